Background: an optimization exercise with open tools, aiming at a short achievable clock period and few clock cycles. Do not read the settings as production practice. RTL that was checked went through simulation tests only; none was proved equivalent to the original. Order is by start time. A run may have started before the one above it ended, and the first run may already hold edits. Not every run is shown, and edits may drop behaviour that the tests do not exercise. For runs 1, 5 to 8, 13 to 16 and 22, only the layout was checked, not whether the RTL still works. Power is estimated from default activity; no workload was simulated.

===== constraint.sdc =====
create_clock -name core_clock -period 6.0 [get_ports {clk}]
set_input_delay 1.2000 -clock core_clock [delete_from_list [all_inputs] [get_ports {clk}]]
set_output_delay 1.2000 -clock core_clock [all_outputs]
set_load 0.01 [all_outputs]

===== run.sh =====
#!/bin/bash
# synth_recipe.tcl (not shown) runs the flow's synth.tcl, then flattens the netlist and writes it again
# the make line also repeats each setting of config.mk as NAME=value (left out here)
make -C /OpenROAD-flow-scripts/flow DESIGN_CONFIG=/design/flow/config.mk WORK_HOME=/design/flow/orfs CLKGATE_MAP_FILE= SYNTH_SCRIPT=/design/flow/synth_recipe.tcl finish

===== design.v =====
module flz_decomp (
    input  wire        clk,
    input  wire        rst,         
    input  wire        start,
    input  wire        abort,
    input  wire [15:0] in_off,
    input  wire [15:0] in_len,
    output wire [15:0] in_addr,
    input  wire [7:0]  in_rdata,
    output wire        out_we,
    output wire [14:0] out_waddr,
    output wire [7:0]  out_wdata,
    output wire [14:0] out_raddr,
    input  wire [7:0]  out_rdata,
    output wire [1:0]  st,
    output reg  [1:0]  err,
    output reg  [2:0]  cause,
    output reg  [15:0] op
);
    localparam [1:0] ST_IDLE = 2'd0, ST_RUN = 2'd1, ST_DONE = 2'd2, ST_FAULT = 2'd3;
    localparam [1:0] E_NONE = 2'd0, E_UNSUPPORTED = 2'd1, E_CORRUPT = 2'd2;
    localparam [2:0] C_NONE = 3'd0, C_LEVEL = 3'd1, C_TRUNC_HDR = 3'd2, C_TRUNC_LIT = 3'd3,
                     C_TRUNC_MATCH = 3'd4, C_UNDERFLOW = 3'd5, C_OVERFLOW_LIT = 3'd6,
                     C_OVERFLOW_MATCH = 3'd7;
    localparam [17:0] MAX_OUT = 18'd32768;
    localparam [3:0] S_IDLE     = 4'd0,
                     S_DONE     = 4'd1,
                     S_FAULT    = 4'd2,
                     S_CTRL_REQ = 4'd3,    
                     S_CTRL     = 4'd4,    
                     S_EXT_REQ  = 4'd5,
                     S_EXT      = 4'd6,    
                     S_OFS_REQ  = 4'd7,
                     S_OFS      = 4'd8,    
                     S_LIT_REQ  = 4'd9,
                     S_LIT_WR   = 4'd10,   
                     S_CPY_REQ  = 4'd11,
                     S_CPY_WR   = 4'd12;   
    reg [3:0]  state;
    reg [16:0] ip;         
    reg [16:0] in_end;     
    reg        first;      
    reg [8:0]  cnt;        
    reg [8:0]  mlen;       
    reg [4:0]  ofs_hi;     
    reg [13:0] mdist;       
    assign st = (state == S_IDLE)  ? ST_IDLE :
                (state == S_DONE)  ? ST_DONE :
                (state == S_FAULT) ? ST_FAULT : ST_RUN;
    assign in_addr   = ip[15:0];
    assign out_waddr = op[14:0];
    assign out_raddr = op[14:0] - {1'b0, mdist};
    assign out_we    = (state == S_LIT_WR) || (state == S_CPY_WR);
    assign out_wdata = (state == S_LIT_WR) ? in_rdata : out_rdata;
    wire [7:0]  ctrl      = in_rdata;
    wire [5:0]  run       = {1'b0, ctrl[4:0]} + 6'd1;
    wire [17:0] ip_next   = {1'b0, ip} + 18'd1;           
    wire [17:0] lit_need  = ip_next + {12'd0, run};
    wire [17:0] op_lit    = {2'b0, op} + {12'd0, run};
    wire [13:0] ofs_dist  = {1'b0, ofs_hi, in_rdata} + 14'd1;
    wire [17:0] op_match  = {2'b0, op} + {9'd0, mlen};
    task automatic fault(input [1:0] e, input [2:0] c);
        begin
            err   <= e;
            cause <= c;
            state <= S_FAULT;
        end
    endtask
    always @(posedge clk) begin
        if (rst) begin
            state <= S_IDLE;
            err   <= E_NONE;
            cause <= C_NONE;
            op    <= 16'd0;
            ip    <= 17'd0;
            first <= 1'b0;
            mdist <= 14'd0;
        end else if (abort) begin
            state <= S_IDLE;
            err   <= E_NONE;
            cause <= C_NONE;
        end else begin
            case (state)
                S_IDLE, S_DONE, S_FAULT: begin
                    if (start) begin
                        ip     <= {1'b0, in_off};
                        in_end <= {1'b0, in_off} + {1'b0, in_len};
                        op     <= 16'd0;
                        first  <= 1'b1;
                        err    <= E_NONE;
                        cause  <= C_NONE;
                        state  <= S_CTRL_REQ;
                    end
                end
                S_CTRL_REQ: begin
                    if (ip == in_end) begin
                        if (first) fault(E_CORRUPT, C_TRUNC_HDR);
                        else       state <= S_DONE;
                    end else begin
                        state <= S_CTRL;
                    end
                end
                S_CTRL: begin
                    if (first && ctrl[7:5] != 3'd0) begin
                        fault(E_UNSUPPORTED, C_LEVEL);
                    end else begin
                        first <= 1'b0;
                        if (ctrl[7:5] == 3'd0) begin
                            if (lit_need > {1'b0, in_end})
                                fault(E_CORRUPT, C_TRUNC_LIT);
                            else if (op_lit > MAX_OUT)
                                fault(E_CORRUPT, C_OVERFLOW_LIT);
                            else begin
                                ip    <= ip_next[16:0];
                                cnt   <= {3'd0, run};
                                state <= S_LIT_REQ;
                            end
                        end else if (ctrl[7:5] != 3'd7) begin
                            if (ip_next + 18'd1 > {1'b0, in_end})
                                fault(E_CORRUPT, C_TRUNC_MATCH);
                            else begin
                                ip     <= ip_next[16:0];
                                mlen   <= {6'd0, ctrl[7:5]} + 9'd2;
                                ofs_hi <= ctrl[4:0];
                                state  <= S_OFS_REQ;
                            end
                        end else begin
                            if (ip_next + 18'd2 > {1'b0, in_end})
                                fault(E_CORRUPT, C_TRUNC_MATCH);
                            else begin
                                ip     <= ip_next[16:0];
                                ofs_hi <= ctrl[4:0];
                                state  <= S_EXT_REQ;
                            end
                        end
                    end
                end
                S_EXT_REQ: state <= S_EXT;
                S_EXT: begin
                    mlen  <= {1'b0, in_rdata} + 9'd9;
                    ip    <= ip + 17'd1;
                    state <= S_OFS_REQ;
                end
                S_OFS_REQ: state <= S_OFS;
                S_OFS: begin
                    ip <= ip + 17'd1;
                    if ({2'b0, ofs_dist} > op)
                        fault(E_CORRUPT, C_UNDERFLOW);
                    else if (op_match > MAX_OUT)
                        fault(E_CORRUPT, C_OVERFLOW_MATCH);
                    else begin
                        mdist  <= ofs_dist;
                        cnt   <= mlen;
                        state <= S_CPY_REQ;
                    end
                end
                S_LIT_REQ: state <= S_LIT_WR;
                S_LIT_WR: begin
                    ip  <= ip + 17'd1;
                    op  <= op + 16'd1;
                    cnt <= cnt - 9'd1;
                    state <= (cnt == 9'd1) ? S_CTRL_REQ : S_LIT_REQ;
                end
                S_CPY_REQ: state <= S_CPY_WR;
                S_CPY_WR: begin
                    op  <= op + 16'd1;
                    cnt <= cnt - 9'd1;
                    state <= (cnt == 9'd1) ? S_CTRL_REQ : S_CPY_REQ;
                end
                default: state <= S_IDLE;
            endcase
        end
    end
endmodule

===== config.mk =====
export PLATFORM = sky130hd
export DESIGN_NAME = flz_decomp
export DESIGN_NICKNAME = flz_decomp
export VERILOG_FILES = /design/flow/design.v
export SDC_FILE = /design/flow/constraint.sdc
export NUM_CORES = 4
export LEC_CHECK = 0
export CAP_MARGIN = 20
export CORE_MARGIN = 2
export CORE_UTILIZATION = 40
export SLEW_MARGIN = 20

==> flow_summary_export.csv, run 1 <==
group,metric,value,unit
logic_synthesis,synth-async-reset-ratio,0,%
floorplan,start_util,40.9,%
clocking,clk_latency,0.36,ns
worst_hold_path,min_path_type,"flop to flop",
logic_synthesis,yosys.area.top_type,"ha_1",
clocking,cts_buffers,9,
clocking,cts_root_buf,"clkbuf_16",
sta,finalHoldViolCount,0,
place,placed_cell_area,12400,µm²
setup_path,startpoint,"ip[1]$_SDFFE_PP0P_",
logic_synthesis,seq_area_frac_synth,21.8,%
logic_synthesis,netlist_area,10700,µm²
logic_synthesis,ys_warn_count,1,
grt,grt_max_degree,36,
logic_synthesis,synthTopCellsByCount,"nor2_1, ha_1, nand2_1, xnor2_1, inv_1",
logic_synthesis,ys_ff_latch,97,
setup_path,end_kind,"flop",
logic_synthesis,netlist_instances,1311,
power,p_leak,4.99,nW
sta,post-route-min-period,5.69,ns
cells_and_area,syn2layout_area_growth,18.8,%
floorplan,core_area,26200,µm²
sta,rsz0062_at_grt,"no",
routing,drc,0,
clocking,cts_sinks,97,
logic_synthesis,netlist_top_cells_area,"ha_1, edfxtp_1, dfxtp_1",
place,port_buffers,129,
power,peakVddDrop,0.134,mV
routing,viasPerCell,5.66,
sta,slew_violations,0,
routing,drtIter0Drc,791,
setup_path,reg2reg_from,"ip[1]$_SDFFE_PP0P_",
floorplan,die-area,28100,µm²
cells_and_area,diodes,0,
cells_and_area,final_core_util,48.6,%
sta,final-setup-viol-count,0,
clocking,path_clk_slew,0.07,ns
logic_synthesis,yosys.area.top_type_share,14.5,%
floorplan,num_rows,59,
sta,finalCritPeriodShare,94.8,%
setup_path,critPathKind,"flop to flop",
place,placedCellCount,1756,
setup_path,rrSetupSlack,0.31,ns
routing,wl_per_cell,19.3,µm
sta,fmax,0.176,GHz
grt,grt_pass1_wl,53.3,mm
outcome,status,"timing/DRC/antenna clean",
logic_synthesis,ys.flop_type,"dfxtp_1",
logic_synthesis,synth.avg_cell_area,8.18,µm²
place,dpl.hpwl,27.5,mm
floorplan,fp.dieW,168,µm
floorplan,top_level_ports,130,
grt,grt_pass1_vias,9742,
cells_and_area,stdcell_count,1776,
setup_path,worst_path_max_delay_cell,"or4_4",
worst_hold_path,hold_path_startpoint,"cause[0]$_SDFFE_PP0P_",
logic_synthesis,synth_edf_count,40,
power,p_total,0.00175,W
logic_synthesis,yosysMostFrequentCell,"nor2_1",
grt,grt_overflow,0,
setup_path,path_cells,"ha_1 -> nand3_2 -> or4_4 -> o22ai_2 -> o21ai_2 -> or3_4 -> or2_2 -> nor3_1 -> xnor2_1 -> ha_1 -> nand4_1 -> nor2_1 -> nand4b_1 -> a211oi_1 -> o21ai_0 -> o21ai_0 -> a221o_1 -> and3b_2 -> buf_4 -> mux2i_1 -> nor2_1",
cells_and_area,stdcell_area,12700,µm²
routing,drt-total-wl,34.2,mm
floorplan,fp.dieH,168,µm
cells_and_area,drive_above_1_share,9.30,%
setup_path,startpoint_type,"flop",
clocking,hold_buffers,0,
logic_synthesis,synth_cell_types,90,
routing,vias,10100,
sta,slew_headroom,30.2,%
logic_synthesis,synthesis.nets,1492,
sta,worst_pin_slew,1.05,ns
cells_and_area,nets,1617,
routing,firstDrtPassIters,5,
routing,ant_nets,0,
setup_path,cpPeakStageDelay,0.56,ns
setup_path,required,6.23,ns
clocking,clock_path_buffers,2,
power,p_per_area,137,nW/µm²
clocking,cts_htree_levels,3,
run,maxCapViolCount,0,
setup_path,cp.arrival,5.92,ns
clocking,cts_tree,"done",
setup_path,path_max_fanout,7,
grt,antenna_found_initial,1,
place,gp_congestion,0.913,
grt,track_usage,24.1,%
sta,skew,0.00778,ns
-- power breakdown --
group / leakage [nW] / total (W) / internal (W) / switching, W
Sequential: 0.816 / 0.000728 / 0.000705 / 0.0000232
Clock: 0.132 / 0.000563 / 0.000284 / 0.000279
Combinational: 4.04 / 0.000455 / 0.000213 / 0.000242
-- worst max-delay path: cells and delay by family, from the launching register on --
family | cells | cell delay [ns]
and+or+nand+nor | 10 | 2.89
AOI/OAI and AO/OA | 6 | 1.09
adders and majority gates | 2 | 0.56
DFF | 1 | 0.46
buffers and inverters | 1 | 0.23
muxes | 1 | 0.21
xor gates and xnor gates | 1 | 0.11
-- cell families (layout without fill, tap and decap cells) --
kind of cell	Yosys count	count (layout)	synth area share [%]
buf+inv	170	300	7.63
simple gates	454	454	21.6
fa+ha+maj	131	131	15.6
xor+xnor	140	140	11.6
compound gates	282	282	18.1
mux	37	37	3.55
flops	97	97	21.8
-- path summary, 6_finish.rpt --
path,endpoint,cells after the start
setup reg to reg,ip[16]$_SDFFE_PP0P_,21
setup / recovery,ip[16]$_SDFFE_PP0P_,21
hold reg to reg,cause[0]$_SDFFE_PP0P_,2
hold / removal,cause[0]$_SDFFE_PP0P_,2
-- layout make-up --
cell class	count	area (µm²)
Timing Repair Buffer	192	1780
Inverter	92	345
Tap cell	335	419
Multi-Input combinational cell	1044	7580
Clock buffer	10	230
Fill cell	2562	13500
Clock inverter	6	42.5
Sequential cell	97	2340
-- stage by stage --
stage / setup WS (ns) / hold slack (ns) / TNS, ns
final: 0.313 / 0.468 / 0
after global routing: 0.0448 / 0.482 / 0
after CTS: 0.240 / 0.470 / 0
after detailed placement: -0.117 / 0.459 / -0.973
after global placement: 0.0293 / 0.448 / 0
after floorplan: 0.560 / 0.460 / 0
-- placed cells by master, fill, tap and decap left out, types with 17 or more instances in the layout --
cell               n
ha_1             124
a21oi_1           57
nand2_1           93
nand4_1           22
mux2i_1           29
clkdlybuf4s50_1  129
inv_1             90
xor2_1            46
xnor2_1           90
a21o_1            17
nor2b_1           18
buf_4             62
nor3_1            34
edfxtp_1          40
dfxtp_1           57
nand3_1           31
o21ai_0           70
nor2_1           140
-- registers in the layout, indices dropped and copies added (netlist names) --
register  count
ip           17
state         4
mdist        14
in_end       17
first         1
cause         3
cnt           9
mlen          9
ofs_hi        5
op           16
err           2
-- repair_timing --
item                                    CTS  global route
endpoints found under the setup margin    0            25
resized for setup                         0             5
setup buffers                             0             4
-- layer usage --
layer | vias up | part of all wire [%] | track usage [%] | wire [µm]
met5 | - | 0.038 | 0 | 13
met4 | 2 | 2.8 | 8.24 | 968
met3 | 62 | 5.0 | 3.73 | 1710
met2 | 321 | 49 | 42.7 | 16700
met1 | 4729 | 43 | 29.7 | 14800
li1 | 4945 | - | - | -
==> inputs of run 2 (changes only) <==
==> design.v (replaced) <==
module flz_decomp (
    input  wire        clk,
    input  wire        rst,         
    input  wire        start,
    input  wire        abort,
    input  wire [15:0] in_off,
    input  wire [15:0] in_len,
    output wire [15:0] in_addr,
    input  wire [7:0]  in_rdata,
    output wire        out_we,
    output wire [14:0] out_waddr,
    output wire [7:0]  out_wdata,
    output wire [14:0] out_raddr,
    input  wire [7:0]  out_rdata,
    output wire [1:0]  st,
    output reg  [1:0]  err,
    output reg  [2:0]  cause,
    output reg  [15:0] op
);
    localparam [1:0] ST_IDLE = 2'd0, ST_RUN = 2'd1, ST_DONE = 2'd2, ST_FAULT = 2'd3;
    localparam [1:0] E_NONE = 2'd0, E_UNSUPPORTED = 2'd1, E_CORRUPT = 2'd2;
    localparam [2:0] C_NONE = 3'd0, C_LEVEL = 3'd1, C_TRUNC_HDR = 3'd2, C_TRUNC_LIT = 3'd3,
                     C_TRUNC_MATCH = 3'd4, C_UNDERFLOW = 3'd5, C_OVERFLOW_LIT = 3'd6,
                     C_OVERFLOW_MATCH = 3'd7;
    localparam [2:0] P_CTRL = 3'd0,    
                     P_EXT  = 3'd1,    
                     P_LO   = 3'd2,    
                     P_CHK  = 3'd3,    
                     P_WAIT = 3'd4;    
    localparam [1:0] X_IDLE = 2'd0, X_LIT = 2'd1, X_COPY = 2'd2;
    localparam [1:0] D_LIT = 2'd0, D_MEM = 2'd1, D_H1 = 2'd2, D_H2 = 2'd3;
    reg  [1:0]  st_r;
    assign st = st_r;
    wire running = (st_r == ST_RUN);
    reg  [15:0] ip;           
    reg         iv;           
    reg  [2:0]  cred;         
    reg  [7:0]  q0, q1, q2, q3;
    reg  [1:0]  qw, qr;
    reg  [2:0]  qn;           
    wire        qne  = (qn != 3'd0);
    wire [7:0]  head = (qr == 2'd0) ? q0 : (qr == 2'd1) ? q1 : (qr == 2'd2) ? q2 : q3;
    wire        issue = running && (cred != 3'd0);
    assign in_addr = ip;
    reg  [2:0]  p_st;
    reg         first;
    reg  [15:0] left;         
    reg  [15:0] op_p;         
    reg  [15:0] space;        
    reg  [4:0]  p_hi;
    reg  [7:0]  p_lo;
    reg  [8:0]  p_n;
    reg  [1:0]  p_err;
    reg  [2:0]  p_cause;
    reg  [1:0]  x_mode;
    reg  [8:0]  x_cnt;
    reg         x_last;       
    reg  [14:0] x_rp;
    reg  [1:0]  x_dsel;
    wire        x_free = (x_mode == X_IDLE) || ((x_mode == X_COPY) && x_last);
    reg         d_v;
    reg  [1:0]  d_sel;
    reg  [7:0]  d_lit;
    reg         w_v;
    reg  [7:0]  w_data;
    reg  [7:0]  h2;
    assign out_raddr = x_rp;
    assign out_we    = w_v;
    assign out_waddr = op[14:0];
    assign out_wdata = w_data;
    wire [2:0]  c_len   = head[7:5];
    wire [5:0]  c_run   = {1'b0, head[4:0]} + 6'd1;
    wire        left_hi = (left[15:6] != 10'd0);
    wire        left_0  = (left == 16'd0);
    wire        tr_lit  = !left_hi && (left[5:0] <= c_run);
    wire        tr_sm   = !left_hi && (left[5:0] < 6'd2);
    wire        tr_lm   = !left_hi && (left[5:0] < 6'd3);
    wire        sp_hi   = (space[15:9] != 7'd0);
    wire        ov_lit  = !sp_hi && (space[8:0] < {3'd0, c_run});
    wire        ov_m    = !sp_hi && (space[8:0] < p_n);
    wire [12:0] ofs     = {p_hi, p_lo};
    wire [16:0] src     = {1'b0, op_p} + {4'b1111, ~ofs};
    wire        uflow   = src[16];
    wire        p_ctrl_ok = running && (p_st == P_CTRL) && (x_mode != X_LIT) && !left_0 && qne &&
                            !(first && c_len != 3'd0);
    wire        p_pop = p_ctrl_ok && ((c_len == 3'd0) ? (!tr_lit && !ov_lit && x_free) :
                                      (c_len == 3'd7) ? !tr_lm : !tr_sm)
                      || (running && (p_st == P_EXT || p_st == P_LO) && qne);
    wire        x_pop = (x_mode == X_LIT) && qne;
    wire        pop   = p_pop || x_pop;
    always @(posedge clk) begin
        if (rst || abort) begin
            st_r   <= ST_IDLE;
            err    <= E_NONE;
            cause  <= C_NONE;
            x_mode <= X_IDLE;
            d_v    <= 1'b0;
            w_v    <= 1'b0;
            iv     <= 1'b0;
            p_st   <= P_CTRL;
            if (rst) op <= 16'd0;
        end else begin
            iv <= issue;
            if (issue) ip <= ip + 16'd1;
            if (iv) begin
                case (qw)
                    2'd0: q0 <= in_rdata;
                    2'd1: q1 <= in_rdata;
                    2'd2: q2 <= in_rdata;
                    default: q3 <= in_rdata;
                endcase
                qw <= qw + 2'd1;
            end
            if (pop) begin
                qr   <= qr + 2'd1;
                left <= left - 16'd1;
            end
            qn   <= qn + {2'd0, iv} - {2'd0, pop};
            cred <= cred - {2'd0, issue} + {2'd0, pop};
            w_v <= d_v;
            if (d_v) begin
                case (d_sel)
                    D_LIT:   w_data <= d_lit;
                    D_MEM:   w_data <= out_rdata;
                    D_H1:    w_data <= w_data;
                    default: w_data <= h2;
                endcase
                h2 <= w_data;
            end
            if (w_v) op <= op + 16'd1;
            d_v <= 1'b0;
            case (x_mode)
                X_COPY: begin
                    d_v    <= 1'b1;
                    d_sel  <= x_dsel;
                    x_rp   <= x_rp + 15'd1;
                    x_cnt  <= x_cnt - 9'd1;
                    x_last <= (x_cnt == 9'd2);
                    if (x_last) x_mode <= X_IDLE;
                end
                X_LIT: begin
                    if (qne) begin
                        d_v    <= 1'b1;
                        d_sel  <= D_LIT;
                        d_lit  <= head;
                        x_cnt  <= x_cnt - 9'd1;
                        x_last <= (x_cnt == 9'd2);
                        if (x_last) x_mode <= X_IDLE;
                    end
                end
                default: ;
            endcase
            if (running) case (p_st)
                P_CTRL: begin
                    if (x_mode != X_LIT) begin
                        if (left_0) begin
                            p_err   <= first ? E_CORRUPT : E_NONE;
                            p_cause <= first ? C_TRUNC_HDR : C_NONE;
                            p_st    <= P_WAIT;
                        end else if (qne) begin
                            if (first && c_len != 3'd0) begin
                                p_err   <= E_UNSUPPORTED;
                                p_cause <= C_LEVEL;
                                p_st    <= P_WAIT;
                            end else if (c_len == 3'd0) begin
                                if (tr_lit) begin
                                    p_err   <= E_CORRUPT;
                                    p_cause <= C_TRUNC_LIT;
                                    p_st    <= P_WAIT;
                                end else if (ov_lit) begin
                                    p_err   <= E_CORRUPT;
                                    p_cause <= C_OVERFLOW_LIT;
                                    p_st    <= P_WAIT;
                                end else if (x_free) begin
                                    first  <= 1'b0;
                                    x_mode <= X_LIT;
                                    x_cnt  <= {3'd0, c_run};
                                    x_last <= (head[4:0] == 5'd0);
                                    op_p   <= op_p + {10'd0, c_run};
                                    space  <= space - {10'd0, c_run};
                                end
                            end else if (c_len == 3'd7) begin
                                if (tr_lm) begin
                                    p_err   <= E_CORRUPT;
                                    p_cause <= C_TRUNC_MATCH;
                                    p_st    <= P_WAIT;
                                end else begin
                                    first <= 1'b0;
                                    p_hi  <= head[4:0];
                                    p_st  <= P_EXT;
                                end
                            end else begin
                                if (tr_sm) begin
                                    p_err   <= E_CORRUPT;
                                    p_cause <= C_TRUNC_MATCH;
                                    p_st    <= P_WAIT;
                                end else begin
                                    first <= 1'b0;
                                    p_hi  <= head[4:0];
                                    p_n   <= {6'd0, c_len} + 9'd2;
                                    p_st  <= P_LO;
                                end
                            end
                        end
                    end
                end
                P_EXT: if (qne) begin
                    p_n  <= {1'b0, head} + 9'd9;
                    p_st <= P_LO;
                end
                P_LO: if (qne) begin
                    p_lo <= head;
                    p_st <= P_CHK;
                end
                P_CHK: begin
                    if (uflow) begin
                        p_err   <= E_CORRUPT;
                        p_cause <= C_UNDERFLOW;
                        p_st    <= P_WAIT;
                    end else if (ov_m) begin
                        p_err   <= E_CORRUPT;
                        p_cause <= C_OVERFLOW_MATCH;
                        p_st    <= P_WAIT;
                    end else if (x_free) begin
                        x_mode <= X_COPY;
                        x_cnt  <= p_n;
                        x_last <= 1'b0;             
                        x_rp   <= src[14:0];
                        x_dsel <= (ofs == 13'd0) ? D_H1 : (ofs == 13'd1) ? D_H2 : D_MEM;
                        op_p   <= op_p + {7'd0, p_n};
                        space  <= space - {7'd0, p_n};
                        p_st   <= P_CTRL;
                    end
                end
                default: begin    
                    if (x_mode == X_IDLE && !d_v) begin
                        st_r  <= (p_err == E_NONE) ? ST_DONE : ST_FAULT;
                        err   <= p_err;
                        cause <= p_cause;
                        p_st  <= P_CTRL;
                    end
                end
            endcase
            if (start && !running) begin
                st_r   <= ST_RUN;
                err    <= E_NONE;
                cause  <= C_NONE;
                op     <= 16'd0;
                ip     <= in_off;
                left   <= in_len;
                iv     <= 1'b0;
                cred   <= 3'd4;
                qw     <= 2'd0;
                qr     <= 2'd0;
                qn     <= 3'd0;
                first  <= 1'b1;
                op_p   <= 16'd0;
                space  <= 16'd32768;
                p_st   <= P_CTRL;
                x_mode <= X_IDLE;
                d_v    <= 1'b0;
                w_v    <= 1'b0;
            end
        end
    end
endmodule
==> run 2 against run 1 <==
  * Sequential cell count rose by 121
  * Utilization about the same
  * Critical endpoint is now cred[2]$_SDFFCE_PP1P_
  * Final area is 20% higher
  * Area after synthesis rose by 18%
  * Critical path depth is 3 higher
  * Critical path type unchanged
  * Via count is 5.9% lower
  * Non-clock buffer count is 45 lower
==> flow_summary_export.csv, run 2 <==
group,metric,value,unit
power,intPower,0.00291,W
setup_path,cp.arrival,5.82,ns
logic_synthesis,ys.flop_type,"edfxtp_1",
logic_synthesis,seq_area_frac_synth,50.4,%
grt,grt_overflow,0,
worst_hold_path,min_path_type,"flop to flop",
floorplan,fp.dieH,182,µm
routing,viasPerCell,5.34,
logic_synthesis,ys_ff_latch,218,
cells_and_area,nets,1477,
power,pwr-share-comb,9.3,%
logic_synthesis,synth-simple-area-share,16.1,%
logic_synthesis,netlist_area,12700,µm²
floorplan,start_util,40.4,%
clocking,clock_path_buffers,3,
power,p_seq_share,45.9,%
power,swShare,23.5,%
sta,worst_pin_slew,0.997,ns
sta,slew_violations,0,
logic_synthesis,synthXorXnorAreaFrac,6.89,%
place,dpl.hpwl,22.5,mm
clocking,cts_htree_levels,1,
logic_synthesis,synthTopCellsByCount,"edfxtp_1, nor2_1, nand2_1, inv_1, o21ai_0",
grt,grt_pass1_vias,9079,
grt,grt_max_degree,62,
setup_path,startpoint_type,"flop",
routing,drtIter0Drc,690,
clocking,cts_sinks,218,
logic_synthesis,synthesis.nets,1360,
setup_path,crit_top_cell,"inv_1",
sta,finalHoldViolCount,0,
sta,slew_headroom,33.5,%
setup_path,r2r_cells,24,
floorplan,core_area,31400,µm²
power,clkPwrFrac,44.8,%
cells_and_area,drive_above_1_share,6.78,%
sta,fmax,0.180,GHz
power,p_per_area,249,nW/µm²
logic_synthesis,synth_edf_count,203,
routing,ant_nets,0,
clocking,cts_root_buf,"clkbuf_16",
power,power.switching,0.000893,W
logic_synthesis,synthAdderAreaFrac,7.49,%
logic_synthesis,synth-async-reset-ratio,0,%
cells_and_area,layout_commonest_cell,"edfxtp_1",
logic_synthesis,yosys.area.top_type_share,48.0,%
worst_hold_path,hold_depth,0,
cells_and_area,syn2layout_area_growth,20.4,%
logic_synthesis,synth.avg_cell_area,10.3,µm²
logic_synthesis,netlist_top_cells_area,"edfxtp_1, ha_1, nor2_1",
clocking,path_clk_slew,0.06,ns
cells_and_area,regArea,6400,µm²
routing,firstDrtPassIters,5,
routing,vias,9467,
power,peakVddDrop,0.216,mV
grt,use_met3,2.55,%
worst_hold_path,hold_path_startpoint,"w_data[1]$_DFFE_PP_",
grt,use_met2,29.1,%
setup_path,path_cells,"inv_1 -> ha_2 -> mux2i_1 -> a221o_1 -> inv_2 -> and4_1 -> nor2_1 -> inv_1 -> ha_1 -> nand2_1 -> or4_1 -> mux2_4 -> o32ai_1 -> o211a_1 -> o31ai_1 -> a21oi_2 -> ha_1 -> inv_1 -> ha_1 -> inv_1 -> fa_1 -> xor2_1 -> xnor2_1 -> nand2_1",
cells_and_area,multi_input_area,5700,µm²
floorplan,top_level_ports,130,
routing,wl_per_cell,17.2,µm
setup_path,worst_path_max_delay_cell,"edfxtp_1",
setup_path,rrSetupSlack,0.45,ns
sta,finalCritPeriodShare,92.4,%
logic_synthesis,synth_mux_area_share,2.89,%
sta,fin_tns_setup,0,ns
cells_and_area,final_core_util,48.7,%
routing,drt-total-wl,30.6,mm
sta,rsz0062_at_grt,"no",
place,gp_congestion,0.875,
setup_path,rr_endpoint,"cred[2]$_SDFFCE_PP1P_",
routing,drc,0,
floorplan,die-area,33200,µm²
sta,hold_ws,0.449,ns
cells_and_area,diodes,0,
setup_path,critPathKind,"flop to flop",
run,maxCapViolCount,0,
logic_synthesis,yosysMostFrequentCell,"edfxtp_1",
clocking,cts_tree,"done",
clocking,clk_latency,0.53,ns
setup_path,reg2reg_from,"qr[0]$_SDFFCE_PP0P_",
power,p_leak,5.69,nW
logic_synthesis,synth_compound_area_share,11.4,%
sta,skew,0.00936,ns
sta,post-route-min-period,5.55,ns
cells_and_area,layout_common_cells,"edfxtp_1, nor2_1, clkdlybuf4s50_1, nand2_1, o21ai_0",
cells_and_area,fillers,2911,
outcome,status,"timing/DRC/antenna clean",
logic_synthesis,yosys.area.top_type,"edfxtp_1",
place,port_buffers,129,
grt,track_usage,18.2,%
grt,antenna_found_initial,0,
setup_path,path_max_fanout,10,
logic_synthesis,ys_warn_count,1,
floorplan,fp.dieW,182,µm
logic_synthesis,netlist_instances,1235,
worst_hold_path,min_to,"h2[1]$_DFFE_PP_",
setup_path,end_kind,"flop",
setup_path,cpPeakStageDelay,0.42,ns
clocking,post_cts_buffers,0,
grt,use_met1,25.5,%
setup_path,required,6.27,ns
clocking,cts_buffers,26,
floorplan,num_rows,65,
logic_synthesis,synth_cell_types,68,
grt,top_usage_layer,"met2",
grt,grt_pass1_wl,48.4,mm
sta,final-setup-viol-count,0,
logic_synthesis,synth_comb_area_leader,"simple AND/OR/NAND/NOR gates",
run 2: cell count changes after synthesis, sizes merged, moves of 34 or more:
cell,before,now
buf,55,21
dfxtp,57,15
edfxtp,40,203
ha,124,68
nand2,93,127
xnor2,93,54
run 2: power by group through the flow:
stage | registers (W) | logic, W | clock network [W]
3_5_place_dp | 0.00178 | 0.000354 | 0
5_1_grt | 0.00175 | 0.000396 | 0.00180
4_1_cts | 0.00174 | 0.000356 | 0.00174
2_1_floorplan | 0.00177 | 0.000215 | 0
3_3_place_gp | 0.00177 | 0.000348 | 0
6_report | 0.00174 | 0.000354 | 0.00170
run 2: worst max-delay path by stage:
stage                             start                     to  slack (ns)  cells past startpoint
CTS                 qr[0]$_SDFFCE_PP0P_  cred[2]$_SDFFCE_PP1P_        0.21                     24
global route        qr[0]$_SDFFCE_PP0P_  cred[2]$_SDFFCE_PP1P_        0.03                     24
floorplan           qr[0]$_SDFFCE_PP0P_  cred[2]$_SDFFCE_PP1P_        1.11                     26
finish              qr[0]$_SDFFCE_PP0P_  cred[2]$_SDFFCE_PP1P_        0.45                     24
detailed placement  qr[0]$_SDFFCE_PP0P_  cred[2]$_SDFFCE_PP1P_        0.21                     24
global placement    qr[0]$_SDFFCE_PP0P_  cred[2]$_SDFFCE_PP1P_        0.54                     24
run 2: through the flow:
stage / total power [W] / setup WS (ns) / instance area [µm²] / cells
2_1_floorplan: 0.00199 / 1.11 / 12700 / 1235
3_3_place_gp: 0.00212 / 0.541 / 14300 / 1726
3_5_place_dp: 0.00213 / 0.209 / 14300 / 1726
4_1_cts: 0.00384 / 0.212 / 15300 / 1774
5_1_grt: 0.00394 / 0.0271 / 15300 / 1774
6_report: 0.00380 / 0.454 / 15300 / 1774
run 2: kinds of logic after synthesis:
family / count (synthesis)
AOI/OAI and AO/OA: 237
xor gates and xnor gates: 99
adders and majority gates: 73
buffers and inverters: 141
DFF: 218
muxes: 35
and+or+nand+nor: 432
run 2: area by class of cell:
cell class / count / share of cell area, %
multi-input cells: 876 / 37.3
well taps: 402 / 3.29
clock buffers: 27 / 4.42
clock inverters: 21 / 1.71
repair buffers: 147 / 9.34
flip-flops and latches: 218 / 41.9
inverters: 83 / 2.04
run 2: critical path: cells and delay by family (launching register included):
family	cells	cell delay [ns]
buffers and inverters	5	0.48
adders and majority gates	5	1.45
muxes	2	0.54
DFF	1	0.42
AOI/OAI and AO/OA	5	1.11
and+or+nand+nor	5	1.01
xor gates and xnor gates	2	0.30
run 2: per-layer routing:
metal | vias to the layer above | routed length [µm] | share of wire, %
met5 | - | 0 | 0
met4 | 0 | 1060 | 3.5
met3 | 63 | 1520 | 5.0
met2 | 281 | 13700 | 45
met1 | 4498 | 14300 | 47
li1 | 4625 | - | -
run 2: timing repair:
action,in CTS,in global routing
hold buffers,0,0
endpoints found under the setup margin,0,3
gates resized for setup,0,4
Testbench counts for the RTL of run 2, summed over its fixed seeds: cycles 304,411.
==> inputs of run 3 (changes only) <==
--- a/config.mk
+++ b/config.mk
@@ -10,2 +10,3 @@
 export CORE_UTILIZATION = 40
+export SETUP_SLACK_MARGIN = 4
 export SLEW_MARGIN = 20
==> run 3 against run 2 <==
  * Still clean on timing, DRC and antenna
  * Via count up 15%
  * Die area unchanged
  * Clock-buffer cell count up 10
  * Sequential cell count unchanged
  * Clock power down 5%
  * Clock skew up 0.014 ns
  * Critical path depth up 3
  * Maximum frequency up 13%
  * Final area up 23%
  * Worst setup slack better by 0.63 ns
  * Wire length up 27%
  * Largest power group unchanged
  * Highest routed layer unchanged
==> flow_summary_export.csv, run 3 <==
group,metric,value,unit
outcome,status,"timing/DRC/antenna clean",
sta,rsz0062_at_grt,"yes",
place,dpl.hpwl,22.5,mm
sta,finalHoldViolCount,0,
run,maxCapViolCount,0,
setup_path,worst_path_max_delay_cell,"or4_4",
floorplan,start_util,40.4,%
cells_and_area,fillers,2541,
grt,top_usage_layer,"met2",
sta,slew_violations,0,
floorplan,fp.dieH,182,µm
cells_and_area,syn2layout_area_growth,48.1,%
logic_synthesis,synthesis.nets,1360,
routing,drt-total-wl,38.7,mm
grt,use_met3,3.65,%
cells_and_area,layout_commonest_cell,"edfxtp_1",
clocking,clock_path_buffers,3,
sta,final-setup-viol-count,0,
power,p_per_area,210,nW/µm²
setup_path,cp.arrival,5.17,ns
cells_and_area,drive_above_1_share,36.7,%
setup_path,path_max_fanout,6,
setup_path,cpPeakStageDelay,0.58,ns
clocking,cts_root_buf,"clkbuf_16",
setup_path,startpoint_type,"flop",
logic_synthesis,yosys.area.top_type,"edfxtp_1",
logic_synthesis,synth_cell_types,68,
routing,drc,0,
worst_hold_path,hold_depth,0,
clocking,cts_buffers,26,
floorplan,die-area,33200,µm²
routing,firstDrtPassIters,6,
grt,grt_pass1_vias,10400,
setup_path,crit_top_cell,"buf_6",
clocking,cts_htree_levels,1,
clocking,cts_sinks,218,
worst_hold_path,min_path_type,"flop to flop",
setup_path,r2r_cells,27,
grt,grt_max_degree,33,
cells_and_area,stdcell_area,18800,µm²
cells_and_area,final_core_util,59.9,%
floorplan,num_rows,65,
logic_synthesis,synth.avg_cell_area,10.3,µm²
logic_synthesis,seq_area_frac_synth,50.4,%
logic_synthesis,ys_warn_count,1,
cells_and_area,layout_common_cells,"edfxtp_1, buf_4, nor2_1, nand2_1, buf_6",
logic_synthesis,ys.flop_type,"edfxtp_1",
setup_path,critPathKind,"flop to flop",
logic_synthesis,netlist_area,12700,µm²
place,placed_cell_area,14600,µm²
setup_path,crit_buf_inv,12,
grt,use_met2,36.4,%
power,p_leak,7.35,nW
routing,viasPerCell,5.42,
clocking,clk_latency,0.54,ns
sta,worst_pin_slew,1.08,ns
sta,fin_tns_setup,0,ns
grt,track_usage,21.7,%
clocking,path_clk_slew,0.06,ns
floorplan,top_level_ports,130,
routing,wl_per_cell,19.2,µm
routing,drtIter0Drc,1033,
logic_synthesis,netlist_top_cells_area,"edfxtp_1, ha_1, nor2_1",
grt,grt_overflow,0,
cells_and_area,diodes,0,
setup_path,cp_top_family,"buffers and inverters",
clocking,cts_tree,"done",
place,port_buffers,129,
sta,slew_headroom,27.4,%
cells_and_area,nets,1717,
logic_synthesis,ys_ff_latch,218,
logic_synthesis,synth-async-reset-ratio,0,%
sta,skew,0.0230,ns
floorplan,core_area,31400,µm²
power,peakVddDrop,0.196,mV
grt,antenna_found_initial,0,
setup_path,end_kind,"flop",
logic_synthesis,netlist_instances,1235,
sta,finalCritPeriodShare,81.9,%
logic_synthesis,synthTopCellsByCount,"edfxtp_1, nor2_1, nand2_1, inv_1, o21ai_0",
setup_path,required,6.26,ns
place,gp_congestion,0.901,
logic_synthesis,yosys.area.top_type_share,48.0,%
grt,use_met1,28.3,%
routing,ant_nets,0,
sta,fmax,0.203,GHz
logic_synthesis,yosysMostFrequentCell,"edfxtp_1",
logic_synthesis,synth_edf_count,203,
routing,vias,10900,
sta,post-route-min-period,4.91,ns
setup_path,cp.depth,27,
grt,grt_pass1_wl,56.5,mm
floorplan,fp.dieW,182,µm
==> run 3: kinds of logic after synthesis <==
| logic type | count (synthesis) | synth area share, % |
|---|---|---|
| fa+ha+maj | 73 | 7.49 |
| buf+inv | 141 | 4.82 |
| mux | 35 | 2.89 |
| xor+xnor | 99 | 6.89 |
| flops | 218 | 50.4 |
| compound gates | 237 | 11.4 |
| simple gates | 432 | 16.1 |
==> run 3: per-layer routing <==
layer	wire, µm	up-vias
met5	0	-
met4	1410	0
met3	2620	110
met2	18700	411
met1	15900	5249
li1	-	5150
==> run 3: through the flow <==
stage          setup slack, ns  std cells  hold WS [ns]  total power, W
2_1_floorplan             1.27       1235         0.472         0.00202
3_3_place_gp             0.583       1715         0.436         0.00214
3_5_place_dp             0.369       1715         0.443         0.00214
4_1_cts                   1.22       1944         0.445         0.00389
5_1_grt                  0.930       2014         0.452         0.00408
6_report                  1.09       2014         0.449         0.00395
==> run 3: timing repair <==
action	in CTS	in global routing
endpoints found under the setup margin	434	335
pin swaps	56	48
setup buffers	167	62
resized for setup	528	123
gates cloned	14	7
hold buffers	0	0
==> run 3: layout make-up <==
| cell class | count | area [µm²] | area share (%) |
|---|---|---|---|
| Sequential cell | 218 | 6410 | 34.1 |
| Timing Repair inverter | 5 | 73.8 | 0.393 |
| Multi-Input combinational cell | 882 | 7070 | 37.6 |
| Clock inverter | 11 | 111 | 0.593 |
| Inverter | 83 | 353 | 1.88 |
| Tap cell | 402 | 503 | 2.68 |
| Timing Repair Buffer | 376 | 3510 | 18.7 |
| Clock buffer | 37 | 763 | 4.06 |
==> run 3: power by group <==
part	internal (W)	switching [W]
Clock	0.000968	0.000639
Sequential	0.00170	0.0000326
Combinational	0.000308	0.000296
Total	0.00298	0.000968
==> run 3: worst paths after layout <==
path,to,slack [ns],startpoint
max,op_p[13]$_SDFFCE_PP0P_,1.09,qr[0]$_SDFFCE_PP0P_
min,h2[7]$_DFFE_PP_,0.45,w_data[7]$_DFFE_PP_
min reg2reg,h2[7]$_DFFE_PP_,0.45,w_data[7]$_DFFE_PP_
max reg2reg,op_p[13]$_SDFFCE_PP0P_,1.09,qr[0]$_SDFFCE_PP0P_
==> inputs of run 4 (changes only) <==
==> design.v (replaced) <==
module flz_decomp (
    input  wire        clk,
    input  wire        rst,         
    input  wire        start,
    input  wire        abort,
    input  wire [15:0] in_off,
    input  wire [15:0] in_len,
    output wire [15:0] in_addr,
    input  wire [7:0]  in_rdata,
    output wire        out_we,
    output wire [14:0] out_waddr,
    output wire [7:0]  out_wdata,
    output wire [14:0] out_raddr,
    input  wire [7:0]  out_rdata,
    output wire [1:0]  st,
    output reg  [1:0]  err,
    output reg  [2:0]  cause,
    output reg  [15:0] op
);
    localparam [1:0] ST_IDLE = 2'd0, ST_RUN = 2'd1, ST_DONE = 2'd2, ST_FAULT = 2'd3;
    localparam [1:0] E_NONE = 2'd0, E_UNSUPPORTED = 2'd1, E_CORRUPT = 2'd2;
    localparam [2:0] C_NONE = 3'd0, C_LEVEL = 3'd1, C_TRUNC_HDR = 3'd2, C_TRUNC_LIT = 3'd3,
                     C_TRUNC_MATCH = 3'd4, C_UNDERFLOW = 3'd5, C_OVERFLOW_LIT = 3'd6,
                     C_OVERFLOW_MATCH = 3'd7;
    localparam [2:0] T_CTRL = 3'd0, T_EXT = 3'd1, T_LO = 3'd2, T_LIT = 3'd3, T_STOP = 3'd4;
    localparam [1:0] K_LIT = 2'd0, K_MATCH = 2'd1, K_FIN = 2'd2;
    localparam [1:0] X_IDLE = 2'd0, X_LIT = 2'd1, X_COPY = 2'd2, X_FIN = 2'd3;
    localparam [1:0] D_LIT = 2'd0, D_MEM = 2'd1, D_H1 = 2'd2, D_H2 = 2'd3;
    reg  [1:0]  st_r;
    assign st = st_r;
    wire running = (st_r == ST_RUN);
    wire go      = start && !running;       
    reg  [15:0] ip;           
    reg  [15:0] fleft;        
    reg         fnz;          
    reg         f1_v;         
    reg  [5:0]  f1_tag;       
    reg  [7:0]  iq;
    reg         iq_v;
    reg  [5:0]  iq_tag;
    reg  [7:0]  lq [0:7];
    reg  [2:0]  lq_w, lq_r;
    reg  [3:0]  lq_n;
    reg  [1:0]  cq_type [0:3];
    reg  [8:0]  cq_cnt  [0:3];
    reg         cq_one  [0:3];
    reg  [14:0] cq_rp   [0:3];
    reg  [1:0]  cq_dsel [0:3];
    reg  [1:0]  cq_err  [0:3];
    reg  [2:0]  cq_cause[0:3];
    reg  [1:0]  cq_w, cq_r;
    reg  [2:0]  cq_n;
    reg  [2:0]  t_st;
    reg         t_first;
    reg         t_end;        
    reg  [4:0]  t_cnt;        
    reg  [4:0]  t_hi;
    reg  [8:0]  t_n;
    reg         k_v;
    reg  [1:0]  k_type;
    reg  [8:0]  k_n;
    reg         k_one;
    reg  [12:0] k_ofs;
    reg  [1:0]  k_err;
    reg  [2:0]  k_cause;
    reg         c_stop;
    reg  [15:0] op_p;         
    reg  [15:0] space;        
    reg  [1:0]  x_mode;
    reg  [8:0]  x_cnt;
    reg         x_last;       
    reg  [14:0] x_rp;
    reg  [1:0]  x_dsel;
    reg  [1:0]  x_err;
    reg  [2:0]  x_cause;
    reg         d_v;
    reg  [1:0]  d_sel;
    reg  [7:0]  d_lit;
    reg         w_v;
    reg  [7:0]  w_data;
    reg  [7:0]  h2;
    assign in_addr   = ip;
    assign out_raddr = x_rp;
    assign out_we    = w_v;
    assign out_waddr = op[14:0];
    assign out_wdata = w_data;
    wire [2:0]  cq_occ  = cq_n + {2'd0, k_v} + {2'd0, iq_v} + {2'd0, f1_v};
    wire [3:0]  lq_occ  = lq_n + {3'd0, iq_v} + {3'd0, f1_v};
    wire        fetch   = running && fnz && (t_st != T_STOP) &&
                          (cq_occ <= 3'd3) && (lq_occ <= 4'd7);
    wire [5:0]  f_tag   = (fleft[15:6] != 10'd0) ? 6'd63 : (fleft[5:0] - 6'd1);
    wire [2:0]  c_len   = iq[7:5];
    wire        tr_lit  = (iq_tag <= {1'b0, iq[4:0]});
    wire        tr_sm   = (iq_tag == 6'd0);
    wire        tr_lm   = (iq_tag[5:1] == 5'd0);
    wire        t_lit   = running && iq_v && (t_st == T_LIT);
    wire        t_fin   = running && (t_st == T_CTRL) && t_end && (cq_n + {2'd0, k_v} <= 3'd3);
    wire        uflow   = ({3'd0, k_ofs} >= op_p);
    wire        ovf     = (space[15:9] == 7'd0) && (space[8:0] < k_n);
    wire [14:0] k_src   = op_p[14:0] + {2'b11, ~k_ofs};
    wire        c_push  = running && k_v && !c_stop;
    wire        lq_ne   = (lq_n != 4'd0);
    wire        cq_ne   = (cq_n != 3'd0);
    wire        x_lpop  = (x_mode == X_LIT) && lq_ne;
    wire        x_free  = (x_mode == X_IDLE) || (x_last && ((x_mode == X_COPY) || x_lpop));
    wire        x_load  = running && x_free && cq_ne;
    integer i;
    always @(posedge clk) begin
        f1_v   <= fetch;
        f1_tag <= f_tag;
        iq     <= in_rdata;
        iq_v   <= f1_v;
        iq_tag <= f1_tag;
        if (fetch) begin
            ip    <= ip + 16'd1;
            fleft <= fleft - 16'd1;
            fnz   <= (fleft != 16'd1);
        end
        if (t_lit) begin
            lq[lq_w] <= iq;
            lq_w     <= lq_w + 3'd1;
        end
        if (x_lpop) lq_r <= lq_r + 3'd1;
        lq_n <= lq_n + {3'd0, t_lit} - {3'd0, x_lpop};
        k_v <= 1'b0;
        if (running) begin
            case (t_st)
                T_CTRL: begin
                    if (t_fin) begin
                        k_v     <= 1'b1;
                        k_type  <= K_FIN;
                        k_err   <= t_first ? E_CORRUPT : E_NONE;
                        k_cause <= t_first ? C_TRUNC_HDR : C_NONE;
                        t_st    <= T_STOP;
                    end else if (iq_v) begin
                        t_first <= 1'b0;
                        t_hi    <= iq[4:0];
                        k_n     <= {4'd0, iq[4:0]} + 9'd1;
                        k_one   <= (iq[4:0] == 5'd0);
                        t_cnt   <= iq[4:0];
                        t_n     <= {6'd0, c_len} + 9'd2;
                        k_err   <= E_CORRUPT;
                        k_type  <= K_FIN;
                        if (t_first && c_len != 3'd0) begin
                            k_v     <= 1'b1;
                            k_err   <= E_UNSUPPORTED;
                            k_cause <= C_LEVEL;
                            t_st    <= T_STOP;
                        end else if (c_len == 3'd0) begin
                            k_v     <= 1'b1;
                            k_cause <= C_TRUNC_LIT;
                            if (tr_lit) t_st <= T_STOP;
                            else begin
                                k_type <= K_LIT;
                                t_st   <= T_LIT;
                            end
                        end else begin
                            k_cause <= C_TRUNC_MATCH;
                            if ((c_len == 3'd7) ? tr_lm : tr_sm) begin
                                k_v  <= 1'b1;
                                t_st <= T_STOP;
                            end else
                                t_st <= (c_len == 3'd7) ? T_EXT : T_LO;
                        end
                    end
                end
                T_EXT: if (iq_v) begin
                    t_n  <= {1'b0, iq} + 9'd9;
                    t_st <= T_LO;
                end
                T_LO: if (iq_v) begin
                    k_v    <= 1'b1;
                    k_type <= K_MATCH;
                    k_n    <= t_n;
                    k_one  <= 1'b0;
                    k_ofs  <= {t_hi, iq};
                    t_st   <= T_CTRL;
                end
                T_LIT: if (iq_v) begin
                    t_cnt <= t_cnt - 5'd1;
                    if (t_cnt == 5'd0) t_st <= T_CTRL;
                end
                default: ;
            endcase
            if (iq_v && iq_tag == 6'd0) t_end <= 1'b1;
        end
        if (c_push) begin
            op_p  <= op_p + {7'd0, k_n};
            space <= space - {7'd0, k_n};
            cq_cnt[cq_w]   <= k_n;
            cq_one[cq_w]   <= k_one;
            cq_rp[cq_w]    <= k_src;
            cq_dsel[cq_w]  <= (k_ofs == 13'd0) ? D_H1 : (k_ofs == 13'd1) ? D_H2 : D_MEM;
            cq_err[cq_w]   <= k_err;
            cq_cause[cq_w] <= k_cause;
            cq_type[cq_w]  <= k_type;
            if (k_type == K_FIN) c_stop <= 1'b1;
            if (k_type == K_LIT && ovf) begin
                cq_type[cq_w]  <= K_FIN;
                cq_err[cq_w]   <= E_CORRUPT;
                cq_cause[cq_w] <= C_OVERFLOW_LIT;
                c_stop         <= 1'b1;
            end
            if (k_type == K_MATCH && (uflow || ovf)) begin
                cq_type[cq_w]  <= K_FIN;
                cq_err[cq_w]   <= E_CORRUPT;
                cq_cause[cq_w] <= uflow ? C_UNDERFLOW : C_OVERFLOW_MATCH;
                c_stop         <= 1'b1;
            end
            cq_w <= cq_w + 2'd1;
        end
        if (x_load) cq_r <= cq_r + 2'd1;
        cq_n <= cq_n + {2'd0, c_push} - {2'd0, x_load};
        w_v <= d_v;
        if (d_v) begin
            case (d_sel)
                D_LIT:   w_data <= d_lit;
                D_MEM:   w_data <= out_rdata;
                D_H1:    w_data <= w_data;
                default: w_data <= h2;
            endcase
            h2 <= w_data;
        end
        if (w_v) op <= op + 16'd1;
        d_v <= 1'b0;
        case (x_mode)
            X_COPY: begin
                d_v    <= 1'b1;
                d_sel  <= x_dsel;
                x_rp   <= x_rp + 15'd1;
                x_cnt  <= x_cnt - 9'd1;
                x_last <= (x_cnt == 9'd2);
                if (x_last) x_mode <= X_IDLE;
            end
            X_LIT: begin
                if (lq_ne) begin
                    d_v    <= 1'b1;
                    d_sel  <= D_LIT;
                    d_lit  <= lq[lq_r];
                    x_cnt  <= x_cnt - 9'd1;
                    x_last <= (x_cnt == 9'd2);
                    if (x_last) x_mode <= X_IDLE;
                end
            end
            X_FIN: begin
                if (!d_v) begin
                    st_r   <= (x_err == E_NONE) ? ST_DONE : ST_FAULT;
                    err    <= x_err;
                    cause  <= x_cause;
                    x_mode <= X_IDLE;
                end
            end
            default: ;
        endcase
        if (x_load) begin
            x_mode  <= (cq_type[cq_r] == K_LIT) ? X_LIT : (cq_type[cq_r] == K_MATCH) ? X_COPY : X_FIN;
            x_cnt   <= cq_cnt[cq_r];
            x_last  <= cq_one[cq_r];
            x_rp    <= cq_rp[cq_r];
            x_dsel  <= cq_dsel[cq_r];
            x_err   <= cq_err[cq_r];
            x_cause <= cq_cause[cq_r];
        end
        if (rst || abort || go) begin
            f1_v   <= 1'b0;
            iq_v   <= 1'b0;
            k_v    <= 1'b0;
            lq_w   <= 3'd0;
            lq_r   <= 3'd0;
            lq_n   <= 4'd0;
            cq_w   <= 2'd0;
            cq_r   <= 2'd0;
            cq_n   <= 3'd0;
            x_mode <= X_IDLE;
            d_v    <= 1'b0;
            w_v    <= 1'b0;
            t_st   <= T_STOP;
            c_stop <= 1'b1;
            fnz    <= 1'b0;
        end
        if (rst || abort) begin
            st_r  <= ST_IDLE;
            err   <= E_NONE;
            cause <= C_NONE;
            if (rst) op <= 16'd0;
        end else if (go) begin
            st_r    <= ST_RUN;
            err     <= E_NONE;
            cause   <= C_NONE;
            op      <= 16'd0;
            ip      <= in_off;
            fleft   <= in_len;
            fnz     <= (in_len != 16'd0);
            t_st    <= T_CTRL;
            t_first <= 1'b1;
            t_end   <= (in_len == 16'd0);
            c_stop  <= 1'b0;
            op_p    <= 16'd0;
            space   <= 16'd32768;
        end
    end
endmodule
==> run 4 against run 3 <==
  * Critical path type unchanged
  * Final cell count grew 33%
  * Largest power group unchanged
  * Clock-buffer cell count up 32
  * Synthesized cell count grew 31%
  * First-iteration DRC count is 30% lower
  * Highest routed layer unchanged
==> flow_summary_export.csv, run 4 <==
group,metric,value,unit
setup_path,cp.arrival,2.72,ns
logic_synthesis,synth_edf_count,307,
logic_synthesis,yosys.area.top_type,"edfxtp_1",
clocking,cts_tree,"done",
logic_synthesis,ys_ff_latch,447,
sta,skew,0.0119,ns
routing,met3_length,1.58,mm
cells_and_area,syn2layout_area_growth,37.7,%
cells_and_area,diodes,0,
routing,viasPerCell,5.15,
logic_synthesis,netlist_instances,1624,
place,gp_congestion,0.784,
clocking,cts_sinks,447,
cells_and_area,final_core_util,55.5,%
setup_path,cpPeakStageDelay,0.45,ns
clocking,cts_buffers,47,
sta,hold_ws,0.325,ns
setup_path,rrSetupSlack,3.57,ns
sta,slew_headroom,43.0,%
outcome,status,"timing/DRC/antenna clean",
setup_path,startpoint_type,"flop",
power,peakVddDrop,0.178,mV
logic_synthesis,yosys.area.top_type_share,45.9,%
logic_synthesis,synthTopCellsByCount,"edfxtp_1, nand2_1, dfxtp_1, nor2_1, o21ai_0",
routing,drc,0,
place,dpl.hpwl,29.6,mm
power,p_leak,9.90,nW
grt,grt_pass1_wl,77.6,mm
logic_synthesis,synth.avg_cell_area,12.4,µm²
setup_path,reg2reg_from,"k_ofs[0]$_DFFE_PP_",
setup_path,r2r_cells,11,
setup_path,endpoint,"cq_cause[3][0]$_DFFE_PP_",
routing,wl_per_cell,18.7,µm
cells_and_area,fillers,4070,
logic_synthesis,netlist_top_cells_area,"edfxtp_1, dfxtp_1, mux4_2",
grt,grt_pass1_vias,13800,
routing,vias,13800,
setup_path,rr_endpoint,"cq_cause[3][0]$_DFFE_PP_",
clocking,cts_htree_levels,2,
worst_hold_path,min_path_type,"flop to flop",
place,port_buffers,129,
logic_synthesis,synthesis.nets,1762,
routing,ant_nets,0,
run,maxCapViolCount,0,
clocking,clk_latency,0.57,ns
routing,detail_route.wirelength.met1,22.0,mm
cells_and_area,nets,2106,
clocking,path_clk_slew,0.06,ns
floorplan,fp.dieH,228,µm
floorplan,start_util,40.3,%
setup_path,worst_path_max_delay_cell,"edfxtp_1",
logic_synthesis,netlist_area,20100,µm²
cells_and_area,drive_above_1_share,38.9,%
routing,routed-wl-met2,25.6,mm
clocking,hold_buffers,0,
sta,fmax,0.411,GHz
sta,slew_violations,0,
cells_and_area,layout_common_cells,"edfxtp_1, buf_4, nand2_1, buf_6, nor2_1",
power,p_per_area,241,nW/µm²
floorplan,fp.dieW,228,µm
cells_and_area,layout_commonest_cell,"edfxtp_1",
setup_path,path_cells,"inv_2 -> ha_4 -> inv_2 -> fa_2 -> buf_6 -> a21oi_2 -> o21ai_2 -> nand2b_1 -> a221oi_4 -> buf_12 -> a311o_1",
routing,top_layer,"met4",
setup_path,critPathKind,"flop to flop",
setup_path,required,6.28,ns
sta,finalCritPeriodShare,40.5,%
sta,finalHoldViolCount,0,
routing,drt-total-wl,50.2,mm
sta,post-route-min-period,2.43,ns
logic_synthesis,seq_area_frac_synth,59.8,%
routing,firstDrtPassIters,8,
logic_synthesis,ys_warn_count,1,
routing,drtIter0Drc,719,
floorplan,top_level_ports,130,
sta,rsz0062_at_grt,"yes",
cells_and_area,largest_reg_flops,64,
sta,fin_tns_setup,0,ns
grt,grt_max_degree,29,
logic_synthesis,yosysMostFrequentCell,"edfxtp_1",
logic_synthesis,synth-async-reset-ratio,0,%
sta,worst_pin_slew,0.854,ns
logic_synthesis,ys.flop_type,"edfxtp_1",
clocking,clock_path_buffers,3,
setup_path,end_kind,"flop",
grt,grt_overflow,0,
setup_path,startpoint,"k_ofs[0]$_DFFE_PP_",
sta,final-setup-viol-count,0,
setup_path,crit_top_cell,"inv_2",
floorplan,num_rows,82,
floorplan,die-area,52000,µm²
floorplan,core_area,49900,µm²
logic_synthesis,synth_cell_types,76,
setup_path,path_max_fanout,5,
clocking,cts_root_buf,"clkbuf_16",
grt,track_usage,18.8,%
grt,antenna_found_initial,1,
[run 4: cell types whose count changed in the layout (fill, tap and decap cells not counted), sizes merged, moves of 11 or more]
cell | before | now
clkbuf | 48 | 69
dfxtp | 15 | 140
edfxtp | 203 | 307
ha | 68 | 79
mux2i | 28 | 16
mux4 | 0 | 50
nand2 | 131 | 178
nand3 | 28 | 40
nor2 | 133 | 112
o21ai | 83 | 103
xor2 | 45 | 56
[run 4: cell families after synthesis]
group / Yosys count / synth area share, %
simple gates: 500 / 12.1
flops: 447 / 59.8
compound gates: 247 / 7.34
buf+inv: 159 / 3.31
xor+xnor: 110 / 4.93
fa+ha+maj: 86 / 5.62
mux: 75 / 6.91
[run 4: how the worst min path moves through the flow]
stage,from,endpoint,cells after the start,slack (ns)
after detailed placement,f1_tag[4]$_SDFF_PP1_,iq_tag[4]$_DFF_P_,0,0.31
after global placement,f1_tag[2]$_SDFF_PP1_,iq_tag[2]$_DFF_P_,0,0.31
after global routing,f1_tag[2]$_SDFF_PP1_,iq_tag[2]$_DFF_P_,0,0.33
after CTS,f1_tag[4]$_SDFF_PP1_,iq_tag[4]$_DFF_P_,0,0.33
final,f1_tag[5]$_SDFF_PP1_,iq_tag[5]$_DFF_P_,0,0.32
after floorplan,f1_tag[0]$_SDFF_PP1_,iq_tag[0]$_DFF_P_,0,0.31
[run 4: timing repair]
action                                 in CTS  in global routing
gates resized for setup                   722                 98
pin swaps                                 119                 83
setup buffers                             155                 52
endpoints found under the hold margin       0                  0
setup endpoints to repair                 532                409
cloned                                     18                  0
[run 4: per-stage QoR]
step | total power (W) | instance area [µm²] | setup slack (ns) | instances
2_1_floorplan | 0.00360 | 20700 | 3.26 | 1624
3_3_place_gp | 0.00372 | 22400 | 2.68 | 2366
3_5_place_dp | 0.00373 | 22400 | 2.65 | 2366
4_1_cts | 0.00669 | 26700 | 3.55 | 2626
5_1_grt | 0.00689 | 27700 | 3.51 | 2678
6_report | 0.00668 | 27700 | 3.57 | 2678
[run 4: final cells by class]
cell class | count | area, µm² | area share [%]
flip-flops and latches | 447 | 12200 | 44.0
multi-input cells | 1021 | 9110 | 32.9
repair buffers | 361 | 3660 | 13.2
clock buffers | 69 | 1360 | 4.93
well taps | 672 | 841 | 3.04
inverters | 90 | 348 | 1.26
clock inverters | 18 | 173 | 0.624
[run 4: power breakdown]
part           internal (W)  switching, W
Clock               0.00171       0.00119
Combinational      0.000215      0.000186
Sequential          0.00332     0.0000668
[run 4: critical path, delay by kind of cell (launching register included)]
| family | cells | cell delay [ns] |
|---|---|---|
| fa+ha+maj | 2 | 0.51 |
| buf+inv | 4 | 0.44 |
| simple gates | 1 | 0.13 |
| compound gates | 4 | 0.63 |
| flops | 1 | 0.45 |
[run 4: layer usage]
metal | global-route usage, % | vias to the layer above
met3 | 2.61 | 61
met1 | 24.2 | 6930
met2 | 33.0 | 214
met5 | 0 | -
li1 | - | 6593
met4 | 5.70 | 0
Testbench counts for the RTL of run 4, summed over its fixed seeds: cycles 297,313.
==> inputs of run 5 (changes only) <==
--- a/design.v
+++ b/design.v
@@ -35,2 +35,4 @@
     reg         fnz;          
+    reg         room_c;       
+    reg         room_l;       
     reg         f1_v;         
@@ -40,14 +42,12 @@
     reg  [5:0]  iq_tag;
-    reg  [7:0]  lq [0:7];
-    reg  [2:0]  lq_w, lq_r;
-    reg  [3:0]  lq_n;
-    reg  [1:0]  cq_type [0:3];
-    reg  [8:0]  cq_cnt  [0:3];
-    reg         cq_one  [0:3];
-    reg  [14:0] cq_rp   [0:3];
-    reg  [1:0]  cq_dsel [0:3];
-    reg  [1:0]  cq_err  [0:3];
-    reg  [2:0]  cq_cause[0:3];
-    reg  [1:0]  cq_w, cq_r;
-    reg  [2:0]  cq_n;
+    reg  [7:0]  lq [0:15];
+    reg  [3:0]  lq_w, lq_r;
+    reg  [4:0]  lq_n;
+    reg  [1:0]  cq_type [0:7];
+    reg  [8:0]  cq_cnt  [0:7];     
+    reg         cq_one  [0:7];
+    reg  [14:0] cq_rp   [0:7];
+    reg  [1:0]  cq_dsel [0:7];
+    reg  [2:0]  cq_w, cq_r;
+    reg  [3:0]  cq_n;
     reg  [2:0]  t_st;
@@ -65,2 +65,12 @@
     reg  [2:0]  k_cause;
+    reg         c1_v;
+    reg  [1:0]  c1_type;
+    reg  [8:0]  c1_n;
+    reg         c1_one;
+    reg  [14:0] c1_src;
+    reg  [1:0]  c1_dsel;
+    reg  [1:0]  c1_err;
+    reg  [2:0]  c1_cause;
+    reg         c1_uf;
+    reg         c1_ovf;
     reg         c_stop;
@@ -80,3 +90,4 @@
     reg  [7:0]  w_data;
-    reg  [7:0]  h2;
+    reg  [7:0]  h1;           
+    reg  [7:0]  h2;           
     assign in_addr   = ip;
@@ -86,6 +97,6 @@
     assign out_wdata = w_data;
-    wire [2:0]  cq_occ  = cq_n + {2'd0, k_v} + {2'd0, iq_v} + {2'd0, f1_v};
-    wire [3:0]  lq_occ  = lq_n + {3'd0, iq_v} + {3'd0, f1_v};
-    wire        fetch   = running && fnz && (t_st != T_STOP) &&
-                          (cq_occ <= 3'd3) && (lq_occ <= 4'd7);
+    wire        fetch   = running && fnz && room_c && room_l;
+    wire [3:0]  cq_occ  = cq_n + {3'd0, c1_v} + {3'd0, k_v} + {3'd0, iq_v} + {3'd0, f1_v} +
+                          {3'd0, fetch};
+    wire [4:0]  lq_occ  = lq_n + {4'd0, iq_v} + {4'd0, f1_v} + {4'd0, fetch};
     wire [5:0]  f_tag   = (fleft[15:6] != 10'd0) ? 6'd63 : (fleft[5:0] - 6'd1);
@@ -96,3 +107,3 @@
     wire        t_lit   = running && iq_v && (t_st == T_LIT);
-    wire        t_fin   = running && (t_st == T_CTRL) && t_end && (cq_n + {2'd0, k_v} <= 3'd3);
+    wire        t_fin   = running && (t_st == T_CTRL) && t_end && (cq_n + {3'd0, k_v} + {3'd0, c1_v} <= 4'd7);
     wire        uflow   = ({3'd0, k_ofs} >= op_p);
@@ -100,5 +111,5 @@
     wire [14:0] k_src   = op_p[14:0] + {2'b11, ~k_ofs};
-    wire        c_push  = running && k_v && !c_stop;
-    wire        lq_ne   = (lq_n != 4'd0);
-    wire        cq_ne   = (cq_n != 3'd0);
+    wire        c_push  = running && c1_v && !c_stop;
+    wire        lq_ne   = (lq_n != 5'd0);
+    wire        cq_ne   = (cq_n != 4'd0);
     wire        x_lpop  = (x_mode == X_LIT) && lq_ne;
@@ -106,2 +117,5 @@
     wire        x_load  = running && x_free && cq_ne;
+    wire [7:0]  d_byte  = (d_sel == D_LIT) ? d_lit :
+                          (d_sel == D_MEM) ? out_rdata :
+                          (d_sel == D_H1)  ? h1 : h2;
     integer i;
@@ -113,4 +127,6 @@
         iq_tag <= f1_tag;
+        ip     <= ip + {15'd0, fetch};
+        room_c <= (cq_occ <= 4'd7);
+        room_l <= (lq_occ <= 5'd15);
         if (fetch) begin
-            ip    <= ip + 16'd1;
             fleft <= fleft - 16'd1;
@@ -120,6 +136,6 @@
             lq[lq_w] <= iq;
-            lq_w     <= lq_w + 3'd1;
+            lq_w     <= lq_w + 4'd1;
         end
-        if (x_lpop) lq_r <= lq_r + 3'd1;
-        lq_n <= lq_n + {3'd0, t_lit} - {3'd0, x_lpop};
+        if (x_lpop) lq_r <= lq_r + 4'd1;
+        lq_n <= lq_n + {4'd0, t_lit} - {4'd0, x_lpop};
         k_v <= 1'b0;
@@ -186,41 +202,47 @@
         end
-        if (c_push) begin
+        c1_v     <= running && k_v;
+        c1_type  <= k_type;
+        c1_n     <= k_n;
+        c1_one   <= k_one;
+        c1_src   <= k_src;
+        c1_dsel  <= (k_ofs == 13'd0) ? D_H1 : (k_ofs == 13'd1) ? D_H2 : D_MEM;
+        c1_err   <= k_err;
+        c1_cause <= k_cause;
+        c1_uf    <= uflow;
+        c1_ovf   <= ovf;
+        if (k_v) begin
             op_p  <= op_p + {7'd0, k_n};
             space <= space - {7'd0, k_n};
-            cq_cnt[cq_w]   <= k_n;
-            cq_one[cq_w]   <= k_one;
-            cq_rp[cq_w]    <= k_src;
-            cq_dsel[cq_w]  <= (k_ofs == 13'd0) ? D_H1 : (k_ofs == 13'd1) ? D_H2 : D_MEM;
-            cq_err[cq_w]   <= k_err;
-            cq_cause[cq_w] <= k_cause;
-            cq_type[cq_w]  <= k_type;
-            if (k_type == K_FIN) c_stop <= 1'b1;
-            if (k_type == K_LIT && ovf) begin
+        end
+        if (c_push) begin
+            cq_cnt[cq_w]   <= c1_n;
+            cq_one[cq_w]   <= c1_one;
+            cq_rp[cq_w]    <= c1_src;
+            cq_dsel[cq_w]  <= c1_dsel;
+            cq_type[cq_w]  <= c1_type;
+            if (c1_type == K_FIN) cq_cnt[cq_w] <= {4'd0, c1_err, c1_cause};
+            if (c1_type == K_FIN) c_stop <= 1'b1;
+            if (c1_type == K_LIT && c1_ovf) begin
                 cq_type[cq_w]  <= K_FIN;
-                cq_err[cq_w]   <= E_CORRUPT;
-                cq_cause[cq_w] <= C_OVERFLOW_LIT;
+                cq_cnt[cq_w]   <= {4'd0, E_CORRUPT, C_OVERFLOW_LIT};
                 c_stop         <= 1'b1;
             end
-            if (k_type == K_MATCH && (uflow || ovf)) begin
+            if (c1_type == K_MATCH && (c1_uf || c1_ovf)) begin
                 cq_type[cq_w]  <= K_FIN;
-                cq_err[cq_w]   <= E_CORRUPT;
-                cq_cause[cq_w] <= uflow ? C_UNDERFLOW : C_OVERFLOW_MATCH;
+                cq_cnt[cq_w]   <= {4'd0, E_CORRUPT, c1_uf ? C_UNDERFLOW : C_OVERFLOW_MATCH};
                 c_stop         <= 1'b1;
             end
-            cq_w <= cq_w + 2'd1;
+            cq_w <= cq_w + 3'd1;
         end
-        if (x_load) cq_r <= cq_r + 2'd1;
-        cq_n <= cq_n + {2'd0, c_push} - {2'd0, x_load};
-        w_v <= d_v;
+        if (x_load) cq_r <= cq_r + 3'd1;
+        cq_n <= cq_n + {3'd0, c_push} - {3'd0, x_load};
+        w_v    <= d_v;
+        w_data <= d_byte;
         if (d_v) begin
-            case (d_sel)
-                D_LIT:   w_data <= d_lit;
-                D_MEM:   w_data <= out_rdata;
-                D_H1:    w_data <= w_data;
-                default: w_data <= h2;
-            endcase
-            h2 <= w_data;
+            h1 <= d_byte;
+            h2 <= h1;
         end
-        if (w_v) op <= op + 16'd1;
-        d_v <= 1'b0;
+        op <= op + {15'd0, w_v};
+        d_v  <= 1'b0;
+        x_rp <= x_rp + {14'd0, x_mode == X_COPY};
         case (x_mode)
@@ -229,3 +251,2 @@
                 d_sel  <= x_dsel;
-                x_rp   <= x_rp + 15'd1;
                 x_cnt  <= x_cnt - 9'd1;
@@ -260,4 +281,4 @@
             x_dsel  <= cq_dsel[cq_r];
-            x_err   <= cq_err[cq_r];
-            x_cause <= cq_cause[cq_r];
+            x_err   <= cq_cnt[cq_r][4:3];
+            x_cause <= cq_cnt[cq_r][2:0];
         end
@@ -267,8 +288,8 @@
             k_v    <= 1'b0;
-            lq_w   <= 3'd0;
-            lq_r   <= 3'd0;
-            lq_n   <= 4'd0;
-            cq_w   <= 2'd0;
-            cq_r   <= 2'd0;
-            cq_n   <= 3'd0;
+            lq_w   <= 4'd0;
+            lq_r   <= 4'd0;
+            lq_n   <= 5'd0;
+            cq_w   <= 3'd0;
+            cq_r   <= 3'd0;
+            cq_n   <= 4'd0;
             x_mode <= X_IDLE;
@@ -278,3 +299,6 @@
             c_stop <= 1'b1;
+            c1_v   <= 1'b0;
             fnz    <= 1'b0;
+            room_c <= 1'b0;
+            room_l <= 1'b0;
         end
@@ -293,2 +317,4 @@
             fnz     <= (in_len != 16'd0);
+            room_c  <= 1'b1;
+            room_l  <= 1'b1;
             t_st    <= T_CTRL;
==> run 5 against run 4 <==
  * Still clean on timing, DRC and antenna
  * Register-to-register slack worse by 0.02 ns
  * Area after synthesis up 37%
  * Sequential cell count up 214
  * Sequential share of layout area up 3.9 points
  * Final area up 36%
  * Combinational power up 8.2%
  * Largest cell class unchanged
  * Largest power group unchanged
==> flow_summary_export.csv, run 5 <==
group,metric,value,unit
cells_and_area,drive_above_1_share,40.7,%
floorplan,fp.dieH,267,µm
power,clkPwrFrac,46.1,%
logic_synthesis,ys_ff_latch,661,
logic_synthesis,synthesis.nets,2106,
cells_and_area,largest_reg_flops,128,
sta,worst_pin_slew,0.796,ns
cells_and_area,layout_commonest_cell,"edfxtp_1",
sta,fmax,0.409,GHz
clocking,cts_root_buf,"clkbuf_16",
logic_synthesis,yosysMostFrequentCell,"edfxtp_1",
sta,slew_headroom,46.5,%
logic_synthesis,ys_warn_count,1,
routing,wl_per_cell,21.2,µm
floorplan,fp.dieW,267,µm
grt,grt_pass1_vias,17600,
power,intPower,0.00792,W
sta,fin_tns_setup,0,ns
place,gp_congestion,0.839,
setup_path,startpoint_type,"flop",
sta,finalHoldViolCount,0,
logic_synthesis,synth_cell_types,60,
sta,slew_violations,0,
floorplan,top_level_ports,130,
place,port_buffers,129,
cells_and_area,nets,2528,
setup_path,endpoint,"lq_n[4]$_SDFF_PN0_",
clocking,clock_path_buffers,3,
logic_synthesis,synth.avg_cell_area,14.1,µm²
sta,hold_ws,0.325,ns
sta,final-setup-viol-count,0,
sta,finalCritPeriodShare,40.8,%
grt,grt_max_degree,41,
setup_path,critPathKind,"flop to flop",
logic_synthesis,synth_edf_count,452,
clocking,cts_buffers,72,
sta,rsz0062_at_grt,"yes",
clocking,clk_latency,0.63,ns
logic_synthesis,netlist_instances,1953,
logic_synthesis,synth-async-reset-ratio,0,%
logic_synthesis,synth_comb_area_leader,"multiplexers",
logic_synthesis,netlist_top_cells_area,"edfxtp_1, dfxtp_1, mux4_2",
setup_path,path_max_fanout,2,
worst_hold_path,hold_path_startpoint,"f1_tag[3]$_SDFF_PP1_",
setup_path,rr_endpoint,"lq_n[4]$_SDFF_PN0_",
clocking,cts_sinks,661,
logic_synthesis,synth_mux_area_share,10.3,%
worst_hold_path,min_path_type,"flop to flop",
routing,viasPerCell,5.29,
setup_path,cp.arrival,3.01,ns
setup_path,required,6.56,ns
routing,firstDrtPassIters,5,
power,swShare,21.1,%
clocking,cts_htree_levels,3,
clocking,path_clk_slew,0.06,ns
cells_and_area,regArea,18000,µm²
logic_synthesis,netlist_area,27600,µm²
outcome,status,"timing/DRC/antenna clean",
setup_path,end_kind,"flop",
routing,drt-total-wl,70.3,mm
logic_synthesis,ys.flop_type,"edfxtp_1",
cells_and_area,diodes,0,
logic_synthesis,synth-simple-area-share,8.35,%
run,maxCapViolCount,0,
floorplan,die-area,71100,µm²
power,peakVddDrop,0.208,mV
power,p_leak,13.1,nW
grt,grt_pass1_wl,104,mm
routing,ant_nets,0,
setup_path,r2r_cells,15,
floorplan,num_rows,96,
logic_synthesis,synthAdderAreaFrac,4.85,%
logic_synthesis,yosys.area.top_type,"edfxtp_1",
cells_and_area,fillers,5370,
sta,skew,0.0272,ns
clocking,hold_buffers,0,
sta,post-route-min-period,2.45,ns
routing,drtIter0Drc,1095,
setup_path,rrSetupSlack,3.55,ns
clocking,cts_tree,"done",
logic_synthesis,synthTopCellsByCount,"edfxtp_1, dfxtp_1, nor2_1, nand2_1, mux4_2",
routing,vias,17600,
cells_and_area,syn2layout_area_growth,35.9,%
grt,grt_overflow,0,
setup_path,startpoint,"lq_n[3]$_SDFF_PN0_",
grt,antenna_found_initial,1,
setup_path,reg2reg_from,"lq_n[3]$_SDFF_PN0_",
power,power.switching,0.00212,W
grt,track_usage,19.2,%
logic_synthesis,seq_area_frac_synth,64.3,%
cells_and_area,layout_common_cells,"edfxtp_1, buf_4, buf_6, nor2_1, dfxtp_1",
logic_synthesis,synth_compound_area_share,5.30,%
routing,drc,0,
place,dpl.hpwl,39.1,mm
floorplan,start_util,40.3,%
cells_and_area,multi_input_area,11000,µm²
logic_synthesis,yosys.area.top_type_share,49.2,%
power,p_seq_share,49.5,%
logic_synthesis,synthXorXnorAreaFrac,4.03,%
power,pwr-share-comb,4.3,%
power,p_per_area,268,nW/µm²
floorplan,core_area,68500,µm²
[run 5: cell count changes after synthesis, sizes merged, moves of 34 or more]
cell | previous run | this run
dfxtp | 140 | 209
o21ai | 103 | 69
mux4 | 50 | 106
edfxtp | 307 | 452
nand2 | 178 | 132
nor2 | 111 | 161
[run 5: final cells by class]
type | count | area share [%]
clock buffer | 96 | 5.31
tap | 882 | 2.94
inverter | 92 | 1.01
clock inverter | 38 | 1.36
sequential | 661 | 47.8
multi-input combinational | 1124 | 29.4
timing repair buffer | 424 | 12.1
[run 5: timing repair]
item | CTS | global route
setup buffers | 189 | 74
gates cloned | 18 | 11
resized for setup | 763 | 174
setup endpoints to repair | 785 | 513
pin swaps | 113 | 140
[run 5: per-stage QoR]
step	instances	instance area (µm²)	setup slack, ns	power [W]	utilization, %
detailed placement	2891	30000	2.45	0.00537	43.9
global route	3317	37500	3.45	0.0104	54.8
CTS	3232	35900	3.56	0.0101	52.4
global placement	2891	30000	2.50	0.00536	43.9
floorplan	1953	28000	3.67	0.00522	-
finish	3317	37500	3.55	0.0100	54.8
[run 5: worst min path at each step]
stage,endpoint,slack (ns),cells after the start
after floorplan,iq_tag[0]$_DFF_P_,0.31,0
after global placement,iq_tag[1]$_DFF_P_,0.31,0
after detailed placement,iq_tag[4]$_DFF_P_,0.31,0
after CTS,iq_tag[4]$_DFF_P_,0.33,0
after global routing,iq_tag[3]$_DFF_P_,0.33,0
final,iq_tag[3]$_DFF_P_,0.33,0
[run 5: cells by family (layout without fill, tap and decap cells)]
kind of cell	after synthesis	after routing
xor gates and xnor gates	127	127
buffers and inverters	180	650
DFF	661	661
AOI/OAI and AO/OA	243	243
and+or+nand+nor	490	502
adders and majority gates	101	101
muxes	151	151
[run 5: power by group through the flow]
| stage | logic (W) | registers (W) | clock network, W |
|---|---|---|---|
| floorplan | 0.000153 | 0.00507 | 0 |
| global placement | 0.000281 | 0.00508 | 0 |
| detailed placement | 0.000287 | 0.00509 | 0 |
| CTS | 0.000399 | 0.00497 | 0.00471 |
| global route | 0.000469 | 0.00498 | 0.00490 |
| finish | 0.000434 | 0.00497 | 0.00463 |
[run 5: worst max-delay path, cell delays in order (launching register included)]
cell,delay [ns]
dfxtp_2,0.33
inv_2,0.06
ha_1,0.13
nor4b_4,0.27
nor2b_4,0.10
buf_12,0.14
ha_4,0.25
inv_2,0.04
ha_4,0.15
inv_2,0.05
fa_2,0.20
inv_1,0.05
a21oi_2,0.10
nor2_1,0.06
or3_1,0.35
a21oi_2,0.12
[run 5: layer usage]
layer / up-vias / share of wire, % / global-route usage, %
met2: 425 / 51 / 33.5
met1: 8972 / 42 / 25.1
met5: - / 0 / 0
li1: 8045 / - / -
met4: 0 / 2.5 / 5.51
met3: 121 / 4.1 / 2.51
==> inputs of run 6 (changes only) <==
--- a/design.v
+++ b/design.v
@@ -35,4 +35,4 @@
     reg         fnz;          
-    reg         room_c;       
-    reg         room_l;       
+    reg         c_le6, c_le7;   
+    reg         l_le14, l_le15;  
     reg         f1_v;         
@@ -43,4 +43,3 @@
     reg  [7:0]  lq [0:15];
-    reg  [3:0]  lq_w, lq_r;
-    reg  [4:0]  lq_n;
+    reg  [4:0]  lq_w, lq_r;   
     reg  [1:0]  cq_type [0:7];
@@ -50,4 +49,3 @@
     reg  [1:0]  cq_dsel [0:7];
-    reg  [2:0]  cq_w, cq_r;
-    reg  [3:0]  cq_n;
+    reg  [3:0]  cq_w, cq_r;
     reg  [2:0]  t_st;
@@ -97,6 +95,5 @@
     assign out_wdata = w_data;
-    wire        fetch   = running && fnz && room_c && room_l;
-    wire [3:0]  cq_occ  = cq_n + {3'd0, c1_v} + {3'd0, k_v} + {3'd0, iq_v} + {3'd0, f1_v} +
-                          {3'd0, fetch};
-    wire [4:0]  lq_occ  = lq_n + {4'd0, iq_v} + {4'd0, f1_v} + {4'd0, fetch};
+    wire        fetch   = running && fnz && (f1_v ? (c_le6 && l_le14) : (c_le7 && l_le15));
+    wire [3:0]  cq_occ  = (cq_w - cq_r) + {3'd0, c1_v} + {3'd0, k_v} + {3'd0, iq_v} + {3'd0, f1_v};
+    wire [4:0]  lq_occ  = (lq_w - lq_r) + {4'd0, iq_v} + {4'd0, f1_v};
     wire [5:0]  f_tag   = (fleft[15:6] != 10'd0) ? 6'd63 : (fleft[5:0] - 6'd1);
@@ -107,3 +104,3 @@
     wire        t_lit   = running && iq_v && (t_st == T_LIT);
-    wire        t_fin   = running && (t_st == T_CTRL) && t_end && (cq_n + {3'd0, k_v} + {3'd0, c1_v} <= 4'd7);
+    wire        t_fin   = running && (t_st == T_CTRL) && t_end && c_le7;
     wire        uflow   = ({3'd0, k_ofs} >= op_p);
@@ -112,4 +109,4 @@
     wire        c_push  = running && c1_v && !c_stop;
-    wire        lq_ne   = (lq_n != 5'd0);
-    wire        cq_ne   = (cq_n != 4'd0);
+    wire        lq_ne   = (lq_w != lq_r);
+    wire        cq_ne   = (cq_w != cq_r);
     wire        x_lpop  = (x_mode == X_LIT) && lq_ne;
@@ -128,4 +125,6 @@
         ip     <= ip + {15'd0, fetch};
-        room_c <= (cq_occ <= 4'd7);
-        room_l <= (lq_occ <= 5'd15);
+        c_le6  <= (cq_occ <= 4'd6);
+        c_le7  <= (cq_occ <= 4'd7);
+        l_le14 <= (lq_occ <= 5'd14);
+        l_le15 <= (lq_occ <= 5'd15);
         if (fetch) begin
@@ -135,7 +134,6 @@
         if (t_lit) begin
-            lq[lq_w] <= iq;
-            lq_w     <= lq_w + 4'd1;
+            lq[lq_w[3:0]] <= iq;
+            lq_w     <= lq_w + 5'd1;
         end
-        if (x_lpop) lq_r <= lq_r + 4'd1;
-        lq_n <= lq_n + {4'd0, t_lit} - {4'd0, x_lpop};
+        lq_r <= lq_r + {4'd0, x_lpop};
         k_v <= 1'b0;
@@ -217,12 +215,12 @@
         if (c_push) begin
-            cq_cnt[cq_w]   <= c1_n;
-            cq_one[cq_w]   <= c1_one;
-            cq_rp[cq_w]    <= c1_src;
-            cq_dsel[cq_w]  <= c1_dsel;
-            cq_type[cq_w]  <= c1_type;
-            if (c1_type == K_FIN) cq_cnt[cq_w] <= {4'd0, c1_err, c1_cause};
+            cq_cnt[cq_w[2:0]]   <= c1_n;
+            cq_one[cq_w[2:0]]   <= c1_one;
+            cq_rp[cq_w[2:0]]    <= c1_src;
+            cq_dsel[cq_w[2:0]]  <= c1_dsel;
+            cq_type[cq_w[2:0]]  <= c1_type;
+            if (c1_type == K_FIN) cq_cnt[cq_w[2:0]] <= {4'd0, c1_err, c1_cause};
             if (c1_type == K_FIN) c_stop <= 1'b1;
             if (c1_type == K_LIT && c1_ovf) begin
-                cq_type[cq_w]  <= K_FIN;
-                cq_cnt[cq_w]   <= {4'd0, E_CORRUPT, C_OVERFLOW_LIT};
+                cq_type[cq_w[2:0]]  <= K_FIN;
+                cq_cnt[cq_w[2:0]]   <= {4'd0, E_CORRUPT, C_OVERFLOW_LIT};
                 c_stop         <= 1'b1;
@@ -230,10 +228,9 @@
             if (c1_type == K_MATCH && (c1_uf || c1_ovf)) begin
-                cq_type[cq_w]  <= K_FIN;
-                cq_cnt[cq_w]   <= {4'd0, E_CORRUPT, c1_uf ? C_UNDERFLOW : C_OVERFLOW_MATCH};
+                cq_type[cq_w[2:0]]  <= K_FIN;
+                cq_cnt[cq_w[2:0]]   <= {4'd0, E_CORRUPT, c1_uf ? C_UNDERFLOW : C_OVERFLOW_MATCH};
                 c_stop         <= 1'b1;
             end
-            cq_w <= cq_w + 3'd1;
+            cq_w <= cq_w + 4'd1;
         end
-        if (x_load) cq_r <= cq_r + 3'd1;
-        cq_n <= cq_n + {3'd0, c_push} - {3'd0, x_load};
+        cq_r <= cq_r + {3'd0, x_load};
         w_v    <= d_v;
@@ -259,3 +256,3 @@
                     d_sel  <= D_LIT;
-                    d_lit  <= lq[lq_r];
+                    d_lit  <= lq[lq_r[3:0]];
                     x_cnt  <= x_cnt - 9'd1;
@@ -276,9 +273,9 @@
         if (x_load) begin
-            x_mode  <= (cq_type[cq_r] == K_LIT) ? X_LIT : (cq_type[cq_r] == K_MATCH) ? X_COPY : X_FIN;
-            x_cnt   <= cq_cnt[cq_r];
-            x_last  <= cq_one[cq_r];
-            x_rp    <= cq_rp[cq_r];
-            x_dsel  <= cq_dsel[cq_r];
-            x_err   <= cq_cnt[cq_r][4:3];
-            x_cause <= cq_cnt[cq_r][2:0];
+            x_mode  <= (cq_type[cq_r[2:0]] == K_LIT) ? X_LIT : (cq_type[cq_r[2:0]] == K_MATCH) ? X_COPY : X_FIN;
+            x_cnt   <= cq_cnt[cq_r[2:0]];
+            x_last  <= cq_one[cq_r[2:0]];
+            x_rp    <= cq_rp[cq_r[2:0]];
+            x_dsel  <= cq_dsel[cq_r[2:0]];
+            x_err   <= cq_cnt[cq_r[2:0]][4:3];
+            x_cause <= cq_cnt[cq_r[2:0]][2:0];
         end
@@ -288,8 +285,6 @@
             k_v    <= 1'b0;
-            lq_w   <= 4'd0;
-            lq_r   <= 4'd0;
-            lq_n   <= 5'd0;
-            cq_w   <= 3'd0;
-            cq_r   <= 3'd0;
-            cq_n   <= 4'd0;
+            lq_w   <= 5'd0;
+            lq_r   <= 5'd0;
+            cq_w   <= 4'd0;
+            cq_r   <= 4'd0;
             x_mode <= X_IDLE;
@@ -301,4 +296,6 @@
             fnz    <= 1'b0;
-            room_c <= 1'b0;
-            room_l <= 1'b0;
+            c_le6  <= 1'b0;
+            c_le7  <= 1'b0;
+            l_le14 <= 1'b0;
+            l_le15 <= 1'b0;
         end
@@ -317,4 +314,6 @@
             fnz     <= (in_len != 16'd0);
-            room_c  <= 1'b1;
-            room_l  <= 1'b1;
+            c_le6   <= 1'b1;
+            c_le7   <= 1'b1;
+            l_le14  <= 1'b1;
+            l_le15  <= 1'b1;
             t_st    <= T_CTRL;
==> run 6 against run 5 <==
  * Via count fell by 1.9%
  * Non-clock buffer count shrank 73
  * Global-route usage down 0.67 points
  * First-iteration DRC count up 9.9%
  * Area after synthesis shrank 0.54%
  * Clock skew is 0.0017 ns lower
  * Highest routed layer unchanged
  * Final cell count fell by 1.5%
  * Still clean
==> flow_summary_export.csv, run 6 <==
group,metric,value,unit
outcome,status,"timing/DRC/antenna clean",
place,dpl.hpwl,38.0,mm
place,port_buffers,129,
grt,track_usage,18.5,%
setup_path,required,6.50,ns
sta,rsz0062_at_grt,"yes",
power,peakVddDrop,0.187,mV
routing,firstDrtPassIters,5,
grt,antenna_found_initial,1,
sta,worst_pin_slew,0.801,ns
setup_path,crit_top_cell,"fa_2",
clocking,clock_path_buffers,3,
grt,grt_overflow,0,
routing,vias,17200,
logic_synthesis,netlist_area,27500,µm²
sta,slew_violations,0,
sta,fin_tns_setup,0,ns
sta,finalHoldViolCount,0,
grt,grt_max_degree,62,
logic_synthesis,yosys.area.top_type,"edfxtp_1",
sta,post-route-min-period,2.39,ns
logic_synthesis,seq_area_frac_synth,64.2,%
logic_synthesis,ys_ff_latch,655,
sta,hold_ws,0.325,ns
sta,final-setup-viol-count,0,
clocking,path_clk_slew,0.06,ns
power,p_leak,12.6,nW
cells_and_area,fillers,5463,
floorplan,top_level_ports,130,
setup_path,path_max_fanout,2,
clocking,cts_htree_levels,3,
place,gp_congestion,0.778,
routing,wl_per_cell,20.8,µm
logic_synthesis,netlist_instances,1975,
logic_synthesis,netlist_top_cells_area,"edfxtp_1, dfxtp_1, mux4_2",
setup_path,startpoint_type,"flop",
grt,grt_pass1_wl,99.8,mm
worst_hold_path,min_path_type,"flop to flop",
cells_and_area,syn2layout_area_growth,32.5,%
clocking,cts_sinks,655,
floorplan,core_area,68200,µm²
floorplan,start_util,40.2,%
cells_and_area,multi_input_area,10800,µm²
routing,drc,0,
setup_path,worst_path_max_delay_cell,"fa_1",
logic_synthesis,ys.flop_type,"edfxtp_1",
cells_and_area,regArea,17900,µm²
logic_synthesis,ys_warn_count,1,
clocking,clk_latency,0.62,ns
clocking,cts_root_buf,"clkbuf_16",
cells_and_area,layout_common_cells,"edfxtp_1, nand2_1, buf_4, nor2_1, dfxtp_1",
setup_path,critPathKind,"flop to flop",
logic_synthesis,synthesis.nets,2125,
cells_and_area,diodes,0,
routing,drt-total-wl,68.0,mm
routing,ant_nets,0,
clocking,cts_tree,"done",
floorplan,num_rows,96,
setup_path,cp.arrival,2.89,ns
routing,viasPerCell,5.27,
sta,finalCritPeriodShare,39.8,%
setup_path,cpPeakStageDelay,0.42,ns
cells_and_area,layout_commonest_cell,"edfxtp_1",
power,clkPwrFrac,45.5,%
logic_synthesis,yosysMostFrequentCell,"edfxtp_1",
logic_synthesis,synth-async-reset-ratio,0,%
floorplan,fp.dieW,266,µm
floorplan,fp.dieH,266,µm
floorplan,die-area,70700,µm²
power,intPower,0.00772,W
logic_synthesis,yosys.area.top_type_share,49.4,%
place,place_ws,2.38,ns
power,power.switching,0.00209,W
routing,drtIter0Drc,1203,
power,p_seq_share,50.1,%
sta,skew,0.0254,ns
power,pwr-share-comb,4.4,%
sta,fmax,0.419,GHz
clocking,cts_buffers,72,
logic_synthesis,synth_cell_types,70,
sta,slew_headroom,46.5,%
cells_and_area,drive_above_1_share,35.9,%
cells_and_area,nets,2474,
power,p_per_area,270,nW/µm²
grt,grt_pass1_vias,17200,
power,swShare,21.3,%
setup_path,path_cells,"inv_6 -> ha_4 -> fa_1 -> fa_2 -> fa_2 -> xor2_1 -> o41a_1",
setup_path,end_kind,"flop",
run,maxCapViolCount,0,
logic_synthesis,synth_edf_count,452,
logic_synthesis,synth.avg_cell_area,13.9,µm²
sta,fin_ws,3.61,ns
logic_synthesis,synthTopCellsByCount,"edfxtp_1, dfxtp_1, nand2_1, nor2_1, mux4_2",
cells_and_area,largest_reg_flops,128,
run 6: changes by cell type after synthesis, moves of 10 or more:
| cell | delta |
|---|---|
| a211oi_1 | -12 |
| a21oi_1 | -20 |
| a31oi_1 | +14 |
| buf_1 | -10 |
| buf_2 | +12 |
| inv_1 | -10 |
| mux2_2 | -10 |
| nand2_1 | +43 |
| nand3_1 | +13 |
| nor2_1 | +13 |
| nor2b_1 | -14 |
| or3_1 | +10 |
run 6: power groups by stage:
stage | clock network, W | logic (W) | registers, W
4_1_cts | 0.00455 | 0.000380 | 0.00491
5_1_grt | 0.00475 | 0.000462 | 0.00492
2_1_floorplan | 0 | 0.000148 | 0.00502
3_5_place_dp | 0 | 0.000312 | 0.00502
6_report | 0.00446 | 0.000428 | 0.00491
3_3_place_gp | 0 | 0.000306 | 0.00502
run 6: path summary, 6_finish.rpt:
check                        from           endpoint  slack [ns]  depth (start not counted)
max reg2reg       iq_v$_SDFF_PN0_      c_le6$_DFF_P_        3.61                          7
min reg2reg  f1_tag[1]$_SDFF_PP1_  iq_tag[1]$_DFF_P_        0.32                          0
max               iq_v$_SDFF_PN0_      c_le6$_DFF_P_        3.61                          7
min          f1_tag[1]$_SDFF_PP1_  iq_tag[1]$_DFF_P_        0.32                          0
run 6: repair_timing:
| action | in CTS | in global routing |
|---|---|---|
| hold buffers | 0 | 0 |
| pin swaps | 65 | 68 |
| gates cloned | 15 | 12 |
| endpoints found under the setup margin | 755 | 486 |
| setup buffers | 141 | 44 |
| gates resized for setup | 706 | 166 |
run 6: logic make-up after synthesis:
| family | synth area share [%] |
|---|---|
| fa+ha+maj | 4.69 |
| xor+xnor | 4.04 |
| simple gates | 9.40 |
| buf+inv | 2.64 |
| flops | 64.2 |
| mux | 9.74 |
| compound gates | 5.25 |
run 6: critical path, delay by kind of cell, from the launching register on:
kind                     cells  cell delay (ns)
adder cells (fa/ha/maj)      4             1.41
XOR/XNOR                     1             0.15
AO/OA/AOI/OAI                1             0.30
buffers and inverters        1             0.04
flip-flops                   1             0.37
run 6: cell type report:
cell class | instances | area share, %
multi-input combinational | 1162 | 29.7
tap | 882 | 3.03
inverter | 82 | 0.956
sequential | 655 | 49.1
timing repair buffer | 351 | 10.6
clock buffer | 97 | 5.43
clock inverter | 37 | 1.18
run 6: stage by stage:
| step | utilization [%] | total power [W] | instance area (µm²) | instances |
|---|---|---|---|---|
| final | 53.3 | 0.00981 | 36400 | 3266 |
| after global routing | 53.3 | 0.0101 | 36400 | 3266 |
| after CTS | 51.4 | 0.00984 | 35100 | 3210 |
| after detailed placement | 43.9 | 0.00533 | 30000 | 2920 |
| after global placement | 43.9 | 0.00532 | 30000 | 2920 |
| after floorplan | - | 0.00517 | 28100 | 1975 |
run 6: routing by layer:
layer	up-vias	wire, µm	track usage, %
met5	-	0	0
met4	0	1930	7.20
li1	8016	-	-
met1	8642	28200	23.8
met3	116	3410	3.12
met2	449	34500	31.4
==> inputs of run 7 (changes only) <==
--- a/design.v
+++ b/design.v
@@ -35,4 +35,6 @@
     reg         fnz;          
-    reg         c_le6, c_le7;   
-    reg         l_le14, l_le15;  
+    reg  [3:0]  c_occ;        
+    reg  [4:0]  l_occ;        
+    reg         c_le5, c_le6, c_le7;     
+    reg         l_le13, l_le14, l_le15;  
     reg         f1_v;         
@@ -95,3 +97,5 @@
     assign out_wdata = w_data;
-    wire        fetch   = running && fnz && (f1_v ? (c_le6 && l_le14) : (c_le7 && l_le15));
+    wire        fetch   = running && fnz &&
+                          ((iq_v && f1_v)  ? (c_le5 && l_le13) :
+                           (iq_v || f1_v)  ? (c_le6 && l_le14) : (c_le7 && l_le15));
     wire [3:0]  cq_occ  = (cq_w - cq_r) + {3'd0, c1_v} + {3'd0, k_v} + {3'd0, iq_v} + {3'd0, f1_v};
@@ -125,6 +129,10 @@
         ip     <= ip + {15'd0, fetch};
-        c_le6  <= (cq_occ <= 4'd6);
-        c_le7  <= (cq_occ <= 4'd7);
-        l_le14 <= (lq_occ <= 5'd14);
-        l_le15 <= (lq_occ <= 5'd15);
+        c_occ  <= cq_occ;
+        l_occ  <= lq_occ;
+        c_le5  <= (c_occ <= 4'd5);
+        c_le6  <= (c_occ <= 4'd6);
+        c_le7  <= (c_occ <= 4'd7);
+        l_le13 <= (l_occ <= 5'd13);
+        l_le14 <= (l_occ <= 5'd14);
+        l_le15 <= (l_occ <= 5'd15);
         if (fetch) begin
@@ -296,4 +304,8 @@
             fnz    <= 1'b0;
+            c_occ  <= 4'd0;
+            l_occ  <= 5'd0;
+            c_le5  <= 1'b0;
             c_le6  <= 1'b0;
             c_le7  <= 1'b0;
+            l_le13 <= 1'b0;
             l_le14 <= 1'b0;
@@ -314,4 +326,6 @@
             fnz     <= (in_len != 16'd0);
+            c_le5   <= 1'b1;
             c_le6   <= 1'b1;
             c_le7   <= 1'b1;
+            l_le13  <= 1'b1;
             l_le14  <= 1'b1;
==> run 7 against run 6 <==
  * Still clean on timing, DRC and antenna
  * Clock power decreased by 4.9%
  * Clock-buffer cell count unchanged
  * Hold slack gained 0.0052 ns
  * Critical endpoint is now space[14]$_DFF_P_
==> flow_summary_export.csv, run 7 <==
group,metric,value,unit
logic_synthesis,seq_area_frac_synth,64.0,%
grt,antenna_found_initial,0,
sta,finalCritPeriodShare,38.9,%
logic_synthesis,netlist_area,27900,µm²
floorplan,fp.dieH,268,µm
clocking,cts_htree_levels,3,
setup_path,cp.arrival,2.84,ns
logic_synthesis,yosys.area.top_type_share,48.7,%
logic_synthesis,synthesis.nets,2180,
logic_synthesis,synth_edf_count,452,
logic_synthesis,synth-async-reset-ratio,0,%
setup_path,startpoint_type,"flop",
place,gp_congestion,0.821,
routing,firstDrtPassIters,5,
setup_path,critPathKind,"flop to flop",
logic_synthesis,synth_mux_area_share,9.57,%
floorplan,fp.dieW,268,µm
logic_synthesis,ys_warn_count,1,
clocking,clock_path_buffers,3,
routing,drtIter0Drc,1277,
clocking,clk_latency,0.63,ns
floorplan,top_level_ports,130,
floorplan,die-area,71900,µm²
clocking,cts_root_buf,"clkbuf_16",
sta,final-setup-viol-count,0,
logic_synthesis,synthTopCellsByCount,"edfxtp_1, dfxtp_1, nand2_1, nor2_1, mux4_2",
routing,ant_nets,0,
routing,drt-total-wl,69.9,mm
setup_path,end_kind,"flop",
logic_synthesis,netlist_instances,2030,
cells_and_area,nets,2528,
logic_synthesis,ys_ff_latch,666,
cells_and_area,layout_commonest_cell,"edfxtp_1",
logic_synthesis,synth.avg_cell_area,13.7,µm²
grt,grt_max_degree,51,
power,p_per_area,263,nW/µm²
cells_and_area,layout_common_cells,"edfxtp_1, nand2_1, buf_4, nor2_1, dfxtp_1",
sta,skew,0.0350,ns
sta,rsz0062_at_grt,"yes",
logic_synthesis,synthXorXnorAreaFrac,3.72,%
floorplan,num_rows,96,
cells_and_area,stdcell_area,36700,µm²
routing,drc,0,
cells_and_area,syn2layout_area_growth,31.6,%
sta,fin_tns_setup,0,ns
sta,fmax,0.428,GHz
logic_synthesis,synth_comb_area_leader,"simple AND/OR/NAND/NOR gates",
logic_synthesis,synth_cell_types,67,
grt,grt_pass1_vias,17900,
clocking,cts_sinks,666,
place,placed_cell_area,30600,µm²
setup_path,path_max_fanout,3,
sta,slew_violations,0,
worst_hold_path,min_path_type,"flop to flop",
logic_synthesis,ys.flop_type,"edfxtp_1",
sta,post-route-min-period,2.34,ns
run,maxCapViolCount,0,
grt,track_usage,19.0,%
power,peakVddDrop,0.179,mV
sta,hold_ws,0.330,ns
place,port_buffers,129,
routing,wl_per_cell,20.8,µm
logic_synthesis,synthAdderAreaFrac,4.61,%
sta,finalHoldViolCount,0,
cells_and_area,largest_reg_flops,128,
cells_and_area,diodes,0,
clocking,cts_buffers,71,
logic_synthesis,netlist_top_cells_area,"edfxtp_1, dfxtp_1, mux4_2",
place,dpl.hpwl,40.1,mm
sta,slew_headroom,43.8,%
setup_path,required,6.50,ns
grt,grt_overflow,0,
grt,grt_pass1_wl,104,mm
clocking,path_clk_slew,0.06,ns
routing,viasPerCell,5.29,
cells_and_area,drive_above_1_share,34.3,%
clocking,cts_tree,"done",
power,p_leak,12.8,nW
outcome,status,"timing/DRC/antenna clean",
clocking,hold_buffers,0,
logic_synthesis,yosysMostFrequentCell,"edfxtp_1",
logic_synthesis,yosys.area.top_type,"edfxtp_1",
logic_synthesis,synth-simple-area-share,9.75,%
logic_synthesis,synth_compound_area_share,5.74,%
floorplan,core_area,68800,µm²
routing,vias,17800,
floorplan,start_util,40.5,%
sta,worst_pin_slew,0.843,ns
==> run 7: worst max-delay path: stages, from the launching register on <==
cell and delay [ns]:
edfxtp_1 0.42, ha_2 0.22, inv_2 0.04, fa_2 0.34, a21o_1 0.20, a21oi_4 0.17
nor4_1 0.06, or4_1 0.55, mux2i_1 0.16, nand3_1 0.08
==> run 7: through the flow <==
stage	instances	worst slack (ns)	utilization, %	total power, W
after global placement	3015	2.26	44.5	0.00540
after detailed placement	3015	2.18	44.5	0.00541
after floorplan	2030	3.71	-	0.00525
final	3368	3.66	53.4	0.00965
after global routing	3368	3.54	53.4	0.00996
after CTS	3319	3.65	51.7	0.00970
==> run 7: final cells by class <==
cell class | count | area, µm²
clock inverter | 35 | 267
sequential | 666 | 18100
inverter | 82 | 324
tap | 931 | 1160
clock buffer | 97 | 1980
fill | 5570 | 32100
timing repair buffer | 355 | 3910
multi-input combinational | 1202 | 11000
==> run 7: metal layers <==
layer / share of wire [%] / routed length, µm / GRT usage (%) / up-vias
li1: - / - / - / 8230
met4: 3.2 / 2230 / 6.87 / 0
met3: 4.9 / 3410 / 3.16 / 116
met1: 43 / 30000 / 25.2 / 9040
met5: 0 / 0 / 0 / -
met2: 49 / 34300 / 31.6 / 442
==> run 7: final timing paths <==
kind                         from           endpoint  slack, ns  depth (start not counted)
max reg2reg      k_n[0]$_DFFE_PP_  space[14]$_DFF_P_       3.66                          9
min reg2reg  f1_tag[5]$_SDFF_PP1_  iq_tag[5]$_DFF_P_       0.33                          0
min          f1_tag[5]$_SDFF_PP1_  iq_tag[5]$_DFF_P_       0.33                          0
max              k_n[0]$_DFFE_PP_  space[14]$_DFF_P_       3.66                          9
==> run 7: logic make-up (layout without fill, tap and decap cells) <==
group,count (synthesis),after routing
AOI/OAI and AO/OA,262,263
xor gates and xnor gates,117,117
adders and majority gates,98,98
buffers and inverters,172,569
DFF,666,666
muxes,134,134
and+or+nand+nor,581,590
==> run 7: repair_timing <==
item / CTS / global route
setup endpoints to repair: 765 / 477
setup buffers: 158 / 41
endpoints found under the hold margin: 0 / 0
pin swaps: 78 / 74
resized for setup: 681 / 148
cloned: 14 / 8
==> run 7: report_power, final <==
group,switching [W],internal [W]
combinational,0.000188,0.000227
sequential,0.0000784,0.00492
clock,0.00183,0.00241
total,0.00209,0.00756
==> inputs of run 8 (changes only) <==
--- a/config.mk
+++ b/config.mk
@@ -9,3 +9,5 @@
 export CORE_MARGIN = 2
-export CORE_UTILIZATION = 40
+export CORE_UTILIZATION = 60
+export CTS_CLUSTER_DIAMETER = 80
+export CTS_CLUSTER_SIZE = 24
 export SETUP_SLACK_MARGIN = 4
==> run 8 against run 7 <==
  * Final cell count down 11%
  * Die area down 33%
  * Power decreased by 14%
  * Sequential cell count is the same
  * Clock power is 33% lower
  * Global-route usage up 8.7 points
  * First-iteration DRC count increased by 1.3%
  * Worst setup slack worse by 0.056 ns
==> flow_summary_export.csv, run 8 <==
group,metric,value,unit
grt,grt_pass1_vias,17300,
worst_hold_path,min_path_type,"flop to flop",
logic_synthesis,synth-async-reset-ratio,0,%
power,clkPwrFrac,34.2,%
clocking,path_clk_slew,0.10,ns
logic_synthesis,yosys.area.top_type,"edfxtp_1",
cells_and_area,layout_commonest_cell,"edfxtp_1",
logic_synthesis,netlist_top_cells_area,"edfxtp_1, dfxtp_1, mux4_2",
logic_synthesis,yosys.area.top_type_share,48.7,%
clocking,clock_path_buffers,3,
sta,finalCritPeriodShare,39.9,%
routing,vias,17800,
place,gp_congestion,0.805,
cells_and_area,drive_above_1_share,35.1,%
setup_path,critPathKind,"flop to flop",
sta,rsz0062_at_grt,"yes",
setup_path,cpPeakStageDelay,0.49,ns
power,p_leak,12.5,nW
floorplan,start_util,60.3,%
power,swShare,21.7,%
logic_synthesis,ys_warn_count,1,
setup_path,path_cells,"inv_2 -> ha_4 -> nor2b_4 -> o21a_1 -> o21a_2 -> o41a_1 -> or4_1 -> nand3_1",
place,dpl.hpwl,38.6,mm
sta,fmax,0.418,GHz
clocking,hold_buffers,0,
routing,drc,0,
power,power.switching,0.00180,W
cells_and_area,multi_input_area,11100,µm²
logic_synthesis,synth.avg_cell_area,13.7,µm²
sta,hold_ws,0.332,ns
grt,antenna_found_initial,0,
cells_and_area,fillers,2694,
cells_and_area,diodes,0,
sta,final-setup-viol-count,0,
setup_path,crit_buf_inv,1,
setup_path,cp_top_family,"compound AO/OA/AOI/OAI gates",
logic_synthesis,synth_edf_count,452,
sta,finalHoldViolCount,0,
logic_synthesis,seq_area_frac_synth,64.0,%
clocking,cts_htree_levels,2,
sta,slew_headroom,49.8,%
outcome,status,"timing/DRC/antenna clean",
routing,ant_nets,0,
setup_path,cp.arrival,2.91,ns
place,port_buffers,129,
routing,drt-total-wl,69.5,mm
floorplan,num_rows,79,
grt,track_usage,27.8,%
floorplan,fp.dieH,220,µm
cells_and_area,regArea,18100,µm²
clocking,clk_latency,0.60,ns
logic_synthesis,ys.flop_type,"edfxtp_1",
floorplan,die-area,48200,µm²
setup_path,startpoint_type,"flop",
power,peakVddDrop,0.340,mV
sta,skew,0.0279,ns
setup_path,worst_path_max_delay_cell,"or4_1",
logic_synthesis,yosysMostFrequentCell,"edfxtp_1",
sta,slew_violations,0,
power,p_per_area,232,nW/µm²
logic_synthesis,synthesis.nets,2180,
logic_synthesis,netlist_instances,2030,
floorplan,core_area,46300,µm²
routing,drtIter0Drc,1294,
power,pwr-share-comb,5.4,%
setup_path,required,6.51,ns
routing,wl_per_cell,23.1,µm
sta,fin_tns_setup,0,ns
clocking,cts_tree,"done",
routing,firstDrtPassIters,5,
grt,grt_max_degree,48,
cells_and_area,syn2layout_area_growth,27.6,%
power,intPower,0.00647,W
setup_path,path_max_fanout,5,
floorplan,top_level_ports,130,
clocking,cts_sinks,666,
logic_synthesis,synth_cell_types,67,
clocking,cts_buffers,37,
power,p_seq_share,60.4,%
floorplan,fp.dieW,220,µm
grt,grt_pass1_wl,101,mm
sta,post-route-min-period,2.39,ns
logic_synthesis,ys_ff_latch,666,
logic_synthesis,synthTopCellsByCount,"edfxtp_1, dfxtp_1, nand2_1, nor2_1, mux4_2",
grt,grt_overflow,0,
routing,viasPerCell,5.93,
setup_path,end_kind,"flop",
cells_and_area,layout_common_cells,"edfxtp_1, buf_4, nand2_1, dfxtp_1, nor2_1",
sta,worst_pin_slew,0.753,ns
clocking,cts_root_buf,"clkbuf_16",
logic_synthesis,netlist_area,27900,µm²
run,maxCapViolCount,0,
cells_and_area,largest_reg_flops,128,
cells_and_area,nets,2520,
## run 8: cell counts after synthesis
No cell type changed its count.
## run 8: power groups by stage
stage | Sequential [W] | Clock (W) | Combinational [W]
finish | 0.00499 | 0.00283 | 0.000446
global route | 0.00500 | 0.00302 | 0.000479
CTS | 0.00499 | 0.00287 | 0.000394
detailed placement | 0.00511 | 0 | 0.000297
global placement | 0.00511 | 0 | 0.000292
floorplan | 0.00510 | 0 | 0.000151
## run 8: cell type report
class                           count  area share, %
Tap cell                          607           2.13
Sequential cell                   666           50.8
Clock buffer                       54           2.96
Timing Repair Buffer              382           11.6
Multi-Input combinational cell   1201           31.2
Inverter                           82          0.932
Clock inverter                     14          0.439
## run 8: final timing paths
kind | start | end | slack (ns) | cells after the start
worst min-delay path | f1_tag[1]$_SDFF_PP1_ | iq_tag[1]$_DFF_P_ | 0.33 | 0
worst max register to register | k_n[1]$_DFFE_PP_ | space[15]$_DFF_P_ | 3.61 | 8
worst max-delay path | k_n[1]$_DFFE_PP_ | space[15]$_DFF_P_ | 3.61 | 8
worst min register to register | f1_tag[1]$_SDFF_PP1_ | iq_tag[1]$_DFF_P_ | 0.33 | 0
## run 8: what timing repair did
action / 4_1_cts / 5_1_grt
cloned: 17 / 8
pin swaps: 79 / 107
setup endpoints to repair: 755 / 534
gates resized for setup: 662 / 194
setup buffers: 155 / 66
## run 8: kinds of logic (layout without fill, tap and decap cells)
logic type	after synthesis	count (layout)	synth area share [%]
buffers and inverters	172	532	2.61
muxes	134	134	9.57
xor gates and xnor gates	117	117	3.72
AOI/OAI and AO/OA	262	263	5.74
and+or+nand+nor	581	589	9.75
adders and majority gates	98	98	4.61
DFF	666	666	64.0
## run 8: per-layer routing
layer  GRT usage [%]  vias to the layer above  share of wire [%]
li1                -                     8174                  -
met1            37.6                     9050                 41
met2            48.4                      508                 52
met3            3.46                      108                4.8
met4            6.20                        0                2.7
met5               0                        -                  0
## run 8: stage by stage
stage | instance area, µm² | util (%) | setup slack, ns | total power, W | cells
floorplan | 28700 | - | 3.71 | 0.00525 | 2030
global placement | 30200 | 65.3 | 2.44 | 0.00540 | 2692
detailed placement | 30200 | 65.3 | 2.32 | 0.00541 | 2692
CTS | 34100 | 73.7 | 3.64 | 0.00825 | 2932
global route | 35600 | 76.9 | 3.53 | 0.00850 | 3006
finish | 35600 | 76.9 | 3.61 | 0.00826 | 3006
==> inputs of run 9 (changes only) <==
--- a/design.v
+++ b/design.v
@@ -61,2 +61,3 @@
     reg  [8:0]  k_n;
+    reg  [8:0]  k_add;        
     reg         k_one;
@@ -74,6 +75,4 @@
     reg         c1_uf;
-    reg         c1_ovf;
     reg         c_stop;
     reg  [15:0] op_p;         
-    reg  [15:0] space;        
     reg  [1:0]  x_mode;
@@ -110,3 +109,3 @@
     wire        uflow   = ({3'd0, k_ofs} >= op_p);
-    wire        ovf     = (space[15:9] == 7'd0) && (space[8:0] < k_n);
+    wire        c2_ovf  = op_p[15] && (op_p[14:0] != 15'd0);
     wire [14:0] k_src   = op_p[14:0] + {2'b11, ~k_ofs};
@@ -146,3 +145,4 @@
         lq_r <= lq_r + {4'd0, x_lpop};
-        k_v <= 1'b0;
+        k_v   <= 1'b0;
+        k_add <= 9'd0;
         if (running) begin
@@ -176,2 +176,3 @@
                                 k_type <= K_LIT;
+                                k_add  <= {4'd0, iq[4:0]} + 9'd1;
                                 t_st   <= T_LIT;
@@ -196,2 +197,3 @@
                     k_n    <= t_n;
+                    k_add  <= t_n;
                     k_one  <= 1'b0;
@@ -217,7 +219,3 @@
         c1_uf    <= uflow;
-        c1_ovf   <= ovf;
-        if (k_v) begin
-            op_p  <= op_p + {7'd0, k_n};
-            space <= space - {7'd0, k_n};
-        end
+        op_p     <= op_p + {7'd0, k_add};
         if (c_push) begin
@@ -230,3 +228,3 @@
             if (c1_type == K_FIN) c_stop <= 1'b1;
-            if (c1_type == K_LIT && c1_ovf) begin
+            if (c1_type == K_LIT && c2_ovf) begin
                 cq_type[cq_w[2:0]]  <= K_FIN;
@@ -235,3 +233,3 @@
             end
-            if (c1_type == K_MATCH && (c1_uf || c1_ovf)) begin
+            if (c1_type == K_MATCH && (c1_uf || c2_ovf)) begin
                 cq_type[cq_w[2:0]]  <= K_FIN;
@@ -293,2 +291,3 @@
             k_v    <= 1'b0;
+            k_add  <= 9'd0;
             lq_w   <= 5'd0;
@@ -337,3 +336,2 @@
             op_p    <= 16'd0;
-            space   <= 16'd32768;
         end
--- a/config.mk
+++ b/config.mk
@@ -10,4 +10,2 @@
 export CORE_UTILIZATION = 60
-export CTS_CLUSTER_DIAMETER = 80
-export CTS_CLUSTER_SIZE = 24
 export SETUP_SLACK_MARGIN = 4
==> run 9 against run 8 <==
  * First-iteration DRC count increased by 13%
  * Clock skew down 0.013 ns
  * Global-route usage about the same
  * Maximum frequency is 4.4% higher
  * Clock-buffer cell count grew 37
  * Sequential cell count decreased by 8
  * Critical path type is now flop to primary output
  * Clock power is 41% higher
  * Largest power group unchanged
  * Synthesized cell count is 5.6% lower
  * Critical path depth is 7 lower
==> flow_summary_export.csv, run 9 <==
group,metric,value,unit
outcome,status,"timing/DRC/antenna clean",
sta,fin_tns_setup,0,ns
setup_path,crit_buf_inv,1,
logic_synthesis,yosys.area.top_type_share,50.3,%
cells_and_area,syn2layout_area_growth,28.7,%
logic_synthesis,yosys.area.top_type,"edfxtp_1",
logic_synthesis,synth-async-reset-ratio,0,%
power,peakVddDrop,0.221,mV
cells_and_area,stdcell_area,34700,µm²
power,p_leak,12.1,nW
sta,post-route-min-period,2.29,ns
floorplan,start_util,60.9,%
sta,slew_headroom,49.0,%
grt,antenna_found_initial,1,
setup_path,worst_path_max_delay_cell,"dfxtp_4",
cells_and_area,diodes,0,
sta,worst_pin_slew,0.765,ns
sta,skew,0.0154,ns
grt,grt_overflow,0,
cells_and_area,final_core_util,78.3,%
grt,grt_pass1_vias,17000,
setup_path,cpPeakStageDelay,0.38,ns
place,placed_cell_area,29100,µm²
worst_hold_path,hold_depth,0,
setup_path,path_cells,"buf_6",
place,gp_congestion,0.825,
logic_synthesis,synth_cell_types,62,
sta,slew_violations,0,
floorplan,fp.dieH,216,µm
clocking,path_clk_slew,0.06,ns
logic_synthesis,netlist_top_cells_area,"edfxtp_1, dfxtp_1, mux4_2",
power,power.switching,0.00200,W
routing,drt-total-wl,65.5,mm
place,dpl.hpwl,36.6,mm
logic_synthesis,synthesis.nets,2057,
setup_path,critPathKind,"flop to primary output",
grt,track_usage,27.7,%
routing,ant_nets,0,
logic_synthesis,ys_warn_count,1,
logic_synthesis,netlist_instances,1917,
grt,grt_pass1_wl,98.2,mm
place,port_buffers,129,
sta,finalCritPeriodShare,38.2,%
floorplan,core_area,44300,µm²
logic_synthesis,ys.flop_type,"edfxtp_1",
clocking,cts_htree_levels,3,
clocking,cts_root_buf,"clkbuf_16",
routing,drtIter0Drc,1467,
clocking,hold_buffers,0,
cells_and_area,layout_commonest_cell,"edfxtp_1",
cells_and_area,largest_reg_flops,128,
routing,wl_per_cell,22.7,µm
grt,grt_max_degree,51,
sta,fin_ws,3.71,ns
setup_path,end_kind,"primary output",
power,p_per_area,269,nW/µm²
routing,viasPerCell,5.88,
logic_synthesis,synth_edf_count,452,
routing,drc,0,
routing,firstDrtPassIters,5,
power,clkPwrFrac,42.6,%
place,place_ws,2.83,ns
floorplan,num_rows,77,
logic_synthesis,synthTopCellsByCount,"edfxtp_1, dfxtp_1, nand2_1, nor2_1, mux4_2",
setup_path,path_max_fanout,4,
setup_path,cp_top_family,"flip-flops",
sta,hold_ws,0.328,ns
power,swShare,21.4,%
floorplan,die-area,46700,µm²
sta,fmax,0.436,GHz
setup_path,required,4.80,ns
power,intPower,0.00735,W
logic_synthesis,seq_area_frac_synth,65.6,%
floorplan,fp.dieW,216,µm
clocking,cts_sinks,658,
setup_path,cp.arrival,1.09,ns
sta,finalHoldViolCount,0,
setup_path,r2r_cells,7,
clocking,clock_path_buffers,3,
power,pwr-share-comb,4.5,%
setup_path,startpoint_type,"flop",
cells_and_area,nets,2381,
sta,final-setup-viol-count,0,
logic_synthesis,ys_ff_latch,658,
power,p_seq_share,52.8,%
cells_and_area,layout_common_cells,"edfxtp_1, nand2_1, buf_4, nor2_1, dfxtp_1",
clocking,cts_buffers,67,
logic_synthesis,netlist_area,27000,µm²
routing,vias,17000,
run,maxCapViolCount,0,
logic_synthesis,synth.avg_cell_area,14.1,µm²
worst_hold_path,min_path_type,"flop to flop",
clocking,clk_latency,0.60,ns
cells_and_area,drive_above_1_share,34.5,%
sta,rsz0062_at_grt,"yes",
clocking,cts_tree,"done",
logic_synthesis,yosysMostFrequentCell,"edfxtp_1",
setup_path,cp.depth,1,
floorplan,top_level_ports,130,
run 9: timing repair:
action                                 CTS  global route
setup buffers                          135            49
endpoints found under the hold margin    0             0
gates cloned                            15             4
setup endpoints to repair              749           578
gates resized for setup                679           111
pin swaps                               65            68
run 9: metrics by stage:
stage,cells,total power (W)
floorplan,1917,0.00520
global placement,2561,0.00534
detailed placement,2561,0.00535
CTS,2833,0.00936
global route,2886,0.00960
finish,2886,0.00934
run 9: logic make-up after synthesis:
| logic type | after synthesis | synth area share [%] |
|---|---|---|
| buf+inv | 158 | 2.48 |
| flops | 658 | 65.6 |
| compound gates | 216 | 4.76 |
| xor+xnor | 114 | 3.70 |
| simple gates | 552 | 9.54 |
| mux | 131 | 9.62 |
| fa+ha+maj | 88 | 4.28 |
run 9: worst paths after layout:
check                       startpoint             endpoint  slack [ns]
setup reg to reg       iq_v$_SDFF_PN0_  c_occ[1]$_SDFF_PN0_        3.78
setup / recovery  st_r[1]$_SDFFE_PN0P_                st[1]        3.71
hold reg to reg   f1_tag[2]$_SDFF_PP1_    iq_tag[2]$_DFF_P_        0.33
hold / removal    f1_tag[2]$_SDFF_PP1_    iq_tag[2]$_DFF_P_        0.33
run 9: cell type report:
type	instances	area [µm²]
sequential	658	17900
multi-input combinational	1108	10000
fill	2594	9620
timing repair buffer	335	3600
clock buffer	91	1840
tap	592	741
inverter	70	303
clock inverter	31	246
timing repair inverter	1	6.26
run 9: layer usage:
| layer | wire length, µm | share of wire (%) | track usage (%) | up-vias |
|---|---|---|---|---|
| li1 | - | - | - | 7744 |
| met1 | 26700 | 41 | 37.5 | 8516 |
| met2 | 33400 | 51 | 47.0 | 570 |
| met3 | 3810 | 5.8 | 4.06 | 128 |
| met4 | 1560 | 2.4 | 8.58 | 0 |
| met5 | 0 | 0 | 0 | - |
run 9: power by group through the flow:
stage	Combinational, W	Clock, W	Sequential, W
finish	0.000422	0.00398	0.00494
floorplan	0.000150	0	0.00505
detailed placement	0.000291	0	0.00505
global placement	0.000286	0	0.00505
global route	0.000457	0.00420	0.00494
CTS	0.000397	0.00403	0.00494
Testbench counts for the RTL of run 9, summed over its fixed seeds: cycles 296,929.
==> inputs of run 10 (changes only) <==
--- a/config.mk
+++ b/config.mk
@@ -9,3 +9,3 @@
 export CORE_MARGIN = 2
-export CORE_UTILIZATION = 60
+export CORE_UTILIZATION = 40
 export SETUP_SLACK_MARGIN = 4
==> run 10 against run 9 <==
  * Critical path depth is the same
  * Combinational power rose by 5.0%
  * Wire length rose by 0.11%
  * Via count is 1.8% lower
  * Sequential cell count did not move
  * Sequential share of layout area down 1.1 points
  * Die area rose by 49%
  * Hold slack got worse by 0.0039 ns
  * Largest power group unchanged
  * Highest routed layer is now met5
==> flow_summary_export.csv, run 10 <==
group,metric,value,unit
setup_path,worst_path_max_delay_cell,"dfxtp_4",
sta,skew,0.0280,ns
place,place_ws,2.73,ns
sta,slew_violations,0,
setup_path,cpPeakStageDelay,0.36,ns
setup_path,path_cells,"buf_6",
sta,finalCritPeriodShare,38.1,%
clocking,hold_buffers,0,
logic_synthesis,synthesis.nets,2057,
cells_and_area,largest_reg_flops,128,
setup_path,reg2reg_from,"iq_v$_SDFF_PN0_",
logic_synthesis,synth.avg_cell_area,14.1,µm²
clocking,path_clk_slew,0.06,ns
cells_and_area,layout_commonest_cell,"edfxtp_1",
setup_path,path_max_fanout,3,
grt,grt_overflow,0,
setup_path,cp_top_family,"flip-flops",
grt,grt_max_degree,51,
setup_path,r2r_cells,8,
floorplan,core_area,66900,µm²
place,dpl.hpwl,37.4,mm
power,p_per_area,274,nW/µm²
grt,track_usage,18.4,%
routing,drt-total-wl,65.5,mm
cells_and_area,drive_above_1_share,34.9,%
logic_synthesis,synth_edf_count,452,
sta,post-route-min-period,2.29,ns
power,peakVddDrop,0.168,mV
setup_path,critPathKind,"flop to primary output",
clocking,cts_htree_levels,3,
grt,grt_pass1_wl,98.6,mm
sta,rsz0062_at_grt,"yes",
routing,ant_nets,0,
logic_synthesis,synth-async-reset-ratio,0,%
clocking,cts_tree,"done",
clocking,cts_buffers,69,
logic_synthesis,synth_cell_types,62,
setup_path,end_kind,"primary output",
place,port_buffers,129,
logic_synthesis,ys.flop_type,"edfxtp_1",
cells_and_area,layout_common_cells,"edfxtp_1, nand2_1, buf_4, nor2_1, dfxtp_1",
logic_synthesis,netlist_area,27000,µm²
logic_synthesis,yosys.area.top_type_share,50.3,%
sta,worst_pin_slew,0.822,ns
sta,slew_headroom,45.1,%
power,p_leak,12.2,nW
sta,fin_tns_setup,0,ns
sta,hold_ws,0.324,ns
clocking,clock_path_buffers,3,
grt,grt_pass1_vias,16700,
cells_and_area,nets,2387,
routing,viasPerCell,5.25,
logic_synthesis,yosysMostFrequentCell,"edfxtp_1",
floorplan,start_util,40.3,%
setup_path,crit_buf_inv,1,
logic_synthesis,netlist_instances,1917,
setup_path,startpoint,"x_rp[1]$_DFF_P_",
logic_synthesis,synthTopCellsByCount,"edfxtp_1, dfxtp_1, nand2_1, nor2_1, mux4_2",
setup_path,required,4.80,ns
sta,fin_ws,3.71,ns
setup_path,endpoint,"out_raddr[1]",
logic_synthesis,seq_area_frac_synth,65.6,%
routing,vias,16700,
setup_path,rrSetupSlack,3.77,ns
cells_and_area,diodes,0,
place,gp_congestion,0.803,
routing,drc,0,
logic_synthesis,ys_ff_latch,658,
setup_path,startpoint_type,"flop",
routing,drtIter0Drc,1167,
outcome,status,"timing/DRC/antenna clean",
setup_path,cp.arrival,1.09,ns
sta,fmax,0.437,GHz
logic_synthesis,ys_warn_count,1,
floorplan,die-area,69500,µm²
cells_and_area,fillers,5383,
setup_path,cp.depth,1,
setup_path,rr_endpoint,"c_occ[2]$_SDFF_PN0_",
worst_hold_path,min_path_type,"flop to flop",
floorplan,top_level_ports,130,
grt,antenna_found_initial,3,
floorplan,fp.dieH,264,µm
clocking,cts_sinks,658,
sta,finalHoldViolCount,0,
clocking,cts_root_buf,"clkbuf_16",
routing,wl_per_cell,20.7,µm
cells_and_area,syn2layout_area_growth,31.5,%
clocking,clk_latency,0.61,ns
floorplan,num_rows,95,
logic_synthesis,netlist_top_cells_area,"edfxtp_1, dfxtp_1, mux4_2",
floorplan,fp.dieW,264,µm
run,maxCapViolCount,0,
logic_synthesis,yosys.area.top_type,"edfxtp_1",
sta,final-setup-viol-count,0,
routing,firstDrtPassIters,5,
## run 10: cell counts after synthesis
Identical to the previous run, type by type.
## run 10: kinds of logic after synthesis
group	Yosys count	share of synthesized area, %
xor gates and xnor gates	114	3.70
DFF	658	65.6
and+or+nand+nor	552	9.54
muxes	131	9.62
AOI/OAI and AO/OA	216	4.76
adders and majority gates	88	4.28
buffers and inverters	158	2.48
## run 10: final cells by class
class	instances	area (µm²)	area share [%]
flip-flops and latches	658	17900	50.6
multi-input cells	1108	10100	28.4
repair buffers	339	3770	10.6
clock buffers	93	1930	5.44
well taps	873	1090	3.08
clock inverters	32	383	1.08
inverters	70	297	0.836
repair inverters	1	6.26	0.0176
## run 10: metal layers
layer  track usage [%]  up-vias  routed length, µm
li1                  -     7759                  -
met1              24.7     8365              28300
met2              31.0      438              32600
met3              2.69       86               3200
met4              5.45        6               1380
met5                 0        -                 38
## run 10: metrics by stage
| step | cell area, µm² | cells | power [W] | utilization, % |
|---|---|---|---|---|
| final | 35500 | 3174 | 0.00972 | 53.0 |
| after global routing | 35500 | 3174 | 0.0100 | 53.0 |
| after CTS | 34200 | 3109 | 0.00975 | 51.1 |
| after floorplan | 27600 | 1917 | 0.00520 | - |
| after detailed placement | 29500 | 2847 | 0.00535 | 44.0 |
| after global placement | 29500 | 2846 | 0.00534 | 44.0 |
## run 10: where the power goes
group	total, W	leakage [nW]	internal, W	switching, W
Sequential	0.00494	5.76	0.00487	0.0000688
Clock	0.00434	1.13	0.00258	0.00176
Combinational	0.000443	5.34	0.000235	0.000207
## run 10: worst min path at each step
stage                     endpoint                     start  depth (start not counted)  slack [ns]
6_report       c1_cause[2]$_DFF_P_  k_cause[2]$_SDFFCE_PP0P_                          0        0.32
5_1_grt        c1_cause[2]$_DFF_P_  k_cause[2]$_SDFFCE_PP0P_                          0        0.32
4_1_cts        c1_cause[2]$_DFF_P_  k_cause[2]$_SDFFCE_PP0P_                          0        0.32
3_5_place_dp     iq_tag[0]$_DFF_P_      f1_tag[0]$_SDFF_PP1_                          0        0.31
3_3_place_gp     iq_tag[0]$_DFF_P_      f1_tag[0]$_SDFF_PP1_                          0        0.31
2_1_floorplan    iq_tag[0]$_DFF_P_      f1_tag[0]$_SDFF_PP1_                          0        0.31
## run 10: what timing repair did
item,in CTS,in global routing
endpoints found under the setup margin,734,576
resized for setup,680,131
pin swaps,51,71
cloned,14,7
setup buffers,123,58
endpoints found under the hold margin,0,0
==> inputs of run 11 (changes only) <==
--- a/config.mk
+++ b/config.mk
@@ -9,3 +9,5 @@
 export CORE_MARGIN = 2
-export CORE_UTILIZATION = 40
+export CORE_UTILIZATION = 60
+export CTS_CLUSTER_DIAMETER = 60
+export CTS_CLUSTER_SIZE = 30
 export SETUP_SLACK_MARGIN = 4
==> run 11 against run 10 <==
  * Still clean
  * Final cell count fell by 11%
  * Non-clock buffer count fell by 5
  * Clock power fell by 24%
  * Wire length fell by 1.2%
  * First-iteration DRC count rose by 29%
  * Power fell by 11%
  * Die area fell by 33%
  * Worst setup slack got worse by 0.014 ns
  * Hold slack got worse by 0.014 ns
  * Critical path type unchanged
  * Largest cell class unchanged
  * Largest power group unchanged
==> flow_summary_export.csv, run 11 <==
group,metric,value,unit
outcome,status,"timing/DRC/antenna clean",
setup_path,path_cells,"buf_6",
place,port_buffers,129,
sta,rsz0062_at_grt,"yes",
floorplan,core_area,44300,µm²
sta,fin_tns_setup,0,ns
logic_synthesis,yosys.area.top_type,"edfxtp_1",
logic_synthesis,seq_area_frac_synth,65.6,%
clocking,cts_tree,"done",
place,dpl.hpwl,36.6,mm
logic_synthesis,ys_warn_count,1,
setup_path,cp.arrival,1.10,ns
floorplan,num_rows,77,
power,p_total,0.00866,W
clocking,clock_path_buffers,3,
run,maxCapViolCount,0,
cells_and_area,largest_reg_flops,128,
setup_path,crit_buf_inv,1,
cells_and_area,diodes,0,
sta,worst_pin_slew,0.806,ns
grt,use_met3,4.95,%
setup_path,end_kind,"primary output",
grt,antenna_found_initial,1,
grt,grt_pass1_wl,96.4,mm
setup_path,cp_top_family,"flip-flops",
sta,fmax,0.434,GHz
logic_synthesis,netlist_area,27000,µm²
cells_and_area,nets,2355,
logic_synthesis,synth.avg_cell_area,14.1,µm²
setup_path,rr_endpoint,"l_occ[4]$_SDFF_PN0_",
sta,final-setup-viol-count,0,
routing,vias,16800,
floorplan,top_level_ports,130,
logic_synthesis,synth_cell_types,62,
setup_path,reg2reg_from,"lq_r[0]$_SDFF_PN0_",
power,peakVddDrop,0.233,mV
grt,grt_max_degree,51,
setup_path,required,4.80,ns
grt,use_met1,36.4,%
routing,viasPerCell,5.91,
floorplan,start_util,60.9,%
cells_and_area,syn2layout_area_growth,26.9,%
routing,wl_per_cell,22.8,µm
cells_and_area,layout_common_cells,"edfxtp_1, nand2_1, buf_4, nor2_1, dfxtp_1",
place,placed_cell_area,29100,µm²
grt,grt_pass1_vias,16600,
logic_synthesis,synthesis.nets,2057,
clocking,cts_htree_levels,2,
cells_and_area,stdcell_area,34200,µm²
logic_synthesis,yosys.area.top_type_share,50.3,%
clocking,cts_sinks,658,
power,p_leak,11.8,nW
logic_synthesis,synth_edf_count,452,
routing,drc,0,
routing,drtIter0Drc,1504,
setup_path,rrSetupSlack,3.73,ns
routing,drt-total-wl,64.7,mm
sta,finalHoldViolCount,0,
setup_path,startpoint_type,"flop",
logic_synthesis,synthTopCellsByCount,"edfxtp_1, dfxtp_1, nand2_1, nor2_1, mux4_2",
setup_path,worst_path_max_delay_cell,"dfxtp_4",
clocking,cts_root_buf,"clkbuf_16",
setup_path,critPathKind,"flop to primary output",
cells_and_area,drive_above_1_share,34.7,%
grt,use_met2,45.5,%
sta,post-route-min-period,2.30,ns
setup_path,startpoint,"st_r[1]$_SDFFE_PN0P_",
grt,track_usage,27.3,%
setup_path,cp.depth,1,
worst_hold_path,min_path_type,"flop to flop",
place,gp_congestion,0.825,
grt,grt_overflow,0,
setup_path,path_max_fanout,4,
sta,slew_headroom,46.2,%
setup_path,endpoint,"st[1]",
power,p_per_area,253,nW/µm²
routing,ant_nets,0,
sta,finalCritPeriodShare,38.4,%
floorplan,die-area,46700,µm²
clocking,clk_latency,0.61,ns
clocking,path_clk_slew,0.09,ns
logic_synthesis,yosysMostFrequentCell,"edfxtp_1",
grt,top_usage_layer,"met2",
sta,skew,0.0355,ns
sta,slew_violations,0,
clocking,hold_buffers,0,
logic_synthesis,netlist_top_cells_area,"edfxtp_1, dfxtp_1, mux4_2",
logic_synthesis,netlist_instances,1917,
routing,firstDrtPassIters,5,
logic_synthesis,ys_ff_latch,658,
setup_path,r2r_cells,9,
logic_synthesis,synth-async-reset-ratio,0,%
setup_path,cpPeakStageDelay,0.38,ns
logic_synthesis,ys.flop_type,"edfxtp_1",
clocking,cts_buffers,42,
cells_and_area,layout_commonest_cell,"edfxtp_1",
floorplan,fp.dieH,216,µm
floorplan,fp.dieW,216,µm
==> run 11: cell counts after synthesis <==
Identical to the previous run, type by type.
==> run 11: cell families (layout without fill, tap and decap cells) <==
logic type,after synthesis,after routing,synth area share (%)
fa+ha+maj,88,88,4.28
xor+xnor,114,114,3.70
flops,658,658,65.6
simple gates,552,559,9.54
compound gates,216,216,4.76
mux,131,131,9.62
buf+inv,158,482,2.48
==> run 11: how the worst min path moves through the flow <==
stage	startpoint	endpoint	slack, ns	depth (start not counted)
2_1_floorplan	f1_tag[0]$_SDFF_PP1_	iq_tag[0]$_DFF_P_	0.31	0
3_3_place_gp	f1_tag[0]$_SDFF_PP1_	iq_tag[0]$_DFF_P_	0.31	0
3_5_place_dp	f1_tag[1]$_SDFF_PP1_	iq_tag[1]$_DFF_P_	0.31	0
4_1_cts	k_n[6]$_SDFFCE_PN0P_	c1_n[6]$_DFF_P_	0.31	0
5_1_grt	k_n[2]$_DFFE_PP_	c1_n[2]$_DFF_P_	0.32	0
6_report	k_n[6]$_SDFFCE_PN0P_	c1_n[6]$_DFF_P_	0.31	0
==> run 11: layout make-up <==
type	instances	area (µm²)
timing repair buffer	334	3590
multi-input combinational	1108	10100
timing repair inverter	1	6.26
tap	592	741
clock buffer	45	1080
clock inverter	32	454
fill	2617	10100
inverter	70	303
sequential	658	17900
==> run 11: repair_timing <==
item                       4_1_cts  5_1_grt
gates resized for setup        683      128
gates cloned                    17        3
setup buffers                  129       53
setup endpoints to repair      752      476
pin swaps                       61       60
==> run 11: metrics by stage <==
stage | hold slack (ns) | utilization [%] | std cells | setup slack [ns]
floorplan | 0.310 | - | 1917 | 3.76
global placement | 0.313 | 65.6 | 2561 | 2.89
detailed placement | 0.312 | 65.6 | 2561 | 2.83
CTS | 0.313 | 74.8 | 2784 | 3.67
global route | 0.317 | 77.2 | 2840 | 3.67
finish | 0.311 | 77.2 | 2840 | 3.70
==> run 11: where the power goes <==
part	total, W	internal [W]	switching, W
combinational	0.000441	0.000234	0.000207
sequential	0.00493	0.00486	0.0000709
clock	0.00329	0.00160	0.00170
==> run 11: per-layer routing <==
layer / up-vias / part of all wire, %
li1: 7671 / -
met4: 0 / 3.1
met2: 562 / 51
met5: - / 0
met1: 8429 / 40
met3: 125 / 6.3
==> inputs of run 12 (changes only) <==
--- a/config.mk
+++ b/config.mk
@@ -10,4 +10,4 @@
 export CORE_UTILIZATION = 60
-export CTS_CLUSTER_DIAMETER = 60
-export CTS_CLUSTER_SIZE = 30
+export CTS_CLUSTER_DIAMETER = 45
+export CTS_CLUSTER_SIZE = 50
 export SETUP_SLACK_MARGIN = 4
==> run 12 against run 11 <==
  * Power up 9.4%
  * First-iteration DRC count decreased by 10%
  * Wire length increased by 3.7%
  * Sequential cell count stayed put
  * Via count rose by 1.8%
  * Largest power group unchanged
  * Final cell count rose by 1.7%
  * Register-to-register slack got worse by 0.05 ns
  * Synthesized cell count unchanged
  * Non-clock buffer count rose by 10
  * Still clean
  * Area after synthesis did not move
==> flow_summary_export.csv, run 12 <==
group,metric,value,unit
outcome,status,"timing/DRC/antenna clean",
place,port_buffers,129,
setup_path,rr_endpoint,"l_occ[4]$_SDFF_PN0_",
logic_synthesis,synth.avg_cell_area,14.1,µm²
logic_synthesis,synth_cell_types,62,
logic_synthesis,ys.flop_type,"edfxtp_1",
logic_synthesis,netlist_top_cells_area,"edfxtp_1, dfxtp_1, mux4_2",
setup_path,startpoint_type,"flop",
cells_and_area,diodes,0,
grt,grt_pass1_wl,98.2,mm
routing,firstDrtPassIters,5,
setup_path,cp_top_family,"flip-flops",
clocking,path_clk_slew,0.07,ns
power,peakVddDrop,0.301,mV
cells_and_area,drive_above_1_share,37.0,%
setup_path,rrSetupSlack,3.68,ns
routing,drt-total-wl,67.1,mm
sta,finalHoldViolCount,0,
sta,slew_violations,0,
logic_synthesis,netlist_area,27000,µm²
place,gp_congestion,0.825,
floorplan,die-area,46700,µm²
grt,grt_pass1_vias,16800,
setup_path,cp.arrival,1.13,ns
cells_and_area,regArea,17900,µm²
clocking,clock_path_buffers,3,
clocking,clk_latency,0.64,ns
clocking,hold_buffers,0,
sta,fmax,0.429,GHz
worst_hold_path,min_path_type,"flop to flop",
sta,post-route-min-period,2.33,ns
logic_synthesis,yosys.area.top_type_share,50.3,%
sta,hold_ws,0.325,ns
setup_path,r2r_cells,9,
setup_path,path_max_fanout,4,
logic_synthesis,ys_warn_count,1,
routing,drtIter0Drc,1352,
power,p_total,0.00948,W
place,place_ws,2.83,ns
floorplan,num_rows,77,
place,placedCellCount,2561,
cells_and_area,syn2layout_area_growth,30.5,%
sta,final-setup-viol-count,0,
sta,rsz0062_at_grt,"yes",
cells_and_area,nets,2384,
place,dpl.hpwl,36.6,mm
sta,fin_ws,3.67,ns
floorplan,core_area,44300,µm²
routing,viasPerCell,5.91,
logic_synthesis,synth-async-reset-ratio,0,%
grt,antenna_found_initial,2,
setup_path,path_cells,"buf_6",
power,p_leak,12.3,nW
logic_synthesis,yosys.area.top_type,"edfxtp_1",
sta,slew_headroom,44.6,%
clocking,cts_sinks,658,
worst_hold_path,hold_path_startpoint,"f1_tag[3]$_SDFF_PP1_",
routing,ant_nets,0,
setup_path,crit_buf_inv,1,
logic_synthesis,yosysMostFrequentCell,"edfxtp_1",
floorplan,fp.dieW,216,µm
clocking,cts_root_buf,"clkbuf_16",
routing,wl_per_cell,23.2,µm
run,maxCapViolCount,0,
sta,worst_pin_slew,0.830,ns
setup_path,end_kind,"primary output",
worst_hold_path,hold_depth,0,
floorplan,fp.dieH,216,µm
logic_synthesis,synthTopCellsByCount,"edfxtp_1, dfxtp_1, nand2_1, nor2_1, mux4_2",
cells_and_area,layout_common_cells,"edfxtp_1, nand2_1, buf_4, dfxtp_1, nor2_1",
clocking,cts_htree_levels,2,
setup_path,required,4.80,ns
cells_and_area,stdcell_count,2889,
cells_and_area,multi_input_area,10300,µm²
sta,skew,0.0253,ns
sta,fin_tns_setup,0,ns
setup_path,reg2reg_from,"lq_r[0]$_SDFF_PN0_",
clocking,cts_buffers,61,
grt,track_usage,27.7,%
setup_path,critPathKind,"flop to primary output",
floorplan,start_util,60.9,%
setup_path,cpPeakStageDelay,0.38,ns
logic_synthesis,synth_edf_count,452,
cells_and_area,layout_commonest_cell,"edfxtp_1",
sta,finalCritPeriodShare,38.8,%
logic_synthesis,ys_ff_latch,658,
clocking,cts_tree,"done",
power,p_per_area,269,nW/µm²
setup_path,worst_path_max_delay_cell,"dfxtp_4",
worst_hold_path,min_to,"iq_tag[3]$_DFF_P_",
cells_and_area,largest_reg_flops,128,
floorplan,top_level_ports,130,
grt,grt_overflow,0,
routing,drc,0,
logic_synthesis,synthesis.nets,2057,
logic_synthesis,seq_area_frac_synth,65.6,%
routing,vias,17100,
cells_and_area,fillers,2433,
logic_synthesis,netlist_instances,1917,
grt,grt_max_degree,51,
setup_path,startpoint,"st_r[0]$_SDFFE_PN0P_",
-- run 12: changes by cell type in the layout (fill, tap and decap cells not counted), moves of 5 or more --
cell / delta
buf_4: -5
buf_6: +17
clkbuf_16: +23
clkinv_8: +5
inv_6: +5
nor2_1: -15
nor2_4: +17
xnor2_1: -5
xnor2_2: +5
-- run 12: cells by family after synthesis --
kind of cell / synth area share, %
AOI/OAI and AO/OA: 4.76
xor gates and xnor gates: 3.70
adders and majority gates: 4.28
buffers and inverters: 2.48
DFF: 65.6
muxes: 9.62
and+or+nand+nor: 9.54
-- run 12: what timing repair did --
item | 4_1_cts | 5_1_grt
endpoints found under the setup margin | 750 | 563
cloned | 14 | 7
resized for setup | 680 | 191
setup buffers | 135 | 56
pin swaps | 64 | 101
-- run 12: worst max path at each step --
| stage | end | slack (ns) | depth (start not counted) |
|---|---|---|---|
| global placement | fleft[3]$_DFF_P_ | 2.89 | 5 |
| finish | st[0] | 3.67 | 1 |
| floorplan | cq_dsel[0][0]$_DFFE_PP_ | 3.76 | 6 |
| detailed placement | c_occ[3]$_SDFF_PN0_ | 2.83 | 4 |
| CTS | st[1] | 3.63 | 1 |
| global route | st[0] | 3.63 | 1 |
-- run 12: power by group --
part	internal [W]	leakage, nW	switching (W)	total, W
combinational	0.000235	5.44	0.000214	0.000448
sequential	0.00486	5.76	0.0000717	0.00493
clock	0.00219	1.07	0.00191	0.00410
total	0.00728	12.3	0.00220	0.00948
-- run 12: through the flow --
step | area [µm²] | utilization (%)
2_1_floorplan | 27600 | -
3_3_place_gp | 29100 | 65.6
3_5_place_dp | 29100 | 65.6
4_1_cts | 33800 | 76.2
5_1_grt | 35200 | 79.4
6_report | 35200 | 79.4
-- run 12: cell type report --
cell class	count	area share (%)
Multi-Input combinational cell	1108	29.3
Sequential cell	658	50.9
Inverter	70	0.839
Timing Repair Buffer	344	10.6
Clock inverter	46	1.54
Tap cell	592	2.10
Timing Repair inverter	1	0.0178
Clock buffer	70	4.70
-- run 12: per-layer routing --
layer / track usage [%] / routed length, µm / part of all wire, %
met3: 4.24 / 4360 / 6.5
met2: 47.9 / 34600 / 52
met4: 6.62 / 1760 / 2.6
met1: 37.3 / 26400 / 39
met5: 0 / 13 / 0.019
==> inputs of run 13 (changes only) <==
--- a/design.v
+++ b/design.v
@@ -35,4 +35,5 @@
     reg         fnz;          
-    reg  [3:0]  c_occ;        
-    reg  [4:0]  l_occ;        
+    reg  [3:0]  c_d;          
+    reg  [4:0]  l_d;          
+    reg  [3:0]  v_d;          
     reg         c_le5, c_le6, c_le7;     
@@ -70,3 +71,4 @@
     reg         c1_one;
-    reg  [14:0] c1_src;
+    reg  [8:0]  c1_src_lo;    
+    reg  [6:0]  c1_src_hi;    
     reg  [1:0]  c1_dsel;
@@ -74,3 +76,3 @@
     reg  [2:0]  c1_cause;
-    reg         c1_uf;
+    reg         c1_hi_gt, c1_hi_eq, c1_lo_ge;    
     reg         c_stop;
@@ -99,4 +101,4 @@
                            (iq_v || f1_v)  ? (c_le6 && l_le14) : (c_le7 && l_le15));
-    wire [3:0]  cq_occ  = (cq_w - cq_r) + {3'd0, c1_v} + {3'd0, k_v} + {3'd0, iq_v} + {3'd0, f1_v};
-    wire [4:0]  lq_occ  = (lq_w - lq_r) + {4'd0, iq_v} + {4'd0, f1_v};
+    wire [3:0]  cq_occ  = c_d + {3'd0, v_d[3]} + {3'd0, v_d[2]} + {3'd0, v_d[1]} + {3'd0, v_d[0]};
+    wire [4:0]  lq_occ  = l_d + {4'd0, v_d[1]} + {4'd0, v_d[0]};
     wire [5:0]  f_tag   = (fleft[15:6] != 10'd0) ? 6'd63 : (fleft[5:0] - 6'd1);
@@ -108,5 +110,5 @@
     wire        t_fin   = running && (t_st == T_CTRL) && t_end && c_le7;
-    wire        uflow   = ({3'd0, k_ofs} >= op_p);
+    wire        c1_uf   = c1_hi_gt || (c1_hi_eq && c1_lo_ge);
     wire        c2_ovf  = op_p[15] && (op_p[14:0] != 15'd0);
-    wire [14:0] k_src   = op_p[14:0] + {2'b11, ~k_ofs};
+    wire [14:0] c1_src  = {c1_src_hi + {6'd0, c1_src_lo[8]}, c1_src_lo[7:0]};
     wire        c_push  = running && c1_v && !c_stop;
@@ -128,10 +130,11 @@
         ip     <= ip + {15'd0, fetch};
-        c_occ  <= cq_occ;
-        l_occ  <= lq_occ;
-        c_le5  <= (c_occ <= 4'd5);
-        c_le6  <= (c_occ <= 4'd6);
-        c_le7  <= (c_occ <= 4'd7);
-        l_le13 <= (l_occ <= 5'd13);
-        l_le14 <= (l_occ <= 5'd14);
-        l_le15 <= (l_occ <= 5'd15);
+        c_d    <= cq_w - cq_r;
+        l_d    <= lq_w - lq_r;
+        v_d    <= {c1_v, k_v, iq_v, f1_v};
+        c_le5  <= (cq_occ <= 4'd5);
+        c_le6  <= (cq_occ <= 4'd6);
+        c_le7  <= (cq_occ <= 4'd7);
+        l_le13 <= (lq_occ <= 5'd13);
+        l_le14 <= (lq_occ <= 5'd14);
+        l_le15 <= (lq_occ <= 5'd15);
         if (fetch) begin
@@ -214,3 +217,4 @@
         c1_one   <= k_one;
-        c1_src   <= k_src;
+        c1_src_lo <= {1'b0, op_p[7:0]} + {1'b0, ~k_ofs[7:0]};
+        c1_src_hi <= op_p[14:8] + {2'b11, ~k_ofs[12:8]};
         c1_dsel  <= (k_ofs == 13'd0) ? D_H1 : (k_ofs == 13'd1) ? D_H2 : D_MEM;
@@ -218,3 +222,5 @@
         c1_cause <= k_cause;
-        c1_uf    <= uflow;
+        c1_hi_gt <= ({3'd0, k_ofs[12:8]} >  op_p[15:8]);
+        c1_hi_eq <= ({3'd0, k_ofs[12:8]} == op_p[15:8]);
+        c1_lo_ge <= (k_ofs[7:0] >= op_p[7:0]);
         op_p     <= op_p + {7'd0, k_add};
@@ -303,4 +309,5 @@
             fnz    <= 1'b0;
-            c_occ  <= 4'd0;
-            l_occ  <= 5'd0;
+            c_d    <= 4'd0;
+            l_d    <= 5'd0;
+            v_d    <= 4'd0;
             c_le5  <= 1'b0;
--- a/config.mk
+++ b/config.mk
@@ -9,5 +9,3 @@
 export CORE_MARGIN = 2
-export CORE_UTILIZATION = 60
-export CTS_CLUSTER_DIAMETER = 45
-export CTS_CLUSTER_SIZE = 50
+export CORE_UTILIZATION = 40
 export SETUP_SLACK_MARGIN = 4
==> run 13 against run 12 <==
  * Power rose by 6.4%
  * Die area up 50%
  * First-iteration DRC count down 19%
  * Final area increased by 1.9%
  * Sequential share of layout area decreased by 0.68 points
  * Combinational power down 2%
  * Synthesized cell count up 0.10%
  * Sequential cell count is 6 higher
  * Critical path type is now flop to flop
  * Highest routed layer is now met4
==> flow_summary_export.csv, run 13 <==
group,metric,value,unit
outcome,status,"timing/DRC/antenna clean",
logic_synthesis,synth.avg_cell_area,14.1,µm²
logic_synthesis,seq_area_frac_synth,65.8,%
logic_synthesis,ys_warn_count,1,
clocking,cts_htree_levels,3,
setup_path,cpPeakStageDelay,0.36,ns
cells_and_area,layout_common_cells,"edfxtp_1, nand2_1, buf_4, dfxtp_1, nor2_1",
sta,finalHoldViolCount,0,
routing,drt-total-wl,67.5,mm
clocking,clock_path_buffers,3,
grt,grt_pass1_wl,101,mm
setup_path,cp.arrival,2.69,ns
sta,finalCritPeriodShare,39.0,%
sta,rsz0062_at_grt,"yes",
cells_and_area,largest_reg_flops,128,
power,p_seq_share,49.3,%
floorplan,num_rows,95,
sta,post-route-min-period,2.34,ns
power,p_leak,12.6,nW
setup_path,required,6.35,ns
power,swShare,20.7,%
setup_path,worst_path_max_delay_cell,"dfxtp_4",
place,dpl.hpwl,38.1,mm
worst_hold_path,min_path_type,"flop to flop",
grt,grt_pass1_vias,17200,
floorplan,die-area,69800,µm²
routing,drtIter0Drc,1093,
grt,antenna_found_initial,2,
sta,skew,0.0295,ns
floorplan,fp.dieH,264,µm
power,intPower,0.00800,W
grt,track_usage,19.1,%
logic_synthesis,yosysMostFrequentCell,"edfxtp_1",
sta,fmax,0.427,GHz
clocking,cts_tree,"done",
sta,final-setup-viol-count,0,
cells_and_area,syn2layout_area_growth,32.6,%
logic_synthesis,synth_edf_count,452,
clocking,clk_latency,0.61,ns
setup_path,startpoint_type,"flop",
routing,firstDrtPassIters,6,
routing,ant_nets,0,
logic_synthesis,netlist_top_cells_area,"edfxtp_1, dfxtp_1, mux4_2",
floorplan,start_util,40.4,%
clocking,hold_buffers,0,
power,p_total,0.0101,W
setup_path,crit_top_cell,"buf_6",
clocking,cts_root_buf,"clkbuf_16",
place,gp_congestion,0.792,
logic_synthesis,synth-async-reset-ratio,0,%
setup_path,cp_top_family,"buffers and inverters",
logic_synthesis,netlist_area,27100,µm²
sta,slew_violations,0,
logic_synthesis,synthesis.nets,2058,
routing,wl_per_cell,21.1,µm
routing,vias,16800,
grt,grt_overflow,0,
clocking,cts_buffers,73,
logic_synthesis,ys.flop_type,"edfxtp_1",
power,power.switching,0.00209,W
setup_path,path_cells,"inv_4 -> ha_4 -> nand4_1 -> buf_4 -> buf_6 -> buf_6 -> buf_6 -> buf_6 -> buf_6 -> nor2_4 -> a21oi_4 -> or2_4",
power,p_per_area,281,nW/µm²
setup_path,end_kind,"flop",
logic_synthesis,ys_ff_latch,664,
setup_path,crit_buf_inv,7,
setup_path,critPathKind,"flop to flop",
floorplan,core_area,67000,µm²
logic_synthesis,yosys.area.top_type,"edfxtp_1",
sta,slew_headroom,35.3,%
routing,viasPerCell,5.25,
routing,drc,0,
clocking,cts_sinks,664,
clocking,path_clk_slew,0.06,ns
sta,fin_tns_setup,0,ns
logic_synthesis,yosys.area.top_type_share,50.2,%
logic_synthesis,synth_cell_types,65,
logic_synthesis,netlist_instances,1919,
sta,worst_pin_slew,0.968,ns
setup_path,path_max_fanout,5,
cells_and_area,layout_commonest_cell,"edfxtp_1",
floorplan,fp.dieW,264,µm
power,peakVddDrop,0.302,mV
cells_and_area,nets,2403,
place,port_buffers,129,
cells_and_area,final_core_util,53.5,%
power,clkPwrFrac,46.3,%
grt,grt_max_degree,63,
cells_and_area,drive_above_1_share,35.4,%
run,maxCapViolCount,0,
power,pwr-share-comb,4.4,%
floorplan,top_level_ports,130,
logic_synthesis,synthTopCellsByCount,"edfxtp_1, dfxtp_1, nand2_1, nor2_1, mux4_2",
run 13: timing repair:
item	in CTS	in global routing
resized for setup	721	122
cloned	19	1
setup endpoints to repair	732	444
setup buffers	152	44
pin swaps	81	52
run 13: kinds of logic (layout without fill, tap and decap cells):
family,Yosys count,count (layout),synth area share [%]
and+or+nand+nor,566,575,9.82
xor gates and xnor gates,121,121,3.92
AOI/OAI and AO/OA,194,196,4.27
adders and majority gates,87,87,4.27
DFF,664,664,65.8
buffers and inverters,162,554,2.51
other,0,1,0
muxes,125,125,9.38
run 13: metrics by stage:
stage	area [µm²]	setup slack [ns]	cells	hold WS [ns]
2_1_floorplan	27500	3.38	1919	0.310
3_3_place_gp	29400	2.31	2846	0.317
3_5_place_dp	29400	2.19	2846	0.317
4_1_cts	34900	3.68	3150	0.323
5_1_grt	35900	3.57	3195	0.333
6_report	35900	3.66	3196	0.319
run 13: final cells by class:
class | instances | area (µm²)
inverter | 72 | 288
multi-input combinational | 1104 | 10100
clock inverter | 26 | 365
clock buffer | 107 | 2160
antenna | 1 | 2.50
timing repair buffer | 349 | 3820
tap | 873 | 1090
fill | 5373 | 31200
sequential | 664 | 18000
run 13: power groups by stage:
| stage | sequential (W) | combinational, W | clock (W) |
|---|---|---|---|
| 6_report | 0.00498 | 0.000441 | 0.00467 |
| 5_1_grt | 0.00498 | 0.000476 | 0.00495 |
| 4_1_cts | 0.00498 | 0.000418 | 0.00475 |
| 3_5_place_dp | 0.00510 | 0.000303 | 0 |
| 3_3_place_gp | 0.00510 | 0.000298 | 0 |
| 2_1_floorplan | 0.00509 | 0.000160 | 0 |
run 13: worst register-to-register path, cell delays in order, from the launching register on:
cell	delay, ns
dfxtp_4	0.36
inv_4	0.05
ha_4	0.25
nand4_1	0.15
buf_4	0.18
buf_6	0.10
buf_6	0.10
buf_6	0.10
buf_6	0.10
buf_6	0.11
nor2_4	0.19
a21oi_4	0.11
or2_4	0.28
run 13: routing by layer:
metal  vias up  track usage (%)  part of all wire, %
met5         -                0                    0
met1      8531             23.7                   41
met4         0             6.07                  2.6
met2       375             33.8                   52
li1       7767                -                    -
met3       118             3.21                  4.1
run 13: path summary, 6_finish.rpt:
path	from	endpoint	slack (ns)	cells after the start
worst max-delay path	lq_w[0]$_SDFFE_PN0P_	x_cnt[2]$_DFFE_PP_	3.66	12
worst min-delay path	k_n[8]$_SDFFCE_PN0P_	c1_n[8]$_DFF_P_	0.32	0
worst max register to register	lq_w[0]$_SDFFE_PN0P_	x_cnt[2]$_DFFE_PP_	3.66	12
worst min register to register	k_n[8]$_SDFFCE_PN0P_	c1_n[8]$_DFF_P_	0.32	0
==> inputs of run 14 (changes only) <==
--- a/design.v
+++ b/design.v
@@ -114,4 +114,4 @@
     wire        c_push  = running && c1_v && !c_stop;
-    wire        lq_ne   = (lq_w != lq_r);
-    wire        cq_ne   = (cq_w != cq_r);
+    reg         lq_ne;        
+    reg         cq_ne;        
     wire        x_lpop  = (x_mode == X_LIT) && lq_ne;
@@ -148,2 +148,4 @@
         lq_r <= lq_r + {4'd0, x_lpop};
+        lq_ne <= ((lq_w + {4'd0, t_lit}) != (lq_r + {4'd0, x_lpop}));
+        cq_ne <= ((cq_w + {3'd0, c_push}) != (cq_r + {3'd0, x_load}));
         k_v   <= 1'b0;
@@ -299,2 +301,4 @@
             lq_w   <= 5'd0;
+            lq_ne  <= 1'b0;
+            cq_ne  <= 1'b0;
             lq_r   <= 5'd0;
==> run 14 against run 13 <==
  * Register-to-register slack better by 0.10 ns
  * Sequential cell count up 2
  * Still clean on timing, DRC and antenna
  * Clock skew down 0.011 ns
  * Utilization down 1.2 points
  * Non-clock buffer count down 2
  * Critical endpoint is now st[1]
  * Synthesized cell count up 2.3%
  * Via count up 2.3%
==> flow_summary_export.csv, run 14 <==
group,metric,value,unit
outcome,status,"timing/DRC/antenna clean",
routing,ant_nets,0,
place,port_buffers,129,
cells_and_area,layout_common_cells,"edfxtp_1, nand2_1, buf_4, dfxtp_1, nor2_1",
routing,vias,17200,
clocking,clk_latency,0.60,ns
grt,grt_pass1_vias,17500,
sta,hold_ws,0.326,ns
power,peakVddDrop,0.204,mV
sta,rsz0062_at_grt,"yes",
power,p_per_area,269,nW/µm²
logic_synthesis,ys.flop_type,"edfxtp_1",
clocking,cts_htree_levels,3,
logic_synthesis,netlist_area,27500,µm²
floorplan,fp.dieW,266,µm
sta,final-setup-viol-count,0,
place,placed_cell_area,29900,µm²
logic_synthesis,synth-async-reset-ratio,0,%
routing,drc,0,
logic_synthesis,seq_area_frac_synth,64.9,%
routing,firstDrtPassIters,5,
logic_synthesis,synth_edf_count,452,
run,maxCapViolCount,0,
clocking,clock_path_buffers,3,
cells_and_area,layout_commonest_cell,"edfxtp_1",
cells_and_area,final_core_util,52.3,%
clocking,path_clk_slew,0.06,ns
sta,finalHoldViolCount,0,
logic_synthesis,yosys.area.top_type,"edfxtp_1",
routing,viasPerCell,5.30,
cells_and_area,drive_above_1_share,33.4,%
floorplan,core_area,68300,µm²
logic_synthesis,ys_warn_count,1,
logic_synthesis,synth_cell_types,70,
grt,antenna_found_initial,0,
setup_path,worst_path_max_delay_cell,"dfxtp_4",
logic_synthesis,yosysMostFrequentCell,"edfxtp_1",
logic_synthesis,synthesis.nets,2106,
sta,worst_pin_slew,0.786,ns
sta,slew_headroom,47.6,%
power,p_leak,12.8,nW
routing,wl_per_cell,20.9,µm
setup_path,critPathKind,"flop to primary output",
cells_and_area,stdcell_area,35800,µm²
cells_and_area,syn2layout_area_growth,30.1,%
logic_synthesis,netlist_top_cells_area,"edfxtp_1, dfxtp_1, mux4_2",
setup_path,crit_buf_inv,1,
worst_hold_path,min_path_type,"flop to flop",
sta,skew,0.0186,ns
setup_path,path_max_fanout,6,
routing,drtIter0Drc,1105,
clocking,cts_sinks,666,
logic_synthesis,ys_ff_latch,666,
place,dpl.hpwl,39.1,mm
floorplan,fp.dieH,266,µm
setup_path,cp_top_family,"flip-flops",
floorplan,num_rows,96,
clocking,cts_tree,"done",
setup_path,cp.arrival,1.09,ns
cells_and_area,nets,2448,
grt,grt_pass1_wl,102,mm
cells_and_area,largest_reg_flops,128,
sta,fin_tns_setup,0,ns
place,gp_congestion,0.794,
setup_path,path_cells,"buf_6",
cells_and_area,diodes,0,
logic_synthesis,synth.avg_cell_area,14.0,µm²
setup_path,rrSetupSlack,3.76,ns
floorplan,top_level_ports,130,
grt,track_usage,18.7,%
place,place_ws,2.60,ns
sta,fin_ws,3.71,ns
setup_path,end_kind,"primary output",
routing,drt-total-wl,67.7,mm
setup_path,startpoint_type,"flop",
clocking,cts_buffers,70,
sta,finalCritPeriodShare,38.2,%
sta,fmax,0.437,GHz
grt,grt_overflow,0,
floorplan,die-area,70900,µm²
setup_path,cpPeakStageDelay,0.38,ns
sta,slew_violations,0,
grt,grt_max_degree,50,
sta,post-route-min-period,2.29,ns
floorplan,start_util,40.2,%
clocking,cts_root_buf,"clkbuf_16",
setup_path,required,4.80,ns
logic_synthesis,synthTopCellsByCount,"edfxtp_1, dfxtp_1, nand2_1, nor2_1, mux4_2",
logic_synthesis,netlist_instances,1963,
clocking,hold_buffers,0,
logic_synthesis,yosys.area.top_type_share,49.4,%
## run 14: changes by cell type in the layout (fill, tap and decap cells not counted), moves of 9 or more
| cell | change |
|---|---|
| and3_1 | +20 |
| buf_4 | +14 |
| buf_6 | -12 |
| clkdlybuf4s50_1 | -10 |
| clkinv_2 | +9 |
| dlymetal6s2s_1 | +10 |
| ha_1 | +13 |
| nor2_4 | -11 |
| o21ai_0 | +31 |
| o21ai_1 | -24 |
| xor2_1 | +9 |
## run 14: cell families (layout without fill, tap and decap cells)
family | Yosys count | count (layout) | synth area share [%]
adder cells (fa/ha/maj) | 91 | 91 | 4.39
buffers and inverters | 169 | 554 | 2.59
multiplexers | 121 | 121 | 9.26
AO/OA/AOI/OAI | 226 | 226 | 5.08
XOR/XNOR | 123 | 123 | 3.92
AND/OR/NAND/NOR | 567 | 578 | 9.82
flip-flops | 666 | 666 | 64.9
## run 14: what timing repair did
action | 4_1_cts | 5_1_grt
endpoints found under the setup margin | 757 | 591
cloned | 16 | 7
gates resized for setup | 639 | 135
setup buffers | 141 | 58
pin swaps | 51 | 65
## run 14: path summary, 6_finish.rpt
path / depth (start not counted) / end / startpoint
min reg2reg: 0 / iq_tag[4]$_DFF_P_ / f1_tag[4]$_SDFF_PP1_
max: 1 / st[1] / st_r[1]$_SDFFE_PN0P_
min: 0 / iq_tag[4]$_DFF_P_ / f1_tag[4]$_SDFF_PP1_
max reg2reg: 11 / cq_ne$_SDFF_PN0_ / x_mode[1]$_SDFFE_PN0P_
## run 14: area by class of cell
cell class	instances	area (µm²)
clock buffer	96	1990
clock inverter	30	255
fill	5509	32600
inverter	79	345
multi-input combinational	1139	10200
sequential	666	18100
tap	882	1100
timing repair buffer	347	3750
timing repair inverter	2	22.5
## run 14: metal layers
| layer | track usage, % | routed length [µm] | vias to the layer above |
|---|---|---|---|
| met5 | 0 | 0 | - |
| li1 | - | - | 7939 |
| met4 | 5.97 | 1870 | 0 |
| met3 | 2.38 | 2990 | 123 |
| met1 | 23.8 | 27900 | 8690 |
| met2 | 33.2 | 35000 | 430 |
## run 14: power by group
group	switching, W	internal (W)	total (W)
Combinational	0.000194	0.000202	0.000396
Sequential	0.0000685	0.00492	0.00498
Clock	0.00174	0.00250	0.00424
## run 14: stage by stage
step | cells | power (W)
4_1_cts | 3176 | 0.00968
5_1_grt | 3241 | 0.00993
6_report | 3241 | 0.00962
3_5_place_dp | 2893 | 0.00537
3_3_place_gp | 2891 | 0.00536
2_1_floorplan | 1963 | 0.00522
==> inputs of run 15 (changes only) <==
--- a/design.v
+++ b/design.v
@@ -28,4 +28,5 @@
     localparam [1:0] D_LIT = 2'd0, D_MEM = 2'd1, D_H1 = 2'd2, D_H2 = 2'd3;
-    reg  [1:0]  st_r;
-    assign st = st_r;
+    reg  [1:0]  st_r;         
+    reg  [1:0]  st_o;         
+    assign st = st_o;
     wire running = (st_r == ST_RUN);
@@ -90,2 +91,3 @@
     reg         w_v;
+    reg  [14:0] wa;           
     reg  [7:0]  w_data;
@@ -96,3 +98,3 @@
     assign out_we    = w_v;
-    assign out_waddr = op[14:0];
+    assign out_waddr = wa;
     assign out_wdata = w_data;
@@ -148,4 +150,4 @@
         lq_r <= lq_r + {4'd0, x_lpop};
-        lq_ne <= ((lq_w + {4'd0, t_lit}) != (lq_r + {4'd0, x_lpop}));
-        cq_ne <= ((cq_w + {3'd0, c_push}) != (cq_r + {3'd0, x_load}));
+        lq_ne <= t_lit ? (x_lpop ? lq_ne : 1'b1) : (x_lpop ? (lq_w - lq_r != 5'd1) : lq_ne);
+        cq_ne <= c_push ? (x_load ? cq_ne : 1'b1) : (x_load ? (cq_w - cq_r != 4'd1) : cq_ne);
         k_v   <= 1'b0;
@@ -256,2 +258,3 @@
         op <= op + {15'd0, w_v};
+        wa <= wa + {14'd0, w_v};
         d_v  <= 1'b0;
@@ -279,2 +282,3 @@
                     st_r   <= (x_err == E_NONE) ? ST_DONE : ST_FAULT;
+                    st_o   <= (x_err == E_NONE) ? ST_DONE : ST_FAULT;
                     err    <= x_err;
@@ -325,6 +329,13 @@
             st_r  <= ST_IDLE;
+            st_o  <= ST_IDLE;
             err   <= E_NONE;
             cause <= C_NONE;
-            if (rst) op <= 16'd0;
-        end else if (go) begin
+            if (rst) begin
+                op <= 16'd0;
+                wa <= 15'd0;
+            end
+        end else begin
+            if (start && st_o != ST_RUN) st_o <= ST_RUN;
+        end
+        if (!(rst || abort) && go) begin
             st_r    <= ST_RUN;
@@ -333,2 +344,3 @@
             op      <= 16'd0;
+            wa      <= 15'd0;
             ip      <= in_off;
==> run 15 against run 14 <==
  * Maximum frequency is 0.16% higher
  * Register-to-register slack got worse by 0.03 ns
  * Sequential cell count rose by 17
  * First-iteration DRC count is 8.3% higher
  * Non-clock buffer count up 29
  * Die area up 1.8%
  * Clock skew is 0.0015 ns lower
  * Global-route usage up 0.76 points
  * Critical path type unchanged
  * Highest routed layer unchanged
==> flow_summary_export.csv, run 15 <==
group,metric,value,unit
outcome,status,"timing/DRC/antenna clean",
cells_and_area,fillers,5687,
setup_path,cpPeakStageDelay,0.36,ns
logic_synthesis,synth_edf_count,470,
clocking,cts_root_buf,"clkbuf_16",
clocking,cts_htree_levels,3,
logic_synthesis,yosys.area.top_type_share,50.4,%
sta,worst_pin_slew,0.807,ns
cells_and_area,layout_common_cells,"edfxtp_1, buf_4, nand2_1, nor2_1, buf_6",
setup_path,critPathKind,"flop to primary output",
grt,grt_pass1_vias,17800,
setup_path,crit_buf_inv,1,
clocking,path_clk_slew,0.06,ns
logic_synthesis,ys_ff_latch,683,
sta,rsz0062_at_grt,"yes",
clocking,clk_latency,0.60,ns
power,p_seq_share,50.6,%
floorplan,top_level_ports,130,
floorplan,fp.dieW,269,µm
routing,drtIter0Drc,1197,
setup_path,rrSetupSlack,3.73,ns
cells_and_area,layout_commonest_cell,"edfxtp_1",
place,placed_cell_area,30600,µm²
clocking,clock_path_buffers,3,
sta,post-route-min-period,2.29,ns
floorplan,die-area,72200,µm²
grt,grt_overflow,0,
sta,slew_violations,0,
clocking,cts_buffers,74,
logic_synthesis,synthTopCellsByCount,"edfxtp_1, dfxtp_1, nand2_1, nor2_1, mux4_2",
sta,fin_tns_setup,0,ns
routing,drt-total-wl,70.9,mm
clocking,cts_sinks,683,
logic_synthesis,synth_cell_types,69,
power,power.switching,0.00204,W
setup_path,required,4.80,ns
cells_and_area,largest_reg_flops,128,
cells_and_area,syn2layout_area_growth,33.3,%
place,port_buffers,129,
setup_path,path_max_fanout,2,
routing,ant_nets,0,
logic_synthesis,yosysMostFrequentCell,"edfxtp_1",
sta,fmax,0.438,GHz
place,dpl.hpwl,40.1,mm
logic_synthesis,synth-async-reset-ratio,0,%
floorplan,core_area,69700,µm²
routing,wl_per_cell,21.2,µm
routing,vias,17600,
power,clkPwrFrac,45.8,%
sta,skew,0.0171,ns
cells_and_area,stdcell_area,37300,µm²
grt,antenna_found_initial,0,
logic_synthesis,synth.avg_cell_area,14.2,µm²
logic_synthesis,seq_area_frac_synth,65.6,%
power,p_per_area,268,nW/µm²
setup_path,cp_top_family,"flip-flops",
logic_synthesis,netlist_area,28000,µm²
logic_synthesis,synthesis.nets,2113,
setup_path,end_kind,"primary output",
cells_and_area,diodes,0,
run,maxCapViolCount,0,
cells_and_area,drive_above_1_share,37.3,%
sta,slew_headroom,45.8,%
floorplan,num_rows,97,
clocking,hold_buffers,0,
power,peakVddDrop,0.153,mV
cells_and_area,regArea,18600,µm²
floorplan,start_util,40.2,%
power,intPower,0.00795,W
cells_and_area,multi_input_area,10800,µm²
clocking,cts_tree,"done",
logic_synthesis,netlist_instances,1971,
logic_synthesis,ys_warn_count,1,
setup_path,worst_path_max_delay_cell,"dfxtp_4",
setup_path,path_cells,"buf_6",
routing,drc,0,
routing,viasPerCell,5.26,
sta,finalCritPeriodShare,38.1,%
setup_path,startpoint_type,"flop",
power,p_leak,13.1,nW
power,p_total,0.0100,W
sta,finalHoldViolCount,0,
grt,track_usage,19.5,%
grt,grt_pass1_wl,106,mm
cells_and_area,nets,2498,
power,swShare,20.5,%
grt,grt_max_degree,43,
routing,firstDrtPassIters,5,
place,gp_congestion,0.844,
power,pwr-share-comb,3.6,%
logic_synthesis,ys.flop_type,"edfxtp_1",
logic_synthesis,yosys.area.top_type,"edfxtp_1",
sta,final-setup-viol-count,0,
floorplan,fp.dieH,269,µm
setup_path,cp.arrival,1.09,ns
logic_synthesis,netlist_top_cells_area,"edfxtp_1, dfxtp_1, mux4_2",
worst_hold_path,min_path_type,"flop to flop",
-- run 15: cell count changes after synthesis, sizes merged, moves of 6 or more --
cell / before / now
buf: 36 / 20
inv: 76 / 65
and2: 13 / 45
a31oi: 17 / 8
nor2: 143 / 156
o21a: 10 / 4
a211oi: 4 / 21
and4: 3 / 11
nand2: 189 / 172
edfxtp: 452 / 470
and3: 46 / 22
-- run 15: routing by layer --
layer	GRT usage (%)	wire (µm)	up-vias
met5	0	0	-
met4	5.83	1860	0
met3	2.93	4070	105
met2	32.2	34700	537
met1	26.7	30300	8855
li1	-	-	8128
-- run 15: per-stage QoR --
step	cells	setup slack [ns]	util (%)	hold WS, ns
6_report	3353	3.71	53.6	0.326
3_3_place_gp	2978	2.47	44.0	0.311
5_1_grt	3353	3.68	53.6	0.329
2_1_floorplan	1971	3.60	-	0.310
4_1_cts	3276	3.67	51.4	0.325
3_5_place_dp	2978	2.41	44.0	0.312
-- run 15: cell type report --
type	count	share of cell area (%)
Sequential cell	683	49.9
Clock buffer	106	5.92
Tap cell	940	3.15
Timing Repair Buffer	376	10.9
Clock inverter	27	0.663
Multi-Input combinational cell	1155	28.8
Inverter	66	0.737
-- run 15: final timing paths --
kind / from / endpoint / depth (start not counted)
worst min-delay path: f1_tag[4]$_SDFF_PP1_ / iq_tag[4]$_DFF_P_ / 0
worst min register to register: f1_tag[4]$_SDFF_PP1_ / iq_tag[4]$_DFF_P_ / 0
worst max-delay path: w_v$_SDFF_PN0_ / out_we / 1
worst max register to register: op_p[4]$_SDFF_PP0_ / c_stop$_SDFFE_PP0P_ / 7
-- run 15: kinds of logic after synthesis --
group                      after synthesis  synth area share, %
AOI/OAI and AO/OA                      219                 4.89
DFF                                    683                 65.6
and+or+nand+nor                        583                 10.0
muxes                                  124                 9.19
xor gates and xnor gates               127                 3.97
buffers and inverters                  145                 2.03
adders and majority gates               90                 4.26
-- run 15: power by group through the flow --
stage,Combinational [W],Clock (W),Sequential (W)
after floorplan,0.000102,0,0.00518
after global placement,0.000216,0,0.00518
final,0.000359,0.00458,0.00506
after CTS,0.000327,0.00467,0.00506
after global routing,0.000387,0.00486,0.00506
after detailed placement,0.000221,0,0.00518
-- run 15: repair_timing --
action | 4_1_cts | 5_1_grt
setup buffers | 146 | 70
gates cloned | 19 | 7
pin swaps | 55 | 78
endpoints found under the setup margin | 804 | 548
resized for setup | 712 | 191
==> inputs of run 16 (changes only) <==
--- a/design.v
+++ b/design.v
@@ -38,5 +38,8 @@
     reg  [4:0]  l_d;          
-    reg  [3:0]  v_d;          
+    reg  [4:0]  v_d;          
     reg         c_le5, c_le6, c_le7;     
     reg         l_le13, l_le14, l_le15;  
+    reg  [15:0] ia;           
+    reg         f0_v;         
+    reg  [5:0]  f0_tag;
     reg         f1_v;         
@@ -87,2 +90,6 @@
     reg  [2:0]  x_cause;
+    reg  [14:0] ra;           
+    reg         r_v;          
+    reg  [1:0]  r_sel;
+    reg  [7:0]  r_lit;
     reg         d_v;
@@ -90,2 +97,3 @@
     reg  [7:0]  d_lit;
+    reg  [15:0] cnt_d;        
     reg         w_v;
@@ -95,4 +103,4 @@
     reg  [7:0]  h2;           
-    assign in_addr   = ip;
-    assign out_raddr = x_rp;
+    assign in_addr   = ia;
+    assign out_raddr = ra;
     assign out_we    = w_v;
@@ -101,6 +109,7 @@
     wire        fetch   = running && fnz &&
-                          ((iq_v && f1_v)  ? (c_le5 && l_le13) :
-                           (iq_v || f1_v)  ? (c_le6 && l_le14) : (c_le7 && l_le15));
-    wire [3:0]  cq_occ  = c_d + {3'd0, v_d[3]} + {3'd0, v_d[2]} + {3'd0, v_d[1]} + {3'd0, v_d[0]};
-    wire [4:0]  lq_occ  = l_d + {4'd0, v_d[1]} + {4'd0, v_d[0]};
+                          ((f1_v && f0_v)  ? (c_le5 && l_le13) :
+                           (f1_v || f0_v)  ? (c_le6 && l_le14) : (c_le7 && l_le15));
+    wire [3:0]  cq_occ  = c_d + {3'd0, v_d[4]} + {3'd0, v_d[3]} + {3'd0, v_d[2]} + {3'd0, v_d[1]} +
+                          {3'd0, v_d[0]};
+    wire [4:0]  lq_occ  = l_d + {4'd0, v_d[2]} + {4'd0, v_d[1]} + {4'd0, v_d[0]};
     wire [5:0]  f_tag   = (fleft[15:6] != 10'd0) ? 6'd63 : (fleft[5:0] - 6'd1);
@@ -126,4 +135,7 @@
     always @(posedge clk) begin
-        f1_v   <= fetch;
-        f1_tag <= f_tag;
+        f0_v   <= fetch;
+        f0_tag <= f_tag;
+        ia     <= ip;
+        f1_v   <= f0_v;
+        f1_tag <= f0_tag;
         iq     <= in_rdata;
@@ -134,3 +146,3 @@
         l_d    <= lq_w - lq_r;
-        v_d    <= {c1_v, k_v, iq_v, f1_v};
+        v_d    <= {c1_v, k_v, iq_v, f1_v, f0_v};
         c_le5  <= (cq_occ <= 4'd5);
@@ -257,10 +269,15 @@
         end
-        op <= op + {15'd0, w_v};
-        wa <= wa + {14'd0, w_v};
-        d_v  <= 1'b0;
-        x_rp <= x_rp + {14'd0, x_mode == X_COPY};
+        cnt_d <= cnt_d + {15'd0, d_v};
+        op    <= cnt_d;
+        wa    <= cnt_d[14:0];
+        d_v   <= r_v;
+        d_sel <= r_sel;
+        d_lit <= r_lit;
+        ra    <= x_rp;
+        r_v   <= 1'b0;
+        x_rp  <= x_rp + {14'd0, x_mode == X_COPY};
         case (x_mode)
             X_COPY: begin
-                d_v    <= 1'b1;
-                d_sel  <= x_dsel;
+                r_v    <= 1'b1;
+                r_sel  <= x_dsel;
                 x_cnt  <= x_cnt - 9'd1;
@@ -271,5 +288,5 @@
                 if (lq_ne) begin
-                    d_v    <= 1'b1;
-                    d_sel  <= D_LIT;
-                    d_lit  <= lq[lq_r[3:0]];
+                    r_v    <= 1'b1;
+                    r_sel  <= D_LIT;
+                    r_lit  <= lq[lq_r[3:0]];
                     x_cnt  <= x_cnt - 9'd1;
@@ -280,3 +297,3 @@
             X_FIN: begin
-                if (!d_v) begin
+                if (!r_v && !d_v) begin
                     st_r   <= (x_err == E_NONE) ? ST_DONE : ST_FAULT;
@@ -300,2 +317,3 @@
         if (rst || abort || go) begin
+            f0_v   <= 1'b0;
             f1_v   <= 1'b0;
@@ -311,2 +329,3 @@
             x_mode <= X_IDLE;
+            r_v    <= 1'b0;
             d_v    <= 1'b0;
@@ -319,3 +338,3 @@
             l_d    <= 5'd0;
-            v_d    <= 4'd0;
+            v_d    <= 5'd0;
             c_le5  <= 1'b0;
@@ -333,4 +352,5 @@
             if (rst) begin
-                op <= 16'd0;
-                wa <= 15'd0;
+                op    <= 16'd0;
+                wa    <= 15'd0;
+                cnt_d <= 16'd0;
             end
@@ -345,2 +365,3 @@
             wa      <= 15'd0;
+            cnt_d   <= 16'd0;
             ip      <= in_off;
==> run 16 against run 15 <==
  * Still clean on timing, DRC and antenna
  * Wire length decreased by 1.4%
  * Combinational power shrank 22%
  * Sequential cell count increased by 50
==> flow_summary_export.csv, run 16 <==
group,metric,value,unit
cells_and_area,regArea,19500,µm²
clocking,cts_htree_levels,3,
cells_and_area,syn2layout_area_growth,30.1,%
logic_synthesis,synthesis.nets,2160,
logic_synthesis,synth.avg_cell_area,14.3,µm²
grt,antenna_found_initial,1,
routing,ant_nets,0,
place,placed_cell_area,31400,µm²
clocking,cts_root_buf,"clkbuf_16",
floorplan,num_rows,98,
cells_and_area,layout_commonest_cell,"edfxtp_1",
sta,rsz0062_at_grt,"yes",
setup_path,path_max_fanout,2,
logic_synthesis,yosys.area.top_type,"edfxtp_1",
floorplan,die-area,74400,µm²
sta,fmax,0.401,GHz
routing,wl_per_cell,20.9,µm
sta,skew,0.0297,ns
grt,top_usage_layer,"met2",
grt,use_met3,2.93,%
sta,post-route-min-period,2.49,ns
cells_and_area,nets,2485,
logic_synthesis,seq_area_frac_synth,67.0,%
clocking,hold_buffers,0,
floorplan,fp.dieW,273,µm
setup_path,required,6.51,ns
routing,drtIter0Drc,1162,
cells_and_area,diodes,0,
grt,grt_max_degree,36,
floorplan,core_area,71500,µm²
setup_path,cpPeakStageDelay,0.54,ns
logic_synthesis,netlist_area,28900,µm²
setup_path,cp_top_family,"adder cells",
grt,grt_pass1_vias,17600,
run,maxCapViolCount,0,
cells_and_area,multi_input_area,10400,µm²
routing,drt-total-wl,70.0,mm
logic_synthesis,yosysMostFrequentCell,"edfxtp_1",
logic_synthesis,netlist_instances,2015,
sta,slew_headroom,42.4,%
sta,fin_tns_setup,0,ns
cells_and_area,drive_above_1_share,34.2,%
routing,firstDrtPassIters,5,
logic_synthesis,ys.flop_type,"edfxtp_1",
sta,final-setup-viol-count,0,
clocking,cts_tree,"done",
setup_path,cp.arrival,3.00,ns
cells_and_area,layout_common_cells,"edfxtp_1, dfxtp_1, nand2_1, nor2_1, buf_4",
logic_synthesis,synth-async-reset-ratio,0,%
logic_synthesis,synthTopCellsByCount,"edfxtp_1, dfxtp_1, nand2_1, nor2_1, mux4_2",
sta,slew_violations,0,
place,dpl.hpwl,39.8,mm
grt,grt_pass1_wl,104,mm
grt,grt_overflow,0,
grt,use_met2,31.3,%
power,p_leak,13.3,nW
clocking,path_clk_slew,0.06,ns
sta,finalHoldViolCount,0,
cells_and_area,final_core_util,52.6,%
clocking,cts_buffers,78,
power,p_per_area,273,nW/µm²
floorplan,top_level_ports,130,
clocking,cts_sinks,733,
logic_synthesis,netlist_top_cells_area,"edfxtp_1, dfxtp_1, mux4_2",
grt,use_met1,23.6,%
setup_path,path_cells,"fa_1 -> inv_1 -> fa_1 -> inv_1 -> ha_2 -> fa_2 -> and3_4 -> a21oi_2",
outcome,status,"timing/DRC/antenna clean",
cells_and_area,fillers,5783,
routing,drc,0,
sta,finalCritPeriodShare,41.5,%
setup_path,critPathKind,"flop to flop",
clocking,clk_latency,0.62,ns
setup_path,end_kind,"flop",
clocking,clock_path_buffers,3,
power,peakVddDrop,0.171,mV
routing,viasPerCell,5.18,
logic_synthesis,ys_ff_latch,733,
setup_path,crit_buf_inv,2,
routing,vias,17400,
logic_synthesis,synth_cell_types,73,
logic_synthesis,yosys.area.top_type_share,48.8,%
grt,track_usage,18.4,%
floorplan,start_util,40.4,%
cells_and_area,largest_reg_flops,128,
place,gp_congestion,0.812,
setup_path,worst_path_max_delay_cell,"fa_1",
sta,worst_pin_slew,0.859,ns
worst_hold_path,min_path_type,"flop to flop",
floorplan,fp.dieH,273,µm
logic_synthesis,synth_edf_count,470,
cells_and_area,stdcell_area,37600,µm²
logic_synthesis,ys_warn_count,1,
setup_path,startpoint_type,"flop",
place,port_buffers,129,
[run 16: final timing paths]
check / cells after the start / slack, ns / from / end
worst max-delay path: 8 / 3.51 / c_d[0]$_SDFF_PN0_ / c_le6$_SDFF_PP1_
worst min-delay path: 0 / 0.32 / f0_tag[5]$_SDFF_PP1_ / f1_tag[5]$_DFF_P_
worst max register to register: 8 / 3.51 / c_d[0]$_SDFF_PN0_ / c_le6$_SDFF_PP1_
worst min register to register: 0 / 0.32 / f0_tag[5]$_SDFF_PP1_ / f1_tag[5]$_DFF_P_
[run 16: cells by family (layout without fill, tap and decap cells)]
logic type / after synthesis / count (layout) / synth area share (%)
muxes: 118 / 118 / 8.68
and+or+nand+nor: 583 / 589 / 9.72
AOI/OAI and AO/OA: 210 / 210 / 4.30
DFF: 733 / 733 / 67.0
buffers and inverters: 162 / 545 / 2.48
adders and majority gates: 93 / 93 / 4.28
xor gates and xnor gates: 116 / 116 / 3.51
[run 16: what timing repair did]
item	in CTS	in global routing
endpoints found under the setup margin	792	544
resized for setup	648	182
pin swaps	71	77
cloned	20	6
setup buffers	112	49
[run 16: final cells by class]
type,instances,area share (%)
clock buffers,107,5.75
clock inverters,37,0.712
inverters,74,0.858
multi-input cells,1126,27.6
flip-flops and latches,733,51.9
well taps,950,3.16
repair buffers,322,9.73
repair inverters,5,0.326
[run 16: metrics by stage]
step	worst slack (ns)	total power, W	std cells	hold slack, ns
after global placement	2.24	0.00576	3023	0.315
after detailed placement	2.16	0.00577	3023	0.312
final	3.51	0.0103	3354	0.318
after global routing	3.45	0.0106	3354	0.335
after CTS	3.53	0.0104	3299	0.321
after floorplan	3.62	0.00564	2015	0.310
[run 16: where the power goes]
| group | internal, W | total [W] | switching, W |
|---|---|---|---|
| clock network | 0.00262 | 0.00456 | 0.00194 |
| logic | 0.000136 | 0.000279 | 0.000144 |
| registers | 0.00538 | 0.00544 | 0.0000544 |
[run 16: per-layer routing]
layer	vias to the layer above	share of wire (%)
met5	-	0
met1	8800	42
met2	426	50
li1	8038	-
met4	0	3.0
met3	114	4.6
==> inputs of run 17 (changes only) <==
--- a/design.v
+++ b/design.v
@@ -38,3 +38,4 @@
     reg  [4:0]  l_d;          
-    reg  [4:0]  v_d;          
+    reg  [2:0]  vc_d;         
+    reg  [1:0]  vl_d;         
     reg         c_le5, c_le6, c_le7;     
@@ -81,2 +82,3 @@
     reg         c1_hi_gt, c1_hi_eq, c1_lo_ge;    
+    reg         c1_ovf;
     reg         c_stop;
@@ -98,2 +100,3 @@
     reg  [15:0] cnt_d;        
+    reg  [15:0] cnt_r;        
     reg         w_v;
@@ -111,5 +114,4 @@
                            (f1_v || f0_v)  ? (c_le6 && l_le14) : (c_le7 && l_le15));
-    wire [3:0]  cq_occ  = c_d + {3'd0, v_d[4]} + {3'd0, v_d[3]} + {3'd0, v_d[2]} + {3'd0, v_d[1]} +
-                          {3'd0, v_d[0]};
-    wire [4:0]  lq_occ  = l_d + {4'd0, v_d[2]} + {4'd0, v_d[1]} + {4'd0, v_d[0]};
+    wire [3:0]  cq_occ  = c_d + {1'd0, vc_d};
+    wire [4:0]  lq_occ  = l_d + {3'd0, vl_d};
     wire [5:0]  f_tag   = (fleft[15:6] != 10'd0) ? 6'd63 : (fleft[5:0] - 6'd1);
@@ -122,3 +124,5 @@
     wire        c1_uf   = c1_hi_gt || (c1_hi_eq && c1_lo_ge);
-    wire        c2_ovf  = op_p[15] && (op_p[14:0] != 15'd0);
+    wire [9:0]  ov_sum  = {1'b0, op_p[8:0]} + {1'b0, k_add};
+    wire        ovf     = ((op_p[15:9] == 7'd64) && (k_add != 9'd0)) ||
+                          ((op_p[15:9] == 7'd63) && (ov_sum > 10'd512));
     wire [14:0] c1_src  = {c1_src_hi + {6'd0, c1_src_lo[8]}, c1_src_lo[7:0]};
@@ -146,3 +150,4 @@
         l_d    <= lq_w - lq_r;
-        v_d    <= {c1_v, k_v, iq_v, f1_v, f0_v};
+        vc_d   <= {2'd0, c1_v} + {2'd0, k_v} + {2'd0, iq_v} + {2'd0, f1_v} + {2'd0, f0_v};
+        vl_d   <= {1'd0, iq_v} + {1'd0, f1_v} + {1'd0, f0_v};
         c_le5  <= (cq_occ <= 4'd5);
@@ -238,2 +243,3 @@
         c1_cause <= k_cause;
+        c1_ovf   <= ovf;
         c1_hi_gt <= ({3'd0, k_ofs[12:8]} >  op_p[15:8]);
@@ -250,3 +256,3 @@
             if (c1_type == K_FIN) c_stop <= 1'b1;
-            if (c1_type == K_LIT && c2_ovf) begin
+            if (c1_type == K_LIT && c1_ovf) begin
                 cq_type[cq_w[2:0]]  <= K_FIN;
@@ -255,3 +261,3 @@
             end
-            if (c1_type == K_MATCH && (c1_uf || c2_ovf)) begin
+            if (c1_type == K_MATCH && (c1_uf || c1_ovf)) begin
                 cq_type[cq_w[2:0]]  <= K_FIN;
@@ -270,3 +276,4 @@
         cnt_d <= cnt_d + {15'd0, d_v};
-        op    <= cnt_d;
+        cnt_r <= cnt_r + {15'd0, r_v};
+        op    <= cnt_r;           
         wa    <= cnt_d[14:0];
@@ -338,3 +345,4 @@
             l_d    <= 5'd0;
-            v_d    <= 5'd0;
+            vc_d   <= 3'd0;
+            vl_d   <= 2'd0;
             c_le5  <= 1'b0;
@@ -355,2 +363,3 @@
                 cnt_d <= 16'd0;
+                cnt_r <= 16'd0;
             end
@@ -366,2 +375,3 @@
             cnt_d   <= 16'd0;
+            cnt_r   <= 16'd0;
             ip      <= in_off;
==> run 17 against run 16 <==
  * Utilization shrank 0.10 points
  * Synthesized cell count grew 3.5%
  * Sequential power grew 3.9%
  * Clock-buffer cell count grew 16
  * Critical endpoint is now cause[0]
  * Non-clock buffer count shrank 1
  * First-iteration DRC count grew 1.7%
  * Maximum frequency grew 10%
==> flow_summary_export.csv, run 17 <==
group,metric,value,unit
setup_path,cpPeakStageDelay,0.33,ns
place,placedCellCount,3123,
grt,grt_pass1_vias,18400,
sta,skew,0.0214,ns
sta,fmax,0.442,GHz
clocking,hold_buffers,0,
worst_hold_path,min_path_type,"flop to flop",
grt,grt_pass1_wl,107,mm
place,place_ws,2.31,ns
clocking,cts_sinks,766,
floorplan,core_area,73200,µm²
grt,antenna_found_initial,0,
power,p_per_area,278,nW/µm²
routing,drt-total-wl,71.2,mm
cells_and_area,largest_reg_flops,128,
cells_and_area,fillers,5884,
clocking,clock_path_buffers,3,
sta,worst_pin_slew,0.724,ns
clocking,cts_root_buf,"clkbuf_16",
logic_synthesis,ys.flop_type,"edfxtp_1",
clocking,clk_latency,0.62,ns
logic_synthesis,yosysMostFrequentCell,"edfxtp_1",
place,port_buffers,129,
routing,top_layer,"met4",
routing,viasPerCell,5.20,
sta,rsz0062_at_grt,"yes",
place,gp_congestion,0.835,
logic_synthesis,netlist_area,29700,µm²
setup_path,end_kind,"primary output",
routing,detail_route.wirelength.met1,30.5,mm
cells_and_area,diodes,0,
cells_and_area,stdcell_area,38400,µm²
grt,grt_overflow,0,
logic_synthesis,synth_edf_count,470,
routing,drc,0,
clocking,cts_htree_levels,3,
cells_and_area,layout_commonest_cell,"edfxtp_1",
clocking,path_clk_slew,0.06,ns
setup_path,startpoint_type,"flop",
floorplan,num_rows,99,
setup_path,crit_buf_inv,1,
power,p_leak,13.7,nW
floorplan,top_level_ports,130,
routing,wl_per_cell,20.6,µm
setup_path,cp_top_family,"flip-flops",
cells_and_area,syn2layout_area_growth,29.3,%
setup_path,worst_path_max_delay_cell,"dfxtp_2",
logic_synthesis,netlist_top_cells_area,"edfxtp_1, dfxtp_1, mux4_2",
sta,post-route-min-period,2.26,ns
clocking,cts_tree,"done",
sta,slew_violations,0,
sta,fin_tns_setup,0,ns
logic_synthesis,yosys.area.top_type,"edfxtp_1",
logic_synthesis,seq_area_frac_synth,67.4,%
setup_path,critPathKind,"flop to primary output",
logic_synthesis,synthTopCellsByCount,"edfxtp_1, dfxtp_1, nand2_1, nor2_1, mux4_2",
setup_path,path_cells,"buf_6",
setup_path,required,4.80,ns
sta,finalHoldViolCount,0,
floorplan,start_util,40.6,%
routing,routed-wl-met2,35.5,mm
outcome,status,"timing/DRC/antenna clean",
clocking,cts_buffers,80,
sta,final-setup-viol-count,0,
setup_path,cp.arrival,1.06,ns
floorplan,die-area,76500,µm²
logic_synthesis,synth-async-reset-ratio,0,%
power,peakVddDrop,0.231,mV
logic_synthesis,synth_cell_types,61,
place,dpl.hpwl,41.5,mm
cells_and_area,drive_above_1_share,32.6,%
sta,fin_ws,3.74,ns
cells_and_area,layout_common_cells,"edfxtp_1, dfxtp_1, nand2_1, nor2_1, buf_4",
routing,vias,17900,
sta,hold_ws,0.325,ns
sta,finalCritPeriodShare,37.7,%
logic_synthesis,synthesis.nets,2234,
cells_and_area,stdcell_count,3447,
routing,firstDrtPassIters,5,
grt,track_usage,18.1,%
logic_synthesis,ys_warn_count,1,
run,maxCapViolCount,0,
logic_synthesis,ys_ff_latch,766,
routing,ant_nets,0,
routing,drtIter0Drc,1182,
place,placed_cell_area,32300,µm²
sta,slew_headroom,51.4,%
logic_synthesis,netlist_instances,2085,
floorplan,fp.dieH,277,µm
grt,grt_max_degree,37,
floorplan,fp.dieW,277,µm
setup_path,path_max_fanout,2,
logic_synthesis,yosys.area.top_type_share,47.5,%
routing,met3_length,3.16,mm
cells_and_area,nets,2575,
logic_synthesis,synth.avg_cell_area,14.3,µm²
[run 17: what timing repair did]
item,in CTS,in global routing
resized for setup,650,176
cloned,11,6
setup endpoints to repair,803,539
setup buffers,124,39
pin swaps,92,58
[run 17: power by group]
part / leakage [nW] / internal, W / switching, W / total [W]
Combinational: 5.86 / 0.000128 / 0.000138 / 0.000266
Sequential: 6.63 / 0.00560 / 0.0000497 / 0.00565
Clock: 1.23 / 0.00278 / 0.00198 / 0.00476
Total: 13.7 / 0.00851 / 0.00217 / 0.0107
[run 17: area by class of cell]
cell class / instances / area (µm²) / area share, %
Clock buffer: 123 / 2350 / 6.11
Tap cell: 959 / 1200 / 3.12
Multi-Input combinational cell: 1184 / 10700 / 27.7
Timing Repair Buffer: 321 / 3580 / 9.31
Clock inverter: 21 / 164 / 0.426
Inverter: 73 / 295 / 0.768
Sequential cell: 766 / 20200 / 52.5
[run 17: metal layers]
| layer | up-vias | track usage [%] |
|---|---|---|
| li1 | 8313 | - |
| met1 | 9045 | 23.5 |
| met2 | 445 | 31.2 |
| met3 | 130 | 3.01 |
| met4 | 0 | 5.18 |
| met5 | - | 0 |
[run 17: final timing paths]
kind / end / slack (ns) / depth (start not counted) / startpoint
hold / removal: iq_tag[1]$_DFF_P_ / 0.33 / 0 / f1_tag[1]$_DFF_P_
setup reg to reg: ip[12]$_DFF_P_ / 3.82 / 15 / f1_v$_SDFF_PN0_
hold reg to reg: iq_tag[1]$_DFF_P_ / 0.33 / 0 / f1_tag[1]$_DFF_P_
setup / recovery: cause[0] / 3.74 / 1 / cause[0]$_SDFFE_PP0P_
[run 17: cells by family after synthesis]
| kind of cell | Yosys count | share of synthesized area, % |
|---|---|---|
| muxes | 121 | 8.55 |
| buffers and inverters | 142 | 1.84 |
| DFF | 766 | 67.4 |
| xor gates and xnor gates | 129 | 3.80 |
| and+or+nand+nor | 630 | 10.2 |
| AOI/OAI and AO/OA | 200 | 3.86 |
| adders and majority gates | 97 | 4.34 |
[run 17: stage by stage]
stage               total power [W]  utilization (%)
floorplan                   0.00587                -
global placement            0.00598             44.1
detailed placement          0.00599             44.1
CTS                          0.0107             51.0
global route                 0.0110             52.5
finish                       0.0107             52.5
Testbench counts for the RTL of run 17, summed over its fixed seeds: cycles 297,194.
==> inputs of run 18 (changes only) <==
--- a/config.mk
+++ b/config.mk
@@ -9,3 +9,3 @@
 export CORE_MARGIN = 2
-export CORE_UTILIZATION = 40
+export CORE_UTILIZATION = 70
 export SETUP_SLACK_MARGIN = 4
==> run 18 against run 17 <==
  * Still clean
  * Power grew 1.1%
  * Critical path depth is the same
  * Sequential power is essentially flat
  * Via count grew 12%
  * Clock-buffer cell count shrank 19
  * Hold slack lost 0.0047 ns
  * Utilization grew 37 points
  * Wire length grew 23%
  * Final cell count shrank 12%
  * Critical path type unchanged
  * Critical endpoint is now in_addr[1]
==> flow_summary_export.csv, run 18 <==
group,metric,value,unit
run,maxCapViolCount,0,
setup_path,rr_endpoint,"ip[8]$_DFF_P_",
clocking,path_clk_slew,0.07,ns
logic_synthesis,synthTopCellsByCount,"edfxtp_1, dfxtp_1, nand2_1, nor2_1, mux4_2",
setup_path,r2r_cells,15,
worst_hold_path,min_to,"iq_tag[1]$_DFF_P_",
place,port_buffers,129,
power,p_total,0.0108,W
logic_synthesis,synthesis.nets,2234,
sta,slew_violations,0,
logic_synthesis,ys_ff_latch,766,
sta,post-route-min-period,2.28,ns
cells_and_area,nets,2592,
logic_synthesis,synth-async-reset-ratio,0,%
floorplan,fp.dieW,210,µm
floorplan,die-area,44100,µm²
clocking,cts_htree_levels,3,
routing,firstDrtPassIters,6,
logic_synthesis,synth_cell_types,61,
sta,fmax,0.438,GHz
sta,finalCritPeriodShare,38.0,%
logic_synthesis,synth_edf_count,470,
cells_and_area,final_core_util,89.9,%
grt,track_usage,35.1,%
routing,wl_per_cell,28.8,µm
grt,grt_max_degree,37,
setup_path,cp_top_family,"flip-flops",
sta,worst_pin_slew,0.683,ns
power,p_per_area,286,nW/µm²
worst_hold_path,hold_depth,0,
logic_synthesis,yosys.area.top_type_share,47.5,%
cells_and_area,layout_commonest_cell,"edfxtp_1",
logic_synthesis,ys.flop_type,"edfxtp_1",
logic_synthesis,synth.avg_cell_area,14.3,µm²
cells_and_area,syn2layout_area_growth,26.8,%
setup_path,rrSetupSlack,3.80,ns
cells_and_area,stdcell_count,3043,
clocking,cts_tree,"done",
power,peakVddDrop,0.416,mV
worst_hold_path,min_path_type,"flop to flop",
clocking,cts_sinks,766,
place,dpl.hpwl,39.3,mm
grt,grt_overflow,0,
cells_and_area,diodes,0,
cells_and_area,layout_common_cells,"edfxtp_1, dfxtp_1, nand2_1, buf_4, nor2_1",
clocking,clock_path_buffers,3,
cells_and_area,drive_above_1_share,32.3,%
grt,antenna_found_initial,0,
setup_path,cp.arrival,1.08,ns
routing,drc,0,
clocking,cts_buffers,76,
routing,ant_nets,0,
setup_path,startpoint_type,"flop",
floorplan,start_util,70.9,%
setup_path,required,4.80,ns
clocking,cts_root_buf,"clkbuf_16",
sta,finalHoldViolCount,0,
power,p_leak,13.7,nW
routing,viasPerCell,6.62,
setup_path,worst_path_max_delay_cell,"dfxtp_4",
floorplan,core_area,41900,µm²
place,gp_congestion,0.820,
routing,drt-total-wl,87.6,mm
place,place_ws,2.43,ns
sta,fin_tns_setup,0,ns
grt,grt_pass1_wl,115,mm
place,placedCellCount,2704,
setup_path,crit_buf_inv,1,
outcome,status,"timing/DRC/antenna clean",
sta,fin_ws,3.72,ns
logic_synthesis,ys_warn_count,1,
logic_synthesis,netlist_instances,2085,
sta,skew,0.0262,ns
clocking,clk_latency,0.62,ns
grt,grt_pass1_vias,19600,
floorplan,top_level_ports,130,
setup_path,path_max_fanout,1,
logic_synthesis,netlist_top_cells_area,"edfxtp_1, dfxtp_1, mux4_2",
setup_path,cpPeakStageDelay,0.36,ns
sta,slew_headroom,54.3,%
cells_and_area,largest_reg_flops,128,
worst_hold_path,hold_path_startpoint,"f1_tag[1]$_DFF_P_",
routing,drtIter0Drc,2626,
logic_synthesis,yosysMostFrequentCell,"edfxtp_1",
logic_synthesis,netlist_area,29700,µm²
setup_path,path_cells,"buf_6",
clocking,hold_buffers,0,
setup_path,critPathKind,"flop to primary output",
routing,vias,20100,
setup_path,cp.depth,1,
logic_synthesis,seq_area_frac_synth,67.4,%
floorplan,num_rows,75,
setup_path,reg2reg_from,"f0_v$_SDFF_PN0_",
sta,rsz0062_at_grt,"yes",
floorplan,fp.dieH,210,µm
logic_synthesis,yosys.area.top_type,"edfxtp_1",
sta,final-setup-viol-count,0,
setup_path,end_kind,"primary output",
==> run 18: cell count changes in the layout (fill, tap and decap cells not counted), moves of 7 or more <==
cell and delta:
dfxtp_2 -11, clkbuf_1 -13, buf_2 +15, and3_1 +7
buf_6 -15, and3_4 -7, buf_12 -12, a21oi_2 -7
buf_4 +34
==> run 18: stage by stage <==
stage	area [µm²]	hold slack (ns)
after floorplan	30100	0.310
after global placement	31800	0.311
after detailed placement	31800	0.312
after CTS	36100	0.325
after global routing	37700	0.335
final	37700	0.321
==> run 18: kinds of logic after synthesis <==
| family | Yosys count | share of synthesized area, % |
|---|---|---|
| adders and majority gates | 97 | 4.34 |
| muxes | 121 | 8.55 |
| DFF | 766 | 67.4 |
| xor gates and xnor gates | 129 | 3.80 |
| and+or+nand+nor | 630 | 10.2 |
| buffers and inverters | 142 | 1.84 |
| AOI/OAI and AO/OA | 200 | 3.86 |
==> run 18: routing by layer <==
layer	global-route usage [%]	part of all wire (%)
met5	0	0
met4	16.1	6.1
met3	5.24	9.0
met2	62.1	51
met1	42.8	34
==> run 18: power by group <==
part / total [W] / switching [W] / internal (W)
Combinational: 0.000298 / 0.000160 / 0.000137
Sequential: 0.00567 / 0.0000676 / 0.00560
Clock: 0.00484 / 0.00207 / 0.00276
==> run 18: layout make-up <==
cell class | instances | area [µm²]
flip-flops and latches | 766 | 20200
inverters | 73 | 295
clock buffers | 104 | 2170
clock inverters | 35 | 310
well taps | 539 | 674
multi-input cells | 1184 | 10600
fillers | 1468 | 4250
repair buffers | 342 | 3440
==> run 18: worst max path at each step <==
stage,start,endpoint,slack (ns)
floorplan,abort,fleft[10]$_DFFE_PP_,3.78
global placement,start,wa[13]$_SDFF_PP0_,2.52
detailed placement,start,op[14]$_SDFF_PP0_,2.43
CTS,cause[0]$_SDFFE_PP0P_,cause[0],3.70
global route,f0_v$_SDFF_PN0_,ip[8]$_DFF_P_,3.65
finish,ia[1]$_DFF_P_,in_addr[1],3.72
==> run 18: timing repair <==
item | CTS | global route
pin swaps | 70 | 75
setup buffers | 101 | 82
gates resized for setup | 591 | 191
setup endpoints to repair | 813 | 727
cloned | 6 | 11
==> inputs of run 19 (changes only) <==
--- a/config.mk
+++ b/config.mk
@@ -9,3 +9,4 @@
 export CORE_MARGIN = 2
-export CORE_UTILIZATION = 70
+export CORE_UTILIZATION = 50
+export PLACE_DENSITY = 0.7
 export SETUP_SLACK_MARGIN = 4
==> run 19 against run 18 <==
  * Clock skew is 0.0020 ns lower
  * Clock-buffer cell count is 6 higher
  * Maximum frequency shrank 0.24%
  * Wire length decreased by 22%
  * Power about the same
  * Worst setup slack worse by 0.0054 ns
  * Critical path depth unchanged
  * Sequential power about the same
==> flow_summary_export.csv, run 19 <==
group,metric,value,unit
outcome,status,"timing/DRC/antenna clean",
logic_synthesis,ys.flop_type,"edfxtp_1",
clocking,path_clk_slew,0.06,ns
setup_path,cpPeakStageDelay,0.36,ns
sta,post-route-min-period,2.29,ns
cells_and_area,stdcell_count,3219,
setup_path,critPathKind,"flop to primary output",
routing,wl_per_cell,21.3,µm
setup_path,crit_buf_inv,1,
floorplan,die-area,61400,µm²
routing,ant_nets,0,
cells_and_area,nets,2533,
logic_synthesis,seq_area_frac_synth,67.4,%
logic_synthesis,synth_cell_types,61,
sta,finalCritPeriodShare,38.1,%
setup_path,path_cells,"buf_6",
routing,firstDrtPassIters,5,
setup_path,startpoint_type,"flop",
place,gp_congestion,0.832,
place,placedCellCount,2936,
logic_synthesis,synthesis.nets,2234,
place,port_buffers,129,
cells_and_area,layout_commonest_cell,"edfxtp_1",
grt,grt_pass1_vias,18100,
setup_path,required,4.80,ns
logic_synthesis,synth-async-reset-ratio,0,%
floorplan,num_rows,89,
sta,fin_tns_setup,0,ns
sta,fmax,0.437,GHz
routing,drtIter0Drc,1392,
setup_path,cp.arrival,1.09,ns
logic_synthesis,ys_ff_latch,766,
routing,drc,0,
floorplan,core_area,58900,µm²
sta,slew_violations,0,
power,peakVddDrop,0.255,mV
sta,finalHoldViolCount,0,
run,maxCapViolCount,0,
logic_synthesis,synthTopCellsByCount,"edfxtp_1, dfxtp_1, nand2_1, nor2_1, mux4_2",
clocking,cts_sinks,766,
sta,rsz0062_at_grt,"yes",
sta,skew,0.0242,ns
grt,track_usage,21.9,%
worst_hold_path,min_path_type,"flop to flop",
logic_synthesis,synth.avg_cell_area,14.3,µm²
grt,grt_pass1_wl,102,mm
place,dpl.hpwl,39.1,mm
setup_path,cp_top_family,"flip-flops",
clocking,cts_tree,"done",
floorplan,top_level_ports,130,
cells_and_area,multi_input_area,10400,µm²
logic_synthesis,netlist_instances,2085,
floorplan,fp.dieH,248,µm
grt,antenna_found_initial,0,
cells_and_area,layout_common_cells,"edfxtp_1, dfxtp_1, nand2_1, nor2_1, mux4_2",
floorplan,start_util,50.5,%
cells_and_area,syn2layout_area_growth,26.1,%
cells_and_area,largest_reg_flops,128,
grt,grt_max_degree,37,
sta,final-setup-viol-count,0,
clocking,cts_root_buf,"clkbuf_16",
power,p_leak,13.4,nW
clocking,clock_path_buffers,3,
cells_and_area,drive_above_1_share,30.1,%
logic_synthesis,synth_edf_count,470,
routing,viasPerCell,5.57,
setup_path,path_max_fanout,2,
clocking,cts_htree_levels,3,
floorplan,fp.dieW,248,µm
setup_path,worst_path_max_delay_cell,"dfxtp_4",
clocking,clk_latency,0.62,ns
sta,worst_pin_slew,0.685,ns
cells_and_area,regArea,20200,µm²
setup_path,end_kind,"primary output",
logic_synthesis,yosys.area.top_type,"edfxtp_1",
routing,vias,17900,
logic_synthesis,netlist_top_cells_area,"edfxtp_1, dfxtp_1, mux4_2",
cells_and_area,fillers,4061,
logic_synthesis,ys_warn_count,1,
logic_synthesis,netlist_area,29700,µm²
clocking,hold_buffers,0,
power,p_per_area,288,nW/µm²
sta,slew_headroom,54.0,%
clocking,cts_buffers,77,
logic_synthesis,yosys.area.top_type_share,47.5,%
routing,drt-total-wl,68.5,mm
grt,grt_overflow,0,
logic_synthesis,yosysMostFrequentCell,"edfxtp_1",
sta,hold_ws,0.313,ns
-- run 19: cells by family after synthesis --
kind of cell | count (synthesis) | share of synthesized area (%)
xor+xnor | 129 | 3.80
buf+inv | 142 | 1.84
compound gates | 200 | 3.86
fa+ha+maj | 97 | 4.34
flops | 766 | 67.4
mux | 121 | 8.55
simple gates | 630 | 10.2
-- run 19: metal layers --
layer  wire length (µm)  GRT usage, %  up-vias  part of all wire [%]
met5                  0             0        -                     0
met4               2440          7.66        0                   3.6
met3               3500          3.86      151                   5.1
met2              34800          37.9      546                    51
met1              27800          27.9     9029                    41
li1                   -             -     8207                     -
-- run 19: final cells by class --
cell class / count / area share, %
multi-input combinational: 1180 / 27.8
clock inverter: 30 / 0.808
sequential: 766 / 53.9
tap: 773 / 2.58
antenna: 1 / 0.00668
inverter: 73 / 0.761
clock buffer: 110 / 6.07
timing repair buffer: 286 / 8.07
-- run 19: what timing repair did --
item / 4_1_cts / 5_1_grt
cloned: 10 / 3
pin swaps: 61 / 59
endpoints found under the setup margin: 811 / 463
resized for setup: 587 / 169
setup buffers: 88 / 41
-- run 19: path summary, 6_finish.rpt --
path / from / endpoint / slack, ns / depth (start not counted)
worst min-delay path: f1_tag[0]$_DFF_P_ / iq_tag[0]$_DFF_P_ / 0.31 / 0
worst max register to register: f1_v$_SDFF_PN0_ / ip[14]$_DFF_P_ / 3.80 / 14
worst min register to register: f1_tag[0]$_DFF_P_ / iq_tag[0]$_DFF_P_ / 0.31 / 0
worst max-delay path: cause[2]$_SDFFE_PP0P_ / cause[2] / 3.71 / 1
-- run 19: power breakdown --
group / switching, W / leakage [nW] / total (W) / internal, W
logic: 0.000131 / 5.52 / 0.000254 / 0.000124
clock network: 0.00198 / 1.27 / 0.00488 / 0.00290
registers: 0.0000594 / 6.63 / 0.00566 / 0.00560
total: 0.00217 / 13.4 / 0.0108 / 0.00862
-- run 19: metrics by stage --
stage / cell area (µm²) / worst slack, ns / util, % / power [W]
after floorplan: 30100 / 3.78 / - / 0.00587
after global placement: 32100 / 2.60 / 54.4 / 0.00598
after detailed placement: 32100 / 2.47 / 54.5 / 0.00599
after CTS: 36400 / 3.70 / 61.8 / 0.0108
after global routing: 37500 / 3.66 / 63.6 / 0.0111
final: 37500 / 3.71 / 63.6 / 0.0108
==> inputs of run 20 (changes only) <==
--- a/config.mk
+++ b/config.mk
@@ -9,5 +9,5 @@
 export CORE_MARGIN = 2
-export CORE_UTILIZATION = 50
-export PLACE_DENSITY = 0.7
-export SETUP_SLACK_MARGIN = 4
+export CORE_UTILIZATION = 40
+export SETUP_SLACK_MARGIN = 5
 export SLEW_MARGIN = 20
+export TNS_END_PERCENT = 100
==> run 20 against run 19 <==
  * Sequential power about the same
  * Final area rose by 20%
  * Utilization shrank 2.2 points
  * Hold slack lost 0.0041 ns
  * Wire length up 24%
  * Via count rose by 9.1%
  * Register-to-register slack worse by 0.08 ns
  * Clock-buffer cell count is 2 higher
  * Final cell count up 16%
  * Area after synthesis unchanged
  * Clock skew rose by 0.0065 ns
  * Highest routed layer unchanged
==> flow_summary_export.csv, run 20 <==
group,metric,value,unit
cells_and_area,drive_above_1_share,53.7,%
sta,rsz0062_at_grt,"yes",
clocking,path_clk_slew,0.06,ns
setup_path,path_max_fanout,2,
logic_synthesis,synthesis.nets,2234,
clocking,clk_latency,0.64,ns
setup_path,worst_path_max_delay_cell,"dfxtp_4",
floorplan,die-area,76500,µm²
worst_hold_path,min_path_type,"flop to flop",
routing,firstDrtPassIters,5,
floorplan,fp.dieW,277,µm
clocking,cts_buffers,80,
sta,skew,0.0307,ns
sta,slew_violations,0,
logic_synthesis,netlist_instances,2085,
sta,post-route-min-period,2.31,ns
cells_and_area,syn2layout_area_growth,51.3,%
cells_and_area,layout_common_cells,"edfxtp_1, buf_6, dfxtp_1, nand2_1, buf_4",
routing,drtIter0Drc,1278,
floorplan,num_rows,99,
logic_synthesis,synthTopCellsByCount,"edfxtp_1, dfxtp_1, nand2_1, nor2_1, mux4_2",
routing,ant_nets,0,
logic_synthesis,netlist_top_cells_area,"edfxtp_1, dfxtp_1, mux4_2",
setup_path,startpoint_type,"flop",
setup_path,cp_top_family,"flip-flops",
grt,use_met1,26.8,%
sta,hold_ws,0.309,ns
logic_synthesis,yosys.area.top_type_share,47.5,%
run,maxCapViolCount,0,
logic_synthesis,yosys.area.top_type,"edfxtp_1",
sta,finalHoldViolCount,0,
sta,fmax,0.433,GHz
grt,track_usage,21.2,%
sta,slew_headroom,58.9,%
clocking,cts_tree,"done",
sta,worst_pin_slew,0.615,ns
setup_path,end_kind,"primary output",
logic_synthesis,seq_area_frac_synth,67.4,%
logic_synthesis,synth_edf_count,470,
place,port_buffers,129,
power,p_per_area,245,nW/µm²
logic_synthesis,synth-async-reset-ratio,0,%
routing,viasPerCell,5.25,
logic_synthesis,ys_warn_count,1,
floorplan,top_level_ports,130,
sta,final-setup-viol-count,0,
setup_path,required,4.80,ns
logic_synthesis,yosysMostFrequentCell,"edfxtp_1",
routing,vias,19600,
logic_synthesis,netlist_area,29700,µm²
floorplan,core_area,73200,µm²
routing,drc,0,
cells_and_area,largest_reg_flops,128,
floorplan,start_util,40.6,%
cells_and_area,layout_commonest_cell,"edfxtp_1",
grt,use_met2,37.5,%
logic_synthesis,synth.avg_cell_area,14.3,µm²
grt,grt_max_degree,32,
setup_path,critPathKind,"flop to primary output",
setup_path,path_cells,"buf_6",
grt,antenna_found_initial,0,
grt,grt_pass1_wl,124,mm
cells_and_area,final_core_util,61.4,%
cells_and_area,diodes,0,
power,peakVddDrop,0.184,mV
routing,drt-total-wl,84.8,mm
power,p_leak,16.0,nW
setup_path,cpPeakStageDelay,0.36,ns
grt,grt_overflow,0,
grt,top_usage_layer,"met2",
sta,finalCritPeriodShare,38.5,%
clocking,clock_path_buffers,3,
clocking,cts_sinks,766,
clocking,cts_root_buf,"clkbuf_16",
place,gp_congestion,0.816,
clocking,hold_buffers,0,
logic_synthesis,ys.flop_type,"edfxtp_1",
floorplan,fp.dieH,277,µm
grt,grt_pass1_vias,20100,
clocking,cts_htree_levels,3,
place,dpl.hpwl,40.3,mm
logic_synthesis,synth_cell_types,61,
cells_and_area,nets,2851,
logic_synthesis,ys_ff_latch,766,
routing,wl_per_cell,22.8,µm
grt,use_met3,3.08,%
setup_path,cp.arrival,1.11,ns
setup_path,crit_buf_inv,1,
cells_and_area,fillers,5054,
sta,fin_tns_setup,0,ns
outcome,status,"timing/DRC/antenna clean",
## run 20: cell types whose count changed in the layout (fill, tap and decap cells not counted), moves of 36 or more
cell,before,now
buf_4,92,130
dfxtp_1,215,165
buf_2,37,1
a21oi_1,58,20
a21oi_2,12,48
nor2_1,126,66
buf_6,65,265
and2_4,2,47
buf_12,28,86
and2_1,54,10
nor2_4,33,79
nand2_1,180,130
## run 20: layer usage
layer / vias to the layer above / share of wire [%] / routed length, µm
met5: - / 0 / 0
met1: 9946 / 40 / 33900
met2: 543 / 52 / 43900
li1: 8897 / - / -
met3: 173 / 4.9 / 4180
met4: 0 / 3.3 / 2810
## run 20: path summary, 6_finish.rpt
path	startpoint	endpoint	slack, ns	cells after the start
worst max-delay path	err[1]$_SDFFE_PP0P_	err[1]	3.69	1
worst min-delay path	f1_tag[2]$_DFF_P_	iq_tag[2]$_DFF_P_	0.31	0
worst max register to register	f1_v$_SDFF_PN0_	ip[13]$_DFF_P_	3.72	14
worst min register to register	f1_tag[2]$_DFF_P_	iq_tag[2]$_DFF_P_	0.31	0
## run 20: cell type report
class                      count  area, µm²  share of cell area (%)
inverter                      73        333                   0.740
timing repair inverter         2       36.3                  0.0807
clock inverter                35        332                   0.737
tap                          959       1200                    2.67
sequential                   766      20300                    45.1
multi-input combinational   1195      13000                    28.9
timing repair buffer         584       7510                    16.7
clock buffer                 112       2260                    5.02
## run 20: stage by stage
stage          worst slack, ns  instances  instance area (µm²)  power (W)
2_1_floorplan             3.79       2085                31500    0.00589
3_3_place_gp              2.41       3114                33400    0.00600
3_5_place_dp              2.27       3114                33400    0.00601
4_1_cts                   3.68       3642                43100     0.0110
5_1_grt                   3.55       3726                45000     0.0114
6_report                  3.69       3726                45000     0.0110
## run 20: report_power, final
group / internal (W) / switching [W]
Sequential: 0.00559 / 0.0000576
Clock: 0.00282 / 0.00208
Combinational: 0.000245 / 0.000216
## run 20: cells by family after synthesis
| kind of cell | count (synthesis) | share of synthesized area, % |
|---|---|---|
| AND/OR/NAND/NOR | 630 | 10.2 |
| flip-flops | 766 | 67.4 |
| XOR/XNOR | 129 | 3.80 |
| multiplexers | 121 | 8.55 |
| AO/OA/AOI/OAI | 200 | 3.86 |
| adder cells (fa/ha/maj) | 97 | 4.34 |
| buffers and inverters | 142 | 1.84 |
## run 20: repair_timing
item	4_1_cts	5_1_grt
pin swaps	273	169
resized for setup	1106	316
cloned	59	4
setup buffers	322	80
endpoints found under the setup margin	978	1062
## run 20: worst register-to-register path: cells and delay by family (launching register included)
family | cells | cell delay (ns)
and+or+nand+nor | 6 | 0.87
buffers and inverters | 2 | 0.13
adders and majority gates | 2 | 0.29
DFF | 1 | 0.36
xor gates and xnor gates | 1 | 0.17
AOI/OAI and AO/OA | 3 | 0.34
==> inputs of run 21 (changes only) <==
--- a/design.v
+++ b/design.v
@@ -137,3 +137,2 @@
                           (d_sel == D_H1)  ? h1 : h2;
-    integer i;
     always @(posedge clk) begin
--- a/config.mk
+++ b/config.mk
@@ -10,4 +10,3 @@
 export CORE_UTILIZATION = 40
-export SETUP_SLACK_MARGIN = 5
+export SETUP_SLACK_MARGIN = 4
 export SLEW_MARGIN = 20
-export TNS_END_PERCENT = 100
==> run 21 against run 20 <==
  * Largest cell class unchanged
  * Sequential share of layout area grew 7.4 points
  * Worst setup slack better by 0.047 ns
  * Hold slack better by 0.016 ns
  * Clock-buffer cell count up 11
  * Register-to-register slack improved by 0.10 ns
  * Wire length fell by 16%
  * Clock power decreased by 3%
  * Sequential cell count unchanged
  * First-iteration DRC count decreased by 7.5%
  * Critical path depth unchanged
  * Die area unchanged
==> flow_summary_export.csv, run 21 <==
group,metric,value,unit
sta,finalCritPeriodShare,37.7,%
setup_path,cpPeakStageDelay,0.33,ns
sta,post-route-min-period,2.26,ns
place,placed_cell_area,32300,µm²
sta,rsz0062_at_grt,"yes",
grt,grt_pass1_vias,18400,
sta,skew,0.0214,ns
cells_and_area,stdcell_area,38400,µm²
logic_synthesis,synth_cell_types,61,
routing,firstDrtPassIters,5,
setup_path,required,4.80,ns
logic_synthesis,ys_ff_latch,766,
logic_synthesis,seq_area_frac_synth,67.4,%
clocking,cts_buffers,80,
place,dpl.hpwl,41.5,mm
cells_and_area,nets,2575,
routing,wl_per_cell,20.6,µm
logic_synthesis,synthesis.nets,2234,
cells_and_area,layout_commonest_cell,"edfxtp_1",
setup_path,end_kind,"primary output",
clocking,clock_path_buffers,3,
logic_synthesis,netlist_top_cells_area,"edfxtp_1, dfxtp_1, mux4_2",
power,p_seq_share,52.9,%
sta,fmax,0.442,GHz
sta,fin_tns_setup,0,ns
clocking,clk_latency,0.62,ns
clocking,cts_htree_levels,3,
power,p_leak,13.7,nW
routing,drtIter0Drc,1182,
grt,grt_pass1_wl,107,mm
cells_and_area,layout_common_cells,"edfxtp_1, dfxtp_1, nand2_1, nor2_1, buf_4",
setup_path,crit_buf_inv,1,
logic_synthesis,netlist_area,29700,µm²
routing,vias,17900,
setup_path,critPathKind,"flop to primary output",
routing,viasPerCell,5.20,
power,peakVddDrop,0.231,mV
floorplan,die-area,76500,µm²
power,pwr-share-comb,2.5,%
cells_and_area,syn2layout_area_growth,29.3,%
sta,finalHoldViolCount,0,
logic_synthesis,synthTopCellsByCount,"edfxtp_1, dfxtp_1, nand2_1, nor2_1, mux4_2",
floorplan,fp.dieW,277,µm
floorplan,fp.dieH,277,µm
logic_synthesis,synth.avg_cell_area,14.3,µm²
logic_synthesis,ys_warn_count,1,
setup_path,cp_top_family,"flip-flops",
clocking,cts_tree,"done",
logic_synthesis,synth_edf_count,470,
setup_path,startpoint_type,"flop",
cells_and_area,diodes,0,
logic_synthesis,netlist_instances,2085,
place,gp_congestion,0.835,
worst_hold_path,min_path_type,"flop to flop",
clocking,path_clk_slew,0.06,ns
cells_and_area,final_core_util,52.5,%
run,maxCapViolCount,0,
floorplan,num_rows,99,
sta,slew_violations,0,
cells_and_area,largest_reg_flops,128,
clocking,cts_root_buf,"clkbuf_16",
power,clkPwrFrac,44.6,%
cells_and_area,stdcell_count,3447,
setup_path,cp.arrival,1.06,ns
sta,slew_headroom,51.4,%
cells_and_area,fillers,5884,
sta,hold_ws,0.325,ns
cells_and_area,drive_above_1_share,32.6,%
logic_synthesis,yosys.area.top_type,"edfxtp_1",
grt,antenna_found_initial,0,
logic_synthesis,synth-async-reset-ratio,0,%
routing,ant_nets,0,
logic_synthesis,ys.flop_type,"edfxtp_1",
place,placedCellCount,3123,
setup_path,path_cells,"buf_6",
power,p_per_area,278,nW/µm²
power,swShare,20.3,%
grt,track_usage,18.1,%
floorplan,start_util,40.6,%
routing,drc,0,
grt,grt_max_degree,37,
outcome,status,"timing/DRC/antenna clean",
setup_path,worst_path_max_delay_cell,"dfxtp_2",
power,intPower,0.00851,W
sta,final-setup-viol-count,0,
floorplan,top_level_ports,130,
clocking,cts_sinks,766,
clocking,hold_buffers,0,
place,port_buffers,129,
floorplan,core_area,73200,µm²
logic_synthesis,yosys.area.top_type_share,47.5,%
routing,drt-total-wl,71.2,mm
logic_synthesis,yosysMostFrequentCell,"edfxtp_1",
power,power.switching,0.00217,W
grt,grt_overflow,0,
setup_path,path_max_fanout,2,
sta,worst_pin_slew,0.724,ns
-- run 21: cell counts after synthesis --
Identical to the previous run, type by type.
-- run 21: what timing repair did --
item / CTS / global route
pin swaps: 92 / 58
cloned: 11 / 6
setup buffers: 124 / 39
setup endpoints to repair: 803 / 539
resized for setup: 650 / 176
-- run 21: path summary, 6_finish.rpt --
path / start / to / slack, ns / cells past startpoint
worst max-delay path: cause[0]$_SDFFE_PP0P_ / cause[0] / 3.74 / 1
worst min-delay path: f1_tag[1]$_DFF_P_ / iq_tag[1]$_DFF_P_ / 0.33 / 0
worst max register to register: f1_v$_SDFF_PN0_ / ip[12]$_DFF_P_ / 3.82 / 15
worst min register to register: f1_tag[1]$_DFF_P_ / iq_tag[1]$_DFF_P_ / 0.33 / 0
-- run 21: cells by family (layout without fill, tap and decap cells) --
family	after synthesis	in the layout	share of synthesized area [%]
adders and majority gates	97	97	4.34
muxes	121	121	8.55
DFF	766	766	67.4
and+or+nand+nor	630	637	10.2
xor gates and xnor gates	129	129	3.80
AOI/OAI and AO/OA	200	200	3.86
buffers and inverters	142	538	1.84
-- run 21: final cells by class --
class	count	area, µm²	share of cell area (%)
flip-flops and latches	766	20200	52.5
multi-input cells	1184	10700	27.7
repair buffers	321	3580	9.31
clock buffers	123	2350	6.11
well taps	959	1200	3.12
inverters	73	295	0.768
clock inverters	21	164	0.426
-- run 21: power by group through the flow --
stage / logic (W) / registers (W) / clock network [W]
floorplan: 0.0000984 / 0.00577 / 0
global placement: 0.000221 / 0.00576 / 0
detailed placement: 0.000225 / 0.00577 / 0
CTS: 0.000247 / 0.00565 / 0.00486
global route: 0.000289 / 0.00565 / 0.00508
finish: 0.000266 / 0.00565 / 0.00476
-- run 21: stage by stage --
stage	power, W	setup WS, ns
2_1_floorplan	0.00587	3.78
3_5_place_dp	0.00599	2.31
5_1_grt	0.0110	3.65
3_3_place_gp	0.00598	2.39
4_1_cts	0.0107	3.69
6_report	0.0107	3.74
-- run 21: metal layers --
layer	vias up	wire length [µm]	share of wire (%)	track usage [%]
met2	445	35500	50	31.2
met4	0	2000	2.8	5.18
met1	9045	30500	43	23.5
met3	130	3160	4.4	3.01
met5	-	0	0	0
li1	8313	-	-	-
Testbench counts for the RTL of run 21, summed over its fixed seeds: cycles 297,194.
==> inputs of run 22 (changes only) <==
--- a/design.v
+++ b/design.v
@@ -129,2 +129,4 @@
     wire        c_push  = running && c1_v && !c_stop;
+    wire        c_byp   = running && k_v && (k_type == K_LIT) && !c1_v && !c_stop;
+    wire        q_push  = c_push || c_byp;
     reg         lq_ne;        
@@ -167,3 +169,3 @@
         lq_ne <= t_lit ? (x_lpop ? lq_ne : 1'b1) : (x_lpop ? (lq_w - lq_r != 5'd1) : lq_ne);
-        cq_ne <= c_push ? (x_load ? cq_ne : 1'b1) : (x_load ? (cq_w - cq_r != 4'd1) : cq_ne);
+        cq_ne <= q_push ? (x_load ? cq_ne : 1'b1) : (x_load ? (cq_w - cq_r != 4'd1) : cq_ne);
         k_v   <= 1'b0;
@@ -233,3 +235,3 @@
         end
-        c1_v     <= running && k_v;
+        c1_v     <= running && k_v && !c_byp;
         c1_type  <= k_type;
@@ -267,2 +269,9 @@
         end
+        if (c_byp) begin
+            cq_cnt[cq_w[2:0]]  <= ovf ? {4'd0, E_CORRUPT, C_OVERFLOW_LIT} : k_n;
+            cq_one[cq_w[2:0]]  <= k_one;
+            cq_type[cq_w[2:0]] <= ovf ? K_FIN : K_LIT;
+            if (ovf) c_stop <= 1'b1;
+            cq_w <= cq_w + 4'd1;
+        end
         cq_r <= cq_r + {3'd0, x_load};
@@ -375,5 +384,8 @@
             cnt_r   <= 16'd0;
-            ip      <= in_off;
-            fleft   <= in_len;
-            fnz     <= (in_len != 16'd0);
+            ia      <= in_off;
+            f0_v    <= (in_len != 16'd0);
+            f0_tag  <= (in_len[15:6] != 10'd0) ? 6'd63 : (in_len[5:0] - 6'd1);
+            ip      <= in_off + 16'd1;
+            fleft   <= in_len - 16'd1;
+            fnz     <= (in_len[15:1] != 15'd0);
             c_le5   <= 1'b1;
==> run 22 against run 21 <==
  * Sequential power about the same
  * First-iteration DRC count grew 18%
  * Final area up 3.7%
  * Largest power group unchanged
  * Final cell count up 8.2%
==> flow_summary_export.csv, run 22 <==
group,metric,value,unit
clocking,cts_buffers,82,
grt,grt_pass1_vias,19500,
sta,finalCritPeriodShare,42.9,%
power,intPower,0.00870,W
routing,wl_per_cell,20.0,µm
logic_synthesis,netlist_area,31000,µm²
sta,slew_violations,0,
clocking,cts_root_buf,"clkbuf_16",
floorplan,start_util,40.2,%
grt,top_usage_layer,"met2",
sta,rsz0062_at_grt,"yes",
logic_synthesis,synth-async-reset-ratio,0,%
grt,grt_max_degree,51,
sta,worst_pin_slew,0.764,ns
logic_synthesis,netlist_instances,2299,
sta,hold_ws,0.323,ns
setup_path,critPathKind,"flop to flop",
routing,ant_nets,0,
floorplan,fp.dieW,282,µm
cells_and_area,drive_above_1_share,31.0,%
floorplan,die-area,79600,µm²
cells_and_area,largest_reg_flops,128,
setup_path,cpPeakStageDelay,0.49,ns
sta,post-route-min-period,2.57,ns
logic_synthesis,ys.flop_type,"edfxtp_1",
clocking,path_clk_slew,0.06,ns
cells_and_area,diodes,0,
logic_synthesis,synth_cell_types,76,
logic_synthesis,synth_edf_count,470,
place,gp_congestion,0.825,
grt,grt_pass1_wl,113,mm
cells_and_area,nets,2774,
power,p_per_area,277,nW/µm²
run,maxCapViolCount,0,
setup_path,required,6.41,ns
routing,drt-total-wl,74.6,mm
cells_and_area,final_core_util,51.7,%
logic_synthesis,synthTopCellsByCount,"edfxtp_1, dfxtp_1, nand2_1, nor2_1, mux4_2",
sta,skew,0.0286,ns
clocking,cts_htree_levels,3,
clocking,cts_tree,"done",
floorplan,num_rows,102,
power,swShare,21.1,%
routing,firstDrtPassIters,5,
logic_synthesis,yosys.area.top_type,"edfxtp_1",
worst_hold_path,min_path_type,"flop to flop",
sta,finalHoldViolCount,0,
logic_synthesis,ys_ff_latch,766,
grt,grt_overflow,0,
setup_path,cp.arrival,2.99,ns
grt,use_met2,31.9,%
cells_and_area,syn2layout_area_growth,28.7,%
place,dpl.hpwl,44.2,mm
power,p_leak,14.2,nW
clocking,cts_sinks,766,
logic_synthesis,yosys.area.top_type_share,45.6,%
logic_synthesis,synthesis.nets,2450,
power,p_seq_share,51.3,%
sta,fmax,0.388,GHz
logic_synthesis,ys_warn_count,1,
grt,use_met1,23.9,%
power,peakVddDrop,0.213,mV
setup_path,path_cells,"ha_4 -> a211oi_4 -> nor4b_4 -> nor4b_4 -> o21ai_4 -> or3_4 -> o21ai_4",
sta,fin_tns_setup,0,ns
power,power.switching,0.00233,W
outcome,status,"timing/DRC/antenna clean",
logic_synthesis,seq_area_frac_synth,64.7,%
cells_and_area,stdcell_count,3731,
place,port_buffers,129,
routing,drc,0,
logic_synthesis,yosysMostFrequentCell,"edfxtp_1",
logic_synthesis,netlist_top_cells_area,"edfxtp_1, dfxtp_1, mux4_2",
floorplan,fp.dieH,282,µm
grt,antenna_found_initial,0,
setup_path,startpoint_type,"flop",
cells_and_area,fillers,6366,
routing,viasPerCell,5.19,
floorplan,top_level_ports,130,
clocking,hold_buffers,0,
setup_path,end_kind,"flop",
cells_and_area,layout_common_cells,"edfxtp_1, dfxtp_1, nand2_1, nor2_1, buf_4",
grt,use_met3,2.72,%
setup_path,path_max_fanout,8,
clocking,clock_path_buffers,3,
place,placedCellCount,3407,
logic_synthesis,synth.avg_cell_area,13.5,µm²
clocking,clk_latency,0.62,ns
sta,final-setup-viol-count,0,
power,clkPwrFrac,45.5,%
floorplan,core_area,77100,µm²
grt,track_usage,18.5,%
routing,vias,19400,
sta,slew_headroom,48.6,%
routing,drtIter0Drc,1391,
setup_path,worst_path_max_delay_cell,"or3_4",
cells_and_area,layout_commonest_cell,"edfxtp_1",
power,pwr-share-comb,3.2,%
-- run 22: changes by cell type after synthesis, sizes merged, moves of 9 or more --
| cell | delta |
|---|---|
| nor3 | +21 |
| buf | +10 |
| a31oi | +17 |
| xor2 | +15 |
| and2 | -13 |
| nor2 | +55 |
| nand2 | +37 |
| mux2i | +9 |
| nand3 | +20 |
-- run 22: cell type report --
class,instances,area [µm²],share of cell area (%)
sequential,766,20200,50.6
multi-input combinational,1369,11900,30.0
timing repair buffer,324,3390,8.52
clock buffer,116,2370,5.94
tap,1040,1300,3.27
inverter,80,353,0.885
clock inverter,36,327,0.819
-- run 22: cells by family after synthesis --
| logic type | Yosys count | share of synthesized area (%) |
|---|---|---|
| adders and majority gates | 99 | 4.24 |
| muxes | 129 | 8.47 |
| and+or+nand+nor | 752 | 11.4 |
| AOI/OAI and AO/OA | 235 | 4.81 |
| xor gates and xnor gates | 151 | 4.27 |
| DFF | 766 | 64.7 |
| buffers and inverters | 167 | 2.13 |
-- run 22: critical path, delay by kind of cell (launching register included) --
kind,cells,cell delay [ns]
DFF,1,0.37
adders and majority gates,1,0.21
AOI/OAI and AO/OA,3,0.79
and+or+nand+nor,3,0.99
-- run 22: routing by layer --
layer	vias to the layer above	share of wire, %
li1	9028	-
met1	9772	42
met2	461	51
met3	118	4.6
met4	0	2.5
met5	-	0
-- run 22: final timing paths --
path	start	to	slack [ns]	cells after the start
worst min register to register	f0_tag[0]$_DFF_P_	f1_tag[0]$_DFF_P_	0.32	0
worst max-delay path	op_p[2]$_SDFF_PP0_	cq_cnt[7][6]$_DFFE_PP_	3.43	7
worst max register to register	op_p[2]$_SDFF_PP0_	cq_cnt[7][6]$_DFFE_PP_	3.43	7
worst min-delay path	f0_tag[0]$_DFF_P_	f1_tag[0]$_DFF_P_	0.32	0
-- run 22: power by group through the flow --
stage               logic, W  clock network, W  registers (W)
floorplan           0.000159                 0        0.00578
global placement    0.000300                 0        0.00578
detailed placement  0.000307                 0        0.00579
CTS                 0.000329           0.00514        0.00566
global route        0.000387           0.00534        0.00567
finish              0.000351           0.00502        0.00567
-- run 22: repair_timing --
action                     4_1_cts  5_1_grt
gates cloned                    13        3
setup endpoints to repair      845      695
setup buffers                  107       49
gates resized for setup        627      169
pin swaps                       75       78
-- run 22: per-stage QoR --
| step | setup WS, ns | total power [W] | cell area [µm²] |
|---|---|---|---|
| finish | 3.43 | 0.0110 | 39800 |
| global route | 3.35 | 0.0114 | 39800 |
| CTS | 3.39 | 0.0111 | 38800 |
| detailed placement | 2.12 | 0.00609 | 34000 |
| global placement | 2.18 | 0.00609 | 34000 |
| floorplan | 3.63 | 0.00594 | 31800 |

## what the ideal ports hide
How much do the figures lean on ideal ports? The routed layouts below were timed once more, with nothing changed but the port constraints.
Step 1 assumes that a clkbuf_16 drives the clock port and a buf_2 every other input.
Step 2 times the ports against the registers' clock, not the clock port: input delays grow and output delays shrink by t, the midpoint of the rising clock arrivals with the driver on.
a / b / c = no drivers / after step 1 / after step 2; a / b = the first two.
run | shift t [ns] | setup WS [ns] | hold WS [ns] | worst setup path after step 2 | cell pins on the clock port's net
run 1 | 0.407 | 0.313 / 0.313 / -0.070 | 0.468 / 0.468 / 0.468 | input to register | 1
run 2 | 0.583 | 0.454 / 0.454 / 0.454 | 0.449 / 0.449 / 0.449 | register to register | 1
run 3 | 0.587 | 1.086 / 1.086 / 1.086 | 0.449 / 0.449 / 0.449 | register to register | 1
run 4 | 0.628 | 3.568 / 3.513 / 3.296 | 0.325 / 0.325 / 0.325 | input to register | 1
run 5 | 0.680 | 3.552 / 3.552 / 3.332 | 0.325 / 0.325 / 0.325 | input to register | 1
run 6 | 0.670 | 3.614 / 3.614 / 3.306 | 0.325 / 0.325 / 0.325 | input to register | 1
run 7 | 0.677 | 3.664 / 3.636 / 3.429 | 0.330 / 0.330 / 0.330 | input to register | 1
run 8 | 0.643 | 3.608 / 3.608 / 3.412 | 0.332 / 0.332 / 0.332 | input to register | 1
run 9 | 0.653 | 3.708 / 3.646 / 3.341 | 0.328 / 0.328 / 0.328 | input to register | 1
run 10 | 0.662 | 3.712 / 3.649 / 3.376 | 0.324 / 0.324 / 0.324 | input to register | 1
run 11 | 0.647 | 3.698 / 3.639 / 3.333 | 0.311 / 0.311 / 0.311 | input to register | 1
run 12 | 0.683 | 3.670 / 3.610 / 3.347 | 0.325 / 0.325 / 0.325 | input to register | 1
run 13 | 0.663 | 3.660 / 3.657 / 3.378 | 0.319 / 0.319 / 0.319 | input to register | 1
run 14 | 0.643 | 3.711 / 3.655 / 3.429 | 0.326 / 0.326 / 0.326 | input to register | 1
run 15 | 0.665 | 3.715 / 3.647 / 3.277 | 0.326 / 0.326 / 0.326 | input to register | 1
run 16 | 0.677 | 3.507 / 3.507 / 3.345 | 0.318 / 0.318 / 0.318 | input to register | 1
run 17 | 0.673 | 3.736 / 3.668 / 3.324 | 0.325 / 0.325 / 0.325 | input to register | 1
run 18 | 0.671 | 3.719 / 3.655 / 3.283 | 0.321 / 0.321 / 0.321 | input to register | 1
run 19 | 0.669 | 3.714 / 3.650 / 3.305 | 0.313 / 0.313 / 0.313 | input to register | 1
run 20 | 0.688 | 3.689 / 3.623 / 3.417 | 0.309 / 0.309 / 0.309 | input to register | 1
run 21 | 0.673 | 3.736 / 3.668 / 3.324 | 0.325 / 0.325 / 0.325 | input to register | 1
run 22 | 0.675 | 3.425 / 3.425 / 3.091 | 0.323 / 0.323 / 0.323 | input to register | 1
With both steps, setup timing fails in run 1, where it was met with ideal ports. The setup slack of run 15, which loses most, moves by -0.068 ns with the drivers and by -0.438 ns with both steps.
